Context: an optimization exercise on an open-source flow, tuned for small area, a short achievable clock period and few clock cycles per item. The choices shown serve that exercise and are no tape-out recipe.
At most, simulation tests tie the RTL to the original design; equivalence was not proved.
Runs are listed by start time; runs that overlapped did not see each other's results, and the first one shown may already differ from the original design.
Some runs may be left out. An edit can pass the tests and still lose a function that they never use.
For runs 2 to 5, only the layout was checked, not whether the RTL still works.

`flow/constraint.sdc`:
```
create_clock -name core_clock -period 7.0 [get_ports {clk}]
set_input_delay 1.4000 -clock core_clock [delete_from_list [all_inputs] [get_ports {clk}]]
set_output_delay 1.4000 -clock core_clock [all_outputs]
set_load 0.01 [all_outputs]
```
`flow/config.mk`:
```
export PLATFORM = sky130hd
export DESIGN_NAME = feistel_cbc
export DESIGN_NICKNAME = feistel_cbc
export VERILOG_FILES = /design/flow/design.v
export SDC_FILE = /design/flow/constraint.sdc
export NUM_CORES = 4
export LEC_CHECK = 0
export CAP_MARGIN = 20
export CORE_MARGIN = 2
export CORE_UTILIZATION = 40
export SLEW_MARGIN = 20
```
`flow/design.v`:
```
module feistel_cbc (
    input              clk,
    input              rst,
    input              start,
    input      [3:0]   op,
    input      [2:0]   kidx,
    input      [255:0] din,
    output             ready,
    output reg         done,
    output reg         err,
    output     [63:0]  blk,
    output     [63:0]  chain
);
    localparam OP_KEYLD   = 4'd0;
    localparam OP_BLKLD   = 4'd1;
    localparam OP_CHAINLD = 4'd2;
    localparam OP_BENC    = 4'd3;
    localparam OP_BDEC    = 4'd4;
    localparam OP_CBCENC  = 4'd5;
    localparam OP_CBCDEC  = 4'd6;
    localparam OP_FROUND  = 4'd7;
    localparam OP_FSWAP   = 4'd8;
    localparam ST_IDLE = 2'd0;
    localparam ST_RUN  = 2'd1;
    localparam ST_FIN  = 2'd2;
    reg [1:0]  state;
    reg [3:0]  op_q;
    reg [4:0]  rnd;
    reg [31:0] key [0:7];
    reg [63:0] blk_q;
    reg [63:0] chain_q;
    reg [63:0] x;        
    reg [63:0] save;     
    assign ready = (state == ST_IDLE);
    assign blk   = blk_q;
    assign chain = chain_q;
    function [3:0] sbox(input [2:0] i, input [3:0] v);
        reg [63:0] row;
        begin
            case (i)
                3'd0: row = 64'hC462A5B9E8D703F1;
                3'd1: row = 64'h68239A5C1E47BD0F;
                3'd2: row = 64'hB3582FADE174C960;
                3'd3: row = 64'hC821D4F670A53E9B;
                3'd4: row = 64'h7F5A816D093EB42C;
                3'd5: row = 64'h5DF692CAB78143E0;
                3'd6: row = 64'h8E25691CF4B0DA37;
                default: row = 64'h17ED05834FA69CB2;
            endcase
            sbox = row[63 - 4*v -: 4];
        end
    endfunction
    function [31:0] f_round(input [31:0] r, input [31:0] k);
        reg [31:0] t, u;
        integer i;
        begin
            t = r + k;
            for (i = 0; i < 8; i = i + 1)
                u[4*i +: 4] = sbox(i[2:0], t[4*i +: 4]);
            f_round = {u[20:0], u[31:21]};    
        end
    endfunction
    function [63:0] feistel(input [63:0] v, input [31:0] k);
        feistel = {v[31:0], v[63:32] ^ f_round(v[31:0], k)};
    endfunction
    wire       dec     = (op_q == OP_BDEC) || (op_q == OP_CBCDEC);
    wire       rev     = dec ? (rnd >= 5'd8) : (rnd >= 5'd24);
    wire [2:0] sched_i = rev ? ~rnd[2:0] : rnd[2:0];
    wire [63:0] x_next   = feistel(x, key[sched_i]);
    wire [63:0] x_swap   = {x[31:0], x[63:32]};
    wire [63:0] fround_v = feistel(blk_q, key[kidx]);
    integer j;
    always @(posedge clk) begin
        if (rst) begin
            state   <= ST_IDLE;
            done    <= 1'b0;
            err     <= 1'b0;
            blk_q   <= 64'd0;
            chain_q <= 64'd0;
            for (j = 0; j < 8; j = j + 1)
                key[j] <= 32'd0;
        end else begin
            done <= 1'b0;
            case (state)
                ST_IDLE: begin
                    if (start) begin
                        op_q <= op;
                        err  <= 1'b0;
                        case (op)
                            OP_KEYLD: begin
                                for (j = 0; j < 8; j = j + 1)
                                    key[j] <= din[255 - 32*j -: 32];
                                done <= 1'b1;
                            end
                            OP_BLKLD: begin
                                blk_q <= din[63:0];
                                done  <= 1'b1;
                            end
                            OP_CHAINLD: begin
                                chain_q <= din[63:0];
                                done    <= 1'b1;
                            end
                            OP_BENC, OP_BDEC, OP_CBCENC, OP_CBCDEC: begin
                                x     <= (op == OP_CBCENC) ? (blk_q ^ chain_q) : blk_q;
                                save  <= blk_q;
                                rnd   <= 5'd0;
                                state <= ST_RUN;
                            end
                            OP_FROUND: begin
                                blk_q <= fround_v;
                                done  <= 1'b1;
                            end
                            OP_FSWAP: begin
                                blk_q <= {blk_q[31:0], blk_q[63:32]};
                                done  <= 1'b1;
                            end
                            default: begin
                                err  <= 1'b1;
                                done <= 1'b1;
                            end
                        endcase
                    end
                end
                ST_RUN: begin
                    x   <= x_next;
                    rnd <= rnd + 5'd1;
                    if (rnd == 5'd31)
                        state <= ST_FIN;
                end
                ST_FIN: begin
                    case (op_q)
                        OP_CBCENC: begin
                            blk_q   <= x_swap;
                            chain_q <= x_swap;
                        end
                        OP_CBCDEC: begin
                            blk_q   <= x_swap ^ chain_q;
                            chain_q <= save;
                        end
                        default: blk_q <= x_swap;
                    endcase
                    done  <= 1'b1;
                    state <= ST_IDLE;
                end
                default: state <= ST_IDLE;
            endcase
        end
    end
endmodule
```
`flow/run.sh`:
```
#!/bin/bash
# synth_recipe.tcl (not shown) runs the flow's synth.tcl, then flattens the netlist and writes it again
# the make line also repeats each setting of config.mk as NAME=value (left out here)
make -C /OpenROAD-flow-scripts/flow DESIGN_CONFIG=/design/flow/config.mk WORK_HOME=/design/flow/orfs CLKGATE_MAP_FILE= SYNTH_SCRIPT=/design/flow/synth_recipe.tcl finish
```
==> results of run 1 <==
[metrics by stage]
step | util, % | instances | worst slack, ps | cell area (um^2)
2_1_floorplan | - | 4748 | 58.9 | 36200
3_3_place_gp | 46.9 | 6194 | 130 | 42200
3_5_place_dp | 46.9 | 6194 | 18.1 | 42200
4_1_cts | 49.4 | 6314 | 82.7 | 44400
5_1_grt | 49.5 | 6314 | -21.6 | 44500
6_report | 49.5 | 6314 | 286 | 44500
[flip-flops by register name (all words and copies together), names as in the netlist]
register	flops
rnd	5
blk_q	64
done	1
x	64
chain_q	64
state	2
key	256
save	64
err	1
op_q	4
[what timing repair did]
action / CTS / global route
setup endpoints to repair: 3 / 20
endpoints found under the hold margin: 0 / 0
resized for setup: 1 / 15
[synth_stat cells (23+ instances only)]
cell and count:
mux2i_1 130, o221ai_1 25, o211ai_1 114, nor3_1 66, ha_1 149, nand2_1 1247, o21ai_0 217, mux4_2 25
buf_1 34, inv_1 101, clkbuf_1 274, dfxtp_1 388, a22oi_1 23, edfxtp_1 137, a211oi_1 46, nor2_1 252
a21oi_1 599, xnor2_1 160, nand3_1 86, a31oi_1 38, o22ai_1 35, a221oi_1 39, xor2_1 82, a21o_1 34
[layer usage]
metal | part of all wire [%] | wire, um | up-vias | track usage, %
met5 | 0 | 0 | - | 0
met4 | 4.5 | 7490 | 0 | 14.2
met2 | 45 | 74900 | 1799 | 53.8
met3 | 8.2 | 13800 | 289 | 5.46
li1 | - | - | 17400 | -
met1 | 43 | 71800 | 18500 | 48.1
[final timing paths]
check / start / end / slack (ps) / cells after the start
worst max-delay path: rnd[3]$_SDFFCE_PN0P_ / x[6]$_DFFE_PP_ / 290 / 24
worst min-delay path: key[1][9]$_SDFFE_PP0P_ / key[1][9]$_SDFFE_PP0P_ / 460 / 2
worst max register to register: rnd[3]$_SDFFCE_PN0P_ / x[6]$_DFFE_PP_ / 290 / 24
worst min register to register: key[1][9]$_SDFFE_PP0P_ / key[1][9]$_SDFFE_PP0P_ / 460 / 2
[worst min-delay path: cells and delay by family, from the launching register on]
kind / cells / cell delay, ps
flops: 1 / 310
simple gates: 1 / 50
compound gates: 1 / 50
[final cells by class]
type / instances / area, um^2 / share of cell area [%]
timing repair buffer: 604 / 5720 / 12.9
inverter: 109 / 412 / 0.925
clock buffer: 89 / 1850 / 4.16
clock inverter: 31 / 409 / 0.919
multi-input combinational: 3780 / 22800 / 51.2
sequential: 525 / 11900 / 26.7
tap: 1176 / 1470 / 3.30
[logic make-up (layout without fill, tap and decap cells)]
kind of cell | after synthesis | after routing | synth area share, %
AOI/OAI and AO/OA | 1400 | 1400 | 24.2
adders and majority gates | 152 | 152 | 5.28
DFF | 525 | 525 | 32.8
xor gates and xnor gates | 253 | 253 | 6.49
and+or+nand+nor | 1805 | 1805 | 20.7
buffers and inverters | 443 | 833 | 4.94
muxes | 170 | 170 | 5.61
==> impl_metrics.ini, run 1 <==
[worst_setup_path]
path_buf_inv = 1
crit_type = reg -> reg
crit_chain = and4bb_2 > or3_4 > nand2_1 > nand2_2 > nand2_1 > nor2_2 > a222oi_1 > o21ai_0 > o22a_1 > ha_1 > a2111oi_0 > o21ai_0 > a21boi_1 > a221oi_2 > o21ai_0 > a21oi_1 > or3_1 > and2_1 > buf_4 > ha_1 > o311ai_0 > nand4_1 > xnor2_1 > o21ai_0
cpPeakStageDelay_ps = 500
cp.arrival_ps = 7070
critical_path_peak_fanout = 9
critPathMostFrequentCell = o21ai_0
end_kind = flop
cp-start-kind = flop
crit_family = compound AO/OA/AOI/OAI gates
critPathSlowestCell = or3_4
required_ps = 7360

[global_route]
antenna_found_initial = 3
grt_pass1_vias = 34500
grt_use_total_pct = 34.7
overflow = 0
grt_max_degree = 176
grt_pass1_wl_mm = 241

[cts]
cts_tree = done
htree_levels = 3
post-cts-setup-buffers = 0
cts_buffers = 66
clockBufferDepth = 3
clock_latency_ps = 650
root_buffer = clkbuf_16
clk_pin_slew_ps = 60
clock_sinks = 525
cts_hold_buf = 0

[placed_design]
portBuffers = 396
gp_congestion = 1.05
dp_hpwl_mm = 129

[timing]
worst_pin_slew_ps = 1140
min_period_ps = 6710
fmax_mhz = 149
final-max-slew-violation-count = 0
skew_ps = 32.0
slew_headroom_pct = 23.8
setup_violations = 0
rsz0062_at_grt = true
hold_viol = 0
finalHoldWorstSlack_ps = 455
final.setup.tns_ps = 0
period_share_pct = 95.9

[logic_synthesis]
synth.top_cell.area_share_pct = 21.4
synth_top_area_cell = dfxtp_1
synth_flop_cell = dfxtp_1
ys_async_sr_fraction_pct = 0
synth.ff_latch_count = 525
syn_area_mm2 = 0.0362
post_synth.cell_area_avg_um2 = 7.63
synthTopCellsByArea = dfxtp_1 (21%), nand2_1 (13%), edfxtp_1 (11%)
synth_nets = 5165
ys_types = 117
yosys_warnings = 2
yosysSeqAreaShare_pct = 32.8
synth_enable_flop_cells = 137
syn_inst = 4748

[route]
detail-route-antenna-nets = 0
finalWirelength_mm = 168
wl_per_cell_um = 26.6
first_pass_iters = 9
viasPerCell = 6.02
drt-initial-drc-count = 4435
vias = 38000
drc = 0

[floorplanning]
die-width_um = 305
chipHeight_um = 305
initial_core_util_pct = 40.3
rows = 110
core-area_mm2 = 0.0899
pin_count = 397
die-area_mm2 = 0.0930

[final_layout]
diodes = 0
drive_above_1_share_pct = 8.80
final_common_cell = nand2_1
area_growth_pct = 22.9
nets = 5503
mostFrequentLayoutCells = nand2_1 (1245), a21oi_1 (598), clkdlybuf4s50_1 (392)
fillCellCount = 8842

[min_path]
hp-class = reg -> reg

[status]
status = timing/DRC/antenna clean

[job]
max-cap-violations = 0
Testbench counts, summed over its fixed seeds: cycles 13,472, blocks 384.
Power of run 1 is not shown: the default activity estimate is doubtful for this run.
==> run 2, diff against run 1 <==
==> flow/design.v (replaced) <==
module feistel_cbc (
    input              clk,
    input              rst,
    input              start,
    input      [3:0]   op,
    input      [2:0]   kidx,
    input      [255:0] din,
    output             ready,
    output reg         done,
    output reg         err,
    output     [63:0]  blk,
    output     [63:0]  chain
);
    localparam OP_KEYLD   = 4'd0;
    localparam OP_BLKLD   = 4'd1;
    localparam OP_CHAINLD = 4'd2;
    localparam OP_BENC    = 4'd3;
    localparam OP_BDEC    = 4'd4;
    localparam OP_CBCENC  = 4'd5;
    localparam OP_CBCDEC  = 4'd6;
    localparam OP_FROUND  = 4'd7;
    localparam OP_FSWAP   = 4'd8;
    reg        busy;      
    reg        fr_q;      
    reg        dec_q;     
    reg        cenc_q;    
    reg        cdec_q;    
    reg [3:0]  cnt;       
    reg [31:0] key [0:7];
    reg [31:0] ka;        
    reg [63:0] blk_q;
    reg [63:0] chain_q;
    reg [63:0] save;      
    assign ready = ~busy;
    assign blk   = blk_q;
    assign chain = chain_q;
    function [3:0] sbox(input [2:0] i, input [3:0] v);
        reg [63:0] row;
        begin
            case (i)
                3'd0: row = 64'hC462A5B9E8D703F1;
                3'd1: row = 64'h68239A5C1E47BD0F;
                3'd2: row = 64'hB3582FADE174C960;
                3'd3: row = 64'hC821D4F670A53E9B;
                3'd4: row = 64'h7F5A816D093EB42C;
                3'd5: row = 64'h5DF692CAB78143E0;
                3'd6: row = 64'h8E25691CF4B0DA37;
                default: row = 64'h17ED05834FA69CB2;
            endcase
            sbox = row[63 - 4*v -: 4];
        end
    endfunction
    function [31:0] f_round(input [31:0] r, input [31:0] k);
        reg [31:0] t, u;
        integer i;
        begin
            t = r + k;
            for (i = 0; i < 8; i = i + 1)
                u[4*i +: 4] = sbox(i[2:0], t[4*i +: 4]);
            f_round = {u[20:0], u[31:21]};    
        end
    endfunction
    wire [3:0] cnt_n  = busy ? cnt + 4'd1 : 4'd0;
    wire       rev_n  = dec_q ? (cnt_n >= 4'd4) : (cnt_n >= 4'd12);
    wire [2:0] ia_n   = {cnt_n[1:0], 1'b0} ^ {3{rev_n}};
    wire       rev    = dec_q ? (cnt >= 4'd4) : (cnt >= 4'd12);
    wire [2:0] ib     = ({cnt[1:0], 1'b0} ^ {3{rev}}) ^ 3'd1;
    wire       accept = start & ~busy;
    wire       fr_acc = accept & (op == OP_FROUND);
    wire [2:0] ka_sel = fr_acc ? kidx : ia_n;
    wire [31:0] a_r = blk_q[63:32] ^ f_round(blk_q[31:0], ka);    
    wire [31:0] b_r = blk_q[31:0]  ^ f_round(a_r, key[ib]);       
    wire        last = (cnt == 4'd15);
    integer j;
    always @(posedge clk) begin
        ka <= key[ka_sel];
        if (rst) begin
            busy    <= 1'b0;
            done    <= 1'b0;
            err     <= 1'b0;
            blk_q   <= 64'd0;
            chain_q <= 64'd0;
            for (j = 0; j < 8; j = j + 1)
                key[j] <= 32'd0;
        end else if (!busy) begin
            done <= 1'b0;
            if (start) begin
                err    <= 1'b0;
                fr_q   <= 1'b0;
                dec_q  <= (op == OP_BDEC) || (op == OP_CBCDEC);
                cenc_q <= (op == OP_CBCENC);
                cdec_q <= (op == OP_CBCDEC);
                cnt    <= 4'd0;
                case (op)
                    OP_KEYLD: begin
                        for (j = 0; j < 8; j = j + 1)
                            key[j] <= din[255 - 32*j -: 32];
                        done <= 1'b1;
                    end
                    OP_BLKLD: begin
                        blk_q <= din[63:0];
                        done  <= 1'b1;
                    end
                    OP_CHAINLD: begin
                        chain_q <= din[63:0];
                        done    <= 1'b1;
                    end
                    OP_BENC, OP_BDEC, OP_CBCDEC: begin
                        save <= blk_q;
                        busy <= 1'b1;
                    end
                    OP_CBCENC: begin
                        blk_q <= blk_q ^ chain_q;
                        busy  <= 1'b1;
                    end
                    OP_FROUND: begin
                        fr_q <= 1'b1;
                        busy <= 1'b1;
                    end
                    OP_FSWAP: begin
                        blk_q <= {blk_q[31:0], blk_q[63:32]};
                        done  <= 1'b1;
                    end
                    default: begin
                        err  <= 1'b1;
                        done <= 1'b1;
                    end
                endcase
            end
        end else if (fr_q) begin
            blk_q <= {blk_q[31:0], a_r};
            busy  <= 1'b0;
            done  <= 1'b1;
        end else begin
            cnt <= cnt + 4'd1;
            if (!last)
                blk_q <= {a_r, b_r};
            else begin
                if (cdec_q) begin
                    blk_q   <= {b_r, a_r} ^ chain_q;
                    chain_q <= save;
                end else
                    blk_q <= {b_r, a_r};
                if (cenc_q)
                    chain_q <= {b_r, a_r};
                busy <= 1'b0;
                done <= 1'b1;
            end
        end
    end
endmodule
==> impl_metrics.ini, run 2 <==
[global_route]
use_met3_pct = 8.14
use_met2_pct = 52.9
grt_use_total_pct = 35.9
grt_pass1_wl_mm = 244
antenna_found_initial = 10
grt_busiest_layer = met2
grt_pass1_vias = 37600
globalRouteMet1Util_pct = 49.5
overflow = 0
grt_max_degree = 174

[cts]
cts_hold_buf = 0
clock_sinks = 491
cts_buffers = 59
clock_latency_ps = 640
clk_pin_slew_ps = 60
htree_levels = 2
cts_tree = done
root_buffer = clkbuf_16
clockBufferDepth = 3

[route]
first_pass_iters = 8
drc = 0
drt-initial-drc-count = 4403
detail-route-antenna-nets = 0
viasPerCell = 6.00
finalWirelength_mm = 169
vias = 40900
wl_per_cell_um = 24.8

[worst_setup_path]
critical_path_peak_fanout = 5
required_ps = 7510
end_kind = flop
cp-start-kind = flop
critPathMostFrequentCell = ha_4
cp.arrival_ps = 8270
crit_type = reg -> reg
cpPeakStageDelay_ps = 480
critPathSlowestCell = a311o_2

[logic_synthesis]
synth.top_cell.area_share_pct = 24.1
synth_mux_area_share_pct = 4.50
synth_comb_area_leader = compound AO/OA/AOI/OAI gates
yosysSeqAreaShare_pct = 30.3
syn_inst = 4714
ys_types = 112
synth_fa_ha_area_share_pct = 5.22
yosys_warnings = 2
synthXorXnorAreaFrac_pct = 6.10
synth-simple-area-share_pct = 20.8
synth_commonest_cells = nand2_1 (936), a21oi_1 (616), nor2_1 (473)
synth.most_common_cell = nand2_1
synthTopCellsByArea = dfxtp_1 (24%), nand2_1 (10%), a21oi_1 (8.8%)
synth_compound_area_share_pct = 28.4
synth.ff_latch_count = 491
synth_flop_cell = dfxtp_1
synth_nets = 5122
post_synth.cell_area_avg_um2 = 7.40
ys_async_sr_fraction_pct = 0
synth_enable_flop_cells = 72
syn_area_mm2 = 0.0349
synth_top_area_cell = dfxtp_1

[timing]
hold_viol = 0
rsz0062_at_grt = true
final.setup.tns_ps = -34910
slew_headroom_pct = 26.5
fmax_mhz = 129
skew_ps = 16.7
min_period_ps = 7760
period_share_pct = 111
worst_slack_ps = -758
setup_violations = 72
final-max-slew-violation-count = 0
worst_pin_slew_ps = 1100

[floorplanning]
core-area_mm2 = 0.0866
chipHeight_um = 299
die-area_mm2 = 0.0896
rows = 108
pin_count = 397
die-width_um = 299
initial_core_util_pct = 40.3

[job]
max-cap-violations = 0

[final_layout]
largest-register = key
mostFrequentLayoutCells = nand2_1 (918), buf_4 (726), a21oi_1 (578)
seqCellArea_mm2 = 0.0106
multi_input_area_mm2 = 0.0250
final_common_cell = nand2_1
stdcell_area_mm2 = 0.0496
area_growth_pct = 42.4
largest_register_ffs = 256
nets = 6027
final_cells = 6826
drive_above_1_share_pct = 23.4
fillCellCount = 8146

[min_path]
hp-class = reg -> reg

[placed_design]
place_ws_ps = -1020
place_area_mm2 = 0.0450
post-place-cells = 6634
dp_hpwl_mm = 125
portBuffers = 396
gp_congestion = 1.03

[status]
status = complete, but fails checks
so.violations = negative setup slack
## run 2: worst max-delay path, delay by kind of cell, from the launching register on
kind,cells,cell delay [ps]
fa+ha+maj,5,1100
simple gates,7,1530
buf+inv,8,890
xor+xnor,2,500
flops,1,350
compound gates,15,3210
## run 2: what timing repair did
item,CTS,global route
setup endpoints to repair,82,92
setup buffers,47,43
pin swaps,170,164
gates resized for setup,248,179
## run 2: cells by family after synthesis
family	Yosys count
XOR/XNOR	233
AND/OR/NAND/NOR	1747
AO/OA/AOI/OAI	1551
flip-flops	491
buffers and inverters	428
multiplexers	119
adder cells (fa/ha/maj)	145
## run 2: cell type report
class | count | area share, %
Timing Repair Buffer | 1187 | 20.7
Tap cell | 1155 | 2.91
Multi-Input combinational cell | 3795 | 50.4
Inverter | 85 | 0.726
Clock inverter | 31 | 0.562
Sequential cell | 491 | 21.3
Clock buffer | 80 | 3.36
Antenna cell | 2 | 0.0101
## run 2: metrics by stage
stage / hold slack, ps / utilization [%]
global placement: 457 / 52.0
detailed placement: 462 / 52.0
global route: 493 / 57.3
finish: 473 / 57.3
CTS: 470 / 55.9
floorplan: 443 / -
## run 2: final timing paths
| check | startpoint | to | slack [ps] | cells after the start |
|---|---|---|---|---|
| hold reg to reg | key[5][1]$_SDFFE_PP0P_ | key[5][1]$_SDFFE_PP0P_ | 470 | 2 |
| setup reg to reg | blk_q[0]$_SDFFE_PP0P_ | blk_q[6]$_SDFFE_PP0P_ | -760 | 37 |
| hold / removal | key[5][1]$_SDFFE_PP0P_ | key[5][1]$_SDFFE_PP0P_ | 470 | 2 |
| setup / recovery | blk_q[0]$_SDFFE_PP0P_ | blk_q[6]$_SDFFE_PP0P_ | -760 | 37 |
## run 2: routing by layer
metal	wire length, um	vias up
li1	-	18800
met1	70800	19300
met2	70400	2374
met3	17900	472
met4	9640	8
met5	217	-
Power of run 2 is not shown: the default activity estimate is doubtful for this run.
==> run 3, diff against run 2 <==
--- a/flow/design.v
+++ b/flow/design.v
@@ -26,5 +26,5 @@
     reg        cenc_q;    
     reg        cdec_q;    
-    reg [3:0]  cnt;       
+    reg [4:0]  rnd;       
     reg [31:0] key [0:7];
     reg [31:0] ka;        
@@ -48,5 +48,22 @@
                 default: row = 64'h17ED05834FA69CB2;
             endcase
-            sbox = row[63 - 4*v -: 4];
+            case (v)
+                4'd0:  sbox = row[63:60];
+                4'd1:  sbox = row[59:56];
+                4'd2:  sbox = row[55:52];
+                4'd3:  sbox = row[51:48];
+                4'd4:  sbox = row[47:44];
+                4'd5:  sbox = row[43:40];
+                4'd6:  sbox = row[39:36];
+                4'd7:  sbox = row[35:32];
+                4'd8:  sbox = row[31:28];
+                4'd9:  sbox = row[27:24];
+                4'd10: sbox = row[23:20];
+                4'd11: sbox = row[19:16];
+                4'd12: sbox = row[15:12];
+                4'd13: sbox = row[11:8];
+                4'd14: sbox = row[7:4];
+                default: sbox = row[3:0];
+            endcase
         end
     endfunction
@@ -61,18 +78,23 @@
         end
     endfunction
-    wire [3:0] cnt_n  = busy ? cnt + 4'd1 : 4'd0;
-    wire       rev_n  = dec_q ? (cnt_n >= 4'd4) : (cnt_n >= 4'd12);
-    wire [2:0] ia_n   = {cnt_n[1:0], 1'b0} ^ {3{rev_n}};
-    wire       rev    = dec_q ? (cnt >= 4'd4) : (cnt >= 4'd12);
-    wire [2:0] ib     = ({cnt[1:0], 1'b0} ^ {3{rev}}) ^ 3'd1;
-    wire       accept = start & ~busy;
-    wire       fr_acc = accept & (op == OP_FROUND);
-    wire [2:0] ka_sel = fr_acc ? kidx : ia_n;
-    wire [31:0] a_r = blk_q[63:32] ^ f_round(blk_q[31:0], ka);    
-    wire [31:0] b_r = blk_q[31:0]  ^ f_round(a_r, key[ib]);       
-    wire        last = (cnt == 4'd15);
+    wire       accept  = start & ~busy;
+    wire       is_fr   = (op == OP_FROUND);
+    wire       is_cenc = (op == OP_CBCENC);
+    wire       is_dec  = (op == OP_BDEC) || (op == OP_CBCDEC);
+    wire       spec    = (op == OP_BENC) || is_dec;    
+    wire [4:0] rnd_n   = busy ? (fr_q ? 5'd0 : rnd + 5'd1) : ((start & spec) ? 5'd1 : 5'd0);
+    wire       dec_n   = busy ? dec_q : is_dec;
+    wire       rev_n   = dec_n ? (rnd_n >= 5'd8) : (rnd_n >= 5'd24);
+    wire [2:0] ka_sel  = (accept & is_fr) ? kidx : (rnd_n[2:0] ^ {3{rev_n}});
+    wire [31:0] f_r  = blk_q[63:32] ^ f_round(blk_q[31:0], ka);    
+    wire        last = (rnd == 5'd31);
     integer j;
     always @(posedge clk) begin
-        ka <= key[ka_sel];
+        if (rst)
+            ka <= 32'd0;
+        else if (accept && op == OP_KEYLD)
+            ka <= din[255:224];
+        else
+            ka <= key[ka_sel];
         if (rst) begin
             busy    <= 1'b0;
@@ -87,9 +109,9 @@
             if (start) begin
                 err    <= 1'b0;
-                fr_q   <= 1'b0;
-                dec_q  <= (op == OP_BDEC) || (op == OP_CBCDEC);
-                cenc_q <= (op == OP_CBCENC);
+                fr_q   <= is_fr;
+                dec_q  <= is_dec;
+                cenc_q <= is_cenc;
                 cdec_q <= (op == OP_CBCDEC);
-                cnt    <= 4'd0;
+                rnd    <= rnd_n;
                 case (op)
                     OP_KEYLD: begin
@@ -107,6 +129,7 @@
                     end
                     OP_BENC, OP_BDEC, OP_CBCDEC: begin
-                        save <= blk_q;
-                        busy <= 1'b1;
+                        save  <= blk_q;
+                        blk_q <= {blk_q[31:0], f_r};
+                        busy  <= 1'b1;
                     end
                     OP_CBCENC: begin
@@ -115,5 +138,4 @@
                     end
                     OP_FROUND: begin
-                        fr_q <= 1'b1;
                         busy <= 1'b1;
                     end
@@ -129,19 +151,19 @@
             end
         end else if (fr_q) begin
-            blk_q <= {blk_q[31:0], a_r};
+            blk_q <= {blk_q[31:0], f_r};
             busy  <= 1'b0;
             done  <= 1'b1;
         end else begin
-            cnt <= cnt + 4'd1;
+            rnd <= rnd_n;
             if (!last)
-                blk_q <= {a_r, b_r};
+                blk_q <= {blk_q[31:0], f_r};
             else begin
                 if (cdec_q) begin
-                    blk_q   <= {b_r, a_r} ^ chain_q;
+                    blk_q   <= {f_r, blk_q[31:0]} ^ chain_q;
                     chain_q <= save;
                 end else
-                    blk_q <= {b_r, a_r};
+                    blk_q <= {f_r, blk_q[31:0]};
                 if (cenc_q)
-                    chain_q <= {b_r, a_r};
+                    chain_q <= {f_r, blk_q[31:0]};
                 busy <= 1'b0;
                 done <= 1'b1;
==> impl_metrics.ini, run 3 <==
[timing]
slew_headroom_pct = 25.1
skew_ps = 33.8
min_period_ps = 4980
hold_viol = 0
worst_slack_ps = 2020
worst_pin_slew_ps = 1120
rsz0062_at_grt = false
final-max-slew-violation-count = 0
fmax_mhz = 201
setup_violations = 0
final.setup.tns_ps = 0
period_share_pct = 71.1
finalHoldWorstSlack_ps = 457

[cts]
cts_buffers = 54
post_cts_resized = 0
root_buffer = clkbuf_16
clock_latency_ps = 630
cts_tree = done
post-cts-setup-buffers = 0
clk_pin_slew_ps = 60
htree_levels = 2
clockBufferDepth = 3
cts_hold_buf = 0
clock_sinks = 492

[worst_setup_path]
end_kind = flop
worst_r2r_path_depth = 14
crit_type = in -> reg
cp.arrival_ps = 5540
r2r-end = blk_q[29]$_SDFFE_PP0P_
r2r_setup_slack_ps = 2090
reg2reg_from = blk_q[0]$_SDFFE_PP0P_
cp-start-kind = input pin
critical_path_peak_fanout = 24
required_ps = 7560

[floorplanning]
pin_count = 397
chipHeight_um = 257
rows = 92
die-area_mm2 = 0.0659
core-area_mm2 = 0.0631
die-width_um = 257
initial_core_util_pct = 40.5

[logic_synthesis]
synth_top_area_cell = dfxtp_1
syn_area_mm2 = 0.0256
yosysSeqAreaShare_pct = 41.4
synth_flop_cell = dfxtp_1
syn_inst = 3219
yosys_warnings = 2
synth.top_cell.area_share_pct = 32.8
synth_enable_flop_cells = 73
synth.most_common_cell = nand2_1
synthTopCellsByArea = dfxtp_1 (33%), nand2_1 (12%), a21oi_1 (9.0%)
post_synth.cell_area_avg_um2 = 7.94
ys_async_sr_fraction_pct = 0
synth_nets = 3519
synth_commonest_cells = nand2_1 (783), a21oi_1 (458), dfxtp_1 (419)
ys_types = 90
synth.ff_latch_count = 492

[route]
vias = 26500
drc = 0
detail-route-antenna-nets = 0
finalWirelength_mm = 119
viasPerCell = 6.08
wl_per_cell_um = 27.4
drt-initial-drc-count = 3258
first_pass_iters = 9

[status]
status = timing/DRC/antenna clean

[final_layout]
multi_input_area_mm2 = 0.0140
drive_above_1_share_pct = 5.28
largest_register_ffs = 256
mostFrequentLayoutCells = nand2_1 (781), a21oi_1 (456), dfxtp_1 (418)
stdcell_area_mm2 = 0.0319
area_growth_pct = 24.9
seqCellArea_mm2 = 0.0106
final_common_cell = nand2_1
fillCellCount = 6112
nets = 3763
diodes = 0
largest-register = key

[min_path]
hold_depth = 2
hold_path_end = key[1][9]$_SDFFE_PP0P_
min_from = key[1][9]$_SDFFE_PP0P_
hp-class = reg -> reg

[global_route]
grt_use_total_pct = 34.8
grt_pass1_wl_mm = 171
antenna_found_initial = 4
grt_max_degree = 186
grt_pass1_vias = 24900
overflow = 0

[placed_design]
portBuffers = 396
dp_hpwl_mm = 88.6
place_ws_ps = 1370
gp_congestion = 1.02
place_area_mm2 = 0.0301

[job]
max-cap-violations = 0
## run 3: cell types whose count changed after synthesis, sizes merged, moves of 61 or more
cell    delta
inv       -61
a21oi    -156
clkbuf    -82
a211oi    -91
nand2    -153
ha       -107
nor2     -283
xnor2     -79
nand3     -69
o21ai    -101
## run 3: cell type report
type	count	share of cell area (%)
sequential	492	33.2
inverter	20	0.239
clock buffer	82	5.07
multi-input combinational	2455	43.9
tap	846	3.32
clock inverter	18	0.596
timing repair buffer	440	13.7
## run 3: routing by layer
layer / part of all wire [%] / wire [um] / vias to the layer above / GRT usage [%]
met2: 44 / 52300 / 1492 / 53.9
met1: 41 / 48400 / 12700 / 45.4
met5: 0.035 / 42 / - / 0
met3: 8.7 / 10400 / 275 / 6.17
met4: 6.8 / 8130 / 6 / 20.4
li1: - / - / 12000 / -
## run 3: cell families (layout without fill, tap and decap cells)
| family | after synthesis | after routing | synth area share [%] |
|---|---|---|---|
| AOI/OAI and AO/OA | 989 | 989 | 24.8 |
| xor gates and xnor gates | 156 | 156 | 5.51 |
| adders and majority gates | 37 | 37 | 1.81 |
| buffers and inverters | 272 | 560 | 4.10 |
| DFF | 492 | 492 | 41.4 |
| muxes | 66 | 66 | 2.63 |
| and+or+nand+nor | 1207 | 1207 | 19.7 |
## run 3: worst max-delay path, stage by stage
cell and delay (ps):
clkdlybuf4s50_1 540, nand2b_1 230, a21oi_1 800, a31o_2 300, o21ai_0 110, nand3_1 240, buf_4 370, nand2_1 110
nor2_1 830, a22oi_1 140, nand2_1 130, o221ai_1 130, a21oi_1 200
## run 3: how the worst max path moves through the flow
stage                     start                 to  slack (ps)
after floorplan           op[1]  save[0]$_DFFE_PP_        3060
after global placement    op[0]   ka[1]$_SDFF_PP0_        1450
after detailed placement  op[0]   ka[1]$_SDFF_PP0_        1370
after CTS                 op[0]   ka[1]$_SDFF_PP0_        2020
after global routing      op[0]  ka[13]$_SDFF_PP0_        1790
final                     op[0]  ka[23]$_SDFF_PP0_        2020
## run 3: metrics by stage
step,instances,util (%)
2_1_floorplan,3219,-
3_3_place_gp,4251,47.6
3_5_place_dp,4252,47.7
4_1_cts,4352,50.5
5_1_grt,4353,50.6
6_report,4353,50.6
Power of run 3 is not shown: the default activity estimate is doubtful for this run.
==> run 4, diff against run 3 <==
--- a/flow/config.mk
+++ b/flow/config.mk
@@ -9,3 +9,4 @@
 export CORE_MARGIN = 2
 export CORE_UTILIZATION = 40
+export SETUP_SLACK_MARGIN = 3.0
 export SLEW_MARGIN = 20
==> impl_metrics.ini, run 4 <==
[status]
status = timing/DRC/antenna clean

[logic_synthesis]
ys_async_sr_fraction_pct = 0
synth.ff_latch_count = 492
yosys_warnings = 2
ys_types = 90
yosysSeqAreaShare_pct = 41.4
post_synth.cell_area_avg_um2 = 7.94
synthTopCellsByArea = dfxtp_1 (33%), nand2_1 (12%), a21oi_1 (9.0%)
synth_top_area_cell = dfxtp_1
synth_flop_cell = dfxtp_1
synth.top_cell.area_share_pct = 32.8
syn_area_mm2 = 0.0256
synth_enable_flop_cells = 73
synth_nets = 3519
synth_commonest_cells = nand2_1 (783), a21oi_1 (458), dfxtp_1 (419)
synth.most_common_cell = nand2_1
syn_inst = 3219

[timing]
rsz0062_at_grt = true
period_share_pct = 57.8
fmax_mhz = 247
skew_ps = 36.5
worst_pin_slew_ps = 1120
final-max-slew-violation-count = 0
final.setup.tns_ps = 0
setup_violations = 0
worst_slack_ps = 2950
slew_headroom_pct = 24.3
hold_viol = 0
min_period_ps = 4050

[cts]
clk_pin_slew_ps = 60
cts_tree = done
htree_levels = 2
clockBufferDepth = 3
clock_latency_ps = 630
root_buffer = clkbuf_16
clock_sinks = 492
cts_buffers = 54
cts_hold_buf = 0

[placed_design]
gp_congestion = 1.02
dp_hpwl_mm = 88.6
portBuffers = 396
place_ws_ps = 1370

[job]
max-cap-violations = 0

[worst_setup_path]
cp-start-kind = input pin
critPathSlowestCell = clkdlybuf4s50_1
crit_chain = clkdlybuf4s50_1 > nand2_1 > nor2_1 > nand3_2 > and2_4 > buf_4 > a211oi_1 > a21oi_1 > a211oi_1
cpPeakStageDelay_ps = 610
end_kind = flop
critical_path_peak_fanout = 30
cp.arrival_ps = 4580
crit_type = in -> reg
critPathMostFrequentCell = a211oi_1
required_ps = 7530

[floorplanning]
pin_count = 397
core-area_mm2 = 0.0631
initial_core_util_pct = 40.5
die-width_um = 257
chipHeight_um = 257
die-area_mm2 = 0.0659
rows = 92

[route]
finalWirelength_mm = 121
wl_per_cell_um = 27.5
drt-initial-drc-count = 3367
detail-route-antenna-nets = 0
viasPerCell = 6.10
first_pass_iters = 8
drc = 0
vias = 26900

[global_route]
antenna_found_initial = 0
grt_pass1_vias = 25100
overflow = 0
grt_use_total_pct = 35.2
grt_pass1_wl_mm = 173
grt_max_degree = 186

[final_layout]
area_growth_pct = 29.7
largest_register_ffs = 256
final_util_pct = 52.5
largest-register = key
diodes = 0
drive_above_1_share_pct = 9.82
final_common_cell = nand2_1
mostFrequentLayoutCells = nand2_1 (779), a21oi_1 (453), dfxtp_1 (393)
nets = 3809

[min_path]
hp-class = reg -> reg
[run 4: metrics by stage]
step | hold slack (ps) | area (um^2) | instances
after global placement | 444 | 30100 | 4251
after floorplan | 433 | 25600 | 3219
after CTS | 457 | 32600 | 4381
final | 456 | 33100 | 4399
after global routing | 477 | 33100 | 4399
after detailed placement | 448 | 30100 | 4252
[run 4: final timing paths]
kind	startpoint	to	slack (ps)	cells past startpoint
max	start	chain_q[60]$_SDFFE_PP0P_	2950	9
min	key[1][9]$_SDFFE_PP0P_	key[1][9]$_SDFFE_PP0P_	460	2
max reg2reg	blk_q[0]$_SDFFE_PP0P_	blk_q[39]$_SDFFE_PP0P_	3000	17
min reg2reg	key[1][9]$_SDFFE_PP0P_	key[1][9]$_SDFFE_PP0P_	460	2
[run 4: cells by family (layout without fill, tap and decap cells)]
family | after synthesis | after routing | synth area share, %
adder cells (fa/ha/maj) | 37 | 37 | 1.81
AO/OA/AOI/OAI | 989 | 989 | 24.8
AND/OR/NAND/NOR | 1207 | 1208 | 19.7
XOR/XNOR | 156 | 156 | 5.51
multiplexers | 66 | 66 | 2.63
buffers and inverters | 272 | 605 | 4.10
flip-flops | 492 | 492 | 41.4
[run 4: layout make-up]
cell class                      instances  area, um^2
Sequential cell                       492       10600
Tap cell                              846        1060
Fill cell                            5993       30000
Clock buffer                           82        1620
Timing Repair Buffer                  485        4800
Clock inverter                         18         190
Multi-Input combinational cell       2456       14800
Inverter                               20        77.6
[run 4: metal layers]
metal  share of wire, %  GRT usage [%]
met1                 40           46.0
met2                 44           54.6
met5                  0              0
met3                9.1           6.00
met4                7.1           20.5
[run 4: worst max-delay path: cells and delay by family]
family | cells | cell delay, ps
simple gates | 4 | 1700
compound gates | 3 | 480
buf+inv | 2 | 930
[run 4: repair_timing]
action / in CTS / in global routing
setup endpoints to repair: 185 / 198
pin swaps: 29 / 33
resized for setup: 98 / 90
cloned: 0 / 1
setup buffers: 29 / 16
hold endpoints to repair: 0 / 0
Power of run 4 is not shown: the default activity estimate is doubtful for this run.
==> run 5, diff against run 4 <==
--- a/flow/design.v
+++ b/flow/design.v
@@ -35,47 +35,4 @@
     assign blk   = blk_q;
     assign chain = chain_q;
-    function [3:0] sbox(input [2:0] i, input [3:0] v);
-        reg [63:0] row;
-        begin
-            case (i)
-                3'd0: row = 64'hC462A5B9E8D703F1;
-                3'd1: row = 64'h68239A5C1E47BD0F;
-                3'd2: row = 64'hB3582FADE174C960;
-                3'd3: row = 64'hC821D4F670A53E9B;
-                3'd4: row = 64'h7F5A816D093EB42C;
-                3'd5: row = 64'h5DF692CAB78143E0;
-                3'd6: row = 64'h8E25691CF4B0DA37;
-                default: row = 64'h17ED05834FA69CB2;
-            endcase
-            case (v)
-                4'd0:  sbox = row[63:60];
-                4'd1:  sbox = row[59:56];
-                4'd2:  sbox = row[55:52];
-                4'd3:  sbox = row[51:48];
-                4'd4:  sbox = row[47:44];
-                4'd5:  sbox = row[43:40];
-                4'd6:  sbox = row[39:36];
-                4'd7:  sbox = row[35:32];
-                4'd8:  sbox = row[31:28];
-                4'd9:  sbox = row[27:24];
-                4'd10: sbox = row[23:20];
-                4'd11: sbox = row[19:16];
-                4'd12: sbox = row[15:12];
-                4'd13: sbox = row[11:8];
-                4'd14: sbox = row[7:4];
-                default: sbox = row[3:0];
-            endcase
-        end
-    endfunction
-    function [31:0] f_round(input [31:0] r, input [31:0] k);
-        reg [31:0] t, u;
-        integer i;
-        begin
-            t = r + k;
-            for (i = 0; i < 8; i = i + 1)
-                u[4*i +: 4] = sbox(i[2:0], t[4*i +: 4]);
-            f_round = {u[20:0], u[31:21]};    
-        end
-    endfunction
     wire       accept  = start & ~busy;
     wire       is_fr   = (op == OP_FROUND);
@@ -87,5 +44,6 @@
     wire       rev_n   = dec_n ? (rnd_n >= 5'd8) : (rnd_n >= 5'd24);
     wire [2:0] ka_sel  = (accept & is_fr) ? kidx : (rnd_n[2:0] ^ {3{rev_n}});
-    wire [31:0] f_r  = blk_q[63:32] ^ f_round(blk_q[31:0], ka);    
+    wire [31:0] f_r;                                                 
+    feistel_f rf (.l(blk_q[63:32]), .r(blk_q[31:0]), .k(ka), .o(f_r));
     wire        last = (rnd == 5'd31);
     integer j;
@@ -172,2 +130,95 @@
     end
 endmodule
+module feistel_f (
+    input  [31:0] l,
+    input  [31:0] r,
+    input  [31:0] k,
+    output [31:0] o
+);
+    wire [31:0] s, u0, u1, u;
+    wire [7:0]  g, p, c;
+    f_nib_add a0 (.r(r[3:0]), .k(k[3:0]), .s(s[3:0]), .g(g[0]), .p(p[0]));
+    f_sbox #(.ROW(64'hC462A5B9E8D703F1)) b0 (.v(s[3:0]), .o0(u0[3:0]), .o1(u1[3:0]));
+    f_nib_add a1 (.r(r[7:4]), .k(k[7:4]), .s(s[7:4]), .g(g[1]), .p(p[1]));
+    f_sbox #(.ROW(64'h68239A5C1E47BD0F)) b1 (.v(s[7:4]), .o0(u0[7:4]), .o1(u1[7:4]));
+    f_nib_add a2 (.r(r[11:8]), .k(k[11:8]), .s(s[11:8]), .g(g[2]), .p(p[2]));
+    f_sbox #(.ROW(64'hB3582FADE174C960)) b2 (.v(s[11:8]), .o0(u0[11:8]), .o1(u1[11:8]));
+    f_nib_add a3 (.r(r[15:12]), .k(k[15:12]), .s(s[15:12]), .g(g[3]), .p(p[3]));
+    f_sbox #(.ROW(64'hC821D4F670A53E9B)) b3 (.v(s[15:12]), .o0(u0[15:12]), .o1(u1[15:12]));
+    f_nib_add a4 (.r(r[19:16]), .k(k[19:16]), .s(s[19:16]), .g(g[4]), .p(p[4]));
+    f_sbox #(.ROW(64'h7F5A816D093EB42C)) b4 (.v(s[19:16]), .o0(u0[19:16]), .o1(u1[19:16]));
+    f_nib_add a5 (.r(r[23:20]), .k(k[23:20]), .s(s[23:20]), .g(g[5]), .p(p[5]));
+    f_sbox #(.ROW(64'h5DF692CAB78143E0)) b5 (.v(s[23:20]), .o0(u0[23:20]), .o1(u1[23:20]));
+    f_nib_add a6 (.r(r[27:24]), .k(k[27:24]), .s(s[27:24]), .g(g[6]), .p(p[6]));
+    f_sbox #(.ROW(64'h8E25691CF4B0DA37)) b6 (.v(s[27:24]), .o0(u0[27:24]), .o1(u1[27:24]));
+    f_nib_add a7 (.r(r[31:28]), .k(k[31:28]), .s(s[31:28]), .g(g[7]), .p(p[7]));
+    f_sbox #(.ROW(64'h17ED05834FA69CB2)) b7 (.v(s[31:28]), .o0(u0[31:28]), .o1(u1[31:28]));
+    f_carry cy (.g(g), .p(p), .c(c));
+    genvar i;
+    generate
+        for (i = 0; i < 8; i = i + 1) begin : pick
+            assign u[4*i +: 4] = c[i] ? u1[4*i +: 4] : u0[4*i +: 4];
+        end
+    endgenerate
+    assign o = l ^ {u[20:0], u[31:21]};    
+endmodule
+module f_nib_add (
+    input  [3:0] r,
+    input  [3:0] k,
+    output [3:0] s,
+    output       g,
+    output       p
+);
+    wire [3:0] pp = r ^ k;
+    wire [3:0] gg = r & k;
+    wire c1 = gg[0];
+    wire c2 = gg[1] | pp[1] & gg[0];
+    wire c3 = gg[2] | pp[2] & gg[1] | pp[2] & pp[1] & gg[0];
+    assign g = gg[3] | pp[3] & gg[2] | pp[3] & pp[2] & gg[1] | pp[3] & pp[2] & pp[1] & gg[0];
+    assign p = &pp;
+    assign s = pp ^ {c3, c2, c1, 1'b0};
+endmodule
+module f_carry (
+    input  [7:0] g,
+    input  [7:0] p,
+    output [7:0] c
+);
+    wire g30 = g[3] | p[3] & g[2] | p[3] & p[2] & g[1] | p[3] & p[2] & p[1] & g[0];
+    assign c[0] = 1'b0;
+    assign c[1] = g[0];
+    assign c[2] = g[1] | p[1] & g[0];
+    assign c[3] = g[2] | p[2] & g[1] | p[2] & p[1] & g[0];
+    assign c[4] = g30;
+    assign c[5] = g[4] | p[4] & g30;
+    assign c[6] = g[5] | p[5] & g[4] | p[5] & p[4] & g30;
+    assign c[7] = g[6] | p[6] & g[5] | p[6] & p[5] & g[4] | p[6] & p[5] & p[4] & g30;
+endmodule
+module f_sbox #(
+    parameter [63:0] ROW = 64'h0
+) (
+    input      [3:0] v,
+    output reg [3:0] o0,
+    output reg [3:0] o1
+);
+    always @* begin
+        case (v)
+            4'd0: begin o0 = ROW[63:60]; o1 = ROW[59:56]; end
+            4'd1: begin o0 = ROW[59:56]; o1 = ROW[55:52]; end
+            4'd2: begin o0 = ROW[55:52]; o1 = ROW[51:48]; end
+            4'd3: begin o0 = ROW[51:48]; o1 = ROW[47:44]; end
+            4'd4: begin o0 = ROW[47:44]; o1 = ROW[43:40]; end
+            4'd5: begin o0 = ROW[43:40]; o1 = ROW[39:36]; end
+            4'd6: begin o0 = ROW[39:36]; o1 = ROW[35:32]; end
+            4'd7: begin o0 = ROW[35:32]; o1 = ROW[31:28]; end
+            4'd8: begin o0 = ROW[31:28]; o1 = ROW[27:24]; end
+            4'd9: begin o0 = ROW[27:24]; o1 = ROW[23:20]; end
+            4'd10: begin o0 = ROW[23:20]; o1 = ROW[19:16]; end
+            4'd11: begin o0 = ROW[19:16]; o1 = ROW[15:12]; end
+            4'd12: begin o0 = ROW[15:12]; o1 = ROW[11:8]; end
+            4'd13: begin o0 = ROW[11:8]; o1 = ROW[7:4]; end
+            4'd14: begin o0 = ROW[7:4]; o1 = ROW[3:0]; end
+            4'd15: begin o0 = ROW[3:0]; o1 = ROW[63:60]; end
+            default: begin o0 = 4'd0; o1 = 4'd0; end
+        endcase
+    end
+endmodule
--- a/flow/config.mk
+++ b/flow/config.mk
@@ -9,4 +9,6 @@
 export CORE_MARGIN = 2
 export CORE_UTILIZATION = 40
-export SETUP_SLACK_MARGIN = 3.0
+export SETUP_SLACK_MARGIN = 3.5
 export SLEW_MARGIN = 20
+export SYNTH_HIERARCHICAL = 1
+export SYNTH_MINIMUM_KEEP_SIZE = 0
==> impl_metrics.ini, run 5 <==
[route]
wl_per_cell_um = 23.8
first_pass_iters = 6
detail-route-antenna-nets = 0
finalWirelength_mm = 110
vias = 27000
viasPerCell = 5.85
drt-initial-drc-count = 3180
drc = 0

[global_route]
grt_use_total_pct = 29.5
globalRouteMet1Util_pct = 42.4
overflow = 0
grt_pass1_wl_mm = 161
grt_max_degree = 155
antenna_found_initial = 4
grt_busiest_layer = met2
use_met2_pct = 45.5
use_met3_pct = 4.68
grt_pass1_vias = 24700

[floorplanning]
core-area_mm2 = 0.0686
initial_core_util_pct = 40.5
die-area_mm2 = 0.0715
die-width_um = 267
pin_count = 397
rows = 96
chipHeight_um = 267

[cts]
clk_pin_slew_ps = 60
root_buffer = clkbuf_16
cts_tree = done
cts_hold_buf = 0
clockBufferDepth = 3
cts_buffers = 57
clock_sinks = 492
clock_latency_ps = 640
htree_levels = 2

[final_layout]
final_common_cell = nand2_1
largest-register = key
largest_register_ffs = 256
mostFrequentLayoutCells = nand2_1 (705), a21oi_1 (497), dfxtp_1 (392)
nets = 4000
area_growth_pct = 27.6
drive_above_1_share_pct = 10.1

[min_path]
hold_depth = 2
hold_path_end = key[5][16]$_SDFFE_PP0P_
hp-class = reg -> reg
min_from = key[5][16]$_SDFFE_PP0P_

[worst_setup_path]
critPathMostFrequentCell = inv_1
cp-start-kind = flop
cp-startpoint = blk_q[4]$_SDFFE_PP0P_
crit_family = adder cells
reg2reg_from = blk_q[4]$_SDFFE_PP0P_
r2r-end = blk_q[48]$_SDFFE_PP0P_
crit_type = reg -> reg
required_ps = 7480
end_kind = flop
path_buf_inv = 4
r2r_setup_slack_ps = 3590
cp.arrival_ps = 3890
cpPeakStageDelay_ps = 490
critical_path_peak_fanout = 8
crit_chain = ha_1 > inv_1 > fa_1 > inv_2 > inv_1 > ha_4 > inv_1 > mux4_2 > mux2i_4 > xnor2_1 > xor2_1 > o211ai_1 > o211ai_1 > a21oi_1
critPathSlowestCell = mux4_2
worst-path-stages = 14
worst_r2r_path_depth = 14

[timing]
period_share_pct = 48.7
min_period_ps = 3410
setup_violations = 0
rsz0062_at_grt = false
slew_headroom_pct = 24.3
final.setup.tns_ps = 0
skew_ps = 27.2
hold_viol = 0
worst_pin_slew_ps = 1140
fmax_mhz = 293
finalHoldWorstSlack_ps = 455
final-max-slew-violation-count = 0

[logic_synthesis]
post_synth.cell_area_avg_um2 = 8.16
syn_area_mm2 = 0.0277
synth_nets = 3763
syn_inst = 3400
yosys_warnings = 16

[placed_design]
portBuffers = 396
gp_congestion = 0.930
dp_hpwl_mm = 73.8

[job]
max-cap-violations = 0

[status]
status = timing/DRC/antenna clean
## run 5: worst max path at each step
stage / to / slack, ps
floorplan: save[0]$_DFFE_PP_ / 2710
global placement: ka[16]$_SDFF_PP0_ / 2080
detailed placement: ka[29]$_SDFF_PP0_ / 1980
CTS: blk_q[9]$_SDFFE_PP0P_ / 3440
global route: blk_q[58]$_SDFFE_PP0P_ / 3480
finish: blk_q[48]$_SDFFE_PP0P_ / 3590
## run 5: area by class of cell
type                            count  area (um^2)
Sequential cell                   492        10600
Timing Repair Buffer              466         4650
Clock inverter                     31          355
Fill cell                        6568        33200
Inverter                           67          256
Multi-Input combinational cell   2553        16700
Antenna cell                        2         5.00
Tap cell                          931         1160
Clock buffer                       77         1680
## run 5: through the flow
step           cell area [um^2]  setup WS, ps  cells  utilization (%)
3_3_place_gp              32100          2080   4469             46.7
5_1_grt                   35400          3480   4619             51.6
4_1_cts                   34900          3440   4598             50.9
2_1_floorplan             27800          2710   3400                -
3_5_place_dp              32100          1980   4469             46.8
6_report                  35400          3590   4619             51.6
## run 5: metal layers
layer	share of wire (%)	vias up
met5	0.031	-
met4	3.0	4
met3	8.7	198
met2	44	1327
met1	44	12900
li1	-	12600
## run 5: timing repair
action                                  in CTS  in global routing
setup buffers                               15                 17
pin swaps                                   11                 12
cloned                                       6                  2
hold endpoints to repair                     0                  0
resized for setup                          119                 91
endpoints found under the setup margin     343                126
## run 5: worst reg2reg max path: cells and delay by family (launching register included)
| kind | cells | cell delay (ps) |
|---|---|---|
| fa+ha+maj | 3 | 950 |
| mux | 2 | 740 |
| xor+xnor | 2 | 440 |
| flops | 1 | 410 |
| buf+inv | 4 | 390 |
| compound gates | 3 | 350 |
Power of run 5 is not shown: the default activity estimate is doubtful for this run.
==> run 6, diff against run 5 <==
--- a/flow/design.v
+++ b/flow/design.v
@@ -44,21 +44,78 @@
     wire       rev_n   = dec_n ? (rnd_n >= 5'd8) : (rnd_n >= 5'd24);
     wire [2:0] ka_sel  = (accept & is_fr) ? kidx : (rnd_n[2:0] ^ {3{rev_n}});
-    wire [31:0] f_r;                                                 
-    feistel_f rf (.l(blk_q[63:32]), .r(blk_q[31:0]), .k(ka), .o(f_r));
-    wire        last = (rnd == 5'd31);
-    integer j;
+    wire        last   = (rnd == 5'd31);
+    wire        run    = busy & ~fr_q;
+    wire        fin    = run & last;                  
+    wire [31:0] l_in   = blk_q[63:32] ^ (chain_q[63:32] & {32{fin & cdec_q}});
+    wire [31:0] f_r;                                  
+    feistel_f rf (.l(l_in), .r(blk_q[31:0]), .k(ka), .o(f_r));
+    wire acc_op  = ~rst & ~busy & start;
+    wire op_kld  = acc_op & (op == OP_KEYLD);
+    wire op_bld  = acc_op & (op == OP_BLKLD);
+    wire op_cld  = acc_op & (op == OP_CHAINLD);
+    wire op_spec = acc_op & spec;
+    wire op_cenc = acc_op & is_cenc;
+    wire op_swap = acc_op & (op == OP_FSWAP);
+    wire        bsel_lo = ~rst & (op_spec | (busy & ~fin));
+    wire        bsel_hi = ~rst & fin;
+    reg  [31:0] blo_o, bhi_o;
+    always @* begin
+        blo_o = blk_q[31:0];
+        bhi_o = blk_q[63:32];
+        if (rst) begin
+            blo_o = 32'd0;
+            bhi_o = 32'd0;
+        end else if (op_bld) begin
+            blo_o = din[31:0];
+            bhi_o = din[63:32];
+        end else if (op_cenc) begin
+            blo_o = blk_q[31:0]  ^ chain_q[31:0];
+            bhi_o = blk_q[63:32] ^ chain_q[63:32];
+        end else if (op_swap) begin
+            blo_o = blk_q[63:32];
+            bhi_o = blk_q[31:0];
+        end else if (op_spec || busy) begin
+            blo_o = fin ? (blk_q[31:0] ^ (chain_q[31:0] & {32{cdec_q}})) : blk_q[31:0];
+            bhi_o = blk_q[31:0];
+        end
+    end
+    wire        csel_hi = ~rst & fin & cenc_q;
+    reg  [31:0] clo_o, chi_o;
+    always @* begin
+        clo_o = chain_q[31:0];
+        chi_o = chain_q[63:32];
+        if (rst) begin
+            clo_o = 32'd0;
+            chi_o = 32'd0;
+        end else if (op_cld) begin
+            clo_o = din[31:0];
+            chi_o = din[63:32];
+        end else if (fin && cenc_q) begin
+            clo_o = blk_q[31:0];
+        end else if (fin && cdec_q) begin
+            clo_o = save[31:0];
+            chi_o = save[63:32];
+        end
+    end
+    wire [31:0] blo_n, bhi_n, chi_n;
+    integer     j;
+    rnd_pick pb_lo (.sel(bsel_lo), .a(f_r), .b(blo_o), .y(blo_n));
+    rnd_pick pb_hi (.sel(bsel_hi), .a(f_r), .b(bhi_o), .y(bhi_n));
+    rnd_pick pc_hi (.sel(csel_hi), .a(f_r), .b(chi_o), .y(chi_n));
     always @(posedge clk) begin
+        blk_q   <= {bhi_n, blo_n};
+        chain_q <= {chi_n, clo_o};
         if (rst)
             ka <= 32'd0;
-        else if (accept && op == OP_KEYLD)
+        else if (op_kld)
             ka <= din[255:224];
         else
             ka <= key[ka_sel];
+        if (op_spec)
+            save <= blk_q;
         if (rst) begin
-            busy    <= 1'b0;
-            done    <= 1'b0;
-            err     <= 1'b0;
-            blk_q   <= 64'd0;
-            chain_q <= 64'd0;
+            busy <= 1'b0;
+            done <= 1'b0;
+            err  <= 1'b0;
             for (j = 0; j < 8; j = j + 1)
                 key[j] <= 32'd0;
@@ -78,28 +135,8 @@
                         done <= 1'b1;
                     end
-                    OP_BLKLD: begin
-                        blk_q <= din[63:0];
-                        done  <= 1'b1;
-                    end
-                    OP_CHAINLD: begin
-                        chain_q <= din[63:0];
-                        done    <= 1'b1;
-                    end
-                    OP_BENC, OP_BDEC, OP_CBCDEC: begin
-                        save  <= blk_q;
-                        blk_q <= {blk_q[31:0], f_r};
-                        busy  <= 1'b1;
-                    end
-                    OP_CBCENC: begin
-                        blk_q <= blk_q ^ chain_q;
-                        busy  <= 1'b1;
-                    end
-                    OP_FROUND: begin
+                    OP_BLKLD, OP_CHAINLD, OP_FSWAP:
+                        done <= 1'b1;
+                    OP_BENC, OP_BDEC, OP_CBCENC, OP_CBCDEC, OP_FROUND:
                         busy <= 1'b1;
-                    end
-                    OP_FSWAP: begin
-                        blk_q <= {blk_q[31:0], blk_q[63:32]};
-                        done  <= 1'b1;
-                    end
                     default: begin
                         err  <= 1'b1;
@@ -109,19 +146,9 @@
             end
         end else if (fr_q) begin
-            blk_q <= {blk_q[31:0], f_r};
-            busy  <= 1'b0;
-            done  <= 1'b1;
+            busy <= 1'b0;
+            done <= 1'b1;
         end else begin
             rnd <= rnd_n;
-            if (!last)
-                blk_q <= {blk_q[31:0], f_r};
-            else begin
-                if (cdec_q) begin
-                    blk_q   <= {f_r, blk_q[31:0]} ^ chain_q;
-                    chain_q <= save;
-                end else
-                    blk_q <= {f_r, blk_q[31:0]};
-                if (cenc_q)
-                    chain_q <= {f_r, blk_q[31:0]};
+            if (last) begin
                 busy <= 1'b0;
                 done <= 1'b1;
@@ -223,2 +250,10 @@
     end
 endmodule
+module rnd_pick (
+    input         sel,
+    input  [31:0] a,
+    input  [31:0] b,
+    output [31:0] y
+);
+    assign y = sel ? a : b;
+endmodule
==> flow/flow/run.sh (new file) <==
#!/bin/bash
# Standard ORFS layout, with the port buffers made of the smallest buffer
# (sky130_fd_sc_hd__buf_1) instead of the cell buffer_ports picks by itself.
set -euo pipefail
cd "$(dirname "$0")/.."
bash standard.sh 'BUFFER_PORTS_ARGS=-buffer_cell sky130_fd_sc_hd__buf_1' finish > make_finish.log 2>&1
==> flow/standard.sh (new file) <==
#!/bin/bash
# synth_recipe.tcl (not shown) runs the flow's synth.tcl, then flattens the netlist and writes it again
# the make line also repeats each setting of config.mk as NAME=value (left out here)
make -C /OpenROAD-flow-scripts/flow DESIGN_CONFIG=/design/flow/config.mk WORK_HOME=/design/flow/orfs CLKGATE_MAP_FILE= SYNTH_SCRIPT=/design/flow/synth_recipe.tcl "${@:-finish}"
removed: flow/run.sh
==> impl_metrics.ini, run 6 <==
[cts]
clockBufferDepth = 3
clock_latency_ps = 640
clock_sinks = 492
root_buffer = clkbuf_16
htree_levels = 2
clk_pin_slew_ps = 60
cts_buffers = 56
cts_tree = done

[timing]
period_share_pct = 48.7
skew_ps = 30.7
final-max-slew-violation-count = 0
hold_viol = 0
slew_headroom_pct = 25.1
rsz0062_at_grt = true
setup_violations = 0
min_period_ps = 3410
final.setup.tns_ps = 0
fmax_mhz = 293
worst_pin_slew_ps = 1120

[placed_design]
dp_hpwl_mm = 73.3
portBuffers = 396
gp_congestion = 0.895
post-place-cells = 4394
place_area_mm2 = 0.0298

[worst_setup_path]
required_ps = 7510
cp-start-kind = flop
crit_chain = ha_1 > inv_1 > fa_1 > inv_1 > inv_1 > ha_1 > nor2_1 > a211oi_1 > a21oi_1 > mux2i_1 > xnor2_1 > mux2_4
end_kind = flop
critPathSlowestCell = dfxtp_1
critical_path_peak_fanout = 9
cpPeakStageDelay_ps = 570
crit_type = reg -> reg
cp.arrival_ps = 3930
r2r_setup_slack_ps = 3590
critPathMostFrequentCell = inv_1

[floorplanning]
initial_core_util_pct = 40.3
pin_count = 397
die-width_um = 269
die-area_mm2 = 0.0723
core-area_mm2 = 0.0697
chipHeight_um = 269
rows = 97

[logic_synthesis]
syn_area_mm2 = 0.0280
synth_nets = 3658
post_synth.cell_area_avg_um2 = 8.51
syn_inst = 3295
yosys_warnings = 16

[global_route]
overflow = 0
antenna_found_initial = 3
grt_use_total_pct = 28.6
grt_max_degree = 192
grt_pass1_vias = 23600
grt_pass1_wl_mm = 156

[final_layout]
mostFrequentLayoutCells = nand2_1 (567), dfxtp_1 (413), a21oi_1 (400)
nets = 3904
final_cells = 4528
drive_above_1_share_pct = 11.1
final_common_cell = nand2_1
largest_register_ffs = 256
stdcell_area_mm2 = 0.0325
area_growth_pct = 15.7
largest-register = key

[status]
status = timing/DRC/antenna clean

[route]
vias = 26300
detail-route-antenna-nets = 0
finalWirelength_mm = 106
wl_per_cell_um = 23.5
drc = 0
first_pass_iters = 7
drt-initial-drc-count = 2692
viasPerCell = 5.81

[job]
max-cap-violations = 0

[min_path]
hp-class = reg -> reg
[run 6: changes by cell type in the layout (fill, tap and decap cells not counted), moves of 32 or more]
cell | before | now
a211o_1 | 32 | 0
a31oi_1 | 34 | 81
a311oi_1 | 0 | 75
xor2_1 | 69 | 9
nand2_1 | 705 | 567
mux2_4 | 3 | 94
nand3_1 | 23 | 64
a221o_1 | 64 | 1
a21oi_1 | 497 | 400
clkdlybuf4s50_1 | 390 | 0
nand2b_1 | 11 | 101
mux2i_1 | 94 | 46
buf_1 | 0 | 392
[run 6: layout make-up]
type	instances	area [um^2]
Fill cell	6964	37200
Multi-Input combinational cell	2462	16300
Sequential cell	492	10600
Timing Repair Buffer	459	2150
Clock buffer	80	1670
Tap cell	940	1180
Clock inverter	22	320
Inverter	70	263
Antenna cell	3	7.51
[run 6: path summary, 6_finish.rpt]
kind / startpoint / endpoint / cells after the start
hold / removal: key[3][23]$_SDFFE_PP0P_ / key[3][23]$_SDFFE_PP0P_ / 2
setup / recovery: blk_q[8]$_DFF_P_ / blk_q[52]$_DFF_P_ / 12
hold reg to reg: key[3][23]$_SDFFE_PP0P_ / key[3][23]$_SDFFE_PP0P_ / 2
setup reg to reg: blk_q[8]$_DFF_P_ / blk_q[52]$_DFF_P_ / 12
[run 6: worst max-delay path, delay by kind of cell (launching register included)]
| kind | cells | cell delay (ps) |
|---|---|---|
| adder cells (fa/ha/maj) | 3 | 970 |
| multiplexers | 2 | 760 |
| flip-flops | 1 | 570 |
| buffers and inverters | 3 | 430 |
| AO/OA/AOI/OAI | 2 | 280 |
| XOR/XNOR | 1 | 220 |
| AND/OR/NAND/NOR | 1 | 50 |
[run 6: metal layers]
metal	share of wire (%)	track usage [%]	wire length [um]	vias to the layer above
li1	-	-	-	12200
met1	45	41.9	47500	12500
met2	43	42.3	45600	1351
met3	8.8	4.53	9390	210
met4	3.7	10.3	3960	0
met5	0	0	0	-
[run 6: what timing repair did]
| action | CTS | global route |
|---|---|---|
| endpoints found under the setup margin | 111 | 91 |
| gates resized for setup | 52 | 32 |
| gates cloned | 5 | 0 |
| setup buffers | 18 | 4 |
| hold buffers | 0 | 0 |
| pin swaps | 8 | 6 |
[run 6: metrics by stage]
stage	setup WS [ps]	util (%)	hold slack, ps
after CTS	3450	46.2	453
after detailed placement	1810	42.7	445
after global routing	3430	46.6	469
after global placement	1870	42.7	439
after floorplan	2040	-	432
final	3590	46.6	450
Testbench counts for the RTL of run 6, summed over its fixed seeds: cycles 12,832, blocks 384.
Power of run 6 is not shown: the default activity estimate is doubtful for this run.
==> run 7, diff against run 6 <==
==> flow/flow/run.sh (replaced) <==
#!/bin/bash
# Standard ORFS layout with two changes: synthesis leaves out Yosys's
# full/half-adder extraction (ADDER_MAP_FILE empty), so ABC maps the adders
# with the rest of the logic; and the port buffers are the smallest buffer
# (sky130_fd_sc_hd__buf_1) instead of the cell buffer_ports picks by itself.
set -euo pipefail
cd "$(dirname "$0")/.."
bash standard.sh 'ADDER_MAP_FILE=' 'BUFFER_PORTS_ARGS=-buffer_cell sky130_fd_sc_hd__buf_1' finish > make_finish.log 2>&1
--- a/flow/config.mk
+++ b/flow/config.mk
@@ -8,6 +8,6 @@
 export CAP_MARGIN = 20
 export CORE_MARGIN = 2
-export CORE_UTILIZATION = 40
-export SETUP_SLACK_MARGIN = 3.5
+export CORE_UTILIZATION = 55
+export SETUP_SLACK_MARGIN = 3.8
 export SLEW_MARGIN = 20
 export SYNTH_HIERARCHICAL = 1
==> impl_metrics.ini, run 7 <==
[status]
status = timing/DRC/antenna clean

[worst_setup_path]
critical_path_peak_fanout = 10
r2r_setup_slack_ps = 3890
crit_end = ka[18]$_SDFF_PP0_
required_ps = 7520
cp-startpoint = op[2]
cp.arrival_ps = 3740
crit_type = in -> reg
reg2reg_from = ka[8]$_SDFF_PP0_
cp-start-kind = input pin
end_kind = flop
worst_r2r_path_depth = 9
r2r-end = blk_q[4]$_DFF_P_

[cts]
cts_tree = done
clock_latency_ps = 630
clockBufferDepth = 3
root_buffer = clkbuf_16
clock_sinks = 492
clk_pin_slew_ps = 60
htree_levels = 2
cts_buffers = 54

[timing]
final-max-slew-violation-count = 0
min_period_ps = 3210
worst_slack_ps = 3790
skew_ps = 13.8
final.setup.tns_ps = 0
fmax_mhz = 311
period_share_pct = 45.9
setup_violations = 0
slew_headroom_pct = 27.8
worst_pin_slew_ps = 1080
rsz0062_at_grt = true
hold_viol = 0

[global_route]
grt_pass1_vias = 24300
grt_pass1_wl_mm = 149
grt_max_degree = 186
overflow = 0
grt_use_total_pct = 38.9
antenna_found_initial = 1

[final_layout]
final_util_pct = 66.3
nets = 3670
final_common_cell = nand2_1
largest-register = key
drive_above_1_share_pct = 15.1
area_growth_pct = 19.3
mostFrequentLayoutCells = nand2_1 (601), dfxtp_1 (404), buf_1 (390)
largest_register_ffs = 256

[route]
viasPerCell = 6.47
wl_met1_mm = 41.5
drc = 0
first_pass_iters = 8
detail-route-antenna-nets = 0
wl_met3_mm = 11.4
vias = 26300
finalWirelength_mm = 102
top_layer_used = met4
drt-initial-drc-count = 3649
dr_wl_met2_mm = 44.6
wl_per_cell_um = 25.1

[logic_synthesis]
syn_inst = 3113
syn_area_mm2 = 0.0264
post_synth.cell_area_avg_um2 = 8.49
yosys_warnings = 16
synth_nets = 3379

[floorplanning]
initial_core_util_pct = 55.6
rows = 80
pin_count = 397
die-area_mm2 = 0.0498
die-width_um = 223
chipHeight_um = 223
core-area_mm2 = 0.0475

[placed_design]
dp_hpwl_mm = 65.6
gp_congestion = 0.917
portBuffers = 396
place_ws_ps = 1930

[job]
max-cap-violations = 0

[min_path]
hp-class = reg -> reg
==> run 7: cell types whose count changed in the layout (fill, tap and decap cells not counted), sizes merged, moves of 29 or more <==
cell     delta
xnor2      +33
a31oi      -34
o2111ai    +29
a311oi     -61
inv        -56
a222oi     +38
nand2b     -54
buf        +38
nand2      +32
ha         -89
==> run 7: final cells by class <==
cell class	instances	area, um^2
Clock inverter	16	255
Timing Repair Buffer	502	2660
Inverter	19	76.3
Tap cell	615	769
Antenna cell	1	2.50
Clock buffer	85	1720
Sequential cell	492	10600
Fill cell	4080	16000
Multi-Input combinational cell	2335	15500
==> run 7: worst min-delay path by stage <==
stage	from	end	slack [ps]	cells past startpoint
2_1_floorplan	key[1][12]$_SDFFE_PP0P_	key[1][12]$_SDFFE_PP0P_	430	2
3_3_place_gp	key[1][14]$_SDFFE_PP0P_	key[1][14]$_SDFFE_PP0P_	440	2
3_5_place_dp	key[0][9]$_SDFFE_PP0P_	key[0][9]$_SDFFE_PP0P_	450	2
4_1_cts	key[0][9]$_SDFFE_PP0P_	key[0][9]$_SDFFE_PP0P_	450	2
5_1_grt	key[3][9]$_SDFFE_PP0P_	key[3][9]$_SDFFE_PP0P_	470	2
6_report	key[0][4]$_SDFFE_PP0P_	key[0][4]$_SDFFE_PP0P_	450	2
==> run 7: routing by layer <==
metal	vias to the layer above	global-route usage, %
met4	0	14.9
met3	294	8.06
li1	11700	-
met2	1661	59.3
met5	-	0
met1	12600	54.3
==> run 7: stage by stage <==
step / cell area (um^2) / std cells / hold slack (ps)
floorplan: 26800 / 3113 / 433
global placement: 27900 / 3886 / 440
detailed placement: 27900 / 3886 / 446
CTS: 30800 / 4031 / 454
global route: 31500 / 4065 / 474
finish: 31500 / 4065 / 452
==> run 7: what timing repair did <==
| item | CTS | global route |
|---|---|---|
| setup buffers | 37 | 28 |
| setup endpoints to repair | 295 | 232 |
| gates resized for setup | 110 | 74 |
| cloned | 7 | 4 |
| pin swaps | 16 | 22 |
| hold buffers | 0 | 0 |
==> run 7: worst max-delay path, stage by stage <==
cell and delay (ps):
buf_8 120, nand3b_1 250, a211oi_4 340, buf_4 190
o22ai_4 90, nand3_4 190, buf_12 150, buf_12 130
mux2_2 340, a221oi_2 230, a31oi_1 70, o221a_2 230
Power of run 7 is not shown: the default activity estimate is doubtful for this run.
==> run 8, diff against run 7 <==
--- a/flow/config.mk
+++ b/flow/config.mk
@@ -8,5 +8,5 @@
 export CAP_MARGIN = 20
 export CORE_MARGIN = 2
-export CORE_UTILIZATION = 55
+export CORE_UTILIZATION = 40
 export SETUP_SLACK_MARGIN = 3.8
 export SLEW_MARGIN = 20
==> impl_metrics.ini, run 8 <==
[placed_design]
portBuffers = 396
gp_congestion = 0.894
dp_hpwl_mm = 69.0

[floorplanning]
die-width_um = 261
rows = 94
die-area_mm2 = 0.0682
initial_core_util_pct = 40.3
core-area_mm2 = 0.0656
chipHeight_um = 261
pin_count = 397

[timing]
rsz0062_at_grt = false
min_period_ps = 3180
period_share_pct = 45.5
final-max-slew-violation-count = 0
hold_viol = 0
final.setup.tns_ps = 0
skew_ps = 41.5
fmax_mhz = 314
slew_headroom_pct = 19.0
worst_pin_slew_ps = 1210
setup_violations = 0

[worst_setup_path]
reg2reg_from = blk_q[13]$_DFF_P_
critPathMostFrequentCell = buf_12
cpPeakStageDelay_ps = 580
crit_type = in -> reg
crit_family = simple AND/OR/NAND/NOR gates
cp-startpoint = op[1]
critical_path_peak_fanout = 12
critPathSlowestCell = or4_4
cp.arrival_ps = 3710
cp-start-kind = input pin
end_kind = flop
required_ps = 7530
crit_chain = buf_12 > nand3b_1 > a211oi_4 > buf_6 > or4_4 > nand3_4 > buf_12 > buf_12 > mux2_4 > a221oi_2 > o21ai_1 > o211a_1
path_buf_inv = 4

[route]
vias = 25400
drc = 0
drt-initial-drc-count = 3011
detail-route-antenna-nets = 0
first_pass_iters = 9
viasPerCell = 5.90
finalWirelength_mm = 105
wl_per_cell_um = 24.5

[logic_synthesis]
yosys_warnings = 16
syn_inst = 3113
post_synth.cell_area_avg_um2 = 8.49
synth_nets = 3379
syn_area_mm2 = 0.0264

[final_layout]
largest_register_ffs = 256
fillCellCount = 6479
area_growth_pct = 19.2
largest-register = key
mostFrequentLayoutCells = nand2_1 (601), dfxtp_1 (408), buf_1 (391)
final_common_cell = nand2_1
nets = 3652
final_util_pct = 48.0
drive_above_1_share_pct = 13.9
seqCellArea_mm2 = 0.0106
multi_input_area_mm2 = 0.0154

[min_path]
min_from = key[0][14]$_SDFFE_PP0P_
hp-class = reg -> reg

[cts]
root_buffer = clkbuf_16
htree_levels = 2
cts_tree = done
cts_buffers = 56
clk_pin_slew_ps = 60
clock_latency_ps = 640
clockBufferDepth = 3
clock_sinks = 492
cts_hold_buf = 0

[status]
status = timing/DRC/antenna clean

[global_route]
antenna_found_initial = 4
grt_max_degree = 189
overflow = 0
grt_use_total_pct = 29.0
grt_pass1_vias = 22500
grt_pass1_wl_mm = 149

[job]
max-cap-violations = 0
run 8: worst paths after layout:
path / end / slack [ps] / depth (start not counted)
worst max-delay path: ka[0]$_SDFF_PP0_ / 3820 / 12
worst min-delay path: key[0][14]$_SDFFE_PP0P_ / 450 / 2
worst max register to register: chain_q[42]$_DFF_P_ / 3930 / 9
worst min register to register: key[0][14]$_SDFFE_PP0P_ / 450 / 2
run 8: what timing repair did:
item                                    4_1_cts  5_1_grt
setup buffers                                27       20
resized for setup                            97       62
cloned                                        7        6
pin swaps                                    14       23
endpoints found under the setup margin      160      189
run 8: per-layer routing:
| metal | GRT usage, % | vias to the layer above | wire (um) | share of wire, % |
|---|---|---|---|---|
| li1 | - | 11700 | - | - |
| met1 | 42.0 | 12100 | 45900 | 44 |
| met2 | 44.4 | 1332 | 46900 | 44 |
| met3 | 3.49 | 204 | 8950 | 8.5 |
| met4 | 9.93 | 0 | 3740 | 3.5 |
| met5 | 0 | - | 0 | 0 |
run 8: layout make-up:
cell class                      instances  area share (%)
Clock inverter                         26           0.897
Clock buffer                           77            5.06
Sequential cell                       492            33.6
Tap cell                              864            3.43
Antenna cell                            4          0.0318
Timing Repair Buffer                  478            7.86
Multi-Input combinational cell       2339            48.9
Inverter                               19           0.250
run 8: stage by stage:
stage / setup WS, ps / std cells / hold slack, ps / cell area [um^2]
after floorplan: 3550 / 3113 / 433 / 26800
after global routing: 3790 / 4299 / 469 / 31500
after global placement: 2150 / 4132 / 441 / 28200
after detailed placement: 2050 / 4132 / 445 / 28200
final: 3820 / 4299 / 454 / 31500
after CTS: 3730 / 4269 / 453 / 30900
run 8: worst reg2reg max path, delay by kind of cell (launching register included):
| kind | cells | cell delay (ps) |
|---|---|---|
| compound gates | 3 | 1090 |
| xor+xnor | 1 | 200 |
| fa+ha+maj | 1 | 330 |
| flops | 1 | 480 |
| mux | 2 | 490 |
| simple gates | 2 | 340 |
Power of run 8 is not shown: the default activity estimate is doubtful for this run.
==> run 9, diff against run 8 <==
--- a/flow/design.v
+++ b/flow/design.v
@@ -21,5 +21,5 @@
     localparam OP_FROUND  = 4'd7;
     localparam OP_FSWAP   = 4'd8;
-    reg        busy;      
+    reg        idle;      
     reg        fr_q;      
     reg        dec_q;     
@@ -32,30 +32,29 @@
     reg [63:0] chain_q;
     reg [63:0] save;      
-    assign ready = ~busy;
+    wire busy = ~idle;
+    assign ready = idle;
     assign blk   = blk_q;
     assign chain = chain_q;
-    wire       accept  = start & ~busy;
-    wire       is_fr   = (op == OP_FROUND);
-    wire       is_cenc = (op == OP_CBCENC);
-    wire       is_dec  = (op == OP_BDEC) || (op == OP_CBCDEC);
-    wire       spec    = (op == OP_BENC) || is_dec;    
-    wire [4:0] rnd_n   = busy ? (fr_q ? 5'd0 : rnd + 5'd1) : ((start & spec) ? 5'd1 : 5'd0);
-    wire       dec_n   = busy ? dec_q : is_dec;
-    wire       rev_n   = dec_n ? (rnd_n >= 5'd8) : (rnd_n >= 5'd24);
-    wire [2:0] ka_sel  = (accept & is_fr) ? kidx : (rnd_n[2:0] ^ {3{rev_n}});
-    wire        last   = (rnd == 5'd31);
-    wire        run    = busy & ~fr_q;
-    wire        fin    = run & last;                  
-    wire [31:0] l_in   = blk_q[63:32] ^ (chain_q[63:32] & {32{fin & cdec_q}});
-    wire [31:0] f_r;                                  
-    feistel_f rf (.l(l_in), .r(blk_q[31:0]), .k(ka), .o(f_r));
-    wire acc_op  = ~rst & ~busy & start;
+    wire is_dec  = (op == OP_BDEC) || (op == OP_CBCDEC);
+    wire spec    = (op == OP_BENC) || is_dec;      
+    wire acc_op  = ~rst & idle & start;
     wire op_kld  = acc_op & (op == OP_KEYLD);
     wire op_bld  = acc_op & (op == OP_BLKLD);
     wire op_cld  = acc_op & (op == OP_CHAINLD);
     wire op_spec = acc_op & spec;
-    wire op_cenc = acc_op & is_cenc;
+    wire op_cenc = acc_op & (op == OP_CBCENC);
     wire op_swap = acc_op & (op == OP_FSWAP);
-    wire        bsel_lo = ~rst & (op_spec | (busy & ~fin));
+    wire [4:0] rnd_i  = rnd + 5'd1;
+    wire       rev_i  = dec_q ? (rnd_i >= 5'd8) : (rnd_i >= 5'd24);
+    wire [2:0] sel_b  = fr_q ? (rnd[3] ? 3'd0 : rnd[2:0]) : (rnd_i[2:0] ^ {3{rev_i}});
+    wire [31:0] k_b   = key[sel_b];
+    wire        last   = (rnd == 5'd31);
+    wire        fin    = busy & ~fr_q & last;         
+    wire        fr_go  = busy & fr_q & rnd[3];        
+    wire [31:0] l_in   = blk_q[63:32] ^ (chain_q[63:32] & {32{fin & cdec_q}});
+    wire [31:0] f_r;                                  
+    feistel_f rf (.l(l_in), .r(blk_q[31:0]), .k(ka), .o(f_r));
+    wire        rnd_go = op_spec | (busy & ~fr_q & ~last) | fr_go;
+    wire        bsel_lo = ~rst & rnd_go;
     wire        bsel_hi = ~rst & fin;
     reg  [31:0] blo_o, bhi_o;
@@ -75,6 +74,7 @@
             blo_o = blk_q[63:32];
             bhi_o = blk_q[31:0];
-        end else if (op_spec || busy) begin
-            blo_o = fin ? (blk_q[31:0] ^ (chain_q[31:0] & {32{cdec_q}})) : blk_q[31:0];
+        end else if (fin) begin
+            blo_o = blk_q[31:0] ^ (chain_q[31:0] & {32{cdec_q}});
+        end else if (rnd_go) begin
             bhi_o = blk_q[31:0];
         end
@@ -99,34 +99,38 @@
     end
     wire [31:0] blo_n, bhi_n, chi_n;
-    integer     j;
     rnd_pick pb_lo (.sel(bsel_lo), .a(f_r), .b(blo_o), .y(blo_n));
     rnd_pick pb_hi (.sel(bsel_hi), .a(f_r), .b(bhi_o), .y(bhi_n));
     rnd_pick pc_hi (.sel(csel_hi), .a(f_r), .b(chi_o), .y(chi_n));
+    integer j;
     always @(posedge clk) begin
         blk_q   <= {bhi_n, blo_n};
         chain_q <= {chi_n, clo_o};
+        if (op_spec)
+            save <= blk_q;
         if (rst)
             ka <= 32'd0;
+        else if (busy)
+            ka <= k_b;
         else if (op_kld)
-            ka <= din[255:224];
+            ka <= din[255:224];       
+        else if (op_spec)
+            ka <= key[1];
         else
-            ka <= key[ka_sel];
-        if (op_spec)
-            save <= blk_q;
+            ka <= key[0];
         if (rst) begin
-            busy <= 1'b0;
+            idle <= 1'b1;
             done <= 1'b0;
             err  <= 1'b0;
             for (j = 0; j < 8; j = j + 1)
                 key[j] <= 32'd0;
-        end else if (!busy) begin
+        end else if (idle) begin
             done <= 1'b0;
             if (start) begin
                 err    <= 1'b0;
-                fr_q   <= is_fr;
+                fr_q   <= (op == OP_FROUND);
                 dec_q  <= is_dec;
-                cenc_q <= is_cenc;
+                cenc_q <= (op == OP_CBCENC);
                 cdec_q <= (op == OP_CBCDEC);
-                rnd    <= rnd_n;
+                rnd    <= (op == OP_FROUND) ? {2'b00, kidx} : {4'd0, spec};
                 case (op)
                     OP_KEYLD: begin
@@ -138,5 +142,5 @@
                         done <= 1'b1;
                     OP_BENC, OP_BDEC, OP_CBCENC, OP_CBCDEC, OP_FROUND:
-                        busy <= 1'b1;
+                        idle <= 1'b0;
                     default: begin
                         err  <= 1'b1;
@@ -146,10 +150,13 @@
             end
         end else if (fr_q) begin
-            busy <= 1'b0;
-            done <= 1'b1;
+            rnd[3] <= 1'b1;
+            if (rnd[3]) begin
+                idle <= 1'b1;
+                done <= 1'b1;
+            end
         end else begin
-            rnd <= rnd_n;
+            rnd <= rnd_i;
             if (last) begin
-                busy <= 1'b0;
+                idle <= 1'b1;
                 done <= 1'b1;
             end
==> impl_metrics.ini, run 9 <==
[status]
status = timing/DRC/antenna clean

[worst_setup_path]
r2r_setup_slack_ps = 3860
r2r-end = blk_q[8]$_DFF_P_
end_kind = flop
cpPeakStageDelay_ps = 440
cp.arrival_ps = 3650
crit_chain = a222oi_1 > nor3_2 > maj3_2 > a21o_4 > nand4_1 > nand3_4 > a31o_4 > mux2i_2 > xnor2_2 > mux2_4
required_ps = 7520
critical_path_peak_fanout = 10
worst_r2r_path_depth = 10
cp-start-kind = flop
critPathSlowestCell = a222oi_1
reg2reg_from = blk_q[0]$_DFF_P_
crit_type = reg -> reg

[final_layout]
final_cells = 3913
largest_register_ffs = 256
stdcell_area_mm2 = 0.0312
final_common_cell = dfxtp_1
largest-register = key
drive_above_1_share_pct = 13.8
mostFrequentLayoutCells = dfxtp_1 (409), buf_1 (391), nand2_1 (313)
area_growth_pct = 15.6
nets = 3248

[placed_design]
gp_congestion = 0.875
dp_hpwl_mm = 69.6
place_area_mm2 = 0.0285
portBuffers = 396
post-place-cells = 3779

[cts]
cts_hold_buf = 0
root_buffer = clkbuf_16
cts_tree = done
cts_buffers = 55
clock_sinks = 492
clockBufferDepth = 3
htree_levels = 2
clk_pin_slew_ps = 70
clock_latency_ps = 630

[floorplanning]
die-area_mm2 = 0.0695
initial_core_util_pct = 40.3
chipHeight_um = 264
die-width_um = 264
pin_count = 397
core-area_mm2 = 0.0669
rows = 95

[route]
finalWirelength_mm = 104
wl_per_cell_um = 26.5
first_pass_iters = 6
drt-initial-drc-count = 2643
vias = 24000
viasPerCell = 6.14
detail-route-antenna-nets = 0
drc = 0

[timing]
fmax_mhz = 319
min_period_ps = 3140
setup_violations = 0
period_share_pct = 44.8
slew_headroom_pct = 27.3
rsz0062_at_grt = true
finalHoldWorstSlack_ps = 466
final-max-slew-violation-count = 0
final.setup.tns_ps = 0
hold_viol = 0
skew_ps = 29.4
worst_pin_slew_ps = 1090

[min_path]
hp-class = reg -> reg
min_from = err$_SDFFE_PP0P_
hold_depth = 2
hold_path_end = err$_SDFFE_PP0P_

[global_route]
grt_pass1_vias = 22600
use_met3_pct = 5.62
globalRouteMet1Util_pct = 39.5
antenna_found_initial = 19
use_met2_pct = 41.5
grt_pass1_wl_mm = 148
grt_use_total_pct = 27.9
grt_max_degree = 257
overflow = 0
grt_busiest_layer = met2

[logic_synthesis]
post_synth.cell_area_avg_um2 = 9.87
yosys_warnings = 16
syn_area_mm2 = 0.0270
syn_inst = 2731
synth_nets = 2997

[job]
max-cap-violations = 0
run 9: metal layers:
| layer | part of all wire (%) | vias to the layer above |
|---|---|---|
| met3 | 8.8 | 236 |
| met1 | 44 | 11800 |
| met4 | 3.9 | 10 |
| met2 | 43 | 1200 |
| met5 | 0.057 | - |
| li1 | - | 10800 |
run 9: worst max-delay path by stage:
stage	end	startpoint
final	blk_q[8]$_DFF_P_	blk_q[0]$_DFF_P_
after global routing	blk_q[63]$_DFF_P_	op[3]
after CTS	blk_q[31]$_DFF_P_	op[2]
after detailed placement	blk_q[31]$_DFF_P_	op[0]
after global placement	blk_q[31]$_DFF_P_	op[0]
after floorplan	blk_q[0]$_DFF_P_	rst
run 9: worst max-delay path: cells and delay by family (launching register included):
| family | cells | cell delay [ps] |
|---|---|---|
| simple gates | 3 | 440 |
| flops | 1 | 410 |
| fa+ha+maj | 1 | 370 |
| mux | 2 | 570 |
| xor+xnor | 1 | 140 |
| compound gates | 3 | 1060 |
run 9: final cells by class:
class,count,area [um^2]
fillers,6216,35800
multi-input cells,1961,15400
flip-flops and latches,492,10600
repair buffers,451,2070
clock buffers,73,1590
well taps,873,1090
clock inverters,29,260
inverters,21,85.1
diodes,13,32.5
run 9: metrics by stage:
step	worst slack (ps)	utilization, %
global placement	2690	42.6
detailed placement	2570	42.6
finish	3860	46.6
floorplan	3530	-
global route	3780	46.6
CTS	3810	46.0
run 9: repair_timing:
action / in CTS / in global routing
gates cloned: 0 / 2
endpoints found under the setup margin: 167 / 147
pin swaps: 2 / 6
hold endpoints to repair: 0 / 0
setup buffers: 3 / 13
gates resized for setup: 75 / 37
Testbench counts for the RTL of run 9, summed over its fixed seeds: cycles 12,832, blocks 384.
Power of run 9 is not shown: the default activity estimate is doubtful for this run.
==> run 10, diff against run 9 <==
--- a/flow/config.mk
+++ b/flow/config.mk
@@ -9,5 +9,5 @@
 export CORE_MARGIN = 2
 export CORE_UTILIZATION = 40
-export SETUP_SLACK_MARGIN = 3.8
+export SETUP_SLACK_MARGIN = 3.5
 export SLEW_MARGIN = 20
 export SYNTH_HIERARCHICAL = 1
==> impl_metrics.ini, run 10 <==
[worst_setup_path]
cp.arrival_ps = 3960
cp-startpoint = rst
crit_type = in -> reg
r2r_setup_slack_ps = 3600
end_kind = flop
worst_r2r_path_depth = 10
worst-path-stages = 9
crit_end = ka[11]$_SDFF_PP0_
critPathSlowestCell = buf_6
crit_chain = buf_8 > nand3b_1 > buf_4 > a211oi_4 > buf_6 > mux2_2 > mux2i_1 > a21o_1 > a31oi_1
critical_path_peak_fanout = 57
path_buf_inv = 3
cpPeakStageDelay_ps = 540
cp-start-kind = input pin
required_ps = 7480
r2r-end = blk_q[38]$_DFF_P_
crit_family = buffers and inverters
reg2reg_from = ka[0]$_SDFF_PP0_

[cts]
clockBufferDepth = 3
clk_pin_slew_ps = 60
htree_levels = 2
cts_hold_buf = 0
cts_tree = done
clock_latency_ps = 630
clock_sinks = 492
cts_buffers = 55
root_buffer = clkbuf_16

[logic_synthesis]
syn_area_mm2 = 0.0270
synth_nets = 2997
syn_inst = 2731
yosys_warnings = 16
post_synth.cell_area_avg_um2 = 9.87

[final_layout]
nets = 3235
area_growth_pct = 14.5
drive_above_1_share_pct = 12.7
stdcell_area_mm2 = 0.0309
final_common_cell = dfxtp_1
fillCellCount = 6279
largest_register_ffs = 256
largest-register = key
mostFrequentLayoutCells = dfxtp_1 (411), buf_1 (392), nand2_1 (313)

[timing]
fmax_mhz = 287
worst_slack_ps = 3520
min_period_ps = 3480
final-max-slew-violation-count = 0
rsz0062_at_grt = false
period_share_pct = 49.7
final.setup.tns_ps = 0
setup_violations = 0
slew_headroom_pct = 27.3
worst_pin_slew_ps = 1090
skew_ps = 38.8
hold_viol = 0

[job]
max-cap-violations = 0

[floorplanning]
rows = 95
pin_count = 397
chipHeight_um = 264
initial_core_util_pct = 40.3
die-width_um = 264
die-area_mm2 = 0.0695
core-area_mm2 = 0.0669

[route]
viasPerCell = 6.19
detail-route-antenna-nets = 0
vias = 24200
wl_per_cell_um = 26.2
first_pass_iters = 6
finalWirelength_mm = 102
drc = 0
drt-initial-drc-count = 2771

[placed_design]
place_ws_ps = 2110
dp_hpwl_mm = 70.0
place_area_mm2 = 0.0285
gp_congestion = 0.907
portBuffers = 396

[global_route]
grt_max_degree = 178
use_met3_pct = 5.23
grt_use_total_pct = 28.2
globalRouteMet1Util_pct = 39.5
grt_busiest_layer = met2
overflow = 0
grt_pass1_vias = 23000
use_met2_pct = 42.6
grt_pass1_wl_mm = 150
antenna_found_initial = 23

[status]
status = timing/DRC/antenna clean

[min_path]
hp-class = reg -> reg
## run 10: per-layer routing
metal	wire, um	share of wire [%]
met2	45100	44
met5	31	0.030
met3	9430	9.2
met4	3790	3.7
met1	44100	43
## run 10: area by class of cell
cell class / instances / area [um^2] / share of cell area (%)
clock inverter: 22 / 287 / 0.929
multi-input combinational: 1959 / 15100 / 49.1
sequential: 492 / 10600 / 34.3
inverter: 21 / 85.1 / 0.276
timing repair buffer: 440 / 1930 / 6.26
antenna: 22 / 55.1 / 0.178
tap: 873 / 1090 / 3.54
clock buffer: 82 / 1660 / 5.39
## run 10: timing repair
item	4_1_cts	5_1_grt
endpoints found under the setup margin	161	118
gates resized for setup	42	19
pin swaps	1	0
setup buffers	4	4
## run 10: how the worst min path moves through the flow
stage	slack, ps	start	cells past startpoint	endpoint
after floorplan	440	key[7][0]$_SDFFE_PP0P_	1	key[7][0]$_SDFFE_PP0P_
after global placement	440	err$_SDFFE_PP0P_	2	err$_SDFFE_PP0P_
after detailed placement	460	err$_SDFFE_PP0P_	2	err$_SDFFE_PP0P_
after CTS	470	err$_SDFFE_PP0P_	2	err$_SDFFE_PP0P_
after global routing	490	key[2][18]$_SDFFE_PP0P_	1	key[2][18]$_SDFFE_PP0P_
final	470	err$_SDFFE_PP0P_	2	err$_SDFFE_PP0P_
## run 10: tightest hold or removal path, stage by stage, from the launching register on
cell and delay (ps):
dfxtp_1 310, nand2_1 50, a21oi_1 60
## run 10: metrics by stage
step                      instances  hold WS, ps  util (%)
after floorplan                2731          443         -
after global placement         3775          445      42.5
after detailed placement       3777          455      42.6
after CTS                      3885          467      45.8
after global routing           3905          492      46.1
final                          3911          470      46.1
Power of run 10 is not shown: the default activity estimate is doubtful for this run.
==> run 11, diff against run 10 <==
--- a/flow/config.mk
+++ b/flow/config.mk
@@ -9,5 +9,5 @@
 export CORE_MARGIN = 2
 export CORE_UTILIZATION = 40
-export SETUP_SLACK_MARGIN = 3.5
+export SETUP_SLACK_MARGIN = 4.2
 export SLEW_MARGIN = 20
 export SYNTH_HIERARCHICAL = 1
==> impl_metrics.ini, run 11 <==
[cts]
clk_pin_slew_ps = 60
clockBufferDepth = 3
root_buffer = clkbuf_16
clock_sinks = 492
htree_levels = 2
clock_latency_ps = 630
cts_buffers = 53
cts_hold_buf = 0
cts_tree = done

[route]
wl_per_cell_um = 29.2
finalWirelength_mm = 119
detail-route-antenna-nets = 0
vias = 26000
viasPerCell = 6.38
first_pass_iters = 8
drt-initial-drc-count = 3299
drc = 0

[timing]
hold_viol = 0
slew_headroom_pct = 41.0
period_share_pct = 41.7
finalHoldWorstSlack_ps = 468
setup_violations = 0
fmax_mhz = 342
worst_pin_slew_ps = 883
skew_ps = 22.7
min_period_ps = 2920
final-max-slew-violation-count = 0
rsz0062_at_grt = true
final.setup.tns_ps = 0

[logic_synthesis]
post_synth.cell_area_avg_um2 = 9.87
syn_inst = 2731
synth_nets = 2997
syn_area_mm2 = 0.0270
yosys_warnings = 16

[final_layout]
mostFrequentLayoutCells = buf_1 (387), dfxtp_1 (377), nand2_1 (311)
nets = 3414
area_growth_pct = 27.1
final_util_pct = 51.2
largest_register_ffs = 256
drive_above_1_share_pct = 22.5
largest-register = key
stdcell_area_mm2 = 0.0343
final_common_cell = buf_1

[worst_setup_path]
cp-start-kind = input pin
crit_type = in -> reg
critical_path_peak_fanout = 7
end_kind = flop
cp.arrival_ps = 3430
required_ps = 7510

[placed_design]
gp_congestion = 0.878
portBuffers = 396
place_area_mm2 = 0.0285
dp_hpwl_mm = 69.4

[global_route]
overflow = 0
grt_pass1_wl_mm = 160
globalRouteMet1Util_pct = 41.3
grt_busiest_layer = met2
use_met3_pct = 7.35
grt_max_degree = 257
grt_use_total_pct = 30.4
antenna_found_initial = 25
use_met2_pct = 45.9
grt_pass1_vias = 23900

[floorplanning]
initial_core_util_pct = 40.3
die-area_mm2 = 0.0695
chipHeight_um = 264
pin_count = 397
rows = 95
core-area_mm2 = 0.0669
die-width_um = 264

[status]
status = timing/DRC/antenna clean

[job]
max-cap-violations = 0

[min_path]
hp-class = reg -> reg
-- run 11: timing repair --
| item | in CTS | in global routing |
|---|---|---|
| cloned | 18 | 26 |
| gates resized for setup | 218 | 164 |
| endpoints found under the setup margin | 489 | 329 |
| setup buffers | 87 | 63 |
| pin swaps | 35 | 52 |
-- run 11: area by class of cell --
cell class / count / area (um^2)
Timing Repair Buffer: 603 / 4010
Inverter: 21 / 85.1
Clock buffer: 77 / 1520
Clock inverter: 19 / 280
Tap cell: 873 / 1090
Antenna cell: 15 / 37.5
Fill cell: 5909 / 32700
Multi-Input combinational cell: 1977 / 16600
Sequential cell: 492 / 10700
-- run 11: final timing paths --
kind / startpoint / endpoint / slack [ps] / depth (start not counted)
setup / recovery: rst / chain_q[60]$_DFF_P_ / 4080 / 10
hold / removal: err$_SDFFE_PP0P_ / err$_SDFFE_PP0P_ / 470 / 2
setup reg to reg: blk_q[0]$_DFF_P_ / blk_q[28]$_DFF_P_ / 4110 / 10
hold reg to reg: err$_SDFFE_PP0P_ / err$_SDFFE_PP0P_ / 470 / 2
-- run 11: per-stage QoR --
| stage | instances | setup WS [ps] |
|---|---|---|
| global placement | 3771 | 1920 |
| CTS | 3972 | 4140 |
| detailed placement | 3771 | 1790 |
| floorplan | 2731 | 3530 |
| global route | 4075 | 4030 |
| finish | 4077 | 4080 |
-- run 11: per-layer routing --
metal	up-vias	routed length (um)
li1	11200	-
met1	12700	47200
met2	1707	51500
met3	371	13700
met4	16	6660
met5	-	100
-- run 11: worst max-delay path: stages --
cell	delay, ps
clkbuf_16	140
nand3b_1	180
buf_6	150
buf_6	110
or4_4	610
buf_12	210
clkbuf_16	180
nor2_4	90
a211oi_2	50
mux2_4	290
Power of run 11 is not shown: the default activity estimate is doubtful for this run.
==> run 12, diff against run 11 <==
--- a/flow/config.mk
+++ b/flow/config.mk
@@ -9,5 +9,5 @@
 export CORE_MARGIN = 2
 export CORE_UTILIZATION = 40
-export SETUP_SLACK_MARGIN = 4.2
+export SETUP_SLACK_MARGIN = 4.0
 export SLEW_MARGIN = 20
 export SYNTH_HIERARCHICAL = 1
==> impl_metrics.ini, run 12 <==
[final_layout]
mostFrequentLayoutCells = dfxtp_1 (398), buf_1 (391), nand2_1 (313)
area_growth_pct = 19.5
largest_register_ffs = 256
nets = 3307
largest-register = key
final_common_cell = dfxtp_1
drive_above_1_share_pct = 17.0

[worst_setup_path]
r2r-end = blk_q[60]$_DFF_P_
cp.arrival_ps = 3490
required_ps = 7490
r2r_setup_slack_ps = 4000
worst-path-stages = 9
crit_family = compound AO/OA/AOI/OAI gates
critical_path_peak_fanout = 6
critPathMostFrequentCell = a21o_4
reg2reg_from = blk_q[0]$_DFF_P_
cpPeakStageDelay_ps = 400
end_kind = flop
crit_type = reg -> reg
crit_end = blk_q[60]$_DFF_P_
crit_chain = a222oi_1 > nor3_2 > maj3_2 > a21o_4 > a21o_2 > a21o_4 > mux2i_4 > xnor2_1 > mux2_4
path_buf_inv = 0
worst_r2r_path_depth = 9
cp-startpoint = blk_q[0]$_DFF_P_
critPathSlowestCell = a222oi_1
cp-start-kind = flop

[route]
vias = 24700
drt-initial-drc-count = 2770
finalWirelength_mm = 107
wl_per_cell_um = 26.8
viasPerCell = 6.20
first_pass_iters = 6
detail-route-antenna-nets = 0
drc = 0

[min_path]
min_from = err$_SDFFE_PP0P_
hp-class = reg -> reg

[cts]
cts_tree = done
cts_buffers = 55
clock_sinks = 492
root_buffer = clkbuf_16
clock_latency_ps = 650
htree_levels = 2
clockBufferDepth = 3
clk_pin_slew_ps = 70

[timing]
rsz0062_at_grt = true
min_period_ps = 3000
skew_ps = 52.5
period_share_pct = 42.9
hold_viol = 0
final.setup.tns_ps = 0
fmax_mhz = 333
worst_pin_slew_ps = 1100
final-max-slew-violation-count = 0
slew_headroom_pct = 26.7
setup_violations = 0

[global_route]
grt_pass1_vias = 23100
overflow = 0
grt_max_degree = 153
grt_pass1_wl_mm = 153
grt_use_total_pct = 28.9
antenna_found_initial = 21

[logic_synthesis]
syn_area_mm2 = 0.0270
post_synth.cell_area_avg_um2 = 9.87
yosys_warnings = 16
synth_nets = 2997
syn_inst = 2731

[placed_design]
gp_congestion = 0.899
portBuffers = 396
dp_hpwl_mm = 69.9

[floorplanning]
core-area_mm2 = 0.0669
pin_count = 397
initial_core_util_pct = 40.3
die-width_um = 264
rows = 95
chipHeight_um = 264
die-area_mm2 = 0.0695

[job]
max-cap-violations = 0

[status]
status = timing/DRC/antenna clean
[run 12: changes by cell type in the layout (fill, tap and decap cells not counted), moves of 15 or more]
| cell | delta |
|---|---|
| buf_4 | -49 |
| dfxtp_2 | -15 |
| nor2_1 | +19 |
| buf_12 | -19 |
| dfxtp_1 | +21 |
| nor2_4 | -15 |
[run 12: how the worst min path moves through the flow]
stage / to / slack [ps] / depth (start not counted)
floorplan: key[7][0]$_SDFFE_PP0P_ / 440 / 1
global placement: err$_SDFFE_PP0P_ / 450 / 2
detailed placement: err$_SDFFE_PP0P_ / 460 / 2
CTS: err$_SDFFE_PP0P_ / 470 / 2
global route: key[2][15]$_SDFFE_PP0P_ / 490 / 1
finish: err$_SDFFE_PP0P_ / 480 / 2
[run 12: stage by stage]
stage	hold slack, ps	cells	setup slack, ps	utilization (%)	cell area [um^2]
final	476	3978	4000	48.1	32200
after global routing	488	3972	3960	48.1	32200
after CTS	467	3918	3940	47.2	31600
after detailed placement	456	3780	2090	42.7	28600
after global placement	448	3779	2280	42.6	28500
after floorplan	443	2731	3530	-	27100
[run 12: layout make-up]
type | count | area [um^2]
Antenna cell | 17 | 42.5
Clock buffer | 76 | 1610
Sequential cell | 492 | 10600
Timing Repair Buffer | 505 | 2590
Fill cell | 6203 | 34700
Tap cell | 873 | 1090
Multi-Input combinational cell | 1966 | 15800
Inverter | 21 | 85.1
Clock inverter | 28 | 368
[run 12: routing by layer]
metal  vias up  share of wire (%)  track usage, %
met5         -              0.023               0
met4         4                4.0            12.5
met3       234                9.5            6.01
met2      1277                 44            43.2
met1     12200                 43            40.0
li1      11000                  -               -
[run 12: worst reg2reg max path, cell delays in order (launching register included)]
cell,delay (ps)
dfxtp_4,380
a222oi_1,400
nor3_2,120
maj3_2,380
a21o_4,280
a21o_2,290
a21o_4,300
mux2i_4,220
xnor2_1,210
mux2_4,280
[run 12: timing repair]
item	CTS	global route
resized for setup	157	32
hold buffers	0	0
pin swaps	12	25
cloned	6	4
setup buffers	28	39
endpoints found under the setup margin	450	124
Power of run 12 is not shown: the default activity estimate is doubtful for this run.
==> run 13, diff against run 12 <==
--- a/flow/config.mk
+++ b/flow/config.mk
@@ -6,9 +6,9 @@
 export NUM_CORES = 4
 export LEC_CHECK = 0
-export CAP_MARGIN = 20
+export CAP_MARGIN = 5
 export CORE_MARGIN = 2
 export CORE_UTILIZATION = 40
 export SETUP_SLACK_MARGIN = 4.0
-export SLEW_MARGIN = 20
+export SLEW_MARGIN = 5
 export SYNTH_HIERARCHICAL = 1
 export SYNTH_MINIMUM_KEEP_SIZE = 0
==> impl_metrics.ini, run 13 <==
[logic_synthesis]
synth_nets = 2997
syn_area_mm2 = 0.0270
post_synth.cell_area_avg_um2 = 9.87
yosys_warnings = 16
syn_inst = 2731

[route]
wl_per_cell_um = 27.1
drc = 0
detail-route-antenna-nets = 0
drt-initial-drc-count = 2946
finalWirelength_mm = 108
first_pass_iters = 6
vias = 24800
viasPerCell = 6.25

[placed_design]
post-place-cells = 3779
dp_hpwl_mm = 69.9
portBuffers = 396
gp_congestion = 0.899

[worst_setup_path]
reg2reg_from = rnd[3]$_SDFFCE_PP0P_
path_buf_inv = 3
worst_r2r_path_depth = 8
critPathSlowestCell = a31oi_4
critical_path_peak_fanout = 57
crit_type = in -> reg
required_ps = 7590
cp.arrival_ps = 3630
crit_chain = clkbuf_4 > buf_8 > buf_12 > a31oi_4 > o221ai_1 > a21oi_1 > a21o_1 > mux2_4
end_kind = flop
r2r-end = ka[9]$_SDFF_PP0_
cp-startpoint = rst
crit_end = blk_q[3]$_DFF_P_
cpPeakStageDelay_ps = 630
worst-path-stages = 8
crit_family = compound AO/OA/AOI/OAI gates
cp-start-kind = input pin
r2r_setup_slack_ps = 3980

[timing]
fmax_mhz = 328
worst_pin_slew_ps = 1140
setup_violations = 0
rsz0062_at_grt = true
period_share_pct = 43.5
skew_ps = 34.1
min_period_ps = 3050
slew_headroom_pct = 23.7
final-max-slew-violation-count = 0
hold_viol = 0
final.setup.tns_ps = 0

[global_route]
grt_pass1_wl_mm = 154
grt_max_degree = 153
overflow = 0
grt_pass1_vias = 23300
grt_use_total_pct = 29.0
antenna_found_initial = 18

[floorplanning]
die-area_mm2 = 0.0695
core-area_mm2 = 0.0669
chipHeight_um = 264
rows = 95
pin_count = 397
die-width_um = 264
initial_core_util_pct = 40.3

[cts]
cts_tree = done
clock_sinks = 492
clockBufferDepth = 3
root_buffer = clkbuf_16
cts_buffers = 55
htree_levels = 2
clk_pin_slew_ps = 60
clock_latency_ps = 640

[final_layout]
area_growth_pct = 19.6
largest-register = key
final_cells = 3972
nets = 3306
mostFrequentLayoutCells = dfxtp_1 (395), buf_1 (391), nand2_1 (313)
final_common_cell = dfxtp_1
largest_register_ffs = 256
drive_above_1_share_pct = 17.1
final_util_pct = 48.2

[min_path]
hp-class = reg -> reg

[status]
status = timing/DRC/antenna clean

[job]
max-cap-violations = 0
-- run 13: cell type report --
type | count | area [um^2]
Clock inverter | 31 | 408
Tap cell | 873 | 1090
Multi-Input combinational cell | 1968 | 15900
Timing Repair Buffer | 502 | 2570
Inverter | 21 | 85.1
Sequential cell | 492 | 10600
Clock buffer | 73 | 1560
Antenna cell | 12 | 30.0
Fill cell | 6156 | 34700
-- run 13: metrics by stage --
stage	hold WS [ps]	setup WS [ps]	cell area (um^2)
final	468	3950	32200
after CTS	469	3960	31600
after floorplan	443	3530	27100
after detailed placement	455	2160	28500
after global routing	487	3950	32200
after global placement	448	2280	28500
-- run 13: layer usage --
layer	track usage, %	wire length (um)
met5	0	57
met4	11.3	4020
met3	5.31	9710
met2	43.8	47400
met1	40.9	46400
-- run 13: worst reg2reg max path, cell delays in order, from the launching register on --
cell	delay (ps)
edfxtp_1	510
buf_4	190
nor3b_1	400
and2_2	460
buf_4	310
a221oi_1	110
o211ai_1	130
a221oi_1	80
a311oi_1	660
-- run 13: repair_timing --
action                                  CTS  global route
endpoints found under the setup margin  458           398
hold buffers                              0             0
hold endpoints to repair                  0             0
gates resized for setup                 149            60
setup buffers                            29            35
pin swaps                                14            22
gates cloned                              8             5
-- run 13: worst min-delay path by stage --
| stage | from | endpoint | cells after the start |
|---|---|---|---|
| 6_report | err$_SDFFE_PP0P_ | err$_SDFFE_PP0P_ | 2 |
| 3_3_place_gp | err$_SDFFE_PP0P_ | err$_SDFFE_PP0P_ | 2 |
| 2_1_floorplan | key[7][0]$_SDFFE_PP0P_ | key[7][0]$_SDFFE_PP0P_ | 1 |
| 5_1_grt | key[2][13]$_SDFFE_PP0P_ | key[2][13]$_SDFFE_PP0P_ | 1 |
| 4_1_cts | err$_SDFFE_PP0P_ | err$_SDFFE_PP0P_ | 2 |
| 3_5_place_dp | err$_SDFFE_PP0P_ | err$_SDFFE_PP0P_ | 2 |
Power of run 13 is not shown: the default activity estimate is doubtful for this run.
==> run 14, diff against run 13 <==
--- a/flow/config.mk
+++ b/flow/config.mk
@@ -6,9 +6,9 @@
 export NUM_CORES = 4
 export LEC_CHECK = 0
-export CAP_MARGIN = 5
+export CAP_MARGIN = 20
 export CORE_MARGIN = 2
-export CORE_UTILIZATION = 40
+export CORE_UTILIZATION = 60
 export SETUP_SLACK_MARGIN = 4.0
-export SLEW_MARGIN = 5
+export SLEW_MARGIN = 20
 export SYNTH_HIERARCHICAL = 1
 export SYNTH_MINIMUM_KEEP_SIZE = 0
==> impl_metrics.ini, run 14 <==
[final_layout]
area_growth_pct = 17.5
stdcell_area_mm2 = 0.0317
largest_register_ffs = 256
mostFrequentLayoutCells = dfxtp_1 (398), buf_1 (391), nand2_1 (313)
drive_above_1_share_pct = 16.2
nets = 3296
final_common_cell = dfxtp_1
largest-register = key

[global_route]
grt_max_degree = 257
overflow = 0
grt_use_total_pct = 39.2
grt_pass1_vias = 22600
antenna_found_initial = 10
grt_pass1_wl_mm = 141

[placed_design]
dp_hpwl_mm = 62.0
portBuffers = 396
place_area_mm2 = 0.0281
gp_congestion = 0.955
place_ws_ps = 1790

[route]
viasPerCell = 6.79
top_layer_used = met5
vias = 25000
drt-initial-drc-count = 3371
detail-route-antenna-nets = 0
finalWirelength_mm = 99.5
wl_met3_mm = 11.8
first_pass_iters = 8
dr_wl_met2_mm = 43.7
drc = 0
wl_met1_mm = 40.2
wl_per_cell_um = 27.1

[worst_setup_path]
worst-path-stages = 7
cpPeakStageDelay_ps = 460
critPathSlowestCell = or3_1
critical_path_peak_fanout = 157
worst_r2r_path_depth = 10
crit_chain = buf_2 > or3_1 > nor3_4 > buf_16 > nand2b_1 > a21oi_1 > a311oi_1
cp-start-kind = input pin
required_ps = 7440
crit_end = ka[10]$_SDFF_PP0_
end_kind = flop
cp.arrival_ps = 3480
path_buf_inv = 2
r2r_setup_slack_ps = 3980
crit_type = in -> reg
cp-startpoint = op[0]
r2r-end = chain_q[34]$_DFF_P_
crit_family = simple AND/OR/NAND/NOR gates
reg2reg_from = blk_q[4]$_DFF_P_

[floorplanning]
core-area_mm2 = 0.0443
die-width_um = 216
rows = 77
die-area_mm2 = 0.0466
initial_core_util_pct = 60.8
pin_count = 397
chipHeight_um = 216

[timing]
setup_violations = 0
worst_pin_slew_ps = 800
worst_slack_ps = 3970
period_share_pct = 43.4
slew_headroom_pct = 46.3
min_period_ps = 3030
hold_viol = 0
final.setup.tns_ps = 0
rsz0062_at_grt = true
final-max-slew-violation-count = 0
skew_ps = 33.5
fmax_mhz = 330

[logic_synthesis]
synth_nets = 2997
post_synth.cell_area_avg_um2 = 9.87
syn_area_mm2 = 0.0270
syn_inst = 2731
yosys_warnings = 16

[cts]
cts_buffers = 52
cts_tree = done
clockBufferDepth = 3
root_buffer = clkbuf_16
htree_levels = 2
clock_latency_ps = 640
clk_pin_slew_ps = 60
clock_sinks = 492
cts_hold_buf = 0

[job]
max-cap-violations = 0

[min_path]
hp-class = reg -> reg

[status]
status = timing/DRC/antenna clean
## run 14: routing by layer
metal / global-route usage, % / vias to the layer above
met2: 58.2 / 1602
met5: 0 / -
li1: - / 10900
met1: 55.0 / 12200
met4: 16.4 / 2
met3: 8.65 / 271
## run 14: timing repair
item | CTS | global route
setup buffers | 22 | 39
gates resized for setup | 123 | 64
gates cloned | 4 | 8
setup endpoints to repair | 449 | 344
pin swaps | 12 | 18
## run 14: how the worst min path moves through the flow
stage,startpoint,depth (start not counted),slack (ps),endpoint
after floorplan,key[7][0]$_SDFFE_PP0P_,1,440,key[7][0]$_SDFFE_PP0P_
after global placement,key[3][21]$_SDFFE_PP0P_,1,460,key[3][21]$_SDFFE_PP0P_
after detailed placement,key[7][6]$_SDFFE_PP0P_,1,460,key[7][6]$_SDFFE_PP0P_
after CTS,key[3][14]$_SDFFE_PP0P_,1,480,key[3][14]$_SDFFE_PP0P_
after global routing,key[7][17]$_SDFFE_PP0P_,1,490,key[7][17]$_SDFFE_PP0P_
final,key[3][14]$_SDFFE_PP0P_,1,480,key[3][14]$_SDFFE_PP0P_
## run 14: layout make-up
cell class	count	area, um^2
fillers	3388	12600
flip-flops and latches	492	10600
clock inverters	23	285
diodes	10	25.0
repair buffers	500	2690
clock buffers	74	1530
well taps	592	741
inverters	21	85.1
multi-input cells	1963	15700
## run 14: through the flow
step / utilization, % / hold slack, ps / instances
detailed placement: 63.5 / 463 / 3494
floorplan: - / 443 / 2731
finish: 71.5 / 476 / 3675
global placement: 63.5 / 458 / 3493
CTS: 69.6 / 479 / 3617
global route: 71.5 / 493 / 3674
Power of run 14 is not shown: the default activity estimate is doubtful for this run.
==> run 15, diff against run 14 <==
--- a/flow/config.mk
+++ b/flow/config.mk
@@ -8,5 +8,7 @@
 export CAP_MARGIN = 20
 export CORE_MARGIN = 2
-export CORE_UTILIZATION = 60
+export CORE_UTILIZATION = 40
+export CTS_CLUSTER_DIAMETER = 60
+export CTS_CLUSTER_SIZE = 28
 export SETUP_SLACK_MARGIN = 4.0
 export SLEW_MARGIN = 20
==> impl_metrics.ini, run 15 <==
[worst_setup_path]
cp-start-kind = flop
critPathSlowestCell = dfxtp_4
crit_type = reg -> reg
r2r-end = blk_q[10]$_DFF_P_
required_ps = 7530
reg2reg_from = blk_q[1]$_DFF_P_
end_kind = flop
cp.arrival_ps = 3570
crit_chain = a222oi_1 > nor3_2 > maj3_2 > a21o_4 > nand4_1 > nand3_4 > a31o_4 > buf_6 > mux2i_4 > xnor2_2 > mux2_4
r2r_setup_slack_ps = 3960
cpPeakStageDelay_ps = 400
critical_path_peak_fanout = 11
worst_r2r_path_depth = 11

[route]
drt-initial-drc-count = 2640
wl_per_cell_um = 27.1
viasPerCell = 6.24
first_pass_iters = 6
drc = 0
finalWirelength_mm = 107
detail-route-antenna-nets = 0
vias = 24700

[timing]
min_period_ps = 3040
hold_viol = 0
worst_pin_slew_ps = 1090
finalHoldWorstSlack_ps = 477
period_share_pct = 43.4
fmax_mhz = 329
skew_ps = 65.1
final.setup.tns_ps = 0
rsz0062_at_grt = true
slew_headroom_pct = 27.2
setup_violations = 0
final-max-slew-violation-count = 0

[final_layout]
largest-register = key
fillCellCount = 6193
nets = 3307
area_growth_pct = 18.5
drive_above_1_share_pct = 16.9
mostFrequentLayoutCells = dfxtp_1 (397), buf_1 (391), nand2_1 (313)
largest_register_ffs = 256
final_common_cell = dfxtp_1

[logic_synthesis]
yosys_warnings = 16
syn_area_mm2 = 0.0270
post_synth.cell_area_avg_um2 = 9.87
synth_nets = 2997
syn_inst = 2731

[status]
status = timing/DRC/antenna clean

[floorplanning]
die-area_mm2 = 0.0695
chipHeight_um = 264
initial_core_util_pct = 40.3
core-area_mm2 = 0.0669
pin_count = 397
die-width_um = 264
rows = 95

[cts]
clockBufferDepth = 3
clock_sinks = 492
root_buffer = clkbuf_16
cts_tree = done
htree_levels = 2
cts_buffers = 42
clk_pin_slew_ps = 100
cts_hold_buf = 0
clock_latency_ps = 630

[global_route]
antenna_found_initial = 19
grt_max_degree = 153
overflow = 0
grt_pass1_vias = 23000
grt_use_total_pct = 29.0
grt_pass1_wl_mm = 153

[min_path]
hold_depth = 2
min_from = err$_SDFFE_PP0P_
hp-class = reg -> reg
hold_path_end = err$_SDFFE_PP0P_

[placed_design]
portBuffers = 396
gp_congestion = 0.899
dp_hpwl_mm = 69.9

[job]
max-cap-violations = 0
run 15: timing repair:
action | 4_1_cts | 5_1_grt
gates resized for setup | 152 | 46
pin swaps | 16 | 21
cloned | 10 | 4
setup buffers | 28 | 48
endpoints found under the setup margin | 458 | 151
run 15: worst max-delay path by stage:
stage / from / endpoint / depth (start not counted)
finish: blk_q[1]$_DFF_P_ / blk_q[10]$_DFF_P_ / 11
floorplan: rst / blk_q[0]$_DFF_P_ / 10
global route: ka[0]$_SDFF_PP0_ / chain_q[42]$_DFF_P_ / 11
CTS: rst / ka[5]$_SDFF_PP0_ / 11
detailed placement: rst / blk_q[50]$_DFF_P_ / 9
global placement: rst / blk_q[32]$_DFF_P_ / 9
run 15: final cells by class:
type,instances,area (um^2),area share (%)
Antenna cell,11,27.5,0.0862
Clock buffer,49,1110,3.47
Clock inverter,29,370,1.16
Inverter,21,85.1,0.266
Multi-Input combinational cell,1968,15900,49.7
Sequential cell,492,10600,33.2
Tap cell,873,1090,3.42
Timing Repair Buffer,516,2760,8.64
run 15: metal layers:
metal	vias up	track usage [%]	wire [um]
li1	10900	-	-
met4	8	12.3	4260
met3	236	6.44	10300
met1	12200	40.0	45300
met5	-	0	49
met2	1334	43.6	47200
run 15: per-stage QoR:
stage / worst slack, ps / std cells / utilization, % / area [um^2]
final: 3960 / 3959 / 47.7 / 31900
after global routing: 3940 / 3959 / 47.7 / 31900
after CTS: 3950 / 3896 / 46.6 / 31200
after detailed placement: 2090 / 3780 / 42.7 / 28600
after global placement: 2280 / 3779 / 42.6 / 28500
after floorplan: 3530 / 2731 / - / 27100
run 15: worst max-delay path, delay by kind of cell (launching register included):
family | cells | cell delay, ps
AO/OA/AOI/OAI | 3 | 1000
XOR/XNOR | 1 | 170
adder cells (fa/ha/maj) | 1 | 380
buffers and inverters | 1 | 140
flip-flops | 1 | 400
multiplexers | 2 | 440
AND/OR/NAND/NOR | 3 | 410
Power of run 15 is not shown: the default activity estimate is doubtful for this run.
==> run 16, diff against run 15 <==
--- a/flow/config.mk
+++ b/flow/config.mk
@@ -9,6 +9,5 @@
 export CORE_MARGIN = 2
 export CORE_UTILIZATION = 40
-export CTS_CLUSTER_DIAMETER = 60
-export CTS_CLUSTER_SIZE = 28
+export GPL_ROUTABILITY_DRIVEN = 0
 export SETUP_SLACK_MARGIN = 4.0
 export SLEW_MARGIN = 20
==> impl_metrics.ini, run 16 <==
[status]
status = timing/DRC/antenna clean

[floorplanning]
initial_core_util_pct = 40.3
die-area_mm2 = 0.0695
rows = 95
pin_count = 397
core-area_mm2 = 0.0669
chipHeight_um = 264
die-width_um = 264

[logic_synthesis]
yosys_warnings = 16
syn_inst = 2731
syn_area_mm2 = 0.0270
synth_nets = 2997
post_synth.cell_area_avg_um2 = 9.87

[global_route]
grt_use_total_pct = 28.8
grt_pass1_wl_mm = 153
overflow = 0
grt_max_degree = 257
grt_pass1_vias = 23200
antenna_found_initial = 19

[route]
detail-route-antenna-nets = 0
finalWirelength_mm = 108
wl_per_cell_um = 27.3
viasPerCell = 6.26
drc = 0
vias = 24800
drt-initial-drc-count = 2780
first_pass_iters = 8

[final_layout]
final_util_pct = 48.1
mostFrequentLayoutCells = dfxtp_1 (400), buf_1 (391), nand2_1 (313)
fillCellCount = 6213
largest-register = key
seqCellArea_mm2 = 0.0106
area_growth_pct = 19.4
drive_above_1_share_pct = 16.6
nets = 3302
final_common_cell = dfxtp_1
multi_input_area_mm2 = 0.0158
largest_register_ffs = 256

[timing]
worst_pin_slew_ps = 1010
setup_violations = 0
rsz0062_at_grt = true
hold_viol = 0
min_period_ps = 3030
final.setup.tns_ps = 0
period_share_pct = 43.3
fmax_mhz = 330
skew_ps = 25.8
slew_headroom_pct = 32.4
final-max-slew-violation-count = 0

[worst_setup_path]
crit_family = compound AO/OA/AOI/OAI gates
required_ps = 7500
crit_chain = a222oi_1 > nor3_2 > maj3_2 > a21o_4 > nand4_1 > nand3_4 > a31o_4 > mux2i_4 > xnor2_2 > mux2_4
critical_path_peak_fanout = 10
end_kind = flop
cp.arrival_ps = 3530
path_buf_inv = 0
crit_type = reg -> reg
cpPeakStageDelay_ps = 440
critPathSlowestCell = a222oi_1
cp-start-kind = flop

[cts]
cts_tree = done
clockBufferDepth = 3
cts_buffers = 53
cts_hold_buf = 0
clock_sinks = 492
root_buffer = clkbuf_16
htree_levels = 2
clock_latency_ps = 620
clk_pin_slew_ps = 60

[placed_design]
portBuffers = 396
dp_hpwl_mm = 69.7

[min_path]
hp-class = reg -> reg

[job]
max-cap-violations = 0
-- run 16: metrics by stage --
stage / hold WS, ps / area, um^2 / cells / worst slack (ps)
after global placement: 441 / 28500 / 3774 / 2250
after detailed placement: 451 / 28500 / 3775 / 2100
after global routing: 490 / 32200 / 3963 / 3940
after floorplan: 443 / 27100 / 2731 / 3530
final: 479 / 32200 / 3966 / 3970
after CTS: 468 / 31300 / 3903 / 3910
-- run 16: final timing paths --
path                                 from                 endpoint  slack (ps)  depth (start not counted)
setup / recovery         blk_q[4]$_DFF_P_        blk_q[39]$_DFF_P_        3970                         10
hold / removal    key[3][31]$_SDFFE_PP0P_  key[3][31]$_SDFFE_PP0P_         480                          1
setup reg to reg         blk_q[4]$_DFF_P_        blk_q[39]$_DFF_P_        3970                         10
hold reg to reg   key[3][31]$_SDFFE_PP0P_  key[3][31]$_SDFFE_PP0P_         480                          1
-- run 16: worst register-to-register path: stages (launching register included) --
cell and delay [ps]:
dfxtp_2 430, a222oi_1 450, nor3_2 100, maj3_2 330, a21o_4 220, nand4_1 150, nand3_4 160, a31o_4 360
mux2i_4 320, xnor2_2 130, mux2_4 260
-- run 16: metal layers --
metal / up-vias / routed length, um / track usage (%)
li1: 10900 / - / -
met1: 12200 / 45100 / 39.2
met2: 1384 / 47000 / 43.6
met3: 262 / 11200 / 7.02
met4: 6 / 4870 / 11.8
met5: - / 46 / 0
-- run 16: repair_timing --
item	CTS	global route
setup endpoints to repair	418	218
gates resized for setup	128	58
cloned	3	7
pin swaps	13	24
setup buffers	27	41
-- run 16: cell type report --
type / count / share of cell area [%]
multi-input combinational: 1963 / 49.0
sequential: 492 / 33.0
timing repair buffer: 505 / 8.37
clock buffer: 68 / 4.51
tap: 873 / 3.39
clock inverter: 30 / 1.39
inverter: 21 / 0.264
antenna: 14 / 0.109
Power of run 16 is not shown: the default activity estimate is doubtful for this run.
==> run 17, diff against run 16 <==
--- a/flow/config.mk
+++ b/flow/config.mk
@@ -9,6 +9,7 @@
 export CORE_MARGIN = 2
 export CORE_UTILIZATION = 40
-export GPL_ROUTABILITY_DRIVEN = 0
-export SETUP_SLACK_MARGIN = 4.0
+export CTS_CLUSTER_DIAMETER = 60
+export CTS_CLUSTER_SIZE = 28
+export SETUP_SLACK_MARGIN = 4.1
 export SLEW_MARGIN = 20
 export SYNTH_HIERARCHICAL = 1
==> impl_metrics.ini, run 17 <==
[placed_design]
portBuffers = 396
dp_hpwl_mm = 69.3
place_ws_ps = 2090
post-place-cells = 3774
gp_congestion = 0.895

[worst_setup_path]
crit_end = ka[25]$_SDFF_PP0_
cpPeakStageDelay_ps = 430
cp-startpoint = op[0]
critPathSlowestCell = or3_1
end_kind = flop
worst-path-stages = 7
r2r_setup_slack_ps = 4130
crit_chain = buf_4 > or3_1 > nor3_4 > buf_12 > nand2b_1 > a21oi_1 > a311oi_2
critical_path_peak_fanout = 97
cp-start-kind = input pin
worst_r2r_path_depth = 10
cp.arrival_ps = 3360
r2r-end = blk_q[35]$_DFF_P_
crit_family = simple AND/OR/NAND/NOR gates
reg2reg_from = blk_q[25]$_DFF_P_
required_ps = 7440
path_buf_inv = 2
crit_type = in -> reg

[global_route]
grt_use_total_pct = 29.3
grt_pass1_vias = 22800
grt_max_degree = 257
antenna_found_initial = 19
overflow = 0
grt_pass1_wl_mm = 155

[logic_synthesis]
syn_inst = 2731
syn_area_mm2 = 0.0270
post_synth.cell_area_avg_um2 = 9.87
yosys_warnings = 16
synth_nets = 2997

[route]
detail-route-antenna-nets = 0
finalWirelength_mm = 110
vias = 24900
drt-initial-drc-count = 2592
wl_per_cell_um = 27.4
drc = 0
first_pass_iters = 8
viasPerCell = 6.22

[floorplanning]
initial_core_util_pct = 40.3
core-area_mm2 = 0.0669
pin_count = 397
chipHeight_um = 264
rows = 95
die-width_um = 264
die-area_mm2 = 0.0695

[cts]
clockBufferDepth = 3
cts_buffers = 44
htree_levels = 2
cts_tree = done
clock_sinks = 492
clock_latency_ps = 640
clk_pin_slew_ps = 90
root_buffer = clkbuf_16

[timing]
hold_viol = 0
period_share_pct = 41.8
worst_pin_slew_ps = 1100
skew_ps = 59.2
fmax_mhz = 342
setup_violations = 0
final-max-slew-violation-count = 0
worst_slack_ps = 4070
min_period_ps = 2930
rsz0062_at_grt = true
final.setup.tns_ps = 0
slew_headroom_pct = 26.2

[final_layout]
multi_input_area_mm2 = 0.0159
nets = 3345
final_cells = 3998
drive_above_1_share_pct = 18.7
fillCellCount = 6163
final_common_cell = dfxtp_1
area_growth_pct = 21.1
largest_register_ffs = 256
seqCellArea_mm2 = 0.0106
mostFrequentLayoutCells = dfxtp_1 (393), buf_1 (391), nand2_1 (311)
largest-register = key

[job]
max-cap-violations = 0

[status]
status = timing/DRC/antenna clean

[min_path]
hp-class = reg -> reg
==> run 17: worst min-delay path, stage by stage, from the launching register on <==
cell and delay, ps:
dfxtp_1 320, nand2_1 60, a21oi_1 50
==> run 17: layer usage <==
layer	vias up	track usage (%)	part of all wire [%]
li1	11000	-	-
met1	12200	40.7	42
met2	1366	44.7	44
met3	263	6.25	9.9
met4	10	11.0	4.3
met5	-	0	0.071
==> run 17: timing repair <==
| item | 4_1_cts | 5_1_grt |
|---|---|---|
| setup endpoints to repair | 467 | 282 |
| setup buffers | 43 | 70 |
| hold buffers | 0 | 0 |
| cloned | 12 | 6 |
| gates resized for setup | 162 | 69 |
| pin swaps | 16 | 36 |
==> run 17: stage by stage <==
step	cell area (um^2)	hold slack, ps	util [%]
after CTS	31500	471	47.1
final	32600	471	48.8
after global routing	32600	490	48.8
after detailed placement	28500	453	42.6
after global placement	28500	448	42.6
after floorplan	27100	443	-
==> run 17: cell type report <==
cell class	instances	share of cell area, %
diodes	10	0.0767
clock buffers	47	3.44
clock inverters	35	1.52
inverters	21	0.261
multi-input cells	1965	48.8
flip-flops and latches	492	32.5
well taps	873	3.35
repair buffers	555	9.99
==> run 17: how the worst min path moves through the flow <==
| stage | startpoint | endpoint | slack [ps] | cells after the start |
|---|---|---|---|---|
| 6_report | err$_SDFFE_PP0P_ | err$_SDFFE_PP0P_ | 470 | 2 |
| 5_1_grt | err$_SDFFE_PP0P_ | err$_SDFFE_PP0P_ | 490 | 2 |
| 4_1_cts | err$_SDFFE_PP0P_ | err$_SDFFE_PP0P_ | 470 | 2 |
| 3_5_place_dp | err$_SDFFE_PP0P_ | err$_SDFFE_PP0P_ | 450 | 2 |
| 3_3_place_gp | err$_SDFFE_PP0P_ | err$_SDFFE_PP0P_ | 450 | 2 |
| 2_1_floorplan | key[7][0]$_SDFFE_PP0P_ | key[7][0]$_SDFFE_PP0P_ | 440 | 1 |
Power of run 17 is not shown: the default activity estimate is doubtful for this run.
==> run 18, diff against run 17 <==
--- a/flow/design.v
+++ b/flow/design.v
@@ -48,5 +48,8 @@
     wire       rev_i  = dec_q ? (rnd_i >= 5'd8) : (rnd_i >= 5'd24);
     wire [2:0] sel_b  = fr_q ? (rnd[3] ? 3'd0 : rnd[2:0]) : (rnd_i[2:0] ^ {3{rev_i}});
-    wire [31:0] k_b   = key[sel_b];
+    wire [7:0]  sel_h = 8'd1 << sel_b;                
+    wire [31:0] k_b;
+    key_pick kp (.k0(key[0]), .k1(key[1]), .k2(key[2]), .k3(key[3]),
+                 .k4(key[4]), .k5(key[5]), .k6(key[6]), .k7(key[7]), .sel(sel_h), .k(k_b));
     wire        last   = (rnd == 5'd31);
     wire        fin    = busy & ~fr_q & last;         
@@ -265,2 +268,10 @@
     assign y = sel ? a : b;
 endmodule
+module key_pick (
+    input  [31:0] k0, k1, k2, k3, k4, k5, k6, k7,
+    input  [7:0]  sel,
+    output [31:0] k
+);
+    assign k = ({32{sel[0]}} & k0) | ({32{sel[1]}} & k1) | ({32{sel[2]}} & k2) | ({32{sel[3]}} & k3)
+             | ({32{sel[4]}} & k4) | ({32{sel[5]}} & k5) | ({32{sel[6]}} & k6) | ({32{sel[7]}} & k7);
+endmodule
--- a/flow/config.mk
+++ b/flow/config.mk
@@ -9,7 +9,5 @@
 export CORE_MARGIN = 2
 export CORE_UTILIZATION = 40
-export CTS_CLUSTER_DIAMETER = 60
-export CTS_CLUSTER_SIZE = 28
-export SETUP_SLACK_MARGIN = 4.1
+export SETUP_SLACK_MARGIN = 4.0
 export SLEW_MARGIN = 20
 export SYNTH_HIERARCHICAL = 1
==> impl_metrics.ini, run 18 <==
[logic_synthesis]
syn_area_mm2 = 0.0260
post_synth.cell_area_avg_um2 = 9.97
yosys_warnings = 17
synth_nets = 2875
syn_inst = 2609

[final_layout]
largest_register_ffs = 256
largest-register = key
fillCellCount = 5988
final_common_cell = dfxtp_1
mostFrequentLayoutCells = dfxtp_1 (397), buf_1 (391), a22o_1 (257)
area_growth_pct = 18.1
nets = 3189
seqCellArea_mm2 = 0.0106
drive_above_1_share_pct = 15.9
multi_input_area_mm2 = 0.0145

[floorplanning]
initial_core_util_pct = 40.4
chipHeight_um = 259
die-area_mm2 = 0.0671
pin_count = 397
core-area_mm2 = 0.0643
rows = 93
die-width_um = 259

[worst_setup_path]
crit_family = simple AND/OR/NAND/NOR gates
end_kind = flop
path_buf_inv = 3
critPathSlowestCell = or4_1
crit_chain = clkbuf_16 > nand3b_4 > or4_1 > buf_4 > nand2b_4 > buf_6 > o21ai_0 > mux2_4
worst_r2r_path_depth = 9
r2r-end = blk_q[33]$_DFF_P_
r2r_setup_slack_ps = 4060
reg2reg_from = blk_q[20]$_DFF_P_
cp-start-kind = input pin
crit_type = in -> reg
cp.arrival_ps = 3490
critical_path_peak_fanout = 27
required_ps = 7520
cpPeakStageDelay_ps = 420

[timing]
final-max-slew-violation-count = 0
hold_viol = 0
final.setup.tns_ps = 0
rsz0062_at_grt = true
setup_violations = 0
fmax_mhz = 336
min_period_ps = 2980
worst_pin_slew_ps = 1060
skew_ps = 29.6
period_share_pct = 42.5
slew_headroom_pct = 29.0

[cts]
htree_levels = 2
clock_sinks = 492
cts_buffers = 56
cts_hold_buf = 0
clockBufferDepth = 3
clk_pin_slew_ps = 60
cts_tree = done
clock_latency_ps = 630
root_buffer = clkbuf_16

[global_route]
antenna_found_initial = 10
grt_max_degree = 101
grt_pass1_wl_mm = 145
grt_use_total_pct = 28.3
grt_pass1_vias = 22500
overflow = 0

[status]
status = timing/DRC/antenna clean

[route]
first_pass_iters = 6
drt-initial-drc-count = 2252
vias = 23700
detail-route-antenna-nets = 0
drc = 0
finalWirelength_mm = 101
viasPerCell = 6.18
wl_per_cell_um = 26.3

[placed_design]
gp_congestion = 0.886
dp_hpwl_mm = 65.0
portBuffers = 396

[job]
max-cap-violations = 0

[min_path]
hold_depth = 1
min_from = key[5][9]$_SDFFE_PP0P_
hold_path_end = key[5][9]$_SDFFE_PP0P_
hp-class = reg -> reg
run 18: per-stage QoR:
step	setup slack (ps)	instances	utilization (%)	area, um^2	hold slack (ps)
3_3_place_gp	2090	3654	42.5	27300	450
6_report	4020	3827	47.7	30700	479
5_1_grt	3930	3824	47.7	30700	493
3_5_place_dp	2050	3654	42.5	27300	469
2_1_floorplan	3880	2609	-	26100	450
4_1_cts	3990	3782	46.7	30100	482
run 18: worst max-delay path by stage:
stage	start	endpoint	slack, ps	depth (start not counted)
after floorplan	op[3]	blk_q[30]$_DFF_P_	3880	8
after global placement	rst	ka[7]$_SDFF_PP0_	2090	9
after detailed placement	rst	ka[1]$_SDFF_PP0_	2050	9
after CTS	blk_q[0]$_DFF_P_	blk_q[4]$_DFF_P_	3990	10
after global routing	dec_q$_DFFE_PP_	ka[28]$_SDFF_PP0_	3930	9
final	rst	blk_q[8]$_DFF_P_	4020	8
run 18: per-layer routing:
layer | wire length [um] | track usage, %
met1 | 42500 | 39.2
met2 | 44300 | 43.4
met3 | 10500 | 6.55
met4 | 3200 | 9.39
met5 | 73 | 0
run 18: repair_timing:
| item | 4_1_cts | 5_1_grt |
|---|---|---|
| setup buffers | 16 | 38 |
| resized for setup | 129 | 61 |
| pin swaps | 12 | 21 |
| setup endpoints to repair | 480 | 261 |
| cloned | 9 | 3 |
run 18: layout make-up:
| cell class | instances | area share (%) |
|---|---|---|
| timing repair buffer | 496 | 8.28 |
| clock inverter | 24 | 0.697 |
| inverter | 17 | 0.293 |
| antenna | 4 | 0.0326 |
| tap | 855 | 3.48 |
| multi-input combinational | 1860 | 47.3 |
| clock buffer | 79 | 5.28 |
| sequential | 492 | 34.6 |
Testbench counts for the RTL of run 18, summed over its fixed seeds: cycles 12,832, blocks 384.
Power of run 18 is not shown: the default activity estimate is doubtful for this run.
==> run 19, diff against run 18 <==
--- a/flow/config.mk
+++ b/flow/config.mk
@@ -13,2 +13,3 @@
 export SYNTH_HIERARCHICAL = 1
 export SYNTH_MINIMUM_KEEP_SIZE = 0
+export TNS_END_PERCENT = 10
==> impl_metrics.ini, run 19 <==
[placed_design]
place_area_mm2 = 0.0273
gp_congestion = 0.876
portBuffers = 396
dp_hpwl_mm = 65.7

[worst_setup_path]
critical_path_peak_fanout = 110
critPathSlowestCell = or3_4
required_ps = 7510
cp-start-kind = input pin
end_kind = flop
cp.arrival_ps = 3600
critPathMostFrequentCell = or3_4
crit_type = in -> reg
crit_chain = buf_2 > or3_4 > or3_4 > nor2_1 > nor2_4 > bufbuf_16 > a22o_1
cpPeakStageDelay_ps = 470

[floorplanning]
die-area_mm2 = 0.0671
pin_count = 397
die-width_um = 259
rows = 93
initial_core_util_pct = 40.4
chipHeight_um = 259
core-area_mm2 = 0.0643

[cts]
clock_sinks = 492
clock_latency_ps = 630
cts_tree = done
root_buffer = clkbuf_16
clk_pin_slew_ps = 60
cts_buffers = 56
htree_levels = 2
clockBufferDepth = 3

[timing]
final.setup.tns_ps = 0
skew_ps = 42.4
min_period_ps = 3090
hold_viol = 0
final-max-slew-violation-count = 0
period_share_pct = 44.2
setup_violations = 0
rsz0062_at_grt = true
slew_headroom_pct = 23.4
fmax_mhz = 323
worst_pin_slew_ps = 1150

[route]
drt-initial-drc-count = 2226
wl_per_cell_um = 26.3
viasPerCell = 6.22
vias = 23700
first_pass_iters = 6
detail-route-antenna-nets = 0
drc = 0
finalWirelength_mm = 100

[final_layout]
final_common_cell = dfxtp_1
drive_above_1_share_pct = 14.9
nets = 3164
area_growth_pct = 17.0
largest-register = key
largest_register_ffs = 256
mostFrequentLayoutCells = dfxtp_1 (394), buf_1 (391), a22o_1 (257)
fillCellCount = 6079
stdcell_area_mm2 = 0.0304

[global_route]
grt_pass1_wl_mm = 145
antenna_found_initial = 8
grt_max_degree = 111
grt_use_total_pct = 28.2
overflow = 0
grt_pass1_vias = 22300

[min_path]
hp-class = reg -> reg

[logic_synthesis]
post_synth.cell_area_avg_um2 = 9.97
syn_inst = 2609
syn_area_mm2 = 0.0260
synth_nets = 2875
yosys_warnings = 17

[status]
status = timing/DRC/antenna clean

[job]
max-cap-violations = 0
[run 19: cell count changes in the layout (fill, tap and decap cells not counted), moves of 5 or more]
cell | before | now
buf_4 | 72 | 58
clkinv_2 | 13 | 6
a22oi_1 | 168 | 173
a22oi_2 | 20 | 15
dfxtp_2 | 17 | 22
[run 19: worst max-delay path, delay by kind of cell]
kind	cells	cell delay [ps]
AO/OA/AOI/OAI	1	310
buffers and inverters	2	600
AND/OR/NAND/NOR	4	1210
[run 19: layout make-up]
cell class | count | area (um^2) | area share (%)
sequential | 492 | 10600 | 34.9
tap | 855 | 1070 | 3.52
inverter | 17 | 80.1 | 0.263
timing repair buffer | 472 | 2250 | 7.40
clock inverter | 16 | 221 | 0.728
multi-input combinational | 1859 | 14500 | 47.6
antenna | 5 | 12.5 | 0.0411
clock buffer | 87 | 1690 | 5.56
[run 19: timing repair]
item | in CTS | in global routing
setup buffers | 14 | 20
gates resized for setup | 107 | 52
pin swaps | 7 | 13
endpoints found under the setup margin | 473 | 300
cloned | 6 | 1
hold buffers | 0 | 0
[run 19: layer usage]
| metal | wire, um | global-route usage (%) | vias up |
|---|---|---|---|
| met4 | 3290 | 9.07 | 4 |
| met2 | 44100 | 43.2 | 1342 |
| met3 | 9900 | 5.95 | 196 |
| met5 | 24 | 0 | - |
| li1 | - | - | 10500 |
| met1 | 42800 | 39.6 | 11600 |
[run 19: metrics by stage]
step	std cells	setup WS [ps]	utilization, %	hold WS [ps]
finish	3803	3910	47.3	459
detailed placement	3654	2520	42.5	449
CTS	3777	3830	46.6	459
global placement	3654	2620	42.5	441
floorplan	2609	3880	-	450
global route	3801	3890	47.3	487
[run 19: worst paths after layout]
check / end / startpoint / depth (start not counted) / slack, ps
worst max-delay path: key[6][5]$_SDFFE_PP0P_ / op[0] / 7 / 3910
worst min-delay path: err$_SDFFE_PP0P_ / err$_SDFFE_PP0P_ / 2 / 460
worst max register to register: ka[16]$_SDFF_PP0_ / rnd[4]$_SDFFCE_PP0P_ / 8 / 4000
worst min register to register: err$_SDFFE_PP0P_ / err$_SDFFE_PP0P_ / 2 / 460
Power of run 19 is not shown: the default activity estimate is doubtful for this run.
==> run 20, diff against run 19 <==
--- a/flow/config.mk
+++ b/flow/config.mk
@@ -9,7 +9,6 @@
 export CORE_MARGIN = 2
 export CORE_UTILIZATION = 40
-export SETUP_SLACK_MARGIN = 4.0
+export SETUP_SLACK_MARGIN = 3.9
 export SLEW_MARGIN = 20
 export SYNTH_HIERARCHICAL = 1
 export SYNTH_MINIMUM_KEEP_SIZE = 0
-export TNS_END_PERCENT = 10
==> impl_metrics.ini, run 20 <==
[floorplanning]
core-area_mm2 = 0.0643
die-area_mm2 = 0.0671
initial_core_util_pct = 40.4
chipHeight_um = 259
die-width_um = 259
pin_count = 397
rows = 93

[worst_setup_path]
cp-startpoint = op[0]
required_ps = 7550
critPathMostFrequentCell = or3_4
crit_type = in -> reg
cp-start-kind = input pin
r2r-end = ka[8]$_SDFF_PP0_
r2r_setup_slack_ps = 3910
critPathSlowestCell = or3_4
crit_end = key[7][25]$_SDFFE_PP0P_
cpPeakStageDelay_ps = 480
cp.arrival_ps = 3680
crit_chain = buf_2 > or3_4 > or3_4 > nor3_4 > clkbuf_16 > a22o_1
end_kind = flop
critical_path_peak_fanout = 152
worst_r2r_path_depth = 10
reg2reg_from = rnd[1]$_DFFE_PP_

[route]
wl_per_cell_um = 26.5
viasPerCell = 6.26
detail-route-antenna-nets = 0
finalWirelength_mm = 101
drt-initial-drc-count = 2763
drc = 0
vias = 23800
first_pass_iters = 6

[final_layout]
area_growth_pct = 16.9
drive_above_1_share_pct = 15.0
nets = 3161
largest_register_ffs = 256
mostFrequentLayoutCells = dfxtp_1 (398), buf_1 (391), a22o_1 (257)
final_common_cell = dfxtp_1
largest-register = key

[logic_synthesis]
yosys_warnings = 17
post_synth.cell_area_avg_um2 = 9.97
syn_area_mm2 = 0.0260
syn_inst = 2609
synth_nets = 2875

[cts]
clock_sinks = 492
clock_latency_ps = 620
htree_levels = 2
cts_buffers = 55
root_buffer = clkbuf_16
clk_pin_slew_ps = 60
cts_tree = done
clockBufferDepth = 3

[global_route]
grt_use_total_pct = 28.5
grt_max_degree = 153
grt_pass1_vias = 22500
overflow = 0
grt_pass1_wl_mm = 146
antenna_found_initial = 9

[timing]
finalHoldWorstSlack_ps = 463
worst_pin_slew_ps = 1080
final.setup.tns_ps = 0
skew_ps = 17.9
min_period_ps = 3140
period_share_pct = 44.8
setup_violations = 0
final-max-slew-violation-count = 0
fmax_mhz = 319
hold_viol = 0
slew_headroom_pct = 27.7
rsz0062_at_grt = true

[job]
max-cap-violations = 0

[placed_design]
portBuffers = 396
dp_hpwl_mm = 65.8
gp_congestion = 0.886

[min_path]
hp-class = reg -> reg
min_from = err$_SDFFE_PP0P_

[status]
status = timing/DRC/antenna clean
-- run 20: stage by stage --
| stage | utilization (%) | instance area [um^2] | worst slack (ps) | std cells |
|---|---|---|---|---|
| floorplan | - | 26100 | 3880 | 2609 |
| global placement | 42.4 | 27300 | 2610 | 3653 |
| detailed placement | 42.4 | 27300 | 2400 | 3654 |
| CTS | 46.5 | 29900 | 3710 | 3773 |
| global route | 47.3 | 30400 | 3850 | 3797 |
| finish | 47.3 | 30400 | 3860 | 3798 |
-- run 20: layout make-up --
class                      instances  area, um^2
clock buffer                      78        1600
antenna                            3        7.51
multi-input combinational       1860       14500
fill                            5989       33900
sequential                       492       10600
tap                              855        1070
timing repair buffer             469        2230
clock inverter                    24         317
inverter                          17        80.1
-- run 20: how the worst min path moves through the flow --
stage | endpoint | slack [ps] | cells after the start
CTS | err$_SDFFE_PP0P_ | 470 | 2
detailed placement | err$_SDFFE_PP0P_ | 460 | 2
finish | err$_SDFFE_PP0P_ | 460 | 2
floorplan | key[2][30]$_SDFFE_PP0P_ | 450 | 1
global placement | err$_SDFFE_PP0P_ | 450 | 2
global route | key[3][11]$_SDFFE_PP0P_ | 500 | 1
-- run 20: routing by layer --
metal / vias up / global-route usage (%) / part of all wire [%] / routed length, um
met5: - / 0 / 0.063 / 63
met4: 10 / 11.4 / 3.8 / 3840
met3: 230 / 6.30 / 9.8 / 9890
met2: 1326 / 43.3 / 44 / 44000
met1: 11700 / 39.3 / 43 / 43000
li1: 10500 / - / - / -
-- run 20: what timing repair did --
item,4_1_cts,5_1_grt
hold buffers,0,0
pin swaps,15,11
cloned,7,1
resized for setup,104,61
setup buffers,10,21
endpoints found under the setup margin,469,202
-- run 20: worst max-delay path: cells and delay by family --
family	cells	cell delay, ps
AO/OA/AOI/OAI	1	230
buffers and inverters	2	640
AND/OR/NAND/NOR	3	1170
Power of run 20 is not shown: the default activity estimate is doubtful for this run.
==> run 21, diff against run 20 <==
--- a/flow/config.mk
+++ b/flow/config.mk
@@ -9,5 +9,5 @@
 export CORE_MARGIN = 2
 export CORE_UTILIZATION = 40
-export SETUP_SLACK_MARGIN = 3.9
+export SETUP_SLACK_MARGIN = 4.1
 export SLEW_MARGIN = 20
 export SYNTH_HIERARCHICAL = 1
==> impl_metrics.ini, run 21 <==
[status]
status = timing/DRC/antenna clean

[global_route]
grt_busiest_layer = met2
grt_pass1_wl_mm = 148
use_met3_pct = 5.96
use_met2_pct = 44.7
grt_use_total_pct = 29.0
antenna_found_initial = 8
grt_pass1_vias = 22700
overflow = 0
grt_max_degree = 67
globalRouteMet1Util_pct = 39.9

[worst_setup_path]
reg2reg_from = blk_q[2]$_DFF_P_
crit_family = compound AO/OA/AOI/OAI gates
critical_path_peak_fanout = 11
cp.arrival_ps = 3520
required_ps = 7530
crit_end = blk_q[10]$_DFF_P_
worst-path-stages = 10
crit_type = reg -> reg
cpPeakStageDelay_ps = 410
cp-start-kind = flop
crit_chain = a222oi_1 > nor3_2 > maj3_2 > a21o_4 > nand4_1 > nand3_4 > a31o_4 > mux2i_4 > xnor2_1 > mux2_4
worst_r2r_path_depth = 10
critPathSlowestCell = dfxtp_4
end_kind = flop
cp-startpoint = blk_q[2]$_DFF_P_
r2r-end = blk_q[10]$_DFF_P_
path_buf_inv = 0
r2r_setup_slack_ps = 4000

[timing]
final-max-slew-violation-count = 0
period_share_pct = 42.8
min_period_ps = 3000
rsz0062_at_grt = true
skew_ps = 42.8
fmax_mhz = 334
final.setup.tns_ps = 0
worst_pin_slew_ps = 1110
hold_viol = 0
setup_violations = 0
slew_headroom_pct = 25.8

[route]
wl_per_cell_um = 27.3
drt-initial-drc-count = 3035
viasPerCell = 6.29
vias = 24400
drc = 0
first_pass_iters = 7
finalWirelength_mm = 106
detail-route-antenna-nets = 0

[placed_design]
gp_congestion = 0.891
dp_hpwl_mm = 65.7
portBuffers = 396

[logic_synthesis]
post_synth.cell_area_avg_um2 = 9.97
synth_nets = 2875
syn_inst = 2609
syn_area_mm2 = 0.0260
yosys_warnings = 17

[final_layout]
largest-register = key
nets = 3237
multi_input_area_mm2 = 0.0150
largest_register_ffs = 256
mostFrequentLayoutCells = buf_1 (390), dfxtp_1 (385), a22o_1 (257)
final_common_cell = buf_1
fillCellCount = 5861
drive_above_1_share_pct = 19.6
area_growth_pct = 22.9
seqCellArea_mm2 = 0.0107

[floorplanning]
core-area_mm2 = 0.0643
die-area_mm2 = 0.0671
pin_count = 397
initial_core_util_pct = 40.4
rows = 93
die-width_um = 259
chipHeight_um = 259

[cts]
clock_latency_ps = 650
clockBufferDepth = 3
clk_pin_slew_ps = 70
htree_levels = 2
root_buffer = clkbuf_16
cts_hold_buf = 0
clock_sinks = 492
cts_tree = done
cts_buffers = 56

[job]
max-cap-violations = 0

[min_path]
hp-class = reg -> reg
==> run 21: how the worst min path moves through the flow <==
stage | endpoint | start | slack [ps] | cells after the start
2_1_floorplan | key[5][19]$_SDFFE_PP0P_ | key[5][19]$_SDFFE_PP0P_ | 450 | 1
3_3_place_gp | err$_SDFFE_PP0P_ | err$_SDFFE_PP0P_ | 450 | 2
3_5_place_dp | key[5][13]$_SDFFE_PP0P_ | key[5][13]$_SDFFE_PP0P_ | 470 | 1
4_1_cts | key[5][13]$_SDFFE_PP0P_ | key[5][13]$_SDFFE_PP0P_ | 480 | 1
5_1_grt | key[4][7]$_SDFFE_PP0P_ | key[4][7]$_SDFFE_PP0P_ | 500 | 1
6_report | key[3][16]$_SDFFE_PP0P_ | key[3][16]$_SDFFE_PP0P_ | 480 | 1
==> run 21: cell type report <==
class                      count  area share (%)
antenna                        2          0.0157
clock buffer                  80            5.41
clock inverter                24           0.881
inverter                      17           0.255
multi-input combinational   1865            46.9
sequential                   492            33.3
tap                          855            3.35
timing repair buffer         539            9.82
==> run 21: metal layers <==
| metal | up-vias | part of all wire (%) |
|---|---|---|
| li1 | 10600 | - |
| met1 | 12000 | 41 |
| met2 | 1464 | 44 |
| met3 | 282 | 11 |
| met4 | 10 | 4.3 |
| met5 | - | 0.061 |
==> run 21: what timing repair did <==
action                     CTS  global route
setup buffers               39            55
resized for setup          193            92
cloned                      11            12
pin swaps                   23            28
setup endpoints to repair  499           380
==> run 21: stage by stage <==
step           instances  util, %  cell area [um^2]  setup WS [ps]  hold slack, ps
6_report            3874     49.7             32000           4000             484
5_1_grt             3874     49.7             32000           3980             498
4_1_cts             3805     48.0             30900           4050             483
3_5_place_dp        3651     42.7             27400           2180             469
3_3_place_gp        3651     42.7             27400           2180             445
2_1_floorplan       2609        -             26400           3880             450
Power of run 21 is not shown: the default activity estimate is doubtful for this run.
==> run 22, diff against run 21 <==
--- a/flow/design.v
+++ b/flow/design.v
@@ -176,5 +176,6 @@
     wire [7:0]  g, p, c;
     f_nib_add a0 (.r(r[3:0]), .k(k[3:0]), .s(s[3:0]), .g(g[0]), .p(p[0]));
-    f_sbox #(.ROW(64'hC462A5B9E8D703F1)) b0 (.v(s[3:0]), .o0(u0[3:0]), .o1(u1[3:0]));
+    f_sbox1 #(.ROW(64'hC462A5B9E8D703F1)) b0 (.v(s[3:0]), .o0(u0[3:0]));    
+    assign u1[3:0] = u0[3:0];
     f_nib_add a1 (.r(r[7:4]), .k(k[7:4]), .s(s[7:4]), .g(g[1]), .p(p[1]));
     f_sbox #(.ROW(64'h68239A5C1E47BD0F)) b1 (.v(s[7:4]), .o0(u0[7:4]), .o1(u1[7:4]));
@@ -189,5 +190,7 @@
     f_nib_add a6 (.r(r[27:24]), .k(k[27:24]), .s(s[27:24]), .g(g[6]), .p(p[6]));
     f_sbox #(.ROW(64'h8E25691CF4B0DA37)) b6 (.v(s[27:24]), .o0(u0[27:24]), .o1(u1[27:24]));
-    f_nib_add a7 (.r(r[31:28]), .k(k[31:28]), .s(s[31:28]), .g(g[7]), .p(p[7]));
+    f_nib_sum a7 (.r(r[31:28]), .k(k[31:28]), .s(s[31:28]));            
+    assign g[7] = 1'b0;
+    assign p[7] = 1'b0;
     f_sbox #(.ROW(64'h17ED05834FA69CB2)) b7 (.v(s[31:28]), .o0(u0[31:28]), .o1(u1[31:28]));
     f_carry cy (.g(g), .p(p), .c(c));
@@ -216,4 +219,16 @@
     assign s = pp ^ {c3, c2, c1, 1'b0};
 endmodule
+module f_nib_sum (
+    input  [3:0] r,
+    input  [3:0] k,
+    output [3:0] s
+);
+    wire [3:0] pp = r ^ k;
+    wire [3:0] gg = r & k;
+    wire c1 = gg[0];
+    wire c2 = gg[1] | pp[1] & gg[0];
+    wire c3 = gg[2] | pp[2] & gg[1] | pp[2] & pp[1] & gg[0];
+    assign s = pp ^ {c3, c2, c1, 1'b0};
+endmodule
 module f_carry (
     input  [7:0] g,
@@ -230,4 +245,32 @@
     assign c[6] = g[5] | p[5] & g[4] | p[5] & p[4] & g30;
     assign c[7] = g[6] | p[6] & g[5] | p[6] & p[5] & g[4] | p[6] & p[5] & p[4] & g30;
+endmodule
+module f_sbox1 #(
+    parameter [63:0] ROW = 64'h0
+) (
+    input      [3:0] v,
+    output reg [3:0] o0
+);
+    always @* begin
+        case (v)
+            4'd0: o0 = ROW[63:60];
+            4'd1: o0 = ROW[59:56];
+            4'd2: o0 = ROW[55:52];
+            4'd3: o0 = ROW[51:48];
+            4'd4: o0 = ROW[47:44];
+            4'd5: o0 = ROW[43:40];
+            4'd6: o0 = ROW[39:36];
+            4'd7: o0 = ROW[35:32];
+            4'd8: o0 = ROW[31:28];
+            4'd9: o0 = ROW[27:24];
+            4'd10: o0 = ROW[23:20];
+            4'd11: o0 = ROW[19:16];
+            4'd12: o0 = ROW[15:12];
+            4'd13: o0 = ROW[11:8];
+            4'd14: o0 = ROW[7:4];
+            4'd15: o0 = ROW[3:0];
+            default: o0 = 4'd0;
+        endcase
+    end
 endmodule
 module f_sbox #(
--- a/flow/config.mk
+++ b/flow/config.mk
@@ -9,5 +9,5 @@
 export CORE_MARGIN = 2
 export CORE_UTILIZATION = 40
-export SETUP_SLACK_MARGIN = 4.1
+export SETUP_SLACK_MARGIN = 4.0
 export SLEW_MARGIN = 20
 export SYNTH_HIERARCHICAL = 1
==> impl_metrics.ini, run 22 <==
[status]
status = timing/DRC/antenna clean

[final_layout]
mostFrequentLayoutCells = dfxtp_1 (392), buf_1 (390), a22o_1 (257)
final_util_pct = 47.9
area_growth_pct = 19.0
nets = 3165
largest-register = key
fillCellCount = 5906
final_common_cell = dfxtp_1
drive_above_1_share_pct = 16.3
largest_register_ffs = 256

[logic_synthesis]
syn_inst = 2582
yosys_warnings = 17
synth_nets = 2848
post_synth.cell_area_avg_um2 = 10.0
syn_area_mm2 = 0.0258

[timing]
worst_pin_slew_ps = 1090
final.setup.tns_ps = 0
hold_viol = 0
setup_violations = 0
slew_headroom_pct = 27.3
skew_ps = 20.2
final-max-slew-violation-count = 0
min_period_ps = 3070
fmax_mhz = 326
rsz0062_at_grt = true
worst_slack_ps = 3930
period_share_pct = 43.8

[route]
finalWirelength_mm = 103
first_pass_iters = 6
drt-initial-drc-count = 2490
wl_per_cell_um = 27.1
viasPerCell = 6.25
vias = 23800
drc = 0
detail-route-antenna-nets = 0

[placed_design]
gp_congestion = 0.877
portBuffers = 396
place_ws_ps = 2150
dp_hpwl_mm = 65.4

[global_route]
grt_pass1_vias = 22200
grt_use_total_pct = 28.9
overflow = 0
antenna_found_initial = 10
grt_pass1_wl_mm = 147
grt_max_degree = 106

[cts]
htree_levels = 2
clockBufferDepth = 3
clock_latency_ps = 620
clk_pin_slew_ps = 60
clock_sinks = 492
cts_tree = done
cts_buffers = 54
root_buffer = clkbuf_16

[worst_setup_path]
cp.arrival_ps = 3560
end_kind = flop
crit_type = in -> reg
cp-start-kind = input pin
critical_path_peak_fanout = 105
required_ps = 7490

[min_path]
hp-class = reg -> reg

[floorplanning]
core-area_mm2 = 0.0641
rows = 93
initial_core_util_pct = 40.3
die-width_um = 258
die-area_mm2 = 0.0666
chipHeight_um = 258
pin_count = 397

[job]
max-cap-violations = 0
-- run 22: repair_timing --
item,in CTS,in global routing
pin swaps,14,29
hold buffers,0,0
resized for setup,133,76
gates cloned,10,4
setup endpoints to repair,481,190
setup buffers,17,39
-- run 22: critical path, cell delays in order --
cell	delay [ps]
buf_2	190
or3_4	490
or3_4	480
nor2_4	120
nor2_4	80
buf_16	230
a22o_1	370
-- run 22: worst paths after layout --
path | startpoint | to | slack (ps) | cells after the start
max | op[0] | key[5][26]$_SDFFE_PP0P_ | 3930 | 7
max reg2reg | blk_q[7]$_DFF_P_ | blk_q[0]$_DFF_P_ | 3960 | 9
min | key[4][12]$_SDFFE_PP0P_ | key[4][12]$_SDFFE_PP0P_ | 480 | 1
min reg2reg | key[4][12]$_SDFFE_PP0P_ | key[4][12]$_SDFFE_PP0P_ | 480 | 1
-- run 22: per-stage QoR --
step / instance area, um^2 / hold slack [ps] / cells
2_1_floorplan: 26000 / 450 / 2582
3_3_place_gp: 27100 / 451 / 3628
3_5_place_dp: 27200 / 466 / 3628
4_1_cts: 30000 / 483 / 3755
5_1_grt: 30700 / 495 / 3800
6_report: 30700 / 479 / 3801
-- run 22: area by class of cell --
class,count,area (um^2),share of cell area (%)
clock inverter,27,282,0.916
tap,855,1070,3.48
sequential,492,10600,34.6
timing repair buffer,495,2640,8.60
multi-input combinational,1839,14500,47.2
timing repair inverter,1,8.76,0.0285
inverter,16,78.8,0.256
clock buffer,73,1520,4.95
antenna,3,7.51,0.0244
-- run 22: layer usage --
| layer | track usage [%] | vias to the layer above | routed length (um) |
|---|---|---|---|
| met2 | 44.0 | 1390 | 44700 |
| met4 | 11.4 | 12 | 4760 |
| met3 | 6.75 | 275 | 10400 |
| met5 | 0 | - | 83 |
| li1 | - | 10500 | - |
| met1 | 39.4 | 11600 | 43000 |
Testbench counts for the RTL of run 22, summed over its fixed seeds: cycles 12,832, blocks 384.
Power of run 22 is not shown: the default activity estimate is doubtful for this run.

## re-timing with driven ports
How much do the figures lean on ideal ports? The routed layouts below were timed once more, with nothing changed but the port constraints. Step 1, drivers: a clkbuf_16 drives clk and a buf_2 each remaining input, both assumed. Step 2 adds t to the input delays and takes it off the output delays; t is the mean of the earliest and latest rising clock arrival at the registers after step 1. Input paths then give back, and output paths get back, about the clock's delay inside the block. Three values: no drivers, after step 1, after step 2; two values: the first two.
run | t (ns) | slack for setup (ns) | worst setup path at the end | pins driven straight from the clock port
run 1 | 0.716 | 0.286 / 0.286 / 0.171 | input to register | 1
run 2 | 0.706 | -0.758 / -0.758 / -0.758 | register to register | 1
run 3 | 0.677 | 2.020 / 2.050 / 1.373 | input to register | 1
run 4 | 0.677 | 2.954 / 2.991 / 2.313 | input to register | 1
run 5 | 0.692 | 3.593 / 3.593 / 2.957 | input to register | 1
run 6 | 0.690 | 3.588 / 3.588 / 2.954 | input to register | 1
run 7 | 0.691 | 3.787 / 3.811 / 3.120 | input to register | 1
run 8 | 0.681 | 3.817 / 3.827 / 3.146 | input to register | 1
run 9 | 0.680 | 3.865 / 3.793 / 3.113 | input to register | 1
run 10 | 0.675 | 3.519 / 3.540 / 2.864 | input to register | 1
run 11 | 0.686 | 4.079 / 4.010 / 3.324 | input to register | 1
run 12 | 0.686 | 3.999 / 3.962 / 3.276 | input to register | 1
run 13 | 0.689 | 3.955 / 3.964 / 3.275 | input to register | 1
run 14 | 0.684 | 3.965 / 3.869 / 3.185 | input to register | 1
run 15 | 0.666 | 3.962 / 3.959 / 3.293 | input to register | 1
run 16 | 0.677 | 3.972 / 3.964 / 3.287 | input to register | 1
run 17 | 0.676 | 4.075 / 4.043 / 3.367 | input to register | 1
run 18 | 0.678 | 4.024 / 3.890 / 3.212 | input to register | 1
run 19 | 0.670 | 3.909 / 3.947 / 3.277 | input to register | 1
run 20 | 0.674 | 3.865 / 3.907 / 3.233 | input to register | 1
run 21 | 0.690 | 4.003 / 4.003 / 3.335 | input to register | 1
run 22 | 0.673 | 3.933 / 3.846 / 3.173 | input to register | 1
For run 18, which loses most, drivers alone change the setup slack by -0.134 ns; drivers and shift together by -0.812 ns.
